What follows belongs to an exercise in optimizing a design on an open flow for small area, a short achievable clock period and few clock cycles per item; a production flow would make more cautious choices.
At most, simulation tests tie the RTL to the original design; equivalence was not proved.
Runs are listed by start time; runs that overlapped did not see each other's results, and the first one shown may already differ from the original design.
Not every run is shown, and edits may drop behaviour that the tests do not exercise.
Only the layout flow was run in runs 2 to 4; the RTL was not checked for function there.

==> flow/config.mk <==
export PLATFORM = sky130hd
export DESIGN_NAME = b2bdu_idct_g
export DESIGN_NICKNAME = b2bdu_idct_g
export VERILOG_FILES = /design/flow/design.v
export SDC_FILE = /design/flow/constraint.sdc
export NUM_CORES = 4
export LEC_CHECK = 0
export CAP_MARGIN = 20
export CORE_MARGIN = 2
export CORE_UTILIZATION = 40
export PLACE_DENSITY = 0.6
export SLEW_MARGIN = 20
==> flow/constraint.sdc <==
create_clock -name core_clock -period 13.0 [get_ports {clk}]
set_input_delay 2.6000 -clock core_clock [delete_from_list [all_inputs] [get_ports {clk}]]
set_output_delay 2.6000 -clock core_clock [all_outputs]
set_load 0.01 [all_outputs]
==> flow/design.v <==
module idct_g_1d (
    input  wire signed [15:0] b0,
    input  wire signed [15:0] b1,
    input  wire signed [15:0] b2,
    input  wire signed [15:0] b3,
    input  wire signed [15:0] b4,
    input  wire signed [15:0] b5,
    input  wire signed [15:0] b6,
    input  wire signed [15:0] b7,
    output wire signed [23:0] o0,
    output wire signed [23:0] o1,
    output wire signed [23:0] o2,
    output wire signed [23:0] o3,
    output wire signed [23:0] o4,
    output wire signed [23:0] o5,
    output wire signed [23:0] o6,
    output wire signed [23:0] o7
);
    wire signed [23:0] x0 = b0;
    wire signed [23:0] x1 = b1;
    wire signed [23:0] x2 = b2;
    wire signed [23:0] x3 = b3;
    wire signed [23:0] x4 = b4;
    wire signed [23:0] x5 = b5;
    wire signed [23:0] x6 = b6;
    wire signed [23:0] x7 = b7;
    wire signed [23:0] t00 = x3 + x5;
    wire signed [23:0] t01 = x3 - x5;
    wire signed [23:0] t02 = (x2 + (x2 >>> 2)) + (x6 >>> 1);
    wire signed [23:0] t03 = (x2 >>> 1) - (x6 + (x6 >>> 2));
    wire signed [23:0] s04 = x0 + x4;
    wire signed [23:0] t0  = s04 + t02;
    wire signed [23:0] t1  = s04 - t02;
    wire signed [23:0] t2  = x0 - x4;
    wire signed [23:0] t3  = x1 + t00;
    wire signed [23:0] t4  = x1 - t00;
    wire signed [23:0] t5  = t01 + x7;
    wire signed [23:0] t6  = t01 - x7;
    wire signed [23:0] c_t4 = t4 - (t4 >>> 2) - (t4 >>> 4);
    wire signed [23:0] c_t6 = t6 - (t6 >>> 2) - (t6 >>> 4);
    wire signed [23:0] t7  = t4 + c_t6;
    wire signed [23:0] t8  = c_t4 - t6;
    wire signed [23:0] d_t3 = t3 + (t3 >>> 2) - (t3 >>> 4);
    wire signed [23:0] d_t5 = t5 + (t5 >>> 2) - (t5 >>> 4);
    wire signed [23:0] t9  = d_t3 + (t5 >>> 2);
    wire signed [23:0] t10 = (t3 >>> 2) - d_t5;
    wire signed [23:0] t11 = t2 + t03;
    wire signed [23:0] t12 = t2 - t03;
    assign o0 = t0  + t9;
    assign o1 = t11 + t7;
    assign o2 = t12 + t8;
    assign o3 = t1  + t10;
    assign o4 = t1  - t10;
    assign o5 = t12 - t8;
    assign o6 = t11 - t7;
    assign o7 = t0  - t9;
endmodule
module b2bdu_idct_g (
    input  wire        clk,
    input  wire        rst,         
    input  wire        in_valid,
    output wire        in_ready,
    input  wire [31:0] in_coef,     
    input  wire [7:0]  in_dst,      
    input  wire        in_add,      
    output wire        out_valid,
    input  wire        out_ready,
    output wire [7:0]  out_pix,     
    output wire [1:0]  out_err      
);
    localparam [1:0] S_LOAD = 2'd0, S_COL = 2'd1, S_ROW = 2'd2, S_OUT = 2'd3;
    reg [1:0]  state;
    reg [5:0]  idx;         
    reg [2:0]  cnt;         
    reg        add_mode;
    reg        err1;        
    reg        err2;        
    reg [1:0]  err_code;
    reg signed [15:0] coef [0:63];    
    reg signed [15:0] mid  [0:63];    
    reg        [7:0]  dst  [0:63];    
    wire in_fire  = in_valid & in_ready;
    wire out_fire = out_valid & out_ready;
    assign in_ready  = (state == S_LOAD);
    assign out_valid = (state == S_OUT);
    assign out_pix   = dst[idx];
    assign out_err   = err_code;
    wire coef_oor = ~((&in_coef[31:15]) | ~(|in_coef[31:15]));
    reg  signed [15:0] kin [0:7];
    wire signed [23:0] kout [0:7];
    integer k;
    always @(*) begin
        for (k = 0; k < 8; k = k + 1) begin
            if (state == S_COL)
                kin[k] = coef[8*k + cnt];
            else
                kin[k] = mid[8*cnt + k];
        end
    end
    idct_g_1d u_1d (
        .b0(kin[0]), .b1(kin[1]), .b2(kin[2]), .b3(kin[3]),
        .b4(kin[4]), .b5(kin[5]), .b6(kin[6]), .b7(kin[7]),
        .o0(kout[0]), .o1(kout[1]), .o2(kout[2]), .o3(kout[3]),
        .o4(kout[4]), .o5(kout[5]), .o6(kout[6]), .o7(kout[7])
    );
    reg col_oor;
    always @(*) begin
        col_oor = 1'b0;
        for (k = 0; k < 8; k = k + 1)
            if (kout[k] < -24'sd32768 || kout[k] > 24'sd32767)
                col_oor = 1'b1;
    end
    reg signed [23:0] rsum [0:7];
    reg        [7:0]  pix  [0:7];
    always @(*) begin
        for (k = 0; k < 8; k = k + 1) begin
            rsum[k] = (kout[k] >>> 6) + (add_mode ? $signed({16'd0, dst[8*cnt + k]}) : 24'sd0);
            if (rsum[k] < 0)
                pix[k] = 8'd0;
            else if (rsum[k] > 24'sd255)
                pix[k] = 8'd255;
            else
                pix[k] = rsum[k][7:0];
        end
    end
    always @(posedge clk) begin
        if (rst) begin
            state    <= S_LOAD;
            idx      <= 6'd0;
            cnt      <= 3'd0;
            add_mode <= 1'b0;
            err1     <= 1'b0;
            err2     <= 1'b0;
            err_code <= 2'd0;
        end else begin
            case (state)
                S_LOAD: if (in_fire) begin
                    if (idx == 6'd0) begin
                        add_mode <= in_add;
                        err1     <= coef_oor;
                    end else begin
                        err1     <= err1 | coef_oor;
                    end
                    idx <= idx + 6'd1;
                    if (idx == 6'd63) begin
                        state <= S_COL;
                        cnt   <= 3'd0;
                    end
                end
                S_COL: begin
                    err2 <= (cnt == 3'd0) ? col_oor : (err2 | col_oor);
                    cnt  <= cnt + 3'd1;
                    if (cnt == 3'd7)
                        state <= S_ROW;
                end
                S_ROW: begin
                    cnt <= cnt + 3'd1;
                    if (cnt == 3'd7) begin
                        state    <= S_OUT;
                        idx      <= 6'd0;
                        err_code <= err1 ? 2'd1 : (err2 ? 2'd2 : 2'd0);
                    end
                end
                S_OUT: if (out_fire) begin
                    idx <= idx + 6'd1;
                    if (idx == 6'd63)
                        state <= S_LOAD;
                end
            endcase
        end
    end
    always @(posedge clk) begin
        if (state == S_LOAD && in_fire) begin
            coef[idx] <= in_coef[15:0];
            dst[idx]  <= in_dst;
        end
        if (state == S_COL) begin
            for (k = 0; k < 8; k = k + 1)
                mid[8*k + cnt] <= kout[k][15:0];
        end
        if (state == S_ROW && !err1 && !err2) begin
            for (k = 0; k < 8; k = k + 1)
                dst[8*cnt + k] <= pix[k];
        end
    end
endmodule
==> flow/run.sh <==
#!/bin/bash
# synth_recipe.tcl (not shown) runs the flow's synth.tcl, then flattens the netlist and writes it again
# the make line also repeats each setting of config.mk as NAME=value (left out here)
make -C /OpenROAD-flow-scripts/flow DESIGN_CONFIG=/design/flow/config.mk WORK_HOME=/design/flow/orfs CLKGATE_MAP_FILE= SYNTH_SCRIPT=/design/flow/synth_recipe.tcl finish
==> results.json, run 1 <==
{
  "crit_slowest_cell": "xor2_1",
  "max_stage_delay_ps": 640,
  "finalHoldViolations": 0,
  "grt_pass1_wl_um": 874700,
  "hold_path.class": "reg2reg",
  "yosysWarningCount": 7,
  "cp-start-kind": "flop",
  "clk-insertion-delay-late_ps": 950,
  "grt_antenna_before_repair": 50,
  "fin_tns_setup_ps": 0,
  "core_mm2": 0.3433,
  "syn_nets": 11650,
  "drt-pass1-iter-count": 7,
  "worstPathMaxFanout": 9,
  "final_core_util": 0.4962,
  "synth_cell_type_count": 112,
  "io_buffer_count": 56,
  "skew_ps": 76.97,
  "finalNetCount": 13500,
  "holdPathEnd": "err_code[1]",
  "numCtsBuffers": 280,
  "synth-seq-cells": 2561,
  "ys_async_sr_fraction": 0,
  "avgSynthCellArea_um2": 12.74,
  "worstMarginPinSlew_ps": 1317,
  "fmax_mhz": 79.31,
  "timing.slew.headroom": 0.1211,
  "synth_enable_flop_cells": 2536,
  "die_h_um": 591.4,
  "layout-area-overhead-vs-synth_pct": 23.42,
  "cts_tree": "done",
  "maxCapViolations": 0,
  "reg2regPathDepth": 47,
  "pre_cts_ws_ps": -1148,
  "synth_ff_type": "edfxtp_1",
  "worstSetupEndpointType": "flop",
  "finalSetupViolCount": 0,
  "hp-start": "err_code[1]",
  "post-route-drc-count": 0,
  "drive_above_1_share": 0.2634,
  "wirelength_um": 647200,
  "row_count": 215,
  "period_share": 0.9699,
  "avgViaCountPerCell": 6.354,
  "die_area_mm2": 0.3497,
  "multi_input_area_mm2": 0.05837,
  "yosysSeqAreaShare": 0.5555,
  "setup_slack_ps": 390.7,
  "clkSinkCount": 2561,
  "synth_area_mm2": 0.1380,
  "cp_data_required_time_ps": 13600,
  "r2r_start": "cnt[2]",
  "post-dp-hpwl_um": 473100,
  "drt_iter0_drc": 17740,
  "globalRouteTotalUtil": 0.3624,
  "grt_max_degree": 81,
  "status": "no timing/DRC/antenna violations",
  "start_util": 0.4020,
  "min_period_ps": 12610,
  "clk_pin_slew_ps": 60,
  "fill_cells": 29960,
  "wl_per_cell_um": 37.02,
  "vias": 111100,
  "gp_congestion": 1.050,
  "crit_top_cell": "buf_4",
  "drv_slew": 0,
  "r2r-end": "dst[41][6]",
  "hold_depth": 2,
  "cts_root_buf": "clkbuf_16",
  "htree_levels": 5,
  "cts.path.max_buffers": 4,
  "ios": 57,
  "overflow": 0,
  "drtAntennaViolNets": 0,
  "grt_pass1_vias": 106000,
  "crit_type": "reg2reg",
  "die_x_um": 591.4,
  "reg2reg_slack_ps": 390,
  "seqCellArea_mm2": 0.07668,
  "synthCells": 10840,
  "worstPathArrival_ps": 13210
}
[state kept, by name, summed over array words and instances, names as in the netlist, named ones only]
| register | cells |
|---|---|
| err2 | 1 |
| idx | 6 |
| cnt | 3 |
| coef | 1024 |
| err1 | 1 |
| err_code | 2 |
| dst | 512 |
| state | 2 |
| mid | 1000 |
| add_mode | 1 |
[layer usage]
| metal | routed length, um | vias up | global-route usage |
|---|---|---|---|
| li1 | - | 45340 | - |
| met1 | 230700 | 55660 | 0.4578 |
| met2 | 277400 | 8258 | 0.5402 |
| met3 | 77910 | 1799 | 0.08808 |
| met4 | 61070 | 22 | 0.2719 |
| met5 | 151 | - | 0 |
[Yosys cell counts (46+ instances only)]
library cell	count	area (um^2)
mux2i_1	383	3834
nor3_1	140	700.7
ha_1	586	7332
a221oi_1	156	1366
nor2_1	769	2887
and3_1	46	287.8
nand3_1	129	645.6
o21a_1	68	510.5
mux2_2	115	1295
a31oi_1	72	450.4
buf_1	103	386.6
mux4_2	315	7094
nand2b_1	79	494.2
clkbuf_1	435	1633
a21oi_1	653	3268
nor2b_1	69	431.7
o211ai_1	60	450.4
o22ai_1	355	2221
inv_1	643	2414
a21o_1	114	855.8
o2bb2ai_1	62	543.0
xnor2_1	336	2943
a211oi_1	75	563.0
o21bai_1	97	728.2
fa_1	185	3704
a22o_1	72	630.6
o21ai_0	524	2623
nand2_1	508	1907
xor2_1	128	1121
a22oi_1	220	1652
edfxtp_1	2536	76150
[logic make-up (layout without fill, tap and decap cells)]
group                      after synthesis  after routing  synth area share
xor gates and xnor gates               468            468           0.03001
adders and majority gates              771            771           0.07997
and+or+nand+nor                       2035           2035           0.06828
muxes                                  813            813           0.08857
AOI/OAI and AO/OA                     2921           2921            0.1412
buffers and inverters                 1266           3329           0.03650
other                                    0             27                 0
DFF                                   2561           2561            0.5555
[repair_timing]
item                                    4_1_cts  5_1_grt
setup buffers                                 1       25
pin swaps                                     6       41
endpoints found under the hold margin         0        0
hold buffers                                  0        0
resized for setup                            40      208
cloned                                        0        6
endpoints found under the setup margin      513      513
[worst max path at each step]
| stage | from | end | slack [ps] | cells past startpoint |
|---|---|---|---|---|
| after CTS | cnt[1] | dst[41][6] | 10 | 52 |
| final | cnt[2] | dst[41][6] | 390 | 47 |
| after global routing | state[1] | dst[53][7] | -70 | 59 |
| after detailed placement | cnt[2] | dst[44][7] | -1150 | 57 |
| after floorplan | cnt[1] | dst[14][0] | 30 | 56 |
| after global placement | cnt[2] | dst[12][7] | -1140 | 57 |
[worst max-delay path: cells and delay by family, from the launching register on]
family | cells | cell delay [ps]
adders and majority gates | 10 | 3540
DFF | 1 | 400
buffers and inverters | 12 | 2000
muxes | 1 | 340
and+or+nand+nor | 4 | 1220
AOI/OAI and AO/OA | 16 | 3400
xor gates and xnor gates | 4 | 1330
[cell usage in the layout, fill, tap and decap left out, types with 68 or more instances in the layout]
master,Yosys,layout
a21o_1,114,114
a21oi_1,653,618
a221oi_1,156,152
a22o_1,72,72
a22oi_1,220,219
a31oi_1,72,68
buf_12,0,105
buf_4,7,2001
clkbuf_16,0,289
edfxtp_1,2536,2536
fa_1,185,185
ha_1,586,576
inv_1,643,639
mux2_2,115,115
mux2i_1,383,381
mux4_2,315,315
nand2_1,508,496
nand2b_1,79,79
nand3_1,129,126
nor2_1,769,662
nor3_1,140,126
o21ai_0,524,478
o21bai_1,97,93
o22ai_1,355,355
xnor2_1,336,303
xor2_1,128,112
[stage by stage]
stage               cell area (um^2)  std cells  hold slack [ps]
global placement              159400      16920            478.1
CTS                           168900      17420            501.3
floorplan                     138000      10840            470.7
global route                  170300      17460            553.1
finish                        170300      17480            499.0
detailed placement            159500      16920            485.2
[final cells by class]
type,count,share of cell area
Tap cell,4557,0.03348
Timing Repair Buffer,2181,0.1051
Inverter,649,0.01436
Antenna cell,27,0.0003967
Multi-Input combinational cell,7008,0.3427
Clock inverter,159,0.01059
Sequential cell,2561,0.4502
Clock buffer,340,0.04308
Testbench counts, summed over its fixed seeds: cycles 46,072, blocks 320.
Power of run 1 is left out: the tool's default activity adds up to more than one toggle a clock period on the data nets, which glitch-free logic cannot reach.
==> run 2: changes to the inputs <==
==> flow/design.v (replaced) <==
module idct_g_p1 (
    input  wire signed [15:0] b0, b2, b3, b4, b5, b6,
    output wire signed [16:0] s04, t2, t00, t01,
    output wire signed [17:0] t02, t03
);
    wire signed [17:0] x0 = b0, x2 = b2, x3 = b3, x4 = b4, x5 = b5, x6 = b6;
    assign s04 = x0 + x4;
    assign t2  = x0 - x4;
    assign t00 = x3 + x5;
    assign t01 = x3 - x5;
    assign t02 = x2 + (x2 >>> 2) + (x6 >>> 1);
    assign t03 = (x2 >>> 1) - x6 - (x6 >>> 2);
endmodule
module idct_g_p2 (
    input  wire signed [16:0] s04, t2, t00, t01,
    input  wire signed [17:0] t02, t03,
    input  wire signed [15:0] b1, b7,
    output wire signed [17:0] t0, t1, t11, t12, t3, t4, t5, t6
);
    wire signed [17:0] y04 = s04, y2 = t2, y00 = t00, y01 = t01, y1 = b1, y7 = b7;
    assign t0  = y04 + t02;
    assign t1  = y04 - t02;
    assign t11 = y2 + t03;
    assign t12 = y2 - t03;
    assign t3  = y1 + y00;
    assign t4  = y1 - y00;
    assign t5  = y01 + y7;
    assign t6  = y01 - y7;
endmodule
module idct_g_p3 (
    input  wire signed [17:0] t3, t4, t5, t6,
    output wire signed [18:0] t7, t8, t9, t10
);
    wire signed [18:0] y3 = t3, y4 = t4, y5 = t5, y6 = t6;
    assign t7  = y4 + y6 - (y6 >>> 2) - (y6 >>> 4);
    assign t8  = y4 - (y4 >>> 2) - (y4 >>> 4) - y6;
    assign t9  = y3 + (y3 >>> 2) - (y3 >>> 4) + (y5 >>> 2);
    assign t10 = (y3 >>> 2) - y5 - (y5 >>> 2) + (y5 >>> 4);
endmodule
module idct_g_p4 (
    input  wire signed [17:0] t0, t1, t11, t12,
    input  wire signed [18:0] t7, t8, t9, t10,
    output wire signed [19:0] o0, o1, o2, o3, o4, o5, o6, o7
);
    wire signed [19:0] e0 = t0, e1 = t1, e11 = t11, e12 = t12;
    assign o0 = e0  + t9;
    assign o1 = e11 + t7;
    assign o2 = e12 + t8;
    assign o3 = e1  + t10;
    assign o4 = e1  - t10;
    assign o5 = e12 - t8;
    assign o6 = e11 - t7;
    assign o7 = e0  - t9;
endmodule
module b2bdu_idct_g (
    input  wire        clk,
    input  wire        rst,         
    input  wire        in_valid,
    output wire        in_ready,
    input  wire [31:0] in_coef,     
    input  wire [7:0]  in_dst,      
    input  wire        in_add,      
    output wire        out_valid,
    input  wire        out_ready,
    output wire [7:0]  out_pix,     
    output wire [1:0]  out_err      
);
    integer j;
    reg signed [15:0] rc [0:63];    
    reg        [7:0]  rd [0:63];
    reg [5:0]  fk;           
    reg        fwait;        
    reg        phase;        
    reg [2:0]  rot;          
    reg        f_add, f_err1, f_err2;
    reg [3:0]  drows;        
    reg [7:0]  rsel;         
    reg [1:0]  derr;
    reg        dadd;
    reg [7:0]  bpix [0:15];  
    reg [1:0]  berr [0:1];
    reg [1:0]  bfull, brsv;
    reg        wp, rp;
    reg [2:0]  ri;
    reg        ov;
    reg [7:0]  opix;
    reg [1:0]  oerr;
    reg        s1_col, s1_row, s1_tgt, s1_first, s1_last;
    reg        s2_col, s2_row, s2_tgt, s2_first, s2_last;
    reg        s3_col, s3_row, s3_tgt, s3_first, s3_last;
    reg        s4_row, s4_tgt;
    wire bank_free   = ~bfull[wp] & ~brsv[wp];
    wire issue       = ~drows[3] & bank_free;
    wire phase_start = ~phase & (fk == 6'd56) & drows[3];
    wire rotate      = phase | phase_start;
    assign in_ready = ~fwait & (rotate ? (rot == fk[2:0]) :
                      (fk[5:3] != 3'd7) & (({1'b0, fk[5:3]} < drows) |
                                           ((fk[5:3] == drows[2:0]) & issue)));
    wire in_fire  = in_valid & in_ready;
    wire col_fire = in_fire & rotate;      
    assign out_valid = ov;
    assign out_pix   = opix;
    assign out_err   = oerr;
    wire coef_oor = ~((&in_coef[31:15]) | ~(|in_coef[31:15]));
    reg signed [15:0] ka [0:6];
    reg signed [15:0] kb7;
    reg        [7:0]  kd [0:7];
    reg signed [15:0] rrow_c [0:7];
    reg        [7:0]  rrow_d [0:7];
    always @(*) begin
        for (j = 0; j < 8; j = j + 1) begin
            rrow_c[j] = 16'sd0;
            rrow_d[j] = 8'd0;
        end
        for (j = 0; j < 64; j = j + 1) begin
            if (rsel[j >> 3]) begin
                rrow_c[(j + 3) & 7] = rrow_c[(j + 3) & 7] | rc[j];
                rrow_d[(j + 3) & 7] = rrow_d[(j + 3) & 7] | rd[j];
            end
        end
        for (j = 0; j < 7; j = j + 1)
            ka[j] = rotate ? rc[8*j] : rrow_c[j];
        kb7 = rotate ? $signed(in_coef[15:0]) : rrow_c[7];
        for (j = 0; j < 8; j = j + 1)
            kd[j] = rrow_d[j];
    end
    wire signed [16:0] p1_s04, p1_t2, p1_t00, p1_t01;
    wire signed [17:0] p1_t02, p1_t03;
    idct_g_p1 u_p1 (
        .b0(ka[0]), .b2(ka[2]), .b3(ka[3]), .b4(ka[4]), .b5(ka[5]), .b6(ka[6]),
        .s04(p1_s04), .t2(p1_t2), .t00(p1_t00), .t01(p1_t01),
        .t02(p1_t02), .t03(p1_t03)
    );
    reg signed [16:0] s1_s04, s1_t2, s1_t00, s1_t01;
    reg signed [17:0] s1_t02, s1_t03;
    reg signed [15:0] s1_b1, s1_b7;
    always @(posedge clk) begin
        s1_s04 <= p1_s04; s1_t2 <= p1_t2; s1_t00 <= p1_t00; s1_t01 <= p1_t01;
        s1_t02 <= p1_t02; s1_t03 <= p1_t03;
        s1_b1  <= ka[1];  s1_b7 <= kb7;
        s1_first <= (fk[2:0] == 3'd0);
        s1_last  <= (fk[2:0] == 3'd7);
        s1_tgt   <= wp;
    end
    wire signed [17:0] p2_t0, p2_t1, p2_t11, p2_t12, p2_t3, p2_t4, p2_t5, p2_t6;
    idct_g_p2 u_p2 (
        .s04(s1_s04), .t2(s1_t2), .t00(s1_t00), .t01(s1_t01),
        .t02(s1_t02), .t03(s1_t03), .b1(s1_b1), .b7(s1_b7),
        .t0(p2_t0), .t1(p2_t1), .t11(p2_t11), .t12(p2_t12),
        .t3(p2_t3), .t4(p2_t4), .t5(p2_t5), .t6(p2_t6)
    );
    reg signed [17:0] s2_t0, s2_t1, s2_t11, s2_t12, s2_t3, s2_t4, s2_t5, s2_t6;
    always @(posedge clk) begin
        s2_t0 <= p2_t0; s2_t1 <= p2_t1; s2_t11 <= p2_t11; s2_t12 <= p2_t12;
        s2_t3 <= p2_t3; s2_t4 <= p2_t4; s2_t5  <= p2_t5;  s2_t6  <= p2_t6;
        s2_first <= s1_first; s2_last <= s1_last; s2_tgt <= s1_tgt;
    end
    wire signed [18:0] p3_t7, p3_t8, p3_t9, p3_t10;
    idct_g_p3 u_p3 (
        .t3(s2_t3), .t4(s2_t4), .t5(s2_t5), .t6(s2_t6),
        .t7(p3_t7), .t8(p3_t8), .t9(p3_t9), .t10(p3_t10)
    );
    reg signed [17:0] s3_t0, s3_t1, s3_t11, s3_t12;
    reg signed [18:0] s3_t7, s3_t8, s3_t9, s3_t10;
    always @(posedge clk) begin
        s3_t0 <= s2_t0; s3_t1 <= s2_t1; s3_t11 <= s2_t11; s3_t12 <= s2_t12;
        s3_t7 <= p3_t7; s3_t8 <= p3_t8; s3_t9  <= p3_t9;  s3_t10 <= p3_t10;
        s3_first <= s2_first; s3_last <= s2_last; s3_tgt <= s2_tgt;
    end
    wire signed [19:0] ko [0:7];
    idct_g_p4 u_p4 (
        .t0(s3_t0), .t1(s3_t1), .t11(s3_t11), .t12(s3_t12),
        .t7(s3_t7), .t8(s3_t8), .t9(s3_t9), .t10(s3_t10),
        .o0(ko[0]), .o1(ko[1]), .o2(ko[2]), .o3(ko[3]),
        .o4(ko[4]), .o5(ko[5]), .o6(ko[6]), .o7(ko[7])
    );
    reg col_oor;
    always @(*) begin
        col_oor = 1'b0;
        for (j = 0; j < 8; j = j + 1)
            if (ko[j] < -20'sd32768 || ko[j] > 20'sd32767)
                col_oor = 1'b1;
    end
    wire wb       = s3_col;                
    wire complete = s3_col & s3_last;      
    reg signed [13:0] s4_r [0:7];
    always @(posedge clk) begin
        for (j = 0; j < 8; j = j + 1)
            s4_r[j] <= ko[j][19:6];
        s4_tgt <= s3_tgt;
    end
    reg        [7:0]  cd   [0:7];
    reg signed [14:0] csum [0:7];
    reg        [7:0]  cpix [0:7];
    always @(*) begin
        for (j = 0; j < 8; j = j + 1) begin
            cd[j]   = bpix[{s4_tgt, j[2:0]}];
            csum[j] = s4_r[j] + (dadd ? $signed({7'd0, cd[j]}) : 15'sd0);
            if (csum[j] < 0)
                cpix[j] = 8'd0;
            else if (csum[j] > 15'sd255)
                cpix[j] = 8'd255;
            else
                cpix[j] = csum[j][7:0];
        end
    end
    genvar gu, ge;
    generate
        for (gu = 0; gu < 8; gu = gu + 1) begin : g_row
            wire fill = (gu < 7) && in_fire && !rotate && (fk[5:3] == gu);
            for (ge = 0; ge < 8; ge = ge + 1) begin : g_ent
                always @(posedge clk) begin
                    if (rotate || fill) begin
                        if (ge < 7) begin
                            rc[8*gu+ge] <= (ge == 4 && wb) ? ko[gu][15:0] : rc[8*gu+ge+1];
                            rd[8*gu+ge] <= rd[8*gu+ge+1];
                        end else if (fill) begin
                            rc[8*gu+ge] <= $signed(in_coef[15:0]);
                            rd[8*gu+ge] <= in_dst;
                        end else begin
                            rc[8*gu+ge] <= rc[8*gu];
                            rd[8*gu+ge] <= (gu == 7 && col_fire) ? in_dst : rd[8*gu];
                        end
                    end
                end
            end
        end
    endgenerate
    always @(posedge clk) begin
        if (in_fire) begin
            fk <= fk + 6'd1;
            if (fk == 6'd63) fwait <= 1'b1;
            if (fk == 6'd0) begin
                f_add  <= in_add;
                f_err1 <= coef_oor;
            end else begin
                f_err1 <= f_err1 | coef_oor;
            end
        end
        if (rotate) begin
            phase <= 1'b1;
            rot   <= rot + 3'd1;
        end
        s1_col <= col_fire;
        s1_row <= issue;
        if (issue) begin
            drows <= drows + 4'd1;
            rsel  <= {rsel[6:0], rsel[7]};
            wp    <= ~wp;
            for (j = 0; j < 8; j = j + 1) bpix[{wp, j[2:0]}] <= kd[j];
        end
        s2_col <= s1_col; s2_row <= s1_row;
        s3_col <= s2_col; s3_row <= s2_row;
        s4_row <= s3_row;
        if (wb)
            f_err2 <= s3_first ? col_oor : (f_err2 | col_oor);
        if (complete) begin
            phase <= 1'b0;
            rot   <= 3'd0;
            fwait <= 1'b0;
            drows <= 4'd0;
            rsel  <= 8'd1;
            derr  <= f_err1 ? 2'd1 : ((f_err2 | col_oor) ? 2'd2 : 2'd0);
            dadd  <= f_add;
        end
        if (s4_row) begin
            if (derr == 2'd0)
                for (j = 0; j < 8; j = j + 1) bpix[{s4_tgt, j[2:0]}] <= cpix[j];
            berr[s4_tgt] <= derr;
        end
        if (!ov || out_ready) begin
            if (bfull[rp]) begin
                ov   <= 1'b1;
                opix <= bpix[{rp, ri}];
                oerr <= berr[rp];
                ri   <= ri + 3'd1;
                if (ri == 3'd7) rp <= ~rp;
            end else begin
                ov <= 1'b0;
            end
        end
        if (rst) begin
            fk     <= 6'd0;
            fwait  <= 1'b0;
            phase  <= 1'b0;
            rot    <= 3'd0;
            drows  <= 4'd8;
            s1_col <= 1'b0; s1_row <= 1'b0;
            s2_col <= 1'b0; s2_row <= 1'b0;
            s3_col <= 1'b0; s3_row <= 1'b0;
            s4_row <= 1'b0;
            wp     <= 1'b0;
            rp     <= 1'b0;
            ri     <= 3'd0;
            ov     <= 1'b0;
        end
    end
    wire rd_done = (!ov || out_ready) && bfull[rp] && (ri == 3'd7);
    always @(posedge clk) begin
        for (j = 0; j < 2; j = j + 1) begin
            if (rst) begin
                bfull[j] <= 1'b0;
                brsv[j]  <= 1'b0;
            end else begin
                if (issue && wp == j) brsv[j] <= 1'b1;
                else if (s4_row && s4_tgt == j) brsv[j] <= 1'b0;
                if (s4_row && s4_tgt == j) bfull[j] <= 1'b1;
                else if (rd_done && rp == j) bfull[j] <= 1'b0;
            end
        end
    end
endmodule
==> run 2 against run 1 <==
Still clean. Die area is 22% lower. Cell count down 30%. Synthesized cell count fell by 22%.
==> results.json, run 2 <==
{
  "status": "no timing/DRC/antenna violations",
  "period_share": 0.5221,
  "core_mm2": 0.2672,
  "max_stage_delay_ps": 650,
  "die_area_mm2": 0.2722,
  "post-dp-hpwl_um": 257700,
  "fin_tns_setup_ps": 0,
  "grt_pass1_vias": 69630,
  "synthSimpleGateAreaFrac": 0.06988,
  "avgViaCountPerCell": 5.928,
  "synth_ff_type": "edfxtp_1",
  "largest-register": "rc",
  "drive_above_1_share": 0.1025,
  "wirelength_um": 357000,
  "numCtsBuffers": 234,
  "grt_antenna_before_repair": 35,
  "crit_slowest_cell": "dfxtp_1",
  "drt_iter0_drc": 9126,
  "ios": 57,
  "synthMostInstantiatedCell": "edfxtp_1",
  "drtAntennaViolNets": 0,
  "layout-area-overhead-vs-synth_pct": 12.05,
  "die_x_um": 521.7,
  "rsz0062_at_grt": "no",
  "synth_area_mm2": 0.1072,
  "maxCapViolations": 0,
  "synth-compound-area-share": 0.1330,
  "fin_hold_ws_ps": 299.4,
  "io_buffer_count": 56,
  "cts_tree": "done",
  "synth_fa_ha_area_frac": 0.09896,
  "layout_common_cells": "edfxtp_1, inv_1, nor2_1",
  "die_h_um": 521.7,
  "start_util": 0.4013,
  "synth_comb_area_leader": "compound AO/OA/AOI/OAI gates",
  "finalSetupViolCount": 0,
  "timing.slew.headroom": 0.1618,
  "synthCells": 8406,
  "largest_reg_flops": 1024,
  "fmax_mhz": 147.3,
  "synth_cell_type_count": 88,
  "row_count": 190,
  "synth_enable_flop_cells": 1684,
  "hold_path.class": "reg2reg",
  "worstSetupEndpointType": "output port",
  "cts_root_buf": "clkbuf_16",
  "path_cells": "and3_1 > a31oi_4 > inv_8 > buf_4 > nand4_1 > a21oi_1 > clkdlybuf4s50_1",
  "skew_ps": 156.4,
  "yosys.area.top_type_share": 0.4716,
  "post_cts_buffers": 0,
  "synthXorXnorAreaFrac": 0.03439,
  "grt_max_degree": 113,
  "min_period_ps": 6787,
  "post-route-drc-count": 0,
  "syn_nets": 9185,
  "fill_cells": 24060,
  "ys_async_sr_fraction": 0,
  "overflow": 0,
  "avgSynthCellArea_um2": 12.76,
  "globalRouteTotalUtil": 0.2565,
  "cts_resized": 0,
  "finalNetCount": 9186,
  "synth_common_cells": "edfxtp_1, inv_1, nor2_1",
  "finalHoldViolations": 0,
  "worstMarginPinSlew_ps": 1248,
  "grt_pass1_wl_um": 506000,
  "yosysWarningCount": 21,
  "cp_data_required_time_ps": 10400,
  "crit_type": "reg2out",
  "cts.path.max_buffers": 3,
  "holdBufCountCts": 0,
  "synth-seq-cells": 2266,
  "drt-pass1-iter-count": 6,
  "wl_per_cell_um": 29.27,
  "mostFrequentLayoutCell": "edfxtp_1",
  "synth_area_leaders": "edfxtp_1, dfxtp_1, ha_1",
  "worstPathArrival_ps": 4190,
  "yosysSeqAreaShare": 0.5803,
  "drv_slew": 0,
  "clk-insertion-delay-late_ps": 950,
  "cp-start-kind": "flop",
  "yosysTopAreaCell": "edfxtp_1",
  "worstPathMaxFanout": 65,
  "htree_levels": 4,
  "gp_congestion": 0.9578,
  "vias": 72310,
  "clk_pin_slew_ps": 60,
  "clkSinkCount": 2266,
  "synthMuxAreaShare": 0.04745
}
## run 2: critical path: cells and delay by family, from the launching register on
| kind | cells | cell delay (ps) |
|---|---|---|
| and+or+nand+nor | 2 | 490 |
| buffers and inverters | 3 | 1590 |
| AOI/OAI and AO/OA | 2 | 330 |
| DFF | 1 | 650 |
## run 2: path summary, 6_finish.rpt
path,start,end,slack [ps],depth (start not counted)
min,s2_t1[1],s3_t1[1],300,0
min reg2reg,s2_t1[1],s3_t1[1],300,0
max reg2reg,fk[0],s1_t00[16],6220,22
max,fk[4],in_ready,6210,7
## run 2: logic make-up (layout without fill, tap and decap cells)
kind of cell / count (synthesis) / after routing
compound gates: 2032 / 2032
other cells: 0 / 36
fa+ha+maj: 734 / 734
xor+xnor: 421 / 421
simple gates: 1505 / 1505
buf+inv: 1026 / 1231
flops: 2266 / 2266
mux: 422 / 422
## run 2: layout make-up
type                            count  area (um^2)  share of cell area
Clock inverter                    147         1954             0.01627
Antenna cell                       36        90.09           0.0007498
Clock buffer                      293         6277             0.05225
Inverter                          631         2376             0.01978
Multi-Input combinational cell   5114        41310              0.3439
Tap cell                         3552         4444             0.03699
Timing Repair Buffer              160         1429             0.01189
Sequential cell                  2266        62260              0.5182
## run 2: per-layer routing
layer / track usage / vias up / share of wire
met2: 0.3849 / 3800 / 0.44
li1: - / 31400 / -
met5: 0 / - / 0.00052
met1: 0.3457 / 36380 / 0.40
met4: 0.1485 / 18 / 0.066
met3: 0.05075 / 712 / 0.091
## run 2: metrics by stage
| step | setup WS [ps] | area [um^2] | instances | util |
|---|---|---|---|---|
| detailed placement | 5858 | 111800 | 11720 | 0.4184 |
| floorplan | 2727 | 107200 | 8406 | - |
| global route | 5946 | 120100 | 12190 | 0.4495 |
| global placement | 5953 | 111800 | 11720 | 0.4183 |
| CTS | 6136 | 120000 | 12160 | 0.4493 |
| finish | 6213 | 120100 | 12200 | 0.4496 |
Power of run 2 is not shown: the default activity estimate is doubtful for this run.
==> run 3: changes to the inputs <==
--- a/flow/design.v
+++ b/flow/design.v
@@ -1,7 +1,6 @@
 module idct_g_p1 (
-    input  wire signed [15:0] b0, b2, b3, b4, b5, b6,
-    output wire signed [16:0] s04, t2, t00, t01,
-    output wire signed [17:0] t02, t03
+    input  wire signed [15:0] b0, b3, b4, b5,
+    output wire signed [16:0] s04, t2, t00, t01
 );
-    wire signed [17:0] x0 = b0, x2 = b2, x3 = b3, x4 = b4, x5 = b5, x6 = b6;
+    wire signed [16:0] x0 = b0, x3 = b3, x4 = b4, x5 = b5;
     assign s04 = x0 + x4;
@@ -10,4 +9,2 @@
     assign t01 = x3 - x5;
-    assign t02 = x2 + (x2 >>> 2) + (x6 >>> 1);
-    assign t03 = (x2 >>> 1) - x6 - (x6 >>> 2);
 endmodule
@@ -15,15 +12,15 @@
     input  wire signed [16:0] s04, t2, t00, t01,
-    input  wire signed [17:0] t02, t03,
-    input  wire signed [15:0] b1, b7,
+    input  wire signed [15:0] b1, b2, b6, b7,
     output wire signed [17:0] t0, t1, t11, t12, t3, t4, t5, t6
 );
-    wire signed [17:0] y04 = s04, y2 = t2, y00 = t00, y01 = t01, y1 = b1, y7 = b7;
-    assign t0  = y04 + t02;
-    assign t1  = y04 - t02;
-    assign t11 = y2 + t03;
-    assign t12 = y2 - t03;
-    assign t3  = y1 + y00;
-    assign t4  = y1 - y00;
-    assign t5  = y01 + y7;
-    assign t6  = y01 - y7;
+    wire signed [17:0] y04 = s04, y2 = t2, y00 = t00, y01 = t01;
+    wire signed [17:0] x1 = b1, x2 = b2, x6 = b6, x7 = b7;
+    assign t0  = y04 + x2 + (x2 >>> 2) + (x6 >>> 1);
+    assign t1  = y04 - x2 - (x2 >>> 2) - (x6 >>> 1);
+    assign t11 = y2 + (x2 >>> 1) - x6 - (x6 >>> 2);
+    assign t12 = y2 - (x2 >>> 1) + x6 + (x6 >>> 2);
+    assign t3  = x1 + y00;
+    assign t4  = x1 - y00;
+    assign t5  = y01 + x7;
+    assign t6  = y01 - x7;
 endmodule
@@ -70,5 +67,6 @@
     reg        [7:0]  rd [0:63];
+    reg        rdy;          
     reg [5:0]  fk;           
     reg        fwait;        
-    reg        phase;        
+    reg        rot_act;      
     reg [2:0]  rot;          
@@ -90,12 +88,7 @@
     reg        s3_col, s3_row, s3_tgt, s3_first, s3_last;
-    reg        s4_row, s4_tgt;
-    wire bank_free   = ~bfull[wp] & ~brsv[wp];
-    wire issue       = ~drows[3] & bank_free;
-    wire phase_start = ~phase & (fk == 6'd56) & drows[3];
-    wire rotate      = phase | phase_start;
-    assign in_ready = ~fwait & (rotate ? (rot == fk[2:0]) :
-                      (fk[5:3] != 3'd7) & (({1'b0, fk[5:3]} < drows) |
-                                           ((fk[5:3] == drows[2:0]) & issue)));
-    wire in_fire  = in_valid & in_ready;
-    wire col_fire = in_fire & rotate;      
+    reg        s4_col, s4_row, s4_tgt, s4_first, s4_last;
+    reg [7:0]  s4_oor;
+    assign in_ready = rdy;
+    wire in_fire  = in_valid & rdy;
+    wire col_fire = in_fire & rot_act;     
     assign out_valid = ov;
@@ -103,5 +96,27 @@
     assign out_err   = oerr;
+    wire complete = s3_col & s3_last;      
+    wire issue    = ~drows[3] & ~bfull[wp] & ~brsv[wp];
+    wire out_take = (~ov | out_ready) & bfull[rp];
+    wire rd_done  = out_take & (ri == 3'd7);
+    wire [5:0] fk_n      = in_fire ? fk + 6'd1 : fk;
+    wire       fwait_n   = complete ? 1'b0 : ((in_fire & (fk == 6'd63)) | fwait);
+    wire [3:0] drows_n   = complete ? 4'd0 : (issue ? drows + 4'd1 : drows);
+    wire       rot_act_n = complete ? 1'b0 : (rot_act | ((fk_n == 6'd56) & drows_n[3]));
+    wire [2:0] rot_n     = complete ? 3'd0 : (rot_act ? rot + 3'd1 : rot);
+    wire       wp_n      = issue ? ~wp : wp;
+    reg  [1:0] bfull_n, brsv_n;
+    always @(*) begin
+        for (j = 0; j < 2; j = j + 1) begin
+            brsv_n[j]  = (issue && wp == j) ? 1'b1 :
+                         ((s4_row && s4_tgt == j) ? 1'b0 : brsv[j]);
+            bfull_n[j] = (s4_row && s4_tgt == j) ? 1'b1 :
+                         ((rd_done && rp == j) ? 1'b0 : bfull[j]);
+        end
+    end
+    wire issue_n = ~drows_n[3] & ~bfull_n[wp_n] & ~brsv_n[wp_n];
+    wire rdy_n   = ~fwait_n & (rot_act_n ? (rot_n == fk_n[2:0]) :
+                   (fk_n[5:3] != 3'd7) & (({1'b0, fk_n[5:3]} < drows_n) |
+                                          ((fk_n[5:3] == drows_n[2:0]) & issue_n)));
     wire coef_oor = ~((&in_coef[31:15]) | ~(|in_coef[31:15]));
-    reg signed [15:0] ka [0:6];
-    reg signed [15:0] kb7;
+    reg signed [15:0] ka [0:7];
     reg        [7:0]  kd [0:7];
@@ -121,4 +136,4 @@
         for (j = 0; j < 7; j = j + 1)
-            ka[j] = rotate ? rc[8*j] : rrow_c[j];
-        kb7 = rotate ? $signed(in_coef[15:0]) : rrow_c[7];
+            ka[j] = rot_act ? rc[8*j] : rrow_c[j];
+        ka[7] = rot_act ? $signed(in_coef[15:0]) : rrow_c[7];
         for (j = 0; j < 8; j = j + 1)
@@ -127,15 +142,11 @@
     wire signed [16:0] p1_s04, p1_t2, p1_t00, p1_t01;
-    wire signed [17:0] p1_t02, p1_t03;
     idct_g_p1 u_p1 (
-        .b0(ka[0]), .b2(ka[2]), .b3(ka[3]), .b4(ka[4]), .b5(ka[5]), .b6(ka[6]),
-        .s04(p1_s04), .t2(p1_t2), .t00(p1_t00), .t01(p1_t01),
-        .t02(p1_t02), .t03(p1_t03)
+        .b0(ka[0]), .b3(ka[3]), .b4(ka[4]), .b5(ka[5]),
+        .s04(p1_s04), .t2(p1_t2), .t00(p1_t00), .t01(p1_t01)
     );
     reg signed [16:0] s1_s04, s1_t2, s1_t00, s1_t01;
-    reg signed [17:0] s1_t02, s1_t03;
-    reg signed [15:0] s1_b1, s1_b7;
+    reg signed [15:0] s1_b1, s1_b2, s1_b6, s1_b7;
     always @(posedge clk) begin
         s1_s04 <= p1_s04; s1_t2 <= p1_t2; s1_t00 <= p1_t00; s1_t01 <= p1_t01;
-        s1_t02 <= p1_t02; s1_t03 <= p1_t03;
-        s1_b1  <= ka[1];  s1_b7 <= kb7;
+        s1_b1  <= ka[1];  s1_b2 <= ka[2]; s1_b6  <= ka[6];  s1_b7  <= ka[7];
         s1_first <= (fk[2:0] == 3'd0);
@@ -147,3 +158,3 @@
         .s04(s1_s04), .t2(s1_t2), .t00(s1_t00), .t01(s1_t01),
-        .t02(s1_t02), .t03(s1_t03), .b1(s1_b1), .b7(s1_b7),
+        .b1(s1_b1), .b2(s1_b2), .b6(s1_b6), .b7(s1_b7),
         .t0(p2_t0), .t1(p2_t1), .t11(p2_t11), .t12(p2_t12),
@@ -176,20 +187,16 @@
     );
-    reg col_oor;
-    always @(*) begin
-        col_oor = 1'b0;
-        for (j = 0; j < 8; j = j + 1)
-            if (ko[j] < -20'sd32768 || ko[j] > 20'sd32767)
-                col_oor = 1'b1;
-    end
-    wire wb       = s3_col;                
-    wire complete = s3_col & s3_last;      
+    wire wb = s3_col;                      
     reg signed [13:0] s4_r [0:7];
     always @(posedge clk) begin
-        for (j = 0; j < 8; j = j + 1)
-            s4_r[j] <= ko[j][19:6];
-        s4_tgt <= s3_tgt;
+        for (j = 0; j < 8; j = j + 1) begin
+            s4_r[j]   <= ko[j][19:6];
+            s4_oor[j] <= ~((&ko[j][19:15]) | ~(|ko[j][19:15]));
+        end
+        s4_tgt <= s3_tgt; s4_first <= s3_first; s4_last <= s3_last;
     end
+    wire any_oor = |s4_oor;
     reg        [7:0]  cd   [0:7];
     reg signed [14:0] csum [0:7];
-    reg        [7:0]  cpix [0:7];
+    reg        [7:0]  cadd [0:7];
+    reg        [7:0]  cput [0:7];
     always @(*) begin
@@ -197,9 +204,15 @@
             cd[j]   = bpix[{s4_tgt, j[2:0]}];
-            csum[j] = s4_r[j] + (dadd ? $signed({7'd0, cd[j]}) : 15'sd0);
+            csum[j] = s4_r[j] + $signed({7'd0, cd[j]});
             if (csum[j] < 0)
-                cpix[j] = 8'd0;
+                cadd[j] = 8'd0;
             else if (csum[j] > 15'sd255)
-                cpix[j] = 8'd255;
+                cadd[j] = 8'd255;
+            else
+                cadd[j] = csum[j][7:0];
+            if (s4_r[j] < 0)
+                cput[j] = 8'd0;
+            else if (s4_r[j] > 14'sd255)
+                cput[j] = 8'd255;
             else
-                cpix[j] = csum[j][7:0];
+                cput[j] = s4_r[j][7:0];
         end
@@ -209,6 +222,6 @@
         for (gu = 0; gu < 8; gu = gu + 1) begin : g_row
-            wire fill = (gu < 7) && in_fire && !rotate && (fk[5:3] == gu);
+            wire fill = (gu < 7) && in_fire && !rot_act && (fk[5:3] == gu);
             for (ge = 0; ge < 8; ge = ge + 1) begin : g_ent
                 always @(posedge clk) begin
-                    if (rotate || fill) begin
+                    if (rot_act || fill) begin
                         if (ge < 7) begin
@@ -229,5 +242,12 @@
     always @(posedge clk) begin
+        rdy     <= rdy_n;
+        fk      <= fk_n;
+        fwait   <= fwait_n;
+        drows   <= drows_n;
+        rot_act <= rot_act_n;
+        rot     <= rot_n;
+        wp      <= wp_n;
+        bfull   <= bfull_n;
+        brsv    <= brsv_n;
         if (in_fire) begin
-            fk <= fk + 6'd1;
-            if (fk == 6'd63) fwait <= 1'b1;
             if (fk == 6'd0) begin
@@ -239,6 +259,2 @@
         end
-        if (rotate) begin
-            phase <= 1'b1;
-            rot   <= rot + 3'd1;
-        end
         s1_col <= col_fire;
@@ -246,20 +262,16 @@
         if (issue) begin
-            drows <= drows + 4'd1;
-            rsel  <= {rsel[6:0], rsel[7]};
-            wp    <= ~wp;
+            rsel <= {rsel[6:0], rsel[7]};
             for (j = 0; j < 8; j = j + 1) bpix[{wp, j[2:0]}] <= kd[j];
         end
+        if (complete)
+            rsel <= 8'd1;
         s2_col <= s1_col; s2_row <= s1_row;
         s3_col <= s2_col; s3_row <= s2_row;
-        s4_row <= s3_row;
-        if (wb)
-            f_err2 <= s3_first ? col_oor : (f_err2 | col_oor);
-        if (complete) begin
-            phase <= 1'b0;
-            rot   <= 3'd0;
-            fwait <= 1'b0;
-            drows <= 4'd0;
-            rsel  <= 8'd1;
-            derr  <= f_err1 ? 2'd1 : ((f_err2 | col_oor) ? 2'd2 : 2'd0);
-            dadd  <= f_add;
+        s4_col <= s3_col; s4_row <= s3_row;
+        if (s4_col) begin
+            f_err2 <= s4_first ? any_oor : (f_err2 | any_oor);
+            if (s4_last) begin
+                derr <= f_err1 ? 2'd1 : ((f_err2 | any_oor) ? 2'd2 : 2'd0);
+                dadd <= f_add;
+            end
         end
@@ -267,6 +279,7 @@
             if (derr == 2'd0)
-                for (j = 0; j < 8; j = j + 1) bpix[{s4_tgt, j[2:0]}] <= cpix[j];
+                for (j = 0; j < 8; j = j + 1)
+                    bpix[{s4_tgt, j[2:0]}] <= dadd ? cadd[j] : cput[j];
             berr[s4_tgt] <= derr;
         end
-        if (!ov || out_ready) begin
+        if (~ov | out_ready) begin
             if (bfull[rp]) begin
@@ -282,29 +295,18 @@
         if (rst) begin
-            fk     <= 6'd0;
-            fwait  <= 1'b0;
-            phase  <= 1'b0;
-            rot    <= 3'd0;
-            drows  <= 4'd8;
-            s1_col <= 1'b0; s1_row <= 1'b0;
-            s2_col <= 1'b0; s2_row <= 1'b0;
-            s3_col <= 1'b0; s3_row <= 1'b0;
-            s4_row <= 1'b0;
-            wp     <= 1'b0;
-            rp     <= 1'b0;
-            ri     <= 3'd0;
-            ov     <= 1'b0;
-        end
-    end
-    wire rd_done = (!ov || out_ready) && bfull[rp] && (ri == 3'd7);
-    always @(posedge clk) begin
-        for (j = 0; j < 2; j = j + 1) begin
-            if (rst) begin
-                bfull[j] <= 1'b0;
-                brsv[j]  <= 1'b0;
-            end else begin
-                if (issue && wp == j) brsv[j] <= 1'b1;
-                else if (s4_row && s4_tgt == j) brsv[j] <= 1'b0;
-                if (s4_row && s4_tgt == j) bfull[j] <= 1'b1;
-                else if (rd_done && rp == j) bfull[j] <= 1'b0;
-            end
+            rdy     <= 1'b1;
+            fk      <= 6'd0;
+            fwait   <= 1'b0;
+            rot_act <= 1'b0;
+            rot     <= 3'd0;
+            drows   <= 4'd8;
+            wp      <= 1'b0;
+            bfull   <= 2'd0;
+            brsv    <= 2'd0;
+            s1_col  <= 1'b0; s1_row <= 1'b0;
+            s2_col  <= 1'b0; s2_row <= 1'b0;
+            s3_col  <= 1'b0; s3_row <= 1'b0;
+            s4_col  <= 1'b0; s4_row <= 1'b0;
+            rp      <= 1'b0;
+            ri      <= 3'd0;
+            ov      <= 1'b0;
         end
==> run 3 against run 2 <==
Register-to-register slack better by 1100 ps. Clock skew fell by 76 ps. Setup slack got worse by 21 ps. Flip-flop and latch count up 12. Die area increased by 1.2%. Largest cell class unchanged.
==> results.json, run 3 <==
{
  "row_count": 191,
  "start_util": 0.4013,
  "grt_max_degree": 150,
  "yosysWarningCount": 23,
  "globalRouteTotalUtil": 0.2521,
  "gp_congestion": 0.9883,
  "clk-insertion-delay-late_ps": 900,
  "drive_above_1_share": 0.1212,
  "clk_pin_slew_ps": 60,
  "rsz0062_at_grt": "no",
  "grt.met2_usage": 0.3867,
  "worstPathArrival_ps": 7320,
  "avgViaCountPerCell": 5.980,
  "cp_data_required_time_ps": 13510,
  "use_met1": 0.3426,
  "overflow": 0,
  "worstSetupEndpointType": "flop",
  "grt_util_met3": 0.07582,
  "skew_ps": 80.09,
  "fmax_mhz": 146.9,
  "clkSinkCount": 2278,
  "grt_antenna_before_repair": 55,
  "wirelength_um": 356500,
  "ys_async_sr_fraction": 0,
  "synth_area_leaders": "edfxtp_1, dfxtp_1, ha_1",
  "ios": 57,
  "hp-start": "s2_t12[3]",
  "fill_cells": 24020,
  "synth_common_cells": "edfxtp_1, a22oi_1, inv_1",
  "io_buffer_count": 56,
  "fin_tns_setup_ps": 0,
  "finalHoldViolations": 0,
  "layout-area-overhead-vs-synth_pct": 11.73,
  "avgSynthCellArea_um2": 12.99,
  "numCtsBuffers": 230,
  "final_core_util": 0.4484,
  "period_share": 0.5237,
  "synthMostInstantiatedCell": "edfxtp_1",
  "crit_type": "in2reg",
  "synth-seq-cells": 2278,
  "worstMarginPinSlew_ps": 1383,
  "hold_path.class": "reg2reg",
  "status": "no timing/DRC/antenna violations",
  "largest-register": "rc",
  "holdBufCountCts": 0,
  "mostFrequentLayoutCell": "edfxtp_1",
  "drtAntennaViolNets": 0,
  "synth_cell_type_count": 96,
  "finalSetupViolCount": 0,
  "grt_pass1_wl_um": 505700,
  "layout_common_cells": "edfxtp_1, a22oi_1, inv_1",
  "largest_reg_flops": 1024,
  "synthCells": 8353,
  "finalNetCount": 9237,
  "cp-start-kind": "input pin",
  "synth_enable_flop_cells": 1684,
  "syn_nets": 9200,
  "timing.slew.headroom": 0.06568,
  "cts_root_buf": "clkbuf_16",
  "yosys.area.top_type_share": 0.4662,
  "drv_slew": 0,
  "top_usage_layer": "met2",
  "core_mm2": 0.2703,
  "cp-startpoint": "in_valid",
  "drt-pass1-iter-count": 6,
  "post_cts_buffers": 0,
  "post-dp-hpwl_um": 256200,
  "min_period_ps": 6809,
  "r2r_start": "rot_act",
  "drt_iter0_drc": 10270,
  "maxCapViolations": 0,
  "die_h_um": 524.8,
  "post-route-drc-count": 0,
  "wl_per_cell_um": 29.25,
  "vias": 72900,
  "grt_pass1_vias": 71490,
  "worstPathMaxFanout": 56,
  "cts_tree": "done",
  "cts.path.max_buffers": 3,
  "htree_levels": 4,
  "die_area_mm2": 0.2754,
  "yosysTopAreaCell": "edfxtp_1",
  "yosysSeqAreaShare": 0.5758,
  "cts_resized": 0,
  "die_x_um": 524.8,
  "synth_ff_type": "edfxtp_1",
  "synth_area_mm2": 0.1085
}
## run 3: cell count changes after synthesis, moves of 69 or more
| cell | previous run | this run |
|---|---|---|
| a221oi_1 | 119 | 18 |
| mux2_2 | 290 | 430 |
| a22oi_1 | 521 | 740 |
| a22o_1 | 128 | 8 |
| and4_1 | 92 | 12 |
| mux2i_1 | 92 | 23 |
| fa_1 | 190 | 281 |
| nand4_1 | 54 | 189 |
## run 3: worst paths after layout
check	depth (start not counted)	end	slack [ps]
setup / recovery	7	rc[39][14]	6190
hold / removal	0	s3_t12[3]	310
setup reg to reg	16	s1_t01[16]	7350
hold reg to reg	0	s3_t12[3]	310
## run 3: layout make-up
cell class	count	area [um^2]	area share
Antenna cell	25	62.56	0.0005161
Clock buffer	292	6284	0.05184
Clock inverter	145	1660	0.01370
Inverter	610	2290	0.01889
Multi-Input combinational cell	5114	42500	0.3507
Sequential cell	2278	62500	0.5157
Tap cell	3570	4467	0.03685
Timing Repair Buffer	156	1439	0.01187
## run 3: kinds of logic after synthesis
kind of cell / after synthesis / synth area share
multiplexers: 493 / 0.05506
buffers and inverters: 961 / 0.03426
AND/OR/NAND/NOR: 1422 / 0.06421
AO/OA/AOI/OAI: 1975 / 0.1247
adder cells (fa/ha/maj): 802 / 0.1119
flip-flops: 2278 / 0.5758
XOR/XNOR: 422 / 0.03407
## run 3: critical path, stage by stage
cell and delay (ps):
clkdlybuf4s50_1 480, nand2_1 270, nor2_1 350, nand3_4 740, nand2b_4 1020, buf_4 840, buf_4 810
## run 3: metrics by stage
step	cell area, um^2	instances	hold slack [ps]	setup WS (ps)
finish	121200	12190	305.7	6191
global route	121200	12170	314.4	6098
CTS	121100	12160	305.5	6300
detailed placement	113100	11730	312.1	5386
global placement	113100	11730	310.8	5439
floorplan	108500	8353	309.6	2305
## run 3: per-layer routing
| layer | wire [um] | up-vias | share of wire |
|---|---|---|---|
| met5 | 306 | - | 0.00086 |
| met4 | 11910 | 22 | 0.033 |
| met3 | 43380 | 612 | 0.12 |
| met2 | 157500 | 4213 | 0.44 |
| met1 | 143400 | 36790 | 0.40 |
| li1 | - | 31260 | - |
Power of run 3 is not shown: the default activity estimate is doubtful for this run.
==> run 4: changes to the inputs <==
--- a/flow/design.v
+++ b/flow/design.v
@@ -68,2 +68,7 @@
     reg        rdy;          
+    reg        iv;           
+    reg [5:0]  ik;           
+    reg signed [15:0] ic;
+    reg [7:0]  id;
+    reg [7:0]  ren;          
     reg [5:0]  fk;           
@@ -75,2 +80,3 @@
     reg [7:0]  rsel;         
+    reg [7:0]  rseln;        
     reg [1:0]  derr;
@@ -101,5 +107,9 @@
     wire [5:0] fk_n      = in_fire ? fk + 6'd1 : fk;
+    wire       hold55    = iv & (ik == 6'd55) & ~rot_act;
+    wire       iv_n      = (in_fire & ~rot_act) | hold55;
+    wire [5:0] ik_n      = (in_fire & ~rot_act) ? fk : ik;
+    wire       hold55_n  = iv_n & (ik_n == 6'd55);
     wire       fwait_n   = complete ? 1'b0 : ((in_fire & (fk == 6'd63)) | fwait);
     wire [3:0] drows_n   = complete ? 4'd0 : (issue ? drows + 4'd1 : drows);
-    wire       rot_act_n = complete ? 1'b0 : (rot_act | ((fk_n == 6'd56) & drows_n[3]));
+    wire       rot_act_n = complete ? 1'b0 : (rot_act | (hold55_n & drows_n[3]));
     wire [2:0] rot_n     = complete ? 3'd0 : (rot_act ? rot + 3'd1 : rot);
@@ -119,2 +129,6 @@
                                           ((fk_n[5:3] == drows_n[2:0]) & issue_n)));
+    reg  [7:0] ren_n;
+    always @(*)
+        for (j = 0; j < 8; j = j + 1)
+            ren_n[j] = rot_act_n | (iv_n && ik_n[5:3] == j && ik_n != 6'd55);
     wire coef_oor = ~((&in_coef[31:15]) | ~(|in_coef[31:15]));
@@ -130,5 +144,8 @@
         for (j = 0; j < 64; j = j + 1) begin
-            if (rsel[j >> 3]) begin
-                rrow_c[(j + 3) & 7] = rrow_c[(j + 3) & 7] | rc[j];
-                rrow_d[(j + 3) & 7] = rrow_d[(j + 3) & 7] | rd[j];
+            if (((j >> 3) == 6 ? ((j + 2) & 7) : ((j + 3) & 7)) < 4 ?
+                rsel[j >> 3] : ~rseln[j >> 3]) begin
+                rrow_c[(j >> 3) == 6 ? ((j + 2) & 7) : ((j + 3) & 7)] =
+                    rrow_c[(j >> 3) == 6 ? ((j + 2) & 7) : ((j + 3) & 7)] | rc[j];
+                rrow_d[(j >> 3) == 6 ? ((j + 2) & 7) : ((j + 3) & 7)] =
+                    rrow_d[(j >> 3) == 6 ? ((j + 2) & 7) : ((j + 3) & 7)] | rd[j];
             end
@@ -136,3 +153,3 @@
         for (j = 0; j < 7; j = j + 1)
-            ka[j] = rot_act ? rc[8*j] : rrow_c[j];
+            ka[j] = rot_act ? rc[8*j + (j == 6 ? 1 : 0)] : rrow_c[j];
         ka[7] = rot_act ? $signed(in_coef[15:0]) : rrow_c[7];
@@ -222,12 +239,13 @@
         for (gu = 0; gu < 8; gu = gu + 1) begin : g_row
-            wire fill = (gu < 7) && in_fire && !rot_act && (fk[5:3] == gu);
+            wire fill = (gu < 7) && iv && (ik[5:3] == gu);
+            localparam WBE = (gu == 6) ? 5 : 4;
             for (ge = 0; ge < 8; ge = ge + 1) begin : g_ent
                 always @(posedge clk) begin
-                    if (rot_act || fill) begin
+                    if (ren[gu]) begin
                         if (ge < 7) begin
-                            rc[8*gu+ge] <= (ge == 4 && wb) ? ko[gu][15:0] : rc[8*gu+ge+1];
+                            rc[8*gu+ge] <= (ge == WBE && wb) ? ko[gu][15:0] : rc[8*gu+ge+1];
                             rd[8*gu+ge] <= rd[8*gu+ge+1];
                         end else if (fill) begin
-                            rc[8*gu+ge] <= $signed(in_coef[15:0]);
-                            rd[8*gu+ge] <= in_dst;
+                            rc[8*gu+ge] <= ic;
+                            rd[8*gu+ge] <= id;
                         end else begin
@@ -243,2 +261,9 @@
         rdy     <= rdy_n;
+        iv      <= iv_n;
+        ik      <= ik_n;
+        ren     <= ren_n;
+        if (in_fire & ~rot_act) begin
+            ic <= $signed(in_coef[15:0]);
+            id <= in_dst;
+        end
         fk      <= fk_n;
@@ -262,7 +287,10 @@
         if (issue) begin
-            rsel <= {rsel[6:0], rsel[7]};
+            rsel  <= {rsel[6:0], rsel[7]};
+            rseln <= {rseln[6:0], rseln[7]};
             for (j = 0; j < 8; j = j + 1) bpix[{wp, j[2:0]}] <= kd[j];
         end
-        if (complete)
-            rsel <= 8'd1;
+        if (complete) begin
+            rsel  <= 8'h01;
+            rseln <= 8'hfe;
+        end
         s2_col <= s1_col; s2_row <= s1_row;
@@ -296,2 +324,4 @@
             rdy     <= 1'b1;
+            iv      <= 1'b0;
+            ren     <= 8'd0;
             fk      <= 6'd0;
==> run 4 against run 3 <==
Clock skew rose by 26 ps. Maximum frequency grew 24%. First-iteration DRC count rose by 4.0%. Sequential share of layout area down 0.35 points. Die area up 2.5%. Critical path depth grew 10. Cell count increased by 4.2%. Critical endpoint is now s1_t01[14].
==> results.json, run 4 <==
{
  "status": "no timing/DRC/antenna violations",
  "drive_above_1_share": 0.1134,
  "clkSinkCount": 2325,
  "reg2regPathDepth": 17,
  "worstPathMaxFanout": 34,
  "synth-seq-cells": 2325,
  "yosysWarningCount": 23,
  "avgSynthCellArea_um2": 12.75,
  "post_cts_buffers": 0,
  "cts_resized": 0,
  "grt_pass1_vias": 75180,
  "fmax_mhz": 181.5,
  "layout-area-overhead-vs-synth_pct": 11.88,
  "wl_met3_um": 43890,
  "cp-startpoint": "rseln[3]",
  "drtAntennaViolNets": 0,
  "drt-met1-wl_um": 151200,
  "grt_antenna_before_repair": 54,
  "reg2reg_slack_ps": 7490,
  "skew_ps": 105.7,
  "hp-start": "s2_t0[14]",
  "worstPathArrival_ps": 6240,
  "yosysTopAreaCell": "edfxtp_1",
  "synth_area_leaders": "edfxtp_1, dfxtp_1, ha_1",
  "maxCapViolations": 0,
  "clk-insertion-delay-late_ps": 930,
  "synth_common_cells": "edfxtp_1, a22oi_1, inv_1",
  "synth_area_mm2": 0.1112,
  "period_share": 0.4238,
  "syn_nets": 9567,
  "htree_levels": 4,
  "worstSetupEndpointType": "flop",
  "numCtsBuffers": 238,
  "crit_type": "reg2reg",
  "vias": 76780,
  "r2r-end": "s1_t01[14]",
  "die_x_um": 531.2,
  "synthCells": 8720,
  "avgViaCountPerCell": 6.048,
  "seqCellArea_mm2": 0.06371,
  "multi_input_area_mm2": 0.04399,
  "globalRouteTotalUtil": 0.2676,
  "finalHoldViolations": 0,
  "cp_data_required_time_ps": 13730,
  "cp-start-kind": "flop",
  "io_buffer_count": 56,
  "finalNetCount": 9626,
  "overflow": 0,
  "synth_ff_type": "edfxtp_1",
  "fill_cells": 24690,
  "ios": 57,
  "wl_met2_um": 171600,
  "wl_per_cell_um": 30.40,
  "synthMostInstantiatedCell": "edfxtp_1",
  "holdBufCountCts": 0,
  "holdPathEnd": "s3_t0[14]",
  "rsz0062_at_grt": "no",
  "start_util": 0.4021,
  "post-dp-hpwl_um": 275600,
  "grt_max_degree": 131,
  "clk_pin_slew_ps": 70,
  "synth_enable_flop_cells": 1708,
  "r2r_start": "rseln[3]",
  "fin_tns_setup_ps": 0,
  "wirelength_um": 386000,
  "yosysSeqAreaShare": 0.5724,
  "drt-pass1-iter-count": 9,
  "gp_congestion": 0.9933,
  "cts.path.max_buffers": 4,
  "post-route-drc-count": 0,
  "grt_pass1_wl_um": 542000,
  "synth_cell_type_count": 102,
  "top_layer": "met5",
  "hold_path.class": "reg2reg",
  "ys_async_sr_fraction": 0,
  "die_area_mm2": 0.2822,
  "drv_slew": 0,
  "core_mm2": 0.2765,
  "row_count": 193,
  "layout_common_cells": "edfxtp_1, a22oi_1, inv_1",
  "largest-register": "rc",
  "finalSetupViolCount": 0,
  "cts_tree": "done",
  "die_h_um": 531.2,
  "hold_depth": 0,
  "min_period_ps": 5509,
  "yosys.area.top_type_share": 0.4613,
  "drt_iter0_drc": 10690,
  "worstMarginPinSlew_ps": 1317,
  "timing.slew.headroom": 0.1158,
  "mostFrequentLayoutCell": "edfxtp_1",
  "largest_reg_flops": 1024,
  "cts_root_buf": "clkbuf_16"
}
==> run 4: cell types whose count changed after synthesis, sizes merged, moves of 41 or more <==
cell,before,now
nand2,207,417
a22o,8,79
a22oi,740,678
mux2,430,344
nand4,189,124
a31oi,79,31
o21ai,224,265
nor2,532,486
and2,13,55
==> run 4: worst max-delay path by stage <==
stage,to,cells after the start
2_1_floorplan,rc[0][0],0
3_3_place_gp,s1_t01[14],17
3_5_place_dp,ren[6],11
4_1_cts,s1_t01[14],17
5_1_grt,s1_t01[14],17
6_report,s1_t01[14],17
==> run 4: critical path, stage by stage, from the launching register on <==
cell	delay, ps
dfxtp_1	340
inv_4	330
buf_4	550
a22oi_1	170
and2_1	170
a41oi_1	570
ha_1	340
inv_1	90
fa_1	460
a21o_1	210
a21oi_1	230
o21ai_0	130
a21oi_1	340
o21ai_0	280
a41oi_1	380
a21oi_1	180
or3_1	330
and2_1	160
==> run 4: cells by family after synthesis <==
family,after synthesis,synth area share
XOR/XNOR,414,0.03261
flip-flops,2325,0.5724
multiplexers,407,0.04502
AND/OR/NAND/NOR,1686,0.07423
buffers and inverters,1013,0.03455
adder cells (fa/ha/maj),802,0.1092
AO/OA/AOI/OAI,2073,0.1319
==> run 4: routing by layer <==
layer | GRT usage | vias up
met5 | 0 | -
met4 | 0.1151 | 26
met3 | 0.07212 | 765
met2 | 0.4132 | 4655
met1 | 0.3533 | 38680
li1 | - | 32650
==> run 4: through the flow <==
step / cell area [um^2] / cells / utilization / worst slack [ps] / hold WS [ps]
2_1_floorplan: 111200 / 8720 / - / 7950 / 309.6
3_3_place_gp: 116300 / 12240 / 0.4205 / 7509 / 310.3
3_5_place_dp: 116300 / 12240 / 0.4205 / 7620 / 312.1
4_1_cts: 124200 / 12670 / 0.4493 / 7575 / 294.4
5_1_grt: 124300 / 12680 / 0.4497 / 7378 / 325.7
6_report: 124400 / 12700 / 0.4499 / 7491 / 296.5
==> run 4: layout make-up <==
| type | count | area share |
|---|---|---|
| diodes | 22 | 0.0004426 |
| clock buffers | 311 | 0.05450 |
| clock inverters | 119 | 0.009526 |
| inverters | 646 | 0.01970 |
| multi-input cells | 5382 | 0.3536 |
| flip-flops and latches | 2325 | 0.5122 |
| well taps | 3705 | 0.03727 |
| repair buffers | 186 | 0.01273 |
Power of run 4 is not shown: the default activity estimate is doubtful for this run.
==> run 5: changes to the inputs <==
==> flow/design.v (replaced) <==
module idct_g_p1 (
    input  wire signed [15:0] b0, b1, b2, b3, b4, b5, b6, b7,
    output wire signed [16:0] s04, t2,
    output wire signed [17:0] t02, t03, t3, t4, t5, t6
);
    wire signed [17:0] x0 = b0, x1 = b1, x2 = b2, x3 = b3;
    wire signed [17:0] x4 = b4, x5 = b5, x6 = b6, x7 = b7;
    assign s04 = x0 + x4;
    assign t2  = x0 - x4;
    assign t02 = x2 + (x2 >>> 2) + (x6 >>> 1);
    assign t03 = (x2 >>> 1) - x6 - (x6 >>> 2);
    assign t3  = x1 + x3 + x5;
    assign t4  = x1 - x3 - x5;
    assign t5  = x7 + x3 - x5;
    assign t6  = x3 - x5 - x7;
endmodule
module idct_g_p2 (
    input  wire signed [16:0] s04, t2,
    input  wire signed [17:0] t02, t03, t3, t4, t5, t6,
    output wire signed [17:0] t0, t1, t11, t12,
    output wire signed [18:0] t7, t8, t9, t10
);
    wire signed [17:0] y04 = s04, y2 = t2;
    assign t0  = y04 + t02;
    assign t1  = y04 - t02;
    assign t11 = y2 + t03;
    assign t12 = y2 - t03;
    wire signed [18:0] y3 = t3, y4 = t4, y5 = t5, y6 = t6;
    assign t7  = y4 + y6 - (y6 >>> 2) - (y6 >>> 4);
    assign t8  = y4 - (y4 >>> 2) - (y4 >>> 4) - y6;
    assign t9  = y3 + (y3 >>> 2) - (y3 >>> 4) + (y5 >>> 2);
    assign t10 = (y3 >>> 2) - y5 - (y5 >>> 2) + (y5 >>> 4);
endmodule
module idct_g_p3 (
    input  wire signed [17:0] t0, t1, t11, t12,
    input  wire signed [18:0] t7, t8, t9, t10,
    output wire signed [19:0] o0, o1, o2, o3, o4, o5, o6, o7
);
    wire signed [19:0] e0 = t0, e1 = t1, e11 = t11, e12 = t12;
    assign o0 = e0  + t9;
    assign o1 = e11 + t7;
    assign o2 = e12 + t8;
    assign o3 = e1  + t10;
    assign o4 = e1  - t10;
    assign o5 = e12 - t8;
    assign o6 = e11 - t7;
    assign o7 = e0  - t9;
endmodule
module b2bdu_idct_g (
    input  wire        clk,
    input  wire        rst,         
    input  wire        in_valid,
    output wire        in_ready,
    input  wire [31:0] in_coef,     
    input  wire [7:0]  in_dst,      
    input  wire        in_add,      
    output wire        out_valid,
    input  wire        out_ready,
    output wire [7:0]  out_pix,     
    output wire [1:0]  out_err      
);
    integer j, f;
    reg signed [15:0] rc [0:63];    
    reg        [7:0]  rd [0:63];
    reg        rdy;          
    reg        iv;           
    reg [5:0]  ik;           
    reg signed [15:0] ic;
    reg [7:0]  id;
    reg [7:0]  ren;          
    reg [5:0]  fk;           
    reg        fwait;        
    reg        rot_act;      
    reg [2:0]  rot;          
    reg        f_add, f_err1, f_err2;
    reg [3:0]  drows;        
    reg [7:0]  rsel;         
    reg [7:0]  rseln;        
    reg [1:0]  derr;
    reg        dadd;
    reg [7:0]  b0pix [0:7];  
    reg [7:0]  b1pix [0:7];  
    reg [1:0]  b0err, b1err;
    reg        b0full, b0rsv, b1full;
    reg [2:0]  ri;
    reg        ov;
    reg [7:0]  opix;
    reg [1:0]  oerr;
    reg        s1_col, s1_row, s1_first, s1_last;
    reg        s2_col, s2_row, s2_first, s2_last;
    reg        s3_col, s3_row, s3_first, s3_last;
    reg        s4_col, s4_row, s4_first, s4_last;
    reg [7:0]  s4_oor;
    assign in_ready = rdy;
    wire in_fire  = in_valid & rdy;
    wire col_fire = in_fire & rot_act;     
    assign out_valid = ov;
    assign out_pix   = opix;
    assign out_err   = oerr;
    wire complete = s3_col & s3_last;      
    wire issue    = ~drows[3] & ~b0full & ~b0rsv;
    wire out_take = (~ov | out_ready) & b1full;
    wire xfer     = b0full & (~b1full | (out_take & (ri == 3'd7)));
    wire [3:0] drows_n  = complete ? 4'd0 : (issue ? drows + 4'd1 : drows);
    wire [2:0] rot_n    = complete ? 3'd0 : (rot_act ? rot + 3'd1 : rot);
    wire       b0full_n = s4_row | (b0full & ~xfer);
    wire       b0rsv_n  = issue | (b0rsv & ~s4_row);
    wire       issue_n  = ~drows_n[3] & ~b0full_n & ~b0rsv_n;
    wire       hold55   = iv & (ik == 6'd55) & ~rot_act;
    reg  [5:0] fk_f      [0:1];
    reg        fwait_f   [0:1];
    reg        iv_f      [0:1];
    reg  [5:0] ik_f      [0:1];
    reg        rot_act_f [0:1];
    reg  [7:0] ren_f     [0:1];
    reg        rdy_f     [0:1];
    always @(*) begin
        for (f = 0; f < 2; f = f + 1) begin
            fk_f[f]      = (f == 1) ? fk + 6'd1 : fk;
            fwait_f[f]   = ~complete & (((f == 1) & (fk == 6'd63)) | fwait);
            iv_f[f]      = ((f == 1) & ~rot_act) | hold55;
            ik_f[f]      = ((f == 1) & ~rot_act) ? fk : ik;
            rot_act_f[f] = ~complete & (rot_act |
                           (iv_f[f] & (ik_f[f] == 6'd55) & drows_n[3]));
            for (j = 0; j < 8; j = j + 1)
                ren_f[f][j] = rot_act_f[f] |
                              (iv_f[f] && ik_f[f][5:3] == j && ik_f[f] != 6'd55);
            rdy_f[f] = ~fwait_f[f] & (rot_act_f[f] ? (rot_n == fk_f[f][2:0]) :
                       (fk_f[f][5:3] != 3'd7) &
                       (({1'b0, fk_f[f][5:3]} < drows_n) |
                        ((fk_f[f][5:3] == drows_n[2:0]) & issue_n)));
        end
    end
    wire coef_oor = ~((&in_coef[31:15]) | ~(|in_coef[31:15]));
    reg signed [15:0] ka [0:7];
    reg        [7:0]  kd [0:7];
    reg signed [15:0] rrow_c [0:7];
    reg        [7:0]  rrow_d [0:7];
    always @(*) begin
        for (j = 0; j < 8; j = j + 1) begin
            rrow_c[j] = 16'sd0;
            rrow_d[j] = 8'd0;
        end
        for (j = 0; j < 64; j = j + 1) begin
            if (((j >> 3) == 6 ? ((j + 2) & 7) : ((j + 3) & 7)) < 4 ?
                rsel[j >> 3] : ~rseln[j >> 3]) begin
                rrow_c[(j >> 3) == 6 ? ((j + 2) & 7) : ((j + 3) & 7)] =
                    rrow_c[(j >> 3) == 6 ? ((j + 2) & 7) : ((j + 3) & 7)] | rc[j];
                rrow_d[(j >> 3) == 6 ? ((j + 2) & 7) : ((j + 3) & 7)] =
                    rrow_d[(j >> 3) == 6 ? ((j + 2) & 7) : ((j + 3) & 7)] | rd[j];
            end
        end
        for (j = 0; j < 7; j = j + 1)
            ka[j] = rot_act ? rc[8*j + (j == 6 ? 1 : 0)] : rrow_c[j];
        ka[7] = rot_act ? $signed(in_coef[15:0]) : rrow_c[7];
        for (j = 0; j < 8; j = j + 1)
            kd[j] = rrow_d[j];
    end
    reg signed [15:0] s1_b [0:7];
    always @(posedge clk) begin
        for (j = 0; j < 8; j = j + 1) s1_b[j] <= ka[j];
        s1_first <= (fk[2:0] == 3'd0);
        s1_last  <= (fk[2:0] == 3'd7);
    end
    wire signed [16:0] p1_s04, p1_t2;
    wire signed [17:0] p1_t02, p1_t03, p1_t3, p1_t4, p1_t5, p1_t6;
    idct_g_p1 u_p1 (
        .b0(s1_b[0]), .b1(s1_b[1]), .b2(s1_b[2]), .b3(s1_b[3]),
        .b4(s1_b[4]), .b5(s1_b[5]), .b6(s1_b[6]), .b7(s1_b[7]),
        .s04(p1_s04), .t2(p1_t2), .t02(p1_t02), .t03(p1_t03),
        .t3(p1_t3), .t4(p1_t4), .t5(p1_t5), .t6(p1_t6)
    );
    reg signed [16:0] s2_s04, s2_t2;
    reg signed [17:0] s2_t02, s2_t03, s2_t3, s2_t4, s2_t5, s2_t6;
    always @(posedge clk) begin
        s2_s04 <= p1_s04; s2_t2 <= p1_t2; s2_t02 <= p1_t02; s2_t03 <= p1_t03;
        s2_t3  <= p1_t3;  s2_t4 <= p1_t4; s2_t5  <= p1_t5;  s2_t6  <= p1_t6;
        s2_first <= s1_first; s2_last <= s1_last;
    end
    wire signed [17:0] p2_t0, p2_t1, p2_t11, p2_t12;
    wire signed [18:0] p2_t7, p2_t8, p2_t9, p2_t10;
    idct_g_p2 u_p2 (
        .s04(s2_s04), .t2(s2_t2), .t02(s2_t02), .t03(s2_t03),
        .t3(s2_t3), .t4(s2_t4), .t5(s2_t5), .t6(s2_t6),
        .t0(p2_t0), .t1(p2_t1), .t11(p2_t11), .t12(p2_t12),
        .t7(p2_t7), .t8(p2_t8), .t9(p2_t9), .t10(p2_t10)
    );
    reg signed [17:0] s3_t0, s3_t1, s3_t11, s3_t12;
    reg signed [18:0] s3_t7, s3_t8, s3_t9, s3_t10;
    always @(posedge clk) begin
        s3_t0 <= p2_t0; s3_t1 <= p2_t1; s3_t11 <= p2_t11; s3_t12 <= p2_t12;
        s3_t7 <= p2_t7; s3_t8 <= p2_t8; s3_t9  <= p2_t9;  s3_t10 <= p2_t10;
        s3_first <= s2_first; s3_last <= s2_last;
    end
    wire signed [19:0] ko [0:7];
    idct_g_p3 u_p3 (
        .t0(s3_t0), .t1(s3_t1), .t11(s3_t11), .t12(s3_t12),
        .t7(s3_t7), .t8(s3_t8), .t9(s3_t9), .t10(s3_t10),
        .o0(ko[0]), .o1(ko[1]), .o2(ko[2]), .o3(ko[3]),
        .o4(ko[4]), .o5(ko[5]), .o6(ko[6]), .o7(ko[7])
    );
    wire wb = s3_col;                      
    reg signed [13:0] s4_r [0:7];
    always @(posedge clk) begin
        for (j = 0; j < 8; j = j + 1) begin
            s4_r[j]   <= ko[j][19:6];
            s4_oor[j] <= ~((&ko[j][19:15]) | ~(|ko[j][19:15]));
        end
        s4_first <= s3_first; s4_last <= s3_last;
    end
    wire any_oor = |s4_oor;
    reg signed [14:0] csum [0:7];
    reg        [7:0]  cadd [0:7];
    reg        [7:0]  cput [0:7];
    always @(*) begin
        for (j = 0; j < 8; j = j + 1) begin
            csum[j] = s4_r[j] + $signed({7'd0, b0pix[j]});
            if (csum[j] < 0)
                cadd[j] = 8'd0;
            else if (csum[j] > 15'sd255)
                cadd[j] = 8'd255;
            else
                cadd[j] = csum[j][7:0];
            if (s4_r[j] < 0)
                cput[j] = 8'd0;
            else if (s4_r[j] > 14'sd255)
                cput[j] = 8'd255;
            else
                cput[j] = s4_r[j][7:0];
        end
    end
    genvar gu, ge;
    generate
        for (gu = 0; gu < 8; gu = gu + 1) begin : g_row
            wire fill = (gu < 7) && iv && (ik[5:3] == gu);
            localparam WBE = (gu == 6) ? 5 : 4;
            for (ge = 0; ge < 8; ge = ge + 1) begin : g_ent
                always @(posedge clk) begin
                    if (ren[gu]) begin
                        if (ge < 7) begin
                            rc[8*gu+ge] <= (ge == WBE && wb) ? ko[gu][15:0] : rc[8*gu+ge+1];
                            rd[8*gu+ge] <= rd[8*gu+ge+1];
                        end else if (fill) begin
                            rc[8*gu+ge] <= ic;
                            rd[8*gu+ge] <= id;
                        end else begin
                            rc[8*gu+ge] <= rc[8*gu];
                            rd[8*gu+ge] <= (gu == 7 && rdy) ? in_dst : rd[8*gu];
                        end
                    end
                end
            end
        end
    endgenerate
    always @(posedge clk) begin
        rdy     <= in_fire ? rdy_f[1]     : rdy_f[0];
        fk      <= in_fire ? fk_f[1]      : fk_f[0];
        fwait   <= in_fire ? fwait_f[1]   : fwait_f[0];
        iv      <= in_fire ? iv_f[1]      : iv_f[0];
        ik      <= in_fire ? ik_f[1]      : ik_f[0];
        rot_act <= in_fire ? rot_act_f[1] : rot_act_f[0];
        ren     <= in_fire ? ren_f[1]     : ren_f[0];
        rot     <= rot_n;
        drows   <= drows_n;
        b0full  <= b0full_n;
        b0rsv   <= b0rsv_n;
        if (~hold55) begin
            ic <= $signed(in_coef[15:0]);
            id <= in_dst;
        end
        if (in_fire) begin
            if (fk == 6'd0) begin
                f_add  <= in_add;
                f_err1 <= coef_oor;
            end else begin
                f_err1 <= f_err1 | coef_oor;
            end
        end
        s1_col <= col_fire;
        s1_row <= issue;
        if (issue) begin
            rsel  <= {rsel[6:0], rsel[7]};
            rseln <= {rseln[6:0], rseln[7]};
        end
        if (complete) begin
            rsel  <= 8'h01;
            rseln <= 8'hfe;
        end
        s2_col <= s1_col; s2_row <= s1_row;
        s3_col <= s2_col; s3_row <= s2_row;
        s4_col <= s3_col; s4_row <= s3_row;
        if (s4_col) begin
            f_err2 <= s4_first ? any_oor : (f_err2 | any_oor);
            if (s4_last) begin
                derr <= f_err1 ? 2'd1 : ((f_err2 | any_oor) ? 2'd2 : 2'd0);
                dadd <= f_add;
            end
        end
        if (issue)
            for (j = 0; j < 8; j = j + 1) b0pix[j] <= kd[j];
        if (s4_row) begin
            if (derr == 2'd0)
                for (j = 0; j < 8; j = j + 1)
                    b0pix[j] <= dadd ? cadd[j] : cput[j];
            b0err <= derr;
        end
        if (xfer) begin
            for (j = 0; j < 8; j = j + 1) b1pix[j] <= b0pix[j];
            b1err <= b0err;
        end
        if (~ov | out_ready) begin
            if (b1full) begin
                ov   <= 1'b1;
                opix <= b1pix[ri];
                oerr <= b1err;
                ri   <= ri + 3'd1;
            end else begin
                ov <= 1'b0;
            end
        end
        b1full <= xfer | (b1full & ~(out_take & (ri == 3'd7)));
        if (rst) begin
            rdy     <= 1'b1;
            iv      <= 1'b0;
            ren     <= 8'd0;
            fk      <= 6'd0;
            fwait   <= 1'b0;
            rot_act <= 1'b0;
            rot     <= 3'd0;
            drows   <= 4'd8;
            b0full  <= 1'b0;
            b0rsv   <= 1'b0;
            b1full  <= 1'b0;
            s1_col  <= 1'b0; s1_row <= 1'b0;
            s2_col  <= 1'b0; s2_row <= 1'b0;
            s3_col  <= 1'b0; s3_row <= 1'b0;
            s4_col  <= 1'b0; s4_row <= 1'b0;
            ri      <= 3'd0;
            ov      <= 1'b0;
        end
    end
endmodule
==> run 5 against run 4 <==
Still clean on timing, DRC and antenna. Non-clock buffer count shrank 38. Clock skew shrank 21 ps. Critical path depth shrank 16. Wire length shrank 3.3%. Cell area shrank 3.2%. Maximum frequency grew 8.6%. Critical endpoint is now in_ready. Highest routed layer unchanged. Sequential share of layout area grew 0.99 points. Register-to-register slack gained 1000 ps. Global-route usage shrank 0.068 points. Area after synthesis shrank 3.0%. Cell count shrank 3.4%. Worst hold slack gained 35 ps.
==> results.json, run 5 <==
{
  "status": "no timing/DRC/antenna violations",
  "finalNetCount": 9312,
  "grt_pass1_vias": 71660,
  "post-dp-hpwl_um": 266100,
  "synthCells": 8456,
  "die_x_um": 523.1,
  "min_period_ps": 5075,
  "path_buf_inv": 1,
  "drtAntennaViolNets": 0,
  "setup_slack_ps": 7925,
  "mostFrequentLayoutCell": "edfxtp_1",
  "ys_async_sr_fraction": 0,
  "r2r_start": "s2_t4[4]",
  "worstSetupEndpointType": "output port",
  "holdBufCountCts": 0,
  "drt-pass1-iter-count": 8,
  "cts_root_buf": "clkbuf_16",
  "synth_ff_type": "edfxtp_1",
  "synth_common_cells": "edfxtp_1, a22oi_1, dfxtp_1, inv_1, nor2_1",
  "grt_max_degree": 120,
  "multi_input_area_mm2": 0.04116,
  "crit_slowest_cell": "dfxtp_1",
  "worstPathMaxFanout": 10,
  "layout-area-overhead-vs-synth_pct": 11.72,
  "path_cells": "clkdlybuf4s50_1",
  "drv_slew": 0,
  "synth_area_mm2": 0.1078,
  "reg2regPathDepth": 14,
  "die_h_um": 523.1,
  "r2r-end": "s3_t8[18]",
  "numCtsBuffers": 240,
  "synth-seq-cells": 2313,
  "timing.slew.headroom": 0.1445,
  "drt_iter0_drc": 9553,
  "rsz0062_at_grt": "no",
  "cp_num_cells": 1,
  "yosysSeqAreaShare": 0.5827,
  "cts.path.max_buffers": 4,
  "clk_pin_slew_ps": 60,
  "post-route-drc-count": 0,
  "fin_tns_setup_ps": 0,
  "worstPathArrival_ps": 2470,
  "clk-insertion-delay-late_ps": 930,
  "crit_type": "reg2out",
  "largest_reg_flops": 1024,
  "synthMostInstantiatedCell": "edfxtp_1",
  "wl_per_cell_um": 30.46,
  "grt_pass1_wl_um": 526000,
  "gp_congestion": 0.9808,
  "vias": 73210,
  "hp-start": "s3_first",
  "synth_enable_flop_cells": 1650,
  "maxCapViolations": 0,
  "seqCellArea_mm2": 0.06288,
  "synth_area_leaders": "edfxtp_1, dfxtp_1, ha_1",
  "io_buffer_count": 56,
  "post_cts_buffers": 0,
  "period_share": 0.3904,
  "synth_cell_type_count": 95,
  "reg2reg_slack_ps": 8510,
  "layout_common_cells": "edfxtp_1, a22oi_1, inv_1",
  "overflow": 0,
  "max_stage_delay_ps": 920,
  "cp_data_required_time_ps": 10400,
  "htree_levels": 4,
  "fmax_mhz": 197.1,
  "syn_nets": 9274,
  "crit_family": "flip-flops",
  "finalHoldViolations": 0,
  "yosys.area.top_type_share": 0.4596,
  "row_count": 190,
  "yosysTopAreaCell": "edfxtp_1",
  "hold_path.class": "reg2reg",
  "avgSynthCellArea_um2": 12.75,
  "finalSetupViolCount": 0,
  "clkSinkCount": 2313,
  "final_core_util": 0.4495,
  "cp-start-kind": "flop",
  "largest-register": "rc",
  "die_area_mm2": 0.2737,
  "globalRouteTotalUtil": 0.2669,
  "pre_cts_ws_ps": 8263,
  "ios": 57,
  "cts_tree": "done",
  "yosysWarningCount": 41,
  "cts_resized": 0,
  "core_mm2": 0.2679,
  "wirelength_um": 373400,
  "drive_above_1_share": 0.09968,
  "endpoint": "in_ready",
  "fill_cells": 23890,
  "start_util": 0.4024,
  "cp-startpoint": "rdy",
  "grt_antenna_before_repair": 37,
  "worstMarginPinSlew_ps": 1283,
  "avgViaCountPerCell": 5.971,
  "skew_ps": 84.54
}
[run 5: cell families (layout without fill, tap and decap cells)]
logic type | after synthesis | in the layout | share of synthesized area
AO/OA/AOI/OAI | 2075 | 2075 | 0.1365
XOR/XNOR | 404 | 404 | 0.03282
adder cells (fa/ha/maj) | 773 | 773 | 0.1071
buffers and inverters | 1018 | 1260 | 0.03619
flip-flops | 2313 | 2313 | 0.5827
multiplexers | 324 | 324 | 0.03360
other | 0 | 10 | 0
AND/OR/NAND/NOR | 1549 | 1549 | 0.07109
[run 5: how the worst min path moves through the flow]
| stage | end | slack (ps) | cells past startpoint |
|---|---|---|---|
| after floorplan | s2_first | 310 | 0 |
| after global placement | s4_first | 320 | 0 |
| after detailed placement | s3_last | 310 | 0 |
| after CTS | s4_first | 330 | 0 |
| after global routing | s4_first | 330 | 0 |
| final | s4_first | 330 | 0 |
[run 5: layout make-up]
type | count | share of cell area
Sequential cell | 2313 | 0.5221
Clock inverter | 134 | 0.01206
Tap cell | 3552 | 0.03690
Inverter | 666 | 0.02101
Multi-Input combinational cell | 5125 | 0.3418
Timing Repair Buffer | 148 | 0.01132
Antenna cell | 10 | 0.0002078
Clock buffer | 312 | 0.05457
[run 5: routing by layer]
metal | global-route usage | part of all wire | vias up
met4 | 0.1314 | 0.057 | 26
met5 | 0 | 0.00047 | -
met3 | 0.06046 | 0.10 | 753
li1 | - | - | 31580
met1 | 0.3617 | 0.41 | 36840
met2 | 0.4032 | 0.43 | 4003
[run 5: stage by stage]
stage | hold WS (ps) | cell area, um^2 | cells
2_1_floorplan | 309.6 | 107800 | 8456
3_3_place_gp | 315.8 | 112400 | 11800
3_5_place_dp | 314.3 | 112400 | 11800
4_1_cts | 328.7 | 120400 | 12250
5_1_grt | 333.8 | 120400 | 12250
6_report | 331.2 | 120400 | 12260
Testbench counts for the RTL of run 5, summed over its fixed seeds: cycles 22,000, blocks 320.
Power of run 5 is not shown: the default activity estimate is doubtful for this run.
==> run 6: changes to the inputs <==
--- a/flow/config.mk
+++ b/flow/config.mk
@@ -9,4 +9,4 @@
 export CORE_MARGIN = 2
-export CORE_UTILIZATION = 40
-export PLACE_DENSITY = 0.6
+export CORE_UTILIZATION = 60
+export PLACE_DENSITY = 0.72
 export SLEW_MARGIN = 20
==> run 6 against run 5 <==
Worst hold slack worse by 1.2 ps. Still clean on timing, DRC and antenna. Cell area down 1.3%. Die area down 33%.
==> results.json, run 6 <==
{
  "fin_tns_setup_ps": 0,
  "finalHoldViolations": 0,
  "path_cells": "clkdlybuf4s50_1",
  "post-dp-hpwl_um": 252600,
  "vias": 74080,
  "worstPathMaxFanout": 10,
  "maxCapViolations": 0,
  "yosys.area.top_type_share": 0.4596,
  "worstSetupEndpointType": "output port",
  "synth-seq-cells": 2313,
  "synth_area_mm2": 0.1078,
  "fill_cells": 12830,
  "crit_type": "reg2out",
  "cp-start-kind": "flop",
  "multi_input_area_mm2": 0.04119,
  "die_area_mm2": 0.1831,
  "drt_iter0_drc": 10610,
  "largest-register": "rc",
  "worstMarginPinSlew_ps": 1269,
  "yosysSeqAreaShare": 0.5827,
  "status": "no timing/DRC/antenna violations",
  "grt_antenna_before_repair": 36,
  "timing.slew.headroom": 0.1476,
  "synth_common_cells": "edfxtp_1, a22oi_1, dfxtp_1, inv_1, nor2_1",
  "mostFrequentLayoutCell": "edfxtp_1",
  "syn_nets": 9274,
  "layout-area-overhead-vs-synth_pct": 10.25,
  "fin_hold_ws_ps": 330.0,
  "drt-pass1-iter-count": 8,
  "crit_slowest_cell": "dfxtp_1",
  "largest_reg_flops": 1024,
  "synthCells": 8456,
  "wirelength_um": 357000,
  "io_buffer_count": 56,
  "ios": 57,
  "yosysTopAreaCell": "edfxtp_1",
  "numCtsBuffers": 227,
  "worstPathArrival_ps": 2570,
  "synth_area_leaders": "edfxtp_1, dfxtp_1, ha_1",
  "place_area_mm2": 0.1108,
  "post-route-drc-count": 0,
  "htree_levels": 4,
  "synth_enable_flop_cells": 1650,
  "clk-insertion-delay-late_ps": 890,
  "skew_ps": 52.53,
  "clk_pin_slew_ps": 60,
  "holdBufCountCts": 0,
  "cts_root_buf": "clkbuf_16",
  "post_cts_buffers": 0,
  "seqCellArea_mm2": 0.06288,
  "min_period_ps": 5167,
  "core_mm2": 0.1784,
  "cts_tree": "done",
  "finalNetCount": 9299,
  "crit_family": "flip-flops",
  "fmax_mhz": 193.5,
  "finalSetupViolCount": 0,
  "avgViaCountPerCell": 6.698,
  "die_x_um": 427.9,
  "drtAntennaViolNets": 0,
  "grt_pass1_vias": 71630,
  "grt_pass1_wl_um": 505600,
  "synthMostInstantiatedCell": "edfxtp_1",
  "final_area_mm2": 0.1189,
  "wl_per_cell_um": 32.27,
  "synth_ff_type": "edfxtp_1",
  "synth_cell_type_count": 95,
  "cts.path.max_buffers": 3,
  "avgSynthCellArea_um2": 12.75,
  "rsz0062_at_grt": "no",
  "hold_path.class": "reg2reg",
  "globalRouteTotalUtil": 0.3839,
  "ys_async_sr_fraction": 0,
  "cp_data_required_time_ps": 10400,
  "yosysWarningCount": 41,
  "grt_max_degree": 117,
  "row_count": 155,
  "max_stage_delay_ps": 990,
  "clkSinkCount": 2313,
  "drive_above_1_share": 0.1001,
  "drv_slew": 0,
  "cts_resized": 0,
  "gp_congestion": 1.016,
  "path_buf_inv": 1,
  "start_util": 0.6042,
  "period_share": 0.3974,
  "die_h_um": 427.9,
  "overflow": 0,
  "layout_common_cells": "edfxtp_1, a22oi_1, inv_1"
}
## run 6: routing by layer
layer	wire, um	GRT usage
met1	131800	0.4974
met2	156000	0.5758
met3	39310	0.08850
met4	29770	0.2672
met5	85	0
## run 6: logic make-up (layout without fill, tap and decap cells)
group | count (synthesis) | after routing | share of synthesized area
flip-flops | 2313 | 2313 | 0.5827
adder cells (fa/ha/maj) | 773 | 773 | 0.1071
buffers and inverters | 1018 | 1250 | 0.03619
other | 0 | 17 | 0
multiplexers | 324 | 324 | 0.03360
XOR/XNOR | 404 | 404 | 0.03282
AND/OR/NAND/NOR | 1549 | 1549 | 0.07109
AO/OA/AOI/OAI | 2075 | 2075 | 0.1365
## run 6: path summary, 6_finish.rpt
path / start / end / slack (ps) / cells past startpoint
max: rdy / in_ready / 7830 / 1
min: s3_first / s4_first / 330 / 0
max reg2reg: s2_t4[4] / s3_t8[18] / 8570 / 14
min reg2reg: s3_first / s4_first / 330 / 0
## run 6: worst reg2reg max path: stages, from the launching register on
cell	delay, ps
dfxtp_1	470
ha_1	290
inv_1	70
fa_1	430
fa_1	450
fa_1	470
a21o_1	210
a211oi_1	280
o21ai_0	110
o21a_1	180
a211oi_1	330
nor3_1	110
a2111oi_1	550
a21oi_1	190
xor2_1	180
## run 6: area by class of cell
type                       count  area share
inverter                     666     0.02124
tap                         2355     0.02479
clock inverter               129     0.01296
timing repair buffer         148     0.01084
multi-input combinational   5125      0.3465
clock buffer                 307     0.05419
sequential                  2313      0.5291
antenna                       17   0.0003579
## run 6: per-stage QoR
stage	setup slack (ps)	util	instances
after global routing	7822	0.6659	11050
after floorplan	6745	-	8456
after detailed placement	8303	0.6210	10610
final	7833	0.6661	11060
after CTS	7787	0.6657	11040
after global placement	8287	0.6209	10610
Power of run 6 is not shown: the default activity estimate is doubtful for this run.
==> run 7: changes to the inputs <==
--- a/flow/design.v
+++ b/flow/design.v
@@ -64,3 +64,4 @@
     reg        [7:0]  rd [0:63];
-    reg        rdy;          
+    reg        rdy_o;        
+    reg        rdy_l;        
     reg        iv;           
@@ -93,3 +94,4 @@
     reg [7:0]  s4_oor;
-    assign in_ready = rdy;
+    assign in_ready = rdy_o;
+    wire   rdy      = ~rdy_l;
     wire in_fire  = in_valid & rdy;
@@ -255,3 +257,4 @@
     always @(posedge clk) begin
-        rdy     <= in_fire ? rdy_f[1]     : rdy_f[0];
+        rdy_o   <= in_fire ? rdy_f[1]     : rdy_f[0];
+        rdy_l   <= in_fire ? ~rdy_f[1]    : ~rdy_f[0];
         fk      <= in_fire ? fk_f[1]      : fk_f[0];
@@ -322,3 +325,4 @@
         if (rst) begin
-            rdy     <= 1'b1;
+            rdy_o   <= 1'b1;
+            rdy_l   <= 1'b0;
             iv      <= 1'b0;
==> flow/flow/run.sh (new file) <==
#!/bin/bash
# Layout flow: the standard flow (standard.sh, unchanged synthesis and
# steps), with one setting added: the buffers that the placement step puts on
# the input and output ports are sky130_fd_sc_hd__buf_4 instead of the
# default pick. Every port still gets its buffer.
set -o pipefail
echo 'export BUFFER_PORTS_ARGS = -buffer_cell sky130_fd_sc_hd__buf_4' >> config.mk
bash standard.sh > standard.log 2>&1
==> flow/standard.sh (new file) <==
#!/bin/bash
# synth_recipe.tcl (not shown) runs the flow's synth.tcl, then flattens the netlist and writes it again
# the make line also repeats each setting of config.mk as NAME=value (left out here)
make -C /OpenROAD-flow-scripts/flow DESIGN_CONFIG=/design/flow/config.mk WORK_HOME=/design/flow/orfs CLKGATE_MAP_FILE= SYNTH_SCRIPT=/design/flow/synth_recipe.tcl "${@:-finish}"
--- a/flow/config.mk
+++ b/flow/config.mk
@@ -9,4 +9,5 @@
 export CORE_MARGIN = 2
-export CORE_UTILIZATION = 60
-export PLACE_DENSITY = 0.72
+export CORE_UTILIZATION = 40
+export PLACE_DENSITY = 0.6
 export SLEW_MARGIN = 20
+export BUFFER_PORTS_ARGS = -buffer_cell sky130_fd_sc_hd__buf_4
removed: flow/run.sh
==> run 7 against run 6 <==
Synthesized cell count down 1.3%. Utilization down 22 points. Setup slack better by 750 ps. Largest cell class unchanged. Highest routed layer unchanged.
==> results.json, run 7 <==
{
  "clkSinkCount": 2314,
  "largest_reg_flops": 1024,
  "synth_common_cells": "edfxtp_1, a22oi_1, dfxtp_1",
  "synth_area_leaders": "edfxtp_1, dfxtp_1, ha_1",
  "finalSetupViolCount": 0,
  "r2r-end": "s3_t10[18]",
  "largest-register": "rc",
  "crit_slowest_cell": "a2111oi_0",
  "hold_depth": 0,
  "synthCells": 8345,
  "seqCellArea_mm2": 0.06290,
  "min_period_ps": 4421,
  "avgSynthCellArea_um2": 12.87,
  "crit_type": "reg2reg",
  "maxCapViolations": 0,
  "grt_pass1_vias": 70460,
  "synth_ff_type": "edfxtp_1",
  "cts_tree": "done",
  "drv_slew": 0,
  "die_h_um": 522.2,
  "fill_cells": 23850,
  "worstSetupEndpointType": "flop",
  "cts_root_buf": "clkbuf_16",
  "start_util": 0.4017,
  "post-dp-hpwl_um": 256200,
  "yosysTopAreaCell": "edfxtp_1",
  "syn_nets": 9165,
  "synth_area_mm2": 0.1074,
  "yosysSeqAreaShare": 0.5850,
  "fmax_mhz": 226.2,
  "cp-start-kind": "flop",
  "layout_common_cells": "edfxtp_1, a22oi_1, dfxtp_1",
  "drive_above_1_share": 0.1101,
  "path_cells": "inv_1 > fa_1 > inv_1 > fa_1 > inv_1 > ha_1 > inv_1 > fa_1 > nor2b_1 > o21a_1 > o31ai_1 > a221oi_1 > a311oi_1 > nor3_1 > a2111oi_0 > a21oi_1 > xnor2_1",
  "core_mm2": 0.2674,
  "reg2reg_slack_ps": 8580,
  "grt_antenna_before_repair": 27,
  "cts_resized": 0,
  "row_count": 190,
  "drt-pass1-iter-count": 9,
  "drtAntennaViolNets": 0,
  "rsz0062_at_grt": "no",
  "timing.slew.headroom": 0.2292,
  "vias": 72650,
  "finalHoldViolations": 0,
  "worstPathArrival_ps": 5160,
  "hold_path.class": "reg2reg",
  "avgViaCountPerCell": 5.974,
  "finalNetCount": 9202,
  "synth_enable_flop_cells": 1650,
  "layout-area-overhead-vs-synth_pct": 11.60,
  "reg2regPathDepth": 17,
  "crit_top_cell": "inv_1",
  "post-route-drc-count": 0,
  "numCtsBuffers": 232,
  "path_buf_inv": 4,
  "cp_data_required_time_ps": 13740,
  "io_buffer_count": 56,
  "holdPathEnd": "s3_last",
  "max_stage_delay_ps": 610,
  "r2r_start": "s2_t5[2]",
  "synth_cell_type_count": 92,
  "crit_family": "compound AO/OA/AOI/OAI gates",
  "fin_tns_setup_ps": 0,
  "wl_per_cell_um": 29.64,
  "synth-seq-cells": 2314,
  "htree_levels": 4,
  "wirelength_um": 360400,
  "yosys.area.top_type_share": 0.4612,
  "overflow": 0,
  "cts.path.max_buffers": 3,
  "multi_input_area_mm2": 0.04094,
  "hp-start": "s2_last",
  "skew_ps": 93.03,
  "synthMostInstantiatedCell": "edfxtp_1",
  "grt_max_degree": 106,
  "post_cts_buffers": 0,
  "gp_congestion": 0.9687,
  "clk-insertion-delay-late_ps": 900,
  "clk_pin_slew_ps": 60,
  "die_x_um": 522.2,
  "ys_async_sr_fraction": 0,
  "globalRouteTotalUtil": 0.2587,
  "period_share": 0.3400,
  "status": "no timing/DRC/antenna violations",
  "worstMarginPinSlew_ps": 1148,
  "cp-startpoint": "s2_t5[2]",
  "drt_iter0_drc": 9293,
  "ios": 57,
  "die_area_mm2": 0.2727,
  "holdBufCountCts": 0,
  "worstPathMaxFanout": 3,
  "yosysWarningCount": 41,
  "grt_pass1_wl_um": 511400,
  "mostFrequentLayoutCell": "edfxtp_1"
}
## run 7: layout make-up
class,instances,share of cell area
repair buffers,151,0.009560
clock inverters,138,0.01341
flip-flops and latches,2314,0.5247
well taps,3552,0.03707
multi-input cells,5038,0.3415
diodes,19,0.0003966
inverters,645,0.02040
clock buffers,303,0.05295
## run 7: worst max path at each step
stage                  to  slack [ps]  cells past startpoint
2_1_floorplan    b1err[0]        6750                      3
3_3_place_gp        rdy_l        8220                     10
3_5_place_dp        rdy_l        8410                     10
4_1_cts        s3_t10[18]        8540                     17
5_1_grt        s3_t10[18]        8060                     17
6_report       s3_t10[18]        8580                     17
## run 7: routing by layer
layer / share of wire / track usage / vias to the layer above / routed length, um
met1: 0.42 / 0.3566 / 36770 / 150500
li1: - / - / 31270 / -
met5: 0.00018 / 0 / - / 64
met4: 0.045 / 0.1051 / 10 / 16250
met3: 0.098 / 0.06000 / 700 / 35360
met2: 0.44 / 0.3925 / 3895 / 158200
## run 7: logic make-up (layout without fill, tap and decap cells)
kind of cell,after synthesis,after routing,share of synthesized area
other,0,19,0
multiplexers,388,388,0.04030
AO/OA/AOI/OAI,2090,2090,0.1359
flip-flops,2314,2314,0.5850
buffers and inverters,993,1237,0.03484
XOR/XNOR,412,412,0.03359
AND/OR/NAND/NOR,1373,1373,0.06269
adder cells (fa/ha/maj),775,775,0.1077
## run 7: worst reg2reg max path, cell delays in order (launching register included)
cell	delay, ps
dfxtp_1	360
inv_1	100
fa_1	490
inv_1	50
fa_1	470
inv_1	40
ha_1	180
inv_1	80
fa_1	210
nor2b_1	60
o21a_1	180
o31ai_1	390
a221oi_1	220
a311oi_1	390
nor3_1	100
a2111oi_0	610
a21oi_1	190
xnor2_1	170
## run 7: metrics by stage
stage	cells	setup slack [ps]	hold WS, ps	util	cell area [um^2]
3_3_place_gp	11700	8221	313.2	0.4182	111800
5_1_grt	12140	8059	332.8	0.4481	119800
3_5_place_dp	11700	8407	315.4	0.4182	111900
4_1_cts	12140	8536	330.1	0.4480	119800
2_1_floorplan	8345	6746	309.6	-	107400
6_report	12160	8579	327.6	0.4482	119900
Testbench counts for the RTL of run 7, summed over its fixed seeds: cycles 22,000, blocks 320.
Power of run 7 is not shown: the default activity estimate is doubtful for this run.
==> run 8: changes to the inputs <==
--- a/flow/design.v
+++ b/flow/design.v
@@ -204,6 +204,9 @@
     wire wb = s3_col;                      
-    reg signed [13:0] s4_r [0:7];
+    reg signed [8:0]  s4_r  [0:7];
+    reg        [7:0]  s4_hi, s4_lo;
     always @(posedge clk) begin
         for (j = 0; j < 8; j = j + 1) begin
-            s4_r[j]   <= ko[j][19:6];
+            s4_r[j]   <= ko[j][14:6];
+            s4_hi[j]  <= ~ko[j][19] & (|ko[j][18:14]);
+            s4_lo[j]  <=  ko[j][19] & ~(&ko[j][18:14]);
             s4_oor[j] <= ~((&ko[j][19:15]) | ~(|ko[j][19:15]));
@@ -213,3 +216,3 @@
     wire any_oor = |s4_oor;
-    reg signed [14:0] csum [0:7];
+    reg signed [9:0]  csum [0:7];
     reg        [7:0]  cadd [0:7];
@@ -218,6 +221,10 @@
         for (j = 0; j < 8; j = j + 1) begin
-            csum[j] = s4_r[j] + $signed({7'd0, b0pix[j]});
-            if (csum[j] < 0)
+            csum[j] = s4_r[j] + $signed({2'd0, b0pix[j]});
+            if (s4_lo[j])
                 cadd[j] = 8'd0;
-            else if (csum[j] > 15'sd255)
+            else if (s4_hi[j])
+                cadd[j] = 8'd255;
+            else if (csum[j] < 0)
+                cadd[j] = 8'd0;
+            else if (csum[j] > 10'sd255)
                 cadd[j] = 8'd255;
@@ -225,6 +232,8 @@
                 cadd[j] = csum[j][7:0];
-            if (s4_r[j] < 0)
+            if (s4_lo[j])
                 cput[j] = 8'd0;
-            else if (s4_r[j] > 14'sd255)
+            else if (s4_hi[j])
                 cput[j] = 8'd255;
+            else if (s4_r[j] < 0)
+                cput[j] = 8'd0;
             else
==> flow/flow/run.sh (replaced) <==
#!/bin/bash
# Layout flow: the standard flow (standard.sh: unchanged synthesis, steps
# and constraints), with two settings added to its config.mk:
#  - the buffers that placement puts on the input and output ports are
#    sky130_fd_sc_hd__buf_4 (every port still gets its buffer);
#  - timing repair aims for setup slack >= 9.3 ns at the 13 ns clock, so that
#    it works on the paths that set the period the design achieves.
set -o pipefail
echo 'export BUFFER_PORTS_ARGS = -buffer_cell sky130_fd_sc_hd__buf_4' >> config.mk
echo 'export SETUP_SLACK_MARGIN = 9.3' >> config.mk
bash standard.sh > standard.log 2>&1
--- a/flow/config.mk
+++ b/flow/config.mk
@@ -13 +13,2 @@
 export BUFFER_PORTS_ARGS = -buffer_cell sky130_fd_sc_hd__buf_4
+export SETUP_SLACK_MARGIN = 9.3
==> run 8 against run 7 <==
Still clean. Flip-flop and latch count shrank 24. First-iteration DRC count rose by 3.6%. Critical path depth decreased by 16. Maximum frequency rose by 6.6%. Global-route usage is 0.33 points higher.
==> results.json, run 8 <==
{
  "r2r_start": "s2_t6[4]",
  "core_mm2": 0.2656,
  "row_count": 189,
  "cts.path.max_buffers": 4,
  "final_area_mm2": 0.1197,
  "ys_async_sr_fraction": 0,
  "layout-area-overhead-vs-synth_pct": 11.94,
  "synthMostInstantiatedCell": "edfxtp_1",
  "drt_iter0_drc": 9631,
  "worstPathArrival_ps": 1540,
  "maxCapViolations": 0,
  "hold_path.class": "reg2reg",
  "min_period_ps": 4145,
  "fin_tns_setup_ps": 0,
  "synthCells": 8427,
  "avgViaCountPerCell": 5.966,
  "yosys.area.top_type_share": 0.4632,
  "fmax_mhz": 241.3,
  "yosysWarningCount": 41,
  "worstPathMaxFanout": 1,
  "synth_area_leaders": "edfxtp_1, dfxtp_1, ha_1",
  "yosysSeqAreaShare": 0.5830,
  "period_share": 0.3188,
  "synth_enable_flop_cells": 1650,
  "fin_cells": 12220,
  "drtAntennaViolNets": 0,
  "grt_pass1_wl_um": 514800,
  "finalNetCount": 9283,
  "drive_above_1_share": 0.1216,
  "cts_tree": "done",
  "die_h_um": 521.1,
  "synth_common_cells": "edfxtp_1, a22oi_1, inv_1",
  "die_area_mm2": 0.2716,
  "clkSinkCount": 2290,
  "syn_nets": 9243,
  "globalRouteTotalUtil": 0.2620,
  "hp-start": "s2_last",
  "start_util": 0.4028,
  "worstMarginPinSlew_ps": 1303,
  "synth_cell_type_count": 89,
  "largest-register": "rc",
  "cp_data_required_time_ps": 10400,
  "worstSetupEndpointType": "output port",
  "wl_per_cell_um": 30.01,
  "ios": 57,
  "clk-insertion-delay-late_ps": 940,
  "crit_family": "flip-flops",
  "cts_root_buf": "clkbuf_16",
  "cp-start-kind": "flop",
  "rsz0062_at_grt": "yes",
  "io_buffer_count": 56,
  "post-dp-hpwl_um": 259500,
  "largest_reg_flops": 1024,
  "timing.slew.headroom": 0.1281,
  "finalHoldViolations": 0,
  "synth_ff_type": "edfxtp_1",
  "yosysTopAreaCell": "edfxtp_1",
  "crit_type": "reg2out",
  "drv_slew": 0,
  "grt_antenna_before_repair": 33,
  "placedCellCount": 11740,
  "path_cells": "buf_6",
  "skew_ps": 87.05,
  "layout_common_cells": "edfxtp_1, a22oi_1, inv_1",
  "synth_area_mm2": 0.1070,
  "wirelength_um": 366700,
  "crit_slowest_cell": "edfxtp_1",
  "grt_pass1_vias": 70510,
  "max_stage_delay_ps": 480,
  "die_x_um": 521.1,
  "drt-pass1-iter-count": 8,
  "gp_congestion": 0.9802,
  "mostFrequentLayoutCell": "edfxtp_1",
  "avgSynthCellArea_um2": 12.69,
  "synth-seq-cells": 2290,
  "place_area_mm2": 0.1114,
  "clk_pin_slew_ps": 60,
  "finalSetupViolCount": 0,
  "vias": 72890,
  "numCtsBuffers": 239,
  "cp-startpoint": "opix[0]",
  "path_buf_inv": 1,
  "post-route-drc-count": 0,
  "grt_max_degree": 104,
  "overflow": 0,
  "status": "no timing/DRC/antenna violations",
  "htree_levels": 4
}
## run 8: changes by cell type after synthesis, sizes merged, moves of 14 or more
cell / delta
o21bai: -22
nor2: +95
nand2b: +25
inv: +15
a21oi: +21
nor2b: +18
a21o: -28
a31oi: +14
clkbuf: +17
o32ai: +23
o211ai: -43
dfxtp: -24
xor2: -17
## run 8: final timing paths
kind / slack, ps / cells past startpoint / endpoint
worst max-delay path: 8860 / 1 / out_pix[0]
worst min-delay path: 330 / 0 / s3_last
worst max register to register: 9030 / 17 / s3_t7[18]
worst min register to register: 330 / 0 / s3_last
## run 8: area by class of cell
type	count	area, um^2
antenna	18	45.04
timing repair buffer	165	1303
inverter	664	2520
clock buffer	322	6541
fill	23850	145800
tap	3533	4420
multi-input combinational	5107	41280
sequential	2290	62460
clock inverter	118	1174
## run 8: kinds of logic (layout without fill, tap and decap cells)
kind of cell	Yosys count	in the layout	share of synthesized area
DFF	2290	2290	0.5830
AOI/OAI and AO/OA	2028	2028	0.1313
and+or+nand+nor	1537	1537	0.07032
buffers and inverters	1030	1269	0.03635
adders and majority gates	771	771	0.1077
xor gates and xnor gates	406	406	0.03324
muxes	365	365	0.03818
other	0	18	0
## run 8: through the flow
step / setup WS, ps / util / hold slack, ps
after floorplan: 8795 / - / 309.6
after global placement: 8655 / 0.4192 / 317.6
after detailed placement: 8622 / 0.4194 / 315.4
after CTS: 8780 / 0.4494 / 336.0
after global routing: 8802 / 0.4509 / 350.2
final: 8855 / 0.4509 / 333.6
## run 8: per-layer routing
layer / global-route usage / vias up / share of wire
met5: 0 / - / 0.00016
li1: - / 31440 / -
met3: 0.04803 / 743 / 0.090
met4: 0.1407 / 10 / 0.061
met1: 0.3527 / 36730 / 0.41
met2: 0.4018 / 3967 / 0.44
## run 8: what timing repair did
| action | 4_1_cts | 5_1_grt |
|---|---|---|
| endpoints found under the setup margin | 46 | 73 |
| cloned | 0 | 0 |
| pin swaps | 27 | 31 |
| setup buffers | 13 | 7 |
| hold buffers | 0 | 0 |
| gates resized for setup | 58 | 70 |
Testbench counts for the RTL of run 8, summed over its fixed seeds: cycles 22,000, blocks 320.
Power of run 8 is not shown: the default activity estimate is doubtful for this run.
==> run 9: changes to the inputs <==
--- a/flow/design.v
+++ b/flow/design.v
@@ -20,3 +20,3 @@
     output wire signed [17:0] t0, t1, t11, t12,
-    output wire signed [18:0] t7, t8, t9, t10
+    output wire signed [18:0] ct4, ct6, dt3, dt5
 );
@@ -28,8 +28,20 @@
     wire signed [18:0] y3 = t3, y4 = t4, y5 = t5, y6 = t6;
-    assign t7  = y4 + y6 - (y6 >>> 2) - (y6 >>> 4);
-    assign t8  = y4 - (y4 >>> 2) - (y4 >>> 4) - y6;
-    assign t9  = y3 + (y3 >>> 2) - (y3 >>> 4) + (y5 >>> 2);
-    assign t10 = (y3 >>> 2) - y5 - (y5 >>> 2) + (y5 >>> 4);
+    assign ct4 = y4 - (y4 >>> 2) - (y4 >>> 4);
+    assign ct6 = y6 - (y6 >>> 2) - (y6 >>> 4);
+    assign dt3 = y3 + (y3 >>> 2) - (y3 >>> 4);
+    assign dt5 = y5 + (y5 >>> 2) - (y5 >>> 4);
 endmodule
 module idct_g_p3 (
+    input  wire signed [17:0] t4, t6,
+    input  wire signed [15:0] et3, et5,      
+    input  wire signed [18:0] ct4, ct6, dt3, dt5,
+    output wire signed [18:0] t7, t8, t9, t10
+);
+    wire signed [18:0] y4 = t4, y6 = t6, e3 = et3, e5 = et5;
+    assign t7  = y4 + ct6;
+    assign t8  = ct4 - y6;
+    assign t9  = dt3 + e5;
+    assign t10 = e3 - dt5;
+endmodule
+module idct_g_p4 (
     input  wire signed [17:0] t0, t1, t11, t12,
@@ -93,3 +105,4 @@
     reg        s4_col, s4_row, s4_first, s4_last;
-    reg [7:0]  s4_oor;
+    reg        s5_col, s5_row, s5_first, s5_last;
+    reg [7:0]  s5_oor;
     assign in_ready = rdy_o;
@@ -101,3 +114,3 @@
     assign out_err   = oerr;
-    wire complete = s3_col & s3_last;      
+    wire complete = s4_col & s4_last;      
     wire issue    = ~drows[3] & ~b0full & ~b0rsv;
@@ -107,4 +120,4 @@
     wire [2:0] rot_n    = complete ? 3'd0 : (rot_act ? rot + 3'd1 : rot);
-    wire       b0full_n = s4_row | (b0full & ~xfer);
-    wire       b0rsv_n  = issue | (b0rsv & ~s4_row);
+    wire       b0full_n = s5_row | (b0full & ~xfer);
+    wire       b0rsv_n  = issue | (b0rsv & ~s5_row);
     wire       issue_n  = ~drows_n[3] & ~b0full_n & ~b0rsv_n;
@@ -146,8 +159,8 @@
         for (j = 0; j < 64; j = j + 1) begin
-            if (((j >> 3) == 6 ? ((j + 2) & 7) : ((j + 3) & 7)) < 4 ?
+            if (((j >> 3) == 6 ? ((j + 3) & 7) : ((j + 4) & 7)) < 4 ?
                 rsel[j >> 3] : ~rseln[j >> 3]) begin
-                rrow_c[(j >> 3) == 6 ? ((j + 2) & 7) : ((j + 3) & 7)] =
-                    rrow_c[(j >> 3) == 6 ? ((j + 2) & 7) : ((j + 3) & 7)] | rc[j];
-                rrow_d[(j >> 3) == 6 ? ((j + 2) & 7) : ((j + 3) & 7)] =
-                    rrow_d[(j >> 3) == 6 ? ((j + 2) & 7) : ((j + 3) & 7)] | rd[j];
+                rrow_c[(j >> 3) == 6 ? ((j + 3) & 7) : ((j + 4) & 7)] =
+                    rrow_c[(j >> 3) == 6 ? ((j + 3) & 7) : ((j + 4) & 7)] | rc[j];
+                rrow_d[(j >> 3) == 6 ? ((j + 3) & 7) : ((j + 4) & 7)] =
+                    rrow_d[(j >> 3) == 6 ? ((j + 3) & 7) : ((j + 4) & 7)] | rd[j];
             end
@@ -182,3 +195,3 @@
     wire signed [17:0] p2_t0, p2_t1, p2_t11, p2_t12;
-    wire signed [18:0] p2_t7, p2_t8, p2_t9, p2_t10;
+    wire signed [18:0] p2_ct4, p2_ct6, p2_dt3, p2_dt5;
     idct_g_p2 u_p2 (
@@ -187,15 +200,32 @@
         .t0(p2_t0), .t1(p2_t1), .t11(p2_t11), .t12(p2_t12),
-        .t7(p2_t7), .t8(p2_t8), .t9(p2_t9), .t10(p2_t10)
+        .ct4(p2_ct4), .ct6(p2_ct6), .dt3(p2_dt3), .dt5(p2_dt5)
     );
-    reg signed [17:0] s3_t0, s3_t1, s3_t11, s3_t12;
-    reg signed [18:0] s3_t7, s3_t8, s3_t9, s3_t10;
+    reg signed [17:0] s3_t0, s3_t1, s3_t11, s3_t12, s3_t4, s3_t6;
+    reg signed [15:0] s3_et3, s3_et5;
+    reg signed [18:0] s3_ct4, s3_ct6, s3_dt3, s3_dt5;
     always @(posedge clk) begin
-        s3_t0 <= p2_t0; s3_t1 <= p2_t1; s3_t11 <= p2_t11; s3_t12 <= p2_t12;
-        s3_t7 <= p2_t7; s3_t8 <= p2_t8; s3_t9  <= p2_t9;  s3_t10 <= p2_t10;
+        s3_t0  <= p2_t0;  s3_t1  <= p2_t1;  s3_t11 <= p2_t11; s3_t12 <= p2_t12;
+        s3_ct4 <= p2_ct4; s3_ct6 <= p2_ct6; s3_dt3 <= p2_dt3; s3_dt5 <= p2_dt5;
+        s3_t4  <= s2_t4;  s3_t6  <= s2_t6;
+        s3_et3 <= s2_t3[17:2];             
+        s3_et5 <= s2_t5[17:2];             
         s3_first <= s2_first; s3_last <= s2_last;
     end
-    wire signed [19:0] ko [0:7];
+    wire signed [18:0] p3_t7, p3_t8, p3_t9, p3_t10;
     idct_g_p3 u_p3 (
-        .t0(s3_t0), .t1(s3_t1), .t11(s3_t11), .t12(s3_t12),
-        .t7(s3_t7), .t8(s3_t8), .t9(s3_t9), .t10(s3_t10),
+        .t4(s3_t4), .t6(s3_t6), .et3(s3_et3), .et5(s3_et5),
+        .ct4(s3_ct4), .ct6(s3_ct6), .dt3(s3_dt3), .dt5(s3_dt5),
+        .t7(p3_t7), .t8(p3_t8), .t9(p3_t9), .t10(p3_t10)
+    );
+    reg signed [17:0] s4_t0, s4_t1, s4_t11, s4_t12;
+    reg signed [18:0] s4_t7, s4_t8, s4_t9, s4_t10;
+    always @(posedge clk) begin
+        s4_t0 <= s3_t0; s4_t1 <= s3_t1; s4_t11 <= s3_t11; s4_t12 <= s3_t12;
+        s4_t7 <= p3_t7; s4_t8 <= p3_t8; s4_t9  <= p3_t9;  s4_t10 <= p3_t10;
+        s4_first <= s3_first; s4_last <= s3_last;
+    end
+    wire signed [19:0] ko [0:7];
+    idct_g_p4 u_p4 (
+        .t0(s4_t0), .t1(s4_t1), .t11(s4_t11), .t12(s4_t12),
+        .t7(s4_t7), .t8(s4_t8), .t9(s4_t9), .t10(s4_t10),
         .o0(ko[0]), .o1(ko[1]), .o2(ko[2]), .o3(ko[3]),
@@ -203,15 +233,15 @@
     );
-    wire wb = s3_col;                      
-    reg signed [8:0]  s4_r  [0:7];
-    reg        [7:0]  s4_hi, s4_lo;
+    wire wb = s4_col;                      
+    reg signed [8:0]  s5_r  [0:7];
+    reg        [7:0]  s5_hi, s5_lo;
     always @(posedge clk) begin
         for (j = 0; j < 8; j = j + 1) begin
-            s4_r[j]   <= ko[j][14:6];
-            s4_hi[j]  <= ~ko[j][19] & (|ko[j][18:14]);
-            s4_lo[j]  <=  ko[j][19] & ~(&ko[j][18:14]);
-            s4_oor[j] <= ~((&ko[j][19:15]) | ~(|ko[j][19:15]));
+            s5_r[j]   <= ko[j][14:6];
+            s5_hi[j]  <= ~ko[j][19] & (|ko[j][18:14]);
+            s5_lo[j]  <=  ko[j][19] & ~(&ko[j][18:14]);
+            s5_oor[j] <= ~((&ko[j][19:15]) | ~(|ko[j][19:15]));
         end
-        s4_first <= s3_first; s4_last <= s3_last;
+        s5_first <= s4_first; s5_last <= s4_last;
     end
-    wire any_oor = |s4_oor;
+    wire any_oor = |s5_oor;
     reg signed [9:0]  csum [0:7];
@@ -221,6 +251,6 @@
         for (j = 0; j < 8; j = j + 1) begin
-            csum[j] = s4_r[j] + $signed({2'd0, b0pix[j]});
-            if (s4_lo[j])
+            csum[j] = s5_r[j] + $signed({2'd0, b0pix[j]});
+            if (s5_lo[j])
                 cadd[j] = 8'd0;
-            else if (s4_hi[j])
+            else if (s5_hi[j])
                 cadd[j] = 8'd255;
@@ -232,10 +262,10 @@
                 cadd[j] = csum[j][7:0];
-            if (s4_lo[j])
+            if (s5_lo[j])
                 cput[j] = 8'd0;
-            else if (s4_hi[j])
+            else if (s5_hi[j])
                 cput[j] = 8'd255;
-            else if (s4_r[j] < 0)
+            else if (s5_r[j] < 0)
                 cput[j] = 8'd0;
             else
-                cput[j] = s4_r[j][7:0];
+                cput[j] = s5_r[j][7:0];
         end
@@ -246,3 +276,3 @@
             wire fill = (gu < 7) && iv && (ik[5:3] == gu);
-            localparam WBE = (gu == 6) ? 5 : 4;
+            localparam WBE = (gu == 6) ? 4 : 3;
             for (ge = 0; ge < 8; ge = ge + 1) begin : g_ent
@@ -303,5 +333,6 @@
         s4_col <= s3_col; s4_row <= s3_row;
-        if (s4_col) begin
-            f_err2 <= s4_first ? any_oor : (f_err2 | any_oor);
-            if (s4_last) begin
+        s5_col <= s4_col; s5_row <= s4_row;
+        if (s5_col) begin
+            f_err2 <= s5_first ? any_oor : (f_err2 | any_oor);
+            if (s5_last) begin
                 derr <= f_err1 ? 2'd1 : ((f_err2 | any_oor) ? 2'd2 : 2'd0);
@@ -312,3 +343,3 @@
             for (j = 0; j < 8; j = j + 1) b0pix[j] <= kd[j];
-        if (s4_row) begin
+        if (s5_row) begin
             if (derr == 2'd0)
@@ -350,2 +381,3 @@
             s4_col  <= 1'b0; s4_row <= 1'b0;
+            s5_col  <= 1'b0; s5_row <= 1'b0;
             ri      <= 3'd0;
==> run 9 against run 8 <==
Critical path depth did not move. Maximum frequency rose by 4.5%. Global-route usage fell by 0.58 points. Wire length rose by 2.6%. Utilization barely moved. Count of clock-buffer cells in the layout rose by 62. Clock skew fell by 9.6 ps. Worst hold slack got worse by 34 ps. Highest routed layer unchanged.
==> results.json, run 9 <==
{
  "status": "no timing/DRC/antenna violations",
  "largest-register": "rc",
  "wirelength_um": 376300,
  "wl_met2_um": 167000,
  "avgSynthCellArea_um2": 12.51,
  "crit_family": "flip-flops",
  "top_layer": "met5",
  "vias": 76300,
  "path_cells": "buf_6",
  "post-dp-hpwl_um": 265800,
  "fin_tns_setup_ps": 0,
  "seqCellArea_mm2": 0.06680,
  "synth_area_leaders": "edfxtp_1, dfxtp_1, ha_1",
  "worstPathMaxFanout": 1,
  "grt_max_degree": 113,
  "crit_slowest_cell": "edfxtp_1",
  "synth-seq-cells": 2508,
  "overflow": 0,
  "layout_common_cells": "edfxtp_1, dfxtp_1, inv_1",
  "setup_slack_ps": 9034,
  "synth_area_mm2": 0.1128,
  "cts.path.max_buffers": 4,
  "drive_above_1_share": 0.1086,
  "mostFrequentLayoutCell": "edfxtp_1",
  "finalSetupViolCount": 0,
  "rsz0062_at_grt": "yes",
  "gp_congestion": 0.9545,
  "grt_antenna_before_repair": 42,
  "synth_ff_type": "edfxtp_1",
  "numCtsBuffers": 276,
  "timing.slew.headroom": 0.2174,
  "worstSetupEndpointType": "output port",
  "clk-insertion-delay-late_ps": 880,
  "holdBufCountCts": 0,
  "cp-startpoint": "opix[4]",
  "fmax_mhz": 252.2,
  "cp-start-kind": "flop",
  "die_h_um": 535.1,
  "layout-area-overhead-vs-synth_pct": 12.55,
  "maxCapViolations": 0,
  "wl_met3_um": 34190,
  "synth_common_cells": "edfxtp_1, dfxtp_1, inv_1",
  "fill_cells": 25160,
  "drtAntennaViolNets": 0,
  "io_buffer_count": 56,
  "grt_pass1_wl_um": 532400,
  "post-route-drc-count": 0,
  "skew_ps": 77.48,
  "synthMostInstantiatedCell": "edfxtp_1",
  "min_period_ps": 3966,
  "multi_input_area_mm2": 0.04216,
  "yosys.area.top_type_share": 0.4391,
  "pre_cts_ws_ps": 8622,
  "largest_reg_flops": 1024,
  "hold_path.class": "reg2reg",
  "crit_type": "reg2out",
  "clkSinkCount": 2508,
  "synthCells": 9023,
  "drt_iter0_drc": 8512,
  "max_stage_delay_ps": 420,
  "period_share": 0.3051,
  "globalRouteTotalUtil": 0.2562,
  "yosysWarningCount": 41,
  "avgViaCountPerCell": 5.839,
  "worstPathArrival_ps": 1370,
  "worstMarginPinSlew_ps": 1165,
  "yosysSeqAreaShare": 0.5913,
  "finalNetCount": 9908,
  "syn_nets": 9841,
  "synth_cell_type_count": 110,
  "synth_enable_flop_cells": 1650,
  "cts_root_buf": "clkbuf_16",
  "row_count": 195,
  "die_area_mm2": 0.2864,
  "start_util": 0.4008,
  "wl_per_cell_um": 28.80,
  "drv_slew": 0,
  "path_buf_inv": 1,
  "htree_levels": 5,
  "r2r_start": "rsel[3]",
  "yosysTopAreaCell": "edfxtp_1",
  "drt-met1-wl_um": 155000,
  "hp-start": "s3_t1[15]",
  "finalHoldViolations": 0,
  "clk_pin_slew_ps": 60,
  "cts_tree": "done",
  "core_mm2": 0.2816,
  "ios": 57,
  "die_x_um": 535.1,
  "drt-pass1-iter-count": 8,
  "cp_data_required_time_ps": 10400,
  "ys_async_sr_fraction": 0,
  "grt_pass1_vias": 74640
}
-- run 9: final timing paths --
check	cells after the start	slack, ps	to
max	1	9030	out_pix[4]
max reg2reg	6	9340	b0pix[3][3]
min reg2reg	0	300	s4_t1[15]
min	0	300	s4_t1[15]
-- run 9: repair_timing --
action	CTS	global route
endpoints found under the setup margin	70	32
pin swaps	1	7
endpoints found under the hold margin	0	0
gates resized for setup	15	23
setup buffers	2	0
-- run 9: routing by layer --
layer,GRT usage,vias to the layer above
met5,0,-
met4,0.1211,18
met3,0.05135,713
met2,0.3952,3936
met1,0.3463,38240
li1,-,33390
-- run 9: layout make-up --
class,instances,share of cell area
Antenna cell,16,0.0003152
Clock inverter,112,0.009762
Multi-Input combinational cell,5400,0.3320
Clock buffer,384,0.06292
Sequential cell,2508,0.5259
Tap cell,3743,0.03687
Inverter,755,0.02248
Timing Repair Buffer,149,0.009782
-- run 9: logic make-up after synthesis --
kind of cell	count (synthesis)	share of synthesized area
mux	315	0.03128
fa+ha+maj	773	0.09782
simple gates	1604	0.06986
flops	2508	0.5913
buf+inv	1115	0.03751
xor+xnor	466	0.03624
compound gates	2242	0.1360
-- run 9: metrics by stage --
step | instances | hold slack, ps | utilization | instance area [um^2]
after floorplan | 9023 | 309.6 | - | 112900
after global placement | 12550 | 312.5 | 0.4173 | 117500
after detailed placement | 12550 | 312.1 | 0.4175 | 117600
after CTS | 13050 | 303.2 | 0.4505 | 126900
after global routing | 13050 | 320.3 | 0.4510 | 127000
final | 13070 | 299.6 | 0.4511 | 127000
Testbench counts for the RTL of run 9, summed over its fixed seeds: cycles 22,328, blocks 320.
Power of run 9 is not shown: the default activity estimate is doubtful for this run.
==> run 10: changes to the inputs <==
--- a/flow/design.v
+++ b/flow/design.v
@@ -20,3 +20,3 @@
     output wire signed [17:0] t0, t1, t11, t12,
-    output wire signed [18:0] ct4, ct6, dt3, dt5
+    output wire signed [18:0] t7, t8, t9, t10
 );
@@ -28,20 +28,8 @@
     wire signed [18:0] y3 = t3, y4 = t4, y5 = t5, y6 = t6;
-    assign ct4 = y4 - (y4 >>> 2) - (y4 >>> 4);
-    assign ct6 = y6 - (y6 >>> 2) - (y6 >>> 4);
-    assign dt3 = y3 + (y3 >>> 2) - (y3 >>> 4);
-    assign dt5 = y5 + (y5 >>> 2) - (y5 >>> 4);
+    assign t7  = y4 + y6 - (y6 >>> 2) - (y6 >>> 4);
+    assign t8  = y4 - (y4 >>> 2) - (y4 >>> 4) - y6;
+    assign t9  = y3 + (y3 >>> 2) - (y3 >>> 4) + (y5 >>> 2);
+    assign t10 = (y3 >>> 2) - y5 - (y5 >>> 2) + (y5 >>> 4);
 endmodule
 module idct_g_p3 (
-    input  wire signed [17:0] t4, t6,
-    input  wire signed [15:0] et3, et5,      
-    input  wire signed [18:0] ct4, ct6, dt3, dt5,
-    output wire signed [18:0] t7, t8, t9, t10
-);
-    wire signed [18:0] y4 = t4, y6 = t6, e3 = et3, e5 = et5;
-    assign t7  = y4 + ct6;
-    assign t8  = ct4 - y6;
-    assign t9  = dt3 + e5;
-    assign t10 = e3 - dt5;
-endmodule
-module idct_g_p4 (
     input  wire signed [17:0] t0, t1, t11, t12,
@@ -105,4 +93,3 @@
     reg        s4_col, s4_row, s4_first, s4_last;
-    reg        s5_col, s5_row, s5_first, s5_last;
-    reg [7:0]  s5_oor;
+    reg [7:0]  s4_oor;
     assign in_ready = rdy_o;
@@ -114,3 +101,3 @@
     assign out_err   = oerr;
-    wire complete = s4_col & s4_last;      
+    wire complete = s3_col & s3_last;      
     wire issue    = ~drows[3] & ~b0full & ~b0rsv;
@@ -120,4 +107,4 @@
     wire [2:0] rot_n    = complete ? 3'd0 : (rot_act ? rot + 3'd1 : rot);
-    wire       b0full_n = s5_row | (b0full & ~xfer);
-    wire       b0rsv_n  = issue | (b0rsv & ~s5_row);
+    wire       b0full_n = s4_row | (b0full & ~xfer);
+    wire       b0rsv_n  = issue | (b0rsv & ~s4_row);
     wire       issue_n  = ~drows_n[3] & ~b0full_n & ~b0rsv_n;
@@ -159,8 +146,8 @@
         for (j = 0; j < 64; j = j + 1) begin
-            if (((j >> 3) == 6 ? ((j + 3) & 7) : ((j + 4) & 7)) < 4 ?
+            if (((j >> 3) == 6 ? ((j + 2) & 7) : ((j + 3) & 7)) < 4 ?
                 rsel[j >> 3] : ~rseln[j >> 3]) begin
-                rrow_c[(j >> 3) == 6 ? ((j + 3) & 7) : ((j + 4) & 7)] =
-                    rrow_c[(j >> 3) == 6 ? ((j + 3) & 7) : ((j + 4) & 7)] | rc[j];
-                rrow_d[(j >> 3) == 6 ? ((j + 3) & 7) : ((j + 4) & 7)] =
-                    rrow_d[(j >> 3) == 6 ? ((j + 3) & 7) : ((j + 4) & 7)] | rd[j];
+                rrow_c[(j >> 3) == 6 ? ((j + 2) & 7) : ((j + 3) & 7)] =
+                    rrow_c[(j >> 3) == 6 ? ((j + 2) & 7) : ((j + 3) & 7)] | rc[j];
+                rrow_d[(j >> 3) == 6 ? ((j + 2) & 7) : ((j + 3) & 7)] =
+                    rrow_d[(j >> 3) == 6 ? ((j + 2) & 7) : ((j + 3) & 7)] | rd[j];
             end
@@ -195,3 +182,3 @@
     wire signed [17:0] p2_t0, p2_t1, p2_t11, p2_t12;
-    wire signed [18:0] p2_ct4, p2_ct6, p2_dt3, p2_dt5;
+    wire signed [18:0] p2_t7, p2_t8, p2_t9, p2_t10;
     idct_g_p2 u_p2 (
@@ -200,32 +187,15 @@
         .t0(p2_t0), .t1(p2_t1), .t11(p2_t11), .t12(p2_t12),
-        .ct4(p2_ct4), .ct6(p2_ct6), .dt3(p2_dt3), .dt5(p2_dt5)
+        .t7(p2_t7), .t8(p2_t8), .t9(p2_t9), .t10(p2_t10)
     );
-    reg signed [17:0] s3_t0, s3_t1, s3_t11, s3_t12, s3_t4, s3_t6;
-    reg signed [15:0] s3_et3, s3_et5;
-    reg signed [18:0] s3_ct4, s3_ct6, s3_dt3, s3_dt5;
+    reg signed [17:0] s3_t0, s3_t1, s3_t11, s3_t12;
+    reg signed [18:0] s3_t7, s3_t8, s3_t9, s3_t10;
     always @(posedge clk) begin
-        s3_t0  <= p2_t0;  s3_t1  <= p2_t1;  s3_t11 <= p2_t11; s3_t12 <= p2_t12;
-        s3_ct4 <= p2_ct4; s3_ct6 <= p2_ct6; s3_dt3 <= p2_dt3; s3_dt5 <= p2_dt5;
-        s3_t4  <= s2_t4;  s3_t6  <= s2_t6;
-        s3_et3 <= s2_t3[17:2];             
-        s3_et5 <= s2_t5[17:2];             
+        s3_t0 <= p2_t0; s3_t1 <= p2_t1; s3_t11 <= p2_t11; s3_t12 <= p2_t12;
+        s3_t7 <= p2_t7; s3_t8 <= p2_t8; s3_t9  <= p2_t9;  s3_t10 <= p2_t10;
         s3_first <= s2_first; s3_last <= s2_last;
     end
-    wire signed [18:0] p3_t7, p3_t8, p3_t9, p3_t10;
-    idct_g_p3 u_p3 (
-        .t4(s3_t4), .t6(s3_t6), .et3(s3_et3), .et5(s3_et5),
-        .ct4(s3_ct4), .ct6(s3_ct6), .dt3(s3_dt3), .dt5(s3_dt5),
-        .t7(p3_t7), .t8(p3_t8), .t9(p3_t9), .t10(p3_t10)
-    );
-    reg signed [17:0] s4_t0, s4_t1, s4_t11, s4_t12;
-    reg signed [18:0] s4_t7, s4_t8, s4_t9, s4_t10;
-    always @(posedge clk) begin
-        s4_t0 <= s3_t0; s4_t1 <= s3_t1; s4_t11 <= s3_t11; s4_t12 <= s3_t12;
-        s4_t7 <= p3_t7; s4_t8 <= p3_t8; s4_t9  <= p3_t9;  s4_t10 <= p3_t10;
-        s4_first <= s3_first; s4_last <= s3_last;
-    end
     wire signed [19:0] ko [0:7];
-    idct_g_p4 u_p4 (
-        .t0(s4_t0), .t1(s4_t1), .t11(s4_t11), .t12(s4_t12),
-        .t7(s4_t7), .t8(s4_t8), .t9(s4_t9), .t10(s4_t10),
+    idct_g_p3 u_p3 (
+        .t0(s3_t0), .t1(s3_t1), .t11(s3_t11), .t12(s3_t12),
+        .t7(s3_t7), .t8(s3_t8), .t9(s3_t9), .t10(s3_t10),
         .o0(ko[0]), .o1(ko[1]), .o2(ko[2]), .o3(ko[3]),
@@ -233,15 +203,15 @@
     );
-    wire wb = s4_col;                      
-    reg signed [8:0]  s5_r  [0:7];
-    reg        [7:0]  s5_hi, s5_lo;
+    wire wb = s3_col;                      
+    reg signed [8:0]  s4_r  [0:7];
+    reg        [7:0]  s4_hi, s4_lo;
     always @(posedge clk) begin
         for (j = 0; j < 8; j = j + 1) begin
-            s5_r[j]   <= ko[j][14:6];
-            s5_hi[j]  <= ~ko[j][19] & (|ko[j][18:14]);
-            s5_lo[j]  <=  ko[j][19] & ~(&ko[j][18:14]);
-            s5_oor[j] <= ~((&ko[j][19:15]) | ~(|ko[j][19:15]));
+            s4_r[j]   <= ko[j][14:6];
+            s4_hi[j]  <= ~ko[j][19] & (|ko[j][18:14]);
+            s4_lo[j]  <=  ko[j][19] & ~(&ko[j][18:14]);
+            s4_oor[j] <= ~((&ko[j][19:15]) | ~(|ko[j][19:15]));
         end
-        s5_first <= s4_first; s5_last <= s4_last;
+        s4_first <= s3_first; s4_last <= s3_last;
     end
-    wire any_oor = |s5_oor;
+    wire any_oor = |s4_oor;
     reg signed [9:0]  csum [0:7];
@@ -251,6 +221,6 @@
         for (j = 0; j < 8; j = j + 1) begin
-            csum[j] = s5_r[j] + $signed({2'd0, b0pix[j]});
-            if (s5_lo[j])
+            csum[j] = s4_r[j] + $signed({2'd0, b0pix[j]});
+            if (s4_lo[j])
                 cadd[j] = 8'd0;
-            else if (s5_hi[j])
+            else if (s4_hi[j])
                 cadd[j] = 8'd255;
@@ -262,10 +232,10 @@
                 cadd[j] = csum[j][7:0];
-            if (s5_lo[j])
+            if (s4_lo[j])
                 cput[j] = 8'd0;
-            else if (s5_hi[j])
+            else if (s4_hi[j])
                 cput[j] = 8'd255;
-            else if (s5_r[j] < 0)
+            else if (s4_r[j] < 0)
                 cput[j] = 8'd0;
             else
-                cput[j] = s5_r[j][7:0];
+                cput[j] = s4_r[j][7:0];
         end
@@ -276,3 +246,3 @@
             wire fill = (gu < 7) && iv && (ik[5:3] == gu);
-            localparam WBE = (gu == 6) ? 4 : 3;
+            localparam WBE = (gu == 6) ? 5 : 4;
             for (ge = 0; ge < 8; ge = ge + 1) begin : g_ent
@@ -333,6 +303,5 @@
         s4_col <= s3_col; s4_row <= s3_row;
-        s5_col <= s4_col; s5_row <= s4_row;
-        if (s5_col) begin
-            f_err2 <= s5_first ? any_oor : (f_err2 | any_oor);
-            if (s5_last) begin
+        if (s4_col) begin
+            f_err2 <= s4_first ? any_oor : (f_err2 | any_oor);
+            if (s4_last) begin
                 derr <= f_err1 ? 2'd1 : ((f_err2 | any_oor) ? 2'd2 : 2'd0);
@@ -343,3 +312,3 @@
             for (j = 0; j < 8; j = j + 1) b0pix[j] <= kd[j];
-        if (s5_row) begin
+        if (s4_row) begin
             if (derr == 2'd0)
@@ -381,5 +350,6 @@
             s4_col  <= 1'b0; s4_row <= 1'b0;
-            s5_col  <= 1'b0; s5_row <= 1'b0;
             ri      <= 3'd0;
             ov      <= 1'b0;
+            opix    <= 8'd0;
+            oerr    <= 2'd0;
         end
==> run 10 against run 9 <==
Still clean. Critical path depth is 16 higher. Utilization grew 0.25 points. Register-to-register slack worse by 350 ps. Non-clock buffer count rose by 37. First-iteration DRC count rose by 4.4%. Clock skew increased by 19 ps. Synthesized cell count shrank 5.6%. Flip-flop and latch count fell by 218. Highest routed layer unchanged.
==> results.json, run 10 <==
{
  "yosys.area.top_type_share": 0.4598,
  "worstSetupEndpointType": "flop",
  "synth_cell_type_count": 95,
  "worstMarginPinSlew_ps": 1210,
  "synth_common_cells": "edfxtp_1, a22oi_1, inv_1",
  "worstPathMaxFanout": 2,
  "clk-insertion-delay-late_ps": 940,
  "layout-area-overhead-vs-synth_pct": 12.55,
  "rsz0062_at_grt": "yes",
  "finalNetCount": 9400,
  "period_share": 0.3087,
  "globalRouteTotalUtil": 0.2623,
  "synth_area_leaders": "edfxtp_1, dfxtp_1, ha_1",
  "mostFrequentLayoutCell": "edfxtp_1",
  "reg2regPathDepth": 17,
  "wl_per_cell_um": 29.59,
  "drt_iter0_drc": 8890,
  "largest_reg_flops": 1024,
  "drv_slew": 0,
  "layout_common_cells": "edfxtp_1, a22oi_1, inv_1",
  "htree_levels": 4,
  "status": "no timing/DRC/antenna violations",
  "skew_ps": 96.92,
  "drtAntennaViolNets": 0,
  "min_period_ps": 4013,
  "crit_slowest_cell": "fa_1",
  "ios": 57,
  "path_cells": "inv_2 > fa_1 > inv_1 > fa_1 > inv_1 > ha_2 > inv_2 > fa_2 > nor2b_2 > o21ai_2 > a21oi_2 > o41a_1 > o41ai_4 > o21ai_2 > or4_4 > a2111o_1 > o211ai_1",
  "cts_root_buf": "clkbuf_16",
  "clkSinkCount": 2290,
  "syn_nets": 9334,
  "cp-start-kind": "flop",
  "avgViaCountPerCell": 5.893,
  "ys_async_sr_fraction": 0,
  "post-dp-hpwl_um": 257100,
  "largest-register": "rc",
  "grt_antenna_before_repair": 40,
  "finalSetupViolCount": 0,
  "clk_pin_slew_ps": 60,
  "hold_path.class": "reg2reg",
  "synthCells": 8518,
  "avgSynthCellArea_um2": 12.58,
  "worstPathArrival_ps": 4790,
  "drive_above_1_share": 0.1213,
  "grt_pass1_wl_um": 516300,
  "core_mm2": 0.2658,
  "cts_tree": "done",
  "io_buffer_count": 56,
  "wirelength_um": 366300,
  "synth_ff_type": "edfxtp_1",
  "grt_pass1_vias": 70710,
  "hold_depth": 0,
  "fmax_mhz": 249.2,
  "synth_enable_flop_cells": 1640,
  "timing.slew.headroom": 0.1874,
  "synthMostInstantiatedCell": "edfxtp_1",
  "cts.path.max_buffers": 4,
  "die_area_mm2": 0.2719,
  "synth_area_mm2": 0.1071,
  "grt_max_degree": 109,
  "max_stage_delay_ps": 510,
  "drt-pass1-iter-count": 7,
  "die_x_um": 521.5,
  "die_h_um": 521.5,
  "start_util": 0.4030,
  "post-route-drc-count": 0,
  "gp_congestion": 0.9792,
  "yosysSeqAreaShare": 0.5812,
  "finalHoldViolations": 0,
  "numCtsBuffers": 245,
  "final_core_util": 0.4536,
  "row_count": 189,
  "crit_type": "reg2reg",
  "fin_tns_setup_ps": 0,
  "cp_data_required_time_ps": 13780,
  "vias": 72950,
  "synth-seq-cells": 2290,
  "overflow": 0,
  "yosysWarningCount": 41,
  "fill_cells": 23890,
  "maxCapViolations": 0,
  "yosysTopAreaCell": "edfxtp_1"
}
[run 10: cell count changes after synthesis, sizes merged, moves of 31 or more]
cell   delta
nand4    -87
fa       +67
a41oi    +51
xnor2    -35
o21a     -36
dfxtp   -208
inv      -51
ha       -69
xor2     -31
o21ai    -82
and2     +83
a21oi    -58
[run 10: per-stage QoR]
step | worst slack, ps | area, um^2 | std cells | hold slack [ps]
2_1_floorplan | 8793 | 107200 | 8518 | 309.6
5_1_grt | 8838 | 120500 | 12360 | 331.7
3_3_place_gp | 8642 | 111600 | 11840 | 312.0
6_report | 8987 | 120600 | 12380 | 327.2
4_1_cts | 8686 | 120000 | 12310 | 327.8
3_5_place_dp | 8650 | 111600 | 11840 | 313.8
[run 10: cell families after synthesis]
family                   share of synthesized area
buffers and inverters                      0.03765
AND/OR/NAND/NOR                            0.07379
flip-flops                                  0.5812
XOR/XNOR                                   0.03271
AO/OA/AOI/OAI                               0.1361
adder cells (fa/ha/maj)                     0.1075
multiplexers                               0.03104
[run 10: worst max-delay path: cells and delay by family, from the launching register on]
kind / cells / cell delay, ps
AOI/OAI and AO/OA: 7 / 1520
adders and majority gates: 4 / 1380
buffers and inverters: 4 / 190
DFF: 1 / 350
and+or+nand+nor: 2 / 480
[run 10: final cells by class]
type	count	area, um^2	share of cell area
clock buffer	340	6907	0.05729
clock inverter	112	1146	0.009507
sequential	2290	62400	0.5176
antenna	57	142.6	0.001183
multi-input combinational	5160	41310	0.3427
inverter	701	2659	0.02205
tap	3533	4420	0.03667
timing repair buffer	186	1575	0.01307
[run 10: final timing paths]
path / start / to / slack (ps)
max: s2_t6[2] / s3_t7[18] / 8990
min: s1_first / s2_first / 330
max reg2reg: s2_t6[2] / s3_t7[18] / 8990
min reg2reg: s1_first / s2_first / 330
[run 10: layer usage]
metal / global-route usage / wire length (um) / up-vias
li1: - / - / 31690
met1: 0.3459 / 146900 / 36630
met2: 0.4083 / 164300 / 3907
met3: 0.04912 / 31730 / 712
met4: 0.1435 / 23160 / 20
met5: 0 / 130 / -
[run 10: timing repair]
action                     4_1_cts  5_1_grt
setup endpoints to repair       44       75
setup buffers                   16       12
hold buffers                     0        0
resized for setup               76       90
pin swaps                       18       40
Testbench counts for the RTL of run 10, summed over its fixed seeds: cycles 22,000, blocks 320.
Power of run 10 is not shown: the default activity estimate is doubtful for this run.
==> run 11: changes to the inputs <==
--- a/flow/design.v
+++ b/flow/design.v
@@ -20,3 +20,3 @@
     output wire signed [17:0] t0, t1, t11, t12,
-    output wire signed [18:0] t7, t8, t9, t10
+    output wire signed [18:0] ct4, ct6, dt3, dt5
 );
@@ -28,8 +28,20 @@
     wire signed [18:0] y3 = t3, y4 = t4, y5 = t5, y6 = t6;
-    assign t7  = y4 + y6 - (y6 >>> 2) - (y6 >>> 4);
-    assign t8  = y4 - (y4 >>> 2) - (y4 >>> 4) - y6;
-    assign t9  = y3 + (y3 >>> 2) - (y3 >>> 4) + (y5 >>> 2);
-    assign t10 = (y3 >>> 2) - y5 - (y5 >>> 2) + (y5 >>> 4);
+    assign ct4 = y4 - (y4 >>> 2) - (y4 >>> 4);
+    assign ct6 = y6 - (y6 >>> 2) - (y6 >>> 4);
+    assign dt3 = y3 + (y3 >>> 2) - (y3 >>> 4);
+    assign dt5 = y5 + (y5 >>> 2) - (y5 >>> 4);
 endmodule
 module idct_g_p3 (
+    input  wire signed [17:0] t4, t6,
+    input  wire signed [15:0] et3, et5,      
+    input  wire signed [18:0] ct4, ct6, dt3, dt5,
+    output wire signed [18:0] t7, t8, t9, t10
+);
+    wire signed [18:0] y4 = t4, y6 = t6, e3 = et3, e5 = et5;
+    assign t7  = y4 + ct6;
+    assign t8  = ct4 - y6;
+    assign t9  = dt3 + e5;
+    assign t10 = e3 - dt5;
+endmodule
+module idct_g_p4 (
     input  wire signed [17:0] t0, t1, t11, t12,
@@ -93,3 +105,4 @@
     reg        s4_col, s4_row, s4_first, s4_last;
-    reg [7:0]  s4_oor;
+    reg        s5_col, s5_row, s5_first, s5_last;
+    reg [7:0]  s5_oor;
     assign in_ready = rdy_o;
@@ -101,3 +114,3 @@
     assign out_err   = oerr;
-    wire complete = s3_col & s3_last;      
+    wire complete = s4_col & s4_last;      
     wire issue    = ~drows[3] & ~b0full & ~b0rsv;
@@ -107,4 +120,4 @@
     wire [2:0] rot_n    = complete ? 3'd0 : (rot_act ? rot + 3'd1 : rot);
-    wire       b0full_n = s4_row | (b0full & ~xfer);
-    wire       b0rsv_n  = issue | (b0rsv & ~s4_row);
+    wire       b0full_n = s5_row | (b0full & ~xfer);
+    wire       b0rsv_n  = issue | (b0rsv & ~s5_row);
     wire       issue_n  = ~drows_n[3] & ~b0full_n & ~b0rsv_n;
@@ -146,8 +159,8 @@
         for (j = 0; j < 64; j = j + 1) begin
-            if (((j >> 3) == 6 ? ((j + 2) & 7) : ((j + 3) & 7)) < 4 ?
+            if (((j >> 3) == 6 ? ((j + 3) & 7) : ((j + 4) & 7)) < 4 ?
                 rsel[j >> 3] : ~rseln[j >> 3]) begin
-                rrow_c[(j >> 3) == 6 ? ((j + 2) & 7) : ((j + 3) & 7)] =
-                    rrow_c[(j >> 3) == 6 ? ((j + 2) & 7) : ((j + 3) & 7)] | rc[j];
-                rrow_d[(j >> 3) == 6 ? ((j + 2) & 7) : ((j + 3) & 7)] =
-                    rrow_d[(j >> 3) == 6 ? ((j + 2) & 7) : ((j + 3) & 7)] | rd[j];
+                rrow_c[(j >> 3) == 6 ? ((j + 3) & 7) : ((j + 4) & 7)] =
+                    rrow_c[(j >> 3) == 6 ? ((j + 3) & 7) : ((j + 4) & 7)] | rc[j];
+                rrow_d[(j >> 3) == 6 ? ((j + 3) & 7) : ((j + 4) & 7)] =
+                    rrow_d[(j >> 3) == 6 ? ((j + 3) & 7) : ((j + 4) & 7)] | rd[j];
             end
@@ -182,3 +195,3 @@
     wire signed [17:0] p2_t0, p2_t1, p2_t11, p2_t12;
-    wire signed [18:0] p2_t7, p2_t8, p2_t9, p2_t10;
+    wire signed [18:0] p2_ct4, p2_ct6, p2_dt3, p2_dt5;
     idct_g_p2 u_p2 (
@@ -187,15 +200,32 @@
         .t0(p2_t0), .t1(p2_t1), .t11(p2_t11), .t12(p2_t12),
-        .t7(p2_t7), .t8(p2_t8), .t9(p2_t9), .t10(p2_t10)
+        .ct4(p2_ct4), .ct6(p2_ct6), .dt3(p2_dt3), .dt5(p2_dt5)
     );
-    reg signed [17:0] s3_t0, s3_t1, s3_t11, s3_t12;
-    reg signed [18:0] s3_t7, s3_t8, s3_t9, s3_t10;
+    reg signed [17:0] s3_t0, s3_t1, s3_t11, s3_t12, s3_t4, s3_t6;
+    reg signed [15:0] s3_et3, s3_et5;
+    reg signed [18:0] s3_ct4, s3_ct6, s3_dt3, s3_dt5;
     always @(posedge clk) begin
-        s3_t0 <= p2_t0; s3_t1 <= p2_t1; s3_t11 <= p2_t11; s3_t12 <= p2_t12;
-        s3_t7 <= p2_t7; s3_t8 <= p2_t8; s3_t9  <= p2_t9;  s3_t10 <= p2_t10;
+        s3_t0  <= p2_t0;  s3_t1  <= p2_t1;  s3_t11 <= p2_t11; s3_t12 <= p2_t12;
+        s3_ct4 <= p2_ct4; s3_ct6 <= p2_ct6; s3_dt3 <= p2_dt3; s3_dt5 <= p2_dt5;
+        s3_t4  <= s2_t4;  s3_t6  <= s2_t6;
+        s3_et3 <= s2_t3[17:2];             
+        s3_et5 <= s2_t5[17:2];             
         s3_first <= s2_first; s3_last <= s2_last;
     end
-    wire signed [19:0] ko [0:7];
+    wire signed [18:0] p3_t7, p3_t8, p3_t9, p3_t10;
     idct_g_p3 u_p3 (
-        .t0(s3_t0), .t1(s3_t1), .t11(s3_t11), .t12(s3_t12),
-        .t7(s3_t7), .t8(s3_t8), .t9(s3_t9), .t10(s3_t10),
+        .t4(s3_t4), .t6(s3_t6), .et3(s3_et3), .et5(s3_et5),
+        .ct4(s3_ct4), .ct6(s3_ct6), .dt3(s3_dt3), .dt5(s3_dt5),
+        .t7(p3_t7), .t8(p3_t8), .t9(p3_t9), .t10(p3_t10)
+    );
+    reg signed [17:0] s4_t0, s4_t1, s4_t11, s4_t12;
+    reg signed [18:0] s4_t7, s4_t8, s4_t9, s4_t10;
+    always @(posedge clk) begin
+        s4_t0 <= s3_t0; s4_t1 <= s3_t1; s4_t11 <= s3_t11; s4_t12 <= s3_t12;
+        s4_t7 <= p3_t7; s4_t8 <= p3_t8; s4_t9  <= p3_t9;  s4_t10 <= p3_t10;
+        s4_first <= s3_first; s4_last <= s3_last;
+    end
+    wire signed [19:0] ko [0:7];
+    idct_g_p4 u_p4 (
+        .t0(s4_t0), .t1(s4_t1), .t11(s4_t11), .t12(s4_t12),
+        .t7(s4_t7), .t8(s4_t8), .t9(s4_t9), .t10(s4_t10),
         .o0(ko[0]), .o1(ko[1]), .o2(ko[2]), .o3(ko[3]),
@@ -203,15 +233,15 @@
     );
-    wire wb = s3_col;                      
-    reg signed [8:0]  s4_r  [0:7];
-    reg        [7:0]  s4_hi, s4_lo;
+    wire wb = s4_col;                      
+    reg signed [8:0]  s5_r  [0:7];
+    reg        [7:0]  s5_hi, s5_lo;
     always @(posedge clk) begin
         for (j = 0; j < 8; j = j + 1) begin
-            s4_r[j]   <= ko[j][14:6];
-            s4_hi[j]  <= ~ko[j][19] & (|ko[j][18:14]);
-            s4_lo[j]  <=  ko[j][19] & ~(&ko[j][18:14]);
-            s4_oor[j] <= ~((&ko[j][19:15]) | ~(|ko[j][19:15]));
+            s5_r[j]   <= ko[j][14:6];
+            s5_hi[j]  <= ~ko[j][19] & (|ko[j][18:14]);
+            s5_lo[j]  <=  ko[j][19] & ~(&ko[j][18:14]);
+            s5_oor[j] <= ~((&ko[j][19:15]) | ~(|ko[j][19:15]));
         end
-        s4_first <= s3_first; s4_last <= s3_last;
+        s5_first <= s4_first; s5_last <= s4_last;
     end
-    wire any_oor = |s4_oor;
+    wire any_oor = |s5_oor;
     reg signed [9:0]  csum [0:7];
@@ -221,6 +251,6 @@
         for (j = 0; j < 8; j = j + 1) begin
-            csum[j] = s4_r[j] + $signed({2'd0, b0pix[j]});
-            if (s4_lo[j])
+            csum[j] = s5_r[j] + $signed({2'd0, b0pix[j]});
+            if (s5_lo[j])
                 cadd[j] = 8'd0;
-            else if (s4_hi[j])
+            else if (s5_hi[j])
                 cadd[j] = 8'd255;
@@ -232,10 +262,10 @@
                 cadd[j] = csum[j][7:0];
-            if (s4_lo[j])
+            if (s5_lo[j])
                 cput[j] = 8'd0;
-            else if (s4_hi[j])
+            else if (s5_hi[j])
                 cput[j] = 8'd255;
-            else if (s4_r[j] < 0)
+            else if (s5_r[j] < 0)
                 cput[j] = 8'd0;
             else
-                cput[j] = s4_r[j][7:0];
+                cput[j] = s5_r[j][7:0];
         end
@@ -246,3 +276,3 @@
             wire fill = (gu < 7) && iv && (ik[5:3] == gu);
-            localparam WBE = (gu == 6) ? 5 : 4;
+            localparam WBE = (gu == 6) ? 4 : 3;
             for (ge = 0; ge < 8; ge = ge + 1) begin : g_ent
@@ -303,5 +333,6 @@
         s4_col <= s3_col; s4_row <= s3_row;
-        if (s4_col) begin
-            f_err2 <= s4_first ? any_oor : (f_err2 | any_oor);
-            if (s4_last) begin
+        s5_col <= s4_col; s5_row <= s4_row;
+        if (s5_col) begin
+            f_err2 <= s5_first ? any_oor : (f_err2 | any_oor);
+            if (s5_last) begin
                 derr <= f_err1 ? 2'd1 : ((f_err2 | any_oor) ? 2'd2 : 2'd0);
@@ -312,3 +343,3 @@
             for (j = 0; j < 8; j = j + 1) b0pix[j] <= kd[j];
-        if (s4_row) begin
+        if (s5_row) begin
             if (derr == 2'd0)
@@ -350,2 +381,3 @@
             s4_col  <= 1'b0; s4_row <= 1'b0;
+            s5_col  <= 1'b0; s5_row <= 1'b0;
             ri      <= 3'd0;
==> run 11 against run 10 <==
Worst hold slack lost 16 ps. Non-clock buffer count down 19. Synthesized cell count rose by 7.3%. Wire length is 3.3% higher. Still clean.
==> results.json, run 11 <==
{
  "status": "no timing/DRC/antenna violations",
  "synthMostInstantiatedCell": "edfxtp_1",
  "htree_levels": 5,
  "yosysSeqAreaShare": 0.5885,
  "finalSetupViolCount": 0,
  "crit_slowest_cell": "dfxtp_4",
  "syn_nets": 9956,
  "crit_family": "flip-flops",
  "drtAntennaViolNets": 0,
  "pre_cts_ws_ps": 8539,
  "finalNetCount": 10030,
  "fill_cells": 25280,
  "synthCells": 9138,
  "skew_ps": 80.03,
  "vias": 77440,
  "post-route-drc-count": 0,
  "overflow": 0,
  "ios": 57,
  "drt-pass1-iter-count": 6,
  "maxCapViolations": 0,
  "finalHoldViolations": 0,
  "synth_cell_type_count": 95,
  "mostFrequentLayoutCell": "edfxtp_1",
  "clkSinkCount": 2508,
  "largest-register": "rc",
  "grt_max_degree": 116,
  "fmax_mhz": 256.9,
  "drv_slew": 0,
  "holdBufCountCts": 0,
  "worstPathArrival_ps": 1290,
  "core_mm2": 0.2818,
  "synth_enable_flop_cells": 1640,
  "globalRouteTotalUtil": 0.2566,
  "grt_antenna_before_repair": 33,
  "timing.slew.headroom": 0.1391,
  "setup_slack_ps": 9107,
  "cts.path.max_buffers": 4,
  "worstMarginPinSlew_ps": 1282,
  "avgViaCountPerCell": 5.873,
  "yosys.area.top_type_share": 0.4350,
  "seqCellArea_mm2": 0.06673,
  "cts_tree": "done",
  "drive_above_1_share": 0.1117,
  "cp_data_required_time_ps": 10400,
  "grt_pass1_wl_um": 534700,
  "die_h_um": 536.0,
  "grt_pass1_vias": 75490,
  "die_x_um": 536.0,
  "gp_congestion": 0.9582,
  "synth_ff_type": "edfxtp_1",
  "die_area_mm2": 0.2873,
  "row_count": 195,
  "worstPathMaxFanout": 2,
  "drt_iter0_drc": 9020,
  "max_stage_delay_ps": 380,
  "crit_type": "reg2out",
  "path_cells": "buf_6",
  "hold_path.class": "reg2reg",
  "wirelength_um": 378200,
  "start_util": 0.4017,
  "cp-start-kind": "flop",
  "multi_input_area_mm2": 0.04258,
  "ys_async_sr_fraction": 0,
  "clk_pin_slew_ps": 60,
  "path_buf_inv": 1,
  "synth_common_cells": "edfxtp_1, dfxtp_1, inv_1",
  "numCtsBuffers": 273,
  "fin_tns_setup_ps": 0,
  "rsz0062_at_grt": "yes",
  "wl_per_cell_um": 28.69,
  "synth_area_mm2": 0.1132,
  "period_share": 0.2995,
  "avgSynthCellArea_um2": 12.39,
  "synth-seq-cells": 2508,
  "layout-area-overhead-vs-synth_pct": 12.44,
  "worstSetupEndpointType": "output port",
  "cts_root_buf": "clkbuf_16",
  "yosysWarningCount": 41,
  "yosysTopAreaCell": "edfxtp_1",
  "synth_area_leaders": "edfxtp_1, dfxtp_1, ha_1",
  "io_buffer_count": 56,
  "largest_reg_flops": 1024,
  "layout_common_cells": "edfxtp_1, dfxtp_1, inv_1",
  "post-dp-hpwl_um": 270000,
  "min_period_ps": 3893,
  "clk-insertion-delay-late_ps": 870
}
[run 11: worst paths after layout]
kind	start	endpoint	slack, ps	depth (start not counted)
max	opix[1]	out_pix[1]	9110	1
min	s3_t0[3]	s4_t0[3]	310	0
max reg2reg	s4_t12[0]	s5_lo[2]	9280	12
min reg2reg	s3_t0[3]	s4_t0[3]	310	0
[run 11: what timing repair did]
action / CTS / global route
resized for setup: 49 / 45
pin swaps: 1 / 12
endpoints found under the setup margin: 33 / 72
setup buffers: 5 / 9
[run 11: cell type report]
type,instances,share of cell area
Multi-Input combinational cell,5466,0.3345
Inverter,798,0.02374
Tap cell,3743,0.03679
Sequential cell,2508,0.5243
Clock buffer,352,0.05922
Antenna cell,17,0.0003342
Clock inverter,134,0.01060
Timing Repair Buffer,167,0.01050
[run 11: kinds of logic after synthesis]
kind of cell / synth area share
flip-flops: 0.5885
XOR/XNOR: 0.03342
buffers and inverters: 0.03879
AND/OR/NAND/NOR: 0.07009
AO/OA/AOI/OAI: 0.1405
multiplexers: 0.03118
adder cells (fa/ha/maj): 0.09750
[run 11: layer usage]
layer / global-route usage / wire length, um / up-vias
li1: - / - / 33910
met1: 0.3494 / 156200 / 38770
met2: 0.3971 / 168300 / 4071
met3: 0.04728 / 34630 / 680
met4: 0.1172 / 19050 / 14
met5: 0 / 91 / -
[run 11: through the flow]
step	hold slack, ps	util	instances	cell area [um^2]
after floorplan	309.6	-	9138	113300
after global placement	310.3	0.4184	12670	117900
after detailed placement	312.1	0.4184	12670	117900
after CTS	322.0	0.4507	13160	127000
after global routing	326.5	0.4515	13170	127200
final	311.7	0.4517	13190	127300
Testbench counts for the RTL of run 11, summed over its fixed seeds: cycles 22,328, blocks 320.
Power of run 11 is not shown: the default activity estimate is doubtful for this run.
==> run 12: changes to the inputs <==
==> flow/design.v: back to that of run 10 <==
--- a/flow/config.mk
+++ b/flow/config.mk
@@ -10,2 +10,4 @@
 export CORE_UTILIZATION = 40
+export CTS_CLUSTER_DIAMETER = 100
+export CTS_CLUSTER_SIZE = 30
 export PLACE_DENSITY = 0.6
==> run 12 against run 11 <==
Die area decreased by 5.3%. Synthesized cell count decreased by 6.8%. First-iteration DRC count increased by 6.5%. Maximum frequency decreased by 2.8%. Sequential share of layout area increased by 1.5 points. Wire length decreased by 4.3%.
==> results.json, run 12 <==
{
  "status": "no timing/DRC/antenna violations",
  "mostFrequentLayoutCell": "edfxtp_1",
  "avgViaCountPerCell": 5.915,
  "clkSinkCount": 2290,
  "globalRouteTotalUtil": 0.2593,
  "layout-area-overhead-vs-synth_pct": 7.965,
  "drv_slew": 0,
  "period_share": 0.3080,
  "wl_per_cell_um": 29.90,
  "worstPathArrival_ps": 4750,
  "grt_pass1_wl_um": 509600,
  "synthMostInstantiatedCell": "edfxtp_1",
  "htree_levels": 3,
  "synthCells": 8518,
  "die_area_mm2": 0.2719,
  "yosysWarningCount": 41,
  "syn_nets": 9334,
  "crit_type": "reg2reg",
  "wirelength_um": 361900,
  "synth_ff_type": "edfxtp_1",
  "reg2regPathDepth": 17,
  "path_buf_inv": 4,
  "fin_hold_ws_ps": 339.5,
  "yosysTopAreaCell": "edfxtp_1",
  "r2r_start": "s2_t6[2]",
  "start_util": 0.4030,
  "grt_max_degree": 109,
  "hold_depth": 0,
  "cp_data_required_time_ps": 13750,
  "cts_tree": "done",
  "cp_num_cells": 17,
  "cts.path.max_buffers": 3,
  "setup_slack_ps": 8996,
  "crit_slowest_cell": "fa_1",
  "rsz0062_at_grt": "yes",
  "final_area_mm2": 0.1156,
  "endpoint": "s3_t7[18]",
  "synth_common_cells": "edfxtp_1, a22oi_1, inv_1",
  "synth_area_mm2": 0.1071,
  "post-route-drc-count": 0,
  "grt_pass1_vias": 69050,
  "avgSynthCellArea_um2": 12.58,
  "largest-register": "rc",
  "core_mm2": 0.2658,
  "synth-seq-cells": 2290,
  "die_x_um": 521.5,
  "post-dp-hpwl_um": 257100,
  "clk_pin_slew_ps": 110,
  "place_area_mm2": 0.1116,
  "fmax_mhz": 249.8,
  "skew_ps": 58.11,
  "largest_reg_flops": 1024,
  "synth_area_leaders": "edfxtp_1, dfxtp_1, ha_1",
  "cp-startpoint": "s2_t6[2]",
  "io_buffer_count": 56,
  "yosysSeqAreaShare": 0.5812,
  "cp-start-kind": "flop",
  "grt_antenna_before_repair": 42,
  "vias": 71600,
  "cts_root_buf": "clkbuf_16",
  "max_stage_delay_ps": 510,
  "ys_async_sr_fraction": 0,
  "pre_cts_ws_ps": 8650,
  "path_cells": "inv_2 > fa_1 > inv_1 > fa_1 > inv_1 > ha_2 > inv_2 > fa_2 > nor2b_2 > o21ai_2 > a21oi_2 > o41a_1 > o41ai_4 > o21ai_2 > or4_4 > a2111o_1 > o211ai_1",
  "finalNetCount": 9249,
  "finalHoldViolations": 0,
  "drive_above_1_share": 0.09593,
  "worstMarginPinSlew_ps": 1187,
  "timing.slew.headroom": 0.2030,
  "fin_tns_setup_ps": 0,
  "synth_enable_flop_cells": 1640,
  "worstSetupEndpointType": "flop",
  "drt_iter0_drc": 9603,
  "yosys.area.top_type_share": 0.4598,
  "min_period_ps": 4004,
  "gp_congestion": 0.9792,
  "clk-insertion-delay-late_ps": 840,
  "ios": 57,
  "layout_common_cells": "edfxtp_1, a22oi_1, inv_1",
  "drt-pass1-iter-count": 6,
  "numCtsBuffers": 96,
  "row_count": 189,
  "hold_path.class": "reg2reg",
  "crit_family": "compound AO/OA/AOI/OAI gates",
  "r2r-end": "s3_t7[18]",
  "drtAntennaViolNets": 0,
  "synth_cell_type_count": 95,
  "finalSetupViolCount": 0,
  "maxCapViolations": 0,
  "overflow": 0,
  "die_h_um": 521.5,
  "holdBufCountCts": 0,
  "reg2reg_slack_ps": 9000,
  "worstPathMaxFanout": 2
}
[run 12: changes by cell type after synthesis, sizes merged, moves of 31 or more]
| cell | previous run | this run |
|---|---|---|
| and2 | 16 | 104 |
| o21ai | 318 | 255 |
| fa | 182 | 249 |
| nand2 | 332 | 284 |
| o21a | 69 | 38 |
| nand4 | 149 | 67 |
| dfxtp | 868 | 650 |
| inv | 786 | 696 |
| ha | 591 | 522 |
| a21oi | 467 | 414 |
| a22oi | 675 | 725 |
| a21o | 102 | 68 |
| a41oi | 45 | 93 |
[run 12: how the worst min path moves through the flow]
stage / slack [ps] / from / end
final: 340 / s3_first / s4_first
after global routing: 340 / s2_last / s3_last
after CTS: 340 / s3_first / s4_first
after detailed placement: 310 / s3_first / s4_first
after global placement: 310 / s2_last / s3_last
after floorplan: 310 / s1_first / s2_first
[run 12: final cells by class]
class                           instances  area (um^2)
Timing Repair Buffer                  184         1556
Multi-Input combinational cell       5160        41310
Inverter                              701         2659
Tap cell                             3533         4420
Sequential cell                      2290        62390
Fill cell                           24320       150200
Clock inverter                         30        481.7
Antenna cell                           53        132.6
Clock buffer                          152         2689
[run 12: per-stage QoR]
stage | std cells | util
final | 12100 | 0.4351
after CTS | 12040 | 0.4330
after global placement | 11840 | 0.4199
after floorplan | 8518 | -
after global routing | 12090 | 0.4350
after detailed placement | 11840 | 0.4200
[run 12: kinds of logic (layout without fill, tap and decap cells)]
| group | Yosys count | after routing | synth area share |
|---|---|---|---|
| flops | 2290 | 2290 | 0.5812 |
| other cells | 0 | 53 | 0 |
| buf+inv | 1068 | 1067 | 0.03765 |
| fa+ha+maj | 771 | 771 | 0.1075 |
| xor+xnor | 400 | 400 | 0.03271 |
| compound gates | 2099 | 2099 | 0.1361 |
| simple gates | 1593 | 1593 | 0.07379 |
| mux | 297 | 297 | 0.03104 |
[run 12: timing repair]
| action | CTS | global route |
|---|---|---|
| pin swaps | 9 | 30 |
| setup buffers | 14 | 12 |
| cloned | 0 | 0 |
| resized for setup | 78 | 86 |
| endpoints found under the setup margin | 43 | 83 |
[run 12: routing by layer]
| layer | part of all wire | vias to the layer above | GRT usage |
|---|---|---|---|
| met1 | 0.41 | 36240 | 0.3449 |
| met2 | 0.45 | 3451 | 0.4068 |
| met3 | 0.080 | 636 | 0.04386 |
| met4 | 0.060 | 22 | 0.1352 |
| met5 | 0.00038 | - | 0 |
| li1 | - | 31240 | - |
Testbench counts for the RTL of run 12, summed over its fixed seeds: cycles 22,000, blocks 320.
Power of run 12 is not shown: the default activity estimate is doubtful for this run.
==> run 13: changes to the inputs <==
--- a/flow/config.mk
+++ b/flow/config.mk
@@ -10,4 +10,4 @@
 export CORE_UTILIZATION = 40
-export CTS_CLUSTER_DIAMETER = 100
-export CTS_CLUSTER_SIZE = 30
+export CTS_CLUSTER_DIAMETER = 80
+export CTS_CLUSTER_SIZE = 28
 export PLACE_DENSITY = 0.6
==> run 13 against run 12 <==
Synthesized cell count is the same. Die area is the same. Worst hold slack lost 0.70 ps. Utilization grew 0.36 points. Cell count grew 0.45%. Cell area grew 0.82%. Sequential share of layout area shrank 0.44 points. Flip-flop and latch count is the same. Largest cell class unchanged.
==> results.json, run 13 <==
{
  "cp-start-kind": "flop",
  "die_h_um": 521.5,
  "yosysTopAreaCell": "edfxtp_1",
  "cts_tree": "done",
  "syn_nets": 9334,
  "period_share": 0.3098,
  "synthSimpleGateAreaFrac": 0.07379,
  "fin_tns_setup_ps": 0,
  "ys_async_sr_fraction": 0,
  "rsz0062_at_grt": "yes",
  "vias": 71930,
  "post-route-drc-count": 0,
  "synth_fa_ha_area_frac": 0.1075,
  "clk_pin_slew_ps": 100,
  "synth_enable_flop_cells": 1640,
  "drtAntennaViolNets": 0,
  "fmax_mhz": 248.3,
  "r2r_start": "s2_t6[2]",
  "path_buf_inv": 4,
  "htree_levels": 3,
  "avgSynthCellArea_um2": 12.58,
  "synthMuxAreaShare": 0.03104,
  "worstPathArrival_ps": 4760,
  "grt_pass1_wl_um": 510900,
  "maxCapViolations": 0,
  "synth-compound-area-share": 0.1361,
  "yosysSeqAreaShare": 0.5812,
  "synth_comb_area_leader": "compound AO/OA/AOI/OAI gates",
  "die_x_um": 521.5,
  "io_buffer_count": 56,
  "synthMostInstantiatedCell": "edfxtp_1",
  "cp-startpoint": "s2_t6[2]",
  "hold_path.class": "reg2reg",
  "worstSetupEndpointType": "flop",
  "max_stage_delay_ps": 510,
  "drt-pass1-iter-count": 7,
  "status": "no timing/DRC/antenna violations",
  "yosys.area.top_type_share": 0.4598,
  "layout_common_cells": "edfxtp_1, a22oi_1, inv_1",
  "path_cells": "inv_2 > fa_1 > inv_1 > fa_1 > inv_1 > ha_2 > inv_2 > fa_2 > nor2b_2 > o21ai_2 > a21oi_2 > o41a_1 > o41ai_4 > o21ai_2 > or4_4 > a2111o_1 > o211ai_1",
  "numCtsBuffers": 120,
  "ios": 57,
  "crit_slowest_cell": "fa_1",
  "synth_area_leaders": "edfxtp_1, dfxtp_1, ha_1",
  "crit_type": "reg2reg",
  "cp_data_required_time_ps": 13730,
  "mostFrequentLayoutCell": "edfxtp_1",
  "seqCellArea_mm2": 0.06240,
  "hp-start": "s2_last",
  "clkSinkCount": 2290,
  "finalSetupViolCount": 0,
  "layout-area-overhead-vs-synth_pct": 8.852,
  "cts.path.max_buffers": 3,
  "synth_ff_type": "edfxtp_1",
  "synth_common_cells": "edfxtp_1, a22oi_1, inv_1",
  "multi_input_area_mm2": 0.04129,
  "finalHoldViolations": 0,
  "cts_root_buf": "clkbuf_16",
  "die_area_mm2": 0.2719,
  "synth_area_mm2": 0.1071,
  "post-dp-hpwl_um": 257100,
  "wirelength_um": 362500,
  "drv_slew": 0,
  "crit_family": "compound AO/OA/AOI/OAI gates",
  "largest-register": "rc",
  "synth-seq-cells": 2290,
  "yosysWarningCount": 41,
  "synth_cell_type_count": 95,
  "finalNetCount": 9274,
  "wl_per_cell_um": 29.82,
  "drive_above_1_share": 0.1032,
  "fill_cells": 24210,
  "skew_ps": 66.21,
  "timing.slew.headroom": 0.1903,
  "clk-insertion-delay-late_ps": 850,
  "worstMarginPinSlew_ps": 1210,
  "drt_iter0_drc": 8942,
  "gp_congestion": 0.9792,
  "grt_max_degree": 109,
  "synthCells": 8518,
  "overflow": 0,
  "row_count": 189,
  "synthXorXnorAreaFrac": 0.03271,
  "core_mm2": 0.2658,
  "globalRouteTotalUtil": 0.2598,
  "worstPathMaxFanout": 2,
  "grt_antenna_before_repair": 41,
  "min_period_ps": 4027,
  "largest_reg_flops": 1024,
  "grt_pass1_vias": 69410,
  "avgViaCountPerCell": 5.917,
  "start_util": 0.4030
}
## run 13: through the flow
stage / hold slack (ps) / std cells / util / setup WS (ps) / area [um^2]
CTS: 339.7 / 12080 / 0.4366 / 8804 / 116000
detailed placement: 313.8 / 11840 / 0.4200 / 8650 / 111600
floorplan: 309.6 / 8518 / - / 8793 / 107200
finish: 338.8 / 12160 / 0.4387 / 8973 / 116600
global placement: 312.0 / 11840 / 0.4199 / 8642 / 111600
global route: 343.8 / 12140 / 0.4385 / 8815 / 116500
## run 13: what timing repair did
action | in CTS | in global routing
hold endpoints to repair | 0 | 0
pin swaps | 11 | 28
gates resized for setup | 78 | 86
setup buffers | 16 | 11
hold buffers | 0 | 0
setup endpoints to repair | 43 | 78
## run 13: worst paths after layout
check	depth (start not counted)	slack (ps)	to
setup / recovery	17	8970	s3_t7[18]
hold / removal	0	340	s3_last
setup reg to reg	17	8970	s3_t7[18]
hold reg to reg	0	340	s3_last
## run 13: area by class of cell
class	instances	area share
Clock inverter	72	0.008145
Inverter	701	0.02280
Tap cell	3533	0.03791
Antenna cell	66	0.001416
Clock buffer	150	0.02706
Timing Repair Buffer	185	0.01338
Sequential cell	2290	0.5351
Multi-Input combinational cell	5160	0.3541
## run 13: per-layer routing
metal,up-vias,part of all wire,track usage
met3,598,0.083,0.04490
li1,31350,-,-
met5,-,0.00025,0
met2,3515,0.45,0.4075
met4,14,0.060,0.1390
met1,36460,0.40,0.3435
## run 13: kinds of logic after synthesis
logic type / after synthesis
and+or+nand+nor: 1593
DFF: 2290
AOI/OAI and AO/OA: 2099
buffers and inverters: 1068
muxes: 297
xor gates and xnor gates: 400
adders and majority gates: 771
Power of run 13 is not shown: the default activity estimate is doubtful for this run.

re-timing with driven ports:
In the flow no input, the clock included, has a driving cell. The finished layouts below were timed again as built, in two steps. Step 1 (the two cells are an assumption about what drives the block):
set clk [get_ports {clk}]
set_driving_cell -lib_cell sky130_fd_sc_hd__clkbuf_16 $clk
set_driving_cell -lib_cell sky130_fd_sc_hd__buf_2 [delete_from_list [all_inputs] $clk]
Step 2, shift: input delay + t, output delay - t, t = (earliest + latest rising clock arrival at the registers) / 2. This alone moves slack from input paths to output paths. Three values: ideal ports, drivers, drivers and shift; two values: the first two.
run | t, ns | setup WS [ns] | cell pins on the clock port's net
run 1 | 1.002 | 0.391 / 0.391 / 0.391 | 1
run 2 | 0.982 | 6.213 / 6.109 / 5.820 | 1
run 3 | 0.960 | 6.191 / 6.258 / 5.298 | 1
run 4 | 0.973 | 7.491 / 7.491 / 7.491 | 1
run 5 | 0.984 | 7.925 / 7.830 / 8.196 | 1
run 6 | 0.956 | 7.833 / 7.746 / 8.229 | 1
run 7 | 0.955 | 8.579 / 8.579 / 8.367 | 1
run 8 | 1.001 | 8.855 / 8.753 / 8.587 | 1
run 9 | 0.938 | 9.034 / 8.939 / 8.576 | 1
run 10 | 0.988 | 8.987 / 8.933 / 8.807 | 1
run 11 | 0.922 | 9.107 / 9.015 / 8.657 | 1
run 12 | 0.909 | 8.996 / 8.973 / 8.853 | 1
run 13 | 0.917 | 8.973 / 8.973 / 8.849 | 1
After both steps setup and hold are still met in every run listed. For run 3, which loses most, drivers alone change the setup slack by +0.067 ns; drivers and shift together by -0.893 ns.
